This is an optimization exercise on Yosys and OpenROAD, whose aim is small area, not a production implementation.
At most, simulation tests tie the RTL to the original design; equivalence was not proved.
Order is by start time. A run may have started before the one above it ended, and the first run may already hold edits.
Some runs may be left out. An edit can pass the tests and still lose a function that they never use.
Function not checked in runs 4 to 6: the RTL went through the layout flow alone.

==> flow/design.v <==
module ffm_frame_rx (
    input  wire        clk,
    input  wire        rst,
    input  wire        rx_valid,
    input  wire [7:0]  rx_data,
    output reg         accept,
    output wire [11:0] ch0,
    output wire [11:0] ch1,
    output wire [11:0] ch2,
    output wire [11:0] ch3,
    output wire [11:0] ch4,
    output wire [11:0] ch5,
    output wire [11:0] ch6,
    output wire [11:0] ch7
);
    localparam [7:0]  HDR0    = 8'h20;
    localparam [7:0]  HDR1    = 8'h40;
    localparam [15:0] CK_HDR  = 16'hFFFF - HDR0 - HDR1;    
    localparam integer NCH    = 14;
    reg        sync;         
    reg [4:0]  n;            
    reg [7:0]  prev;         
    reg [15:0] ck;           
    reg [11:0] tf [0:NCH-1]; 
    wire        hdr_match = (prev == HDR0) && (rx_data == HDR1);
    wire [3:0]  pair      = n[4:1];
    wire [15:0] word      = {rx_data, prev};
    wire [15:0] ck_next   = ck - {8'd0, prev} - {8'd0, rx_data};
    integer i;
    always @(posedge clk) begin
        if (rst) begin
            sync   <= 1'b0;
            n      <= 5'd0;
            prev   <= 8'h00;
            ck     <= 16'd0;
            accept <= 1'b0;
            for (i = 0; i < NCH; i = i + 1)
                tf[i] <= 12'd0;
        end else begin
            accept <= 1'b0;
            if (rx_valid) begin
                prev <= rx_data;
                if (hdr_match) begin
                    sync <= 1'b1;
                    n    <= 5'd0;
                    ck   <= CK_HDR;
                end else if (sync) begin
                    if (!n[0]) begin
                        n <= n + 5'd1;
                    end else if (pair < NCH) begin
                        tf[pair] <= word[11:0];
                        ck       <= ck_next;
                        n        <= n + 5'd1;
                    end else begin
                        sync <= 1'b0;
                        n    <= 5'd0;
                        if (word == ck) begin
                            accept <= 1'b1;
                            prev   <= 8'h00;    
                        end
                    end
                end
            end
        end
    end
    assign ch0 = tf[0];
    assign ch1 = tf[1];
    assign ch2 = tf[2];
    assign ch3 = tf[3];
    assign ch4 = tf[4];
    assign ch5 = tf[5];
    assign ch6 = tf[6];
    assign ch7 = tf[7];
endmodule
module ffm_valve #(
    parameter integer TRIM       = 0,
    parameter integer VALVE_MIN  = 50,
    parameter integer VALVE_KNEE = 150
) (
    input  wire        [11:0] x,
    input  wire               dm,
    output reg  signed [15:0] v
);
    localparam integer VALVE_MID = (VALVE_MIN + VALVE_KNEE) / 2;
    wire signed [15:0] o = $signed({4'd0, x}) - TRIM - 16'sd1500;
    wire signed [15:0] m = (o < 0) ? -o : o;
    reg  signed [15:0] c;
    always @* begin
        if (m < VALVE_MIN)
            c = 16'sd0;
        else if (m < VALVE_KNEE)
            c = 16'sd1 + ((m - VALVE_MIN) >>> 1);
        else
            c = m - VALVE_MID;
        if (dm)
            v = o;
        else if (o < 0)
            v = -c;
        else
            v = c;
    end
endmodule
module ffm_ramp #(
    parameter integer STEP     = 10,
    parameter integer RAMP_DB  = 20,
    parameter integer RAMP_MID = 250
) (
    input  wire signed [15:0] target,
    input  wire signed [15:0] prev,
    output reg  signed [15:0] next
);
    wire signed [15:0] abs_t = (target < 0) ? -target : target;
    wire signed [15:0] abs_p = (prev < 0) ? -prev : prev;
    wire signed [15:0] diff  = target - prev;
    wire               snap  = (abs_t < RAMP_DB) && (abs_p > RAMP_MID);
    always @* begin
        if (snap)
            next = target;
        else if (diff > STEP)
            next = prev + STEP;
        else if (diff < -STEP)
            next = prev - STEP;
        else
            next = target;
    end
endmodule
module ffm_mixer (
    input  wire        clk,
    input  wire        rst,
    input  wire        go,           
    input  wire [11:0] ch0,
    input  wire [11:0] ch1,
    input  wire [11:0] ch2,
    input  wire [11:0] ch3,
    input  wire [11:0] ch4,
    input  wire [11:0] ch5,
    input  wire [11:0] ch6,
    input  wire [11:0] ch7,
    output reg  [11:0] duty0,
    output reg  [11:0] duty1,
    output reg  [11:0] duty2,
    output reg  [11:0] duty3,
    output reg  [11:0] duty4,
    output reg  [11:0] duty5,
    output reg  [11:0] duty6,
    output reg  [2:0]  dout,
    output reg  [1:0]  drive_sel,
    output reg         kick
);
    localparam integer SW_LO          = 1300;
    localparam integer SW_HI          = 1700;
    localparam integer CENTER         = 1500;
    localparam integer PUMP_STEP      = 20;
    localparam integer DRV_STEP       = 10;
    localparam integer PUMP_KICK      = 60;
    localparam integer PUMP_DUTY_MIN  = 1500;
    localparam integer PUMP_DUTY_MAX  = 2000;
    localparam integer PUMP_OFF_DUTY  = 1500;
    localparam integer DRV_DUTY_MIN   = 1000;
    localparam integer DRV_DUTY_MAX   = 2000;
    localparam integer VALVE_DUTY_MIN = 1000;
    localparam integer VALVE_DUTY_MAX = 2000;
    reg signed [15:0] ramp_p, ramp_0, ramp_1, ramp_2;
    wire [1:0] mode = (ch6 < SW_LO) ? 2'd0 : (ch6 > SW_HI) ? 2'd2 : 2'd1;
    wire [1:0] aux  = (ch7 < SW_LO) ? 2'd0 : (ch7 > SW_HI) ? 2'd2 : 2'd1;
    wire dm_b = 1'b0;
    wire dm_m = (mode == 2'd2);
    wire dm_s = (mode == 2'd1);
    wire signed [15:0] v_b, v_m, v_s;
    ffm_valve u_valve_b (.x(ch0), .dm(dm_b), .v(v_b));
    ffm_valve u_valve_m (.x(ch1), .dm(dm_m), .v(v_m));
    ffm_valve u_valve_s (.x(ch2), .dm(dm_s), .v(v_s));
    wire signed [15:0] d0 = $signed({4'd0, ch3}) - CENTER;
    wire signed [15:0] d2 = $signed({4'd0, ch5}) - CENTER;
    wire signed [15:0] d1 = $signed({4'd0, ch4}) - CENTER;
    wire signed [15:0] a_b = (v_b < 0) ? -v_b : v_b;
    wire signed [15:0] a_m = (v_m < 0) ? -v_m : v_m;
    wire signed [15:0] a_s = (v_s < 0) ? -v_s : v_s;
    reg signed [15:0] t_p, t_0, t_1, t_2, c_b, c_m, c_s;
    always @* begin
        case (mode)
            2'd1: begin
                t_p = a_b + a_m;
                t_0 = d0 + v_s;
                t_1 = d0 - v_s;
                t_2 = d2;
                c_b = v_b;
                c_m = v_m;
                c_s = 16'sd0;
            end
            2'd2: begin
                t_p = a_b + a_s;
                t_0 = d0 + v_m;
                t_1 = d0 - v_m;
                t_2 = d2;
                c_b = v_b;
                c_m = 16'sd0;
                c_s = v_s;
            end
            default: begin
                t_p = a_b + a_m + a_s;
                t_0 = d0;
                t_1 = d1;
                t_2 = d2;
                c_b = v_b;
                c_m = v_m;
                c_s = v_s;
            end
        endcase
    end
    wire signed [15:0] r_p, r_0, r_1, r_2;
    ffm_ramp #(.STEP(PUMP_STEP)) u_ramp_p (.target(t_p), .prev(ramp_p), .next(r_p));
    ffm_ramp #(.STEP(DRV_STEP))  u_ramp_0 (.target(t_0), .prev(ramp_0), .next(r_0));
    ffm_ramp #(.STEP(DRV_STEP))  u_ramp_1 (.target(t_1), .prev(ramp_1), .next(r_1));
    ffm_ramp #(.STEP(DRV_STEP))  u_ramp_2 (.target(t_2), .prev(ramp_2), .next(r_2));
    wire               pump_active = (r_p != 0);
    wire signed [15:0] p_raw  = CENTER + PUMP_KICK + r_p;
    wire signed [15:0] d0_raw = CENTER + r_0;
    wire signed [15:0] d1_raw = CENTER + r_1;
    wire signed [15:0] d2_raw = CENTER + r_2;
    wire signed [15:0] vb_raw = CENTER + c_b;
    wire signed [15:0] vm_raw = CENTER + c_m;
    wire signed [15:0] vs_raw = CENTER + c_s;
    wire signed [15:0] p_duty =
        !pump_active           ? PUMP_OFF_DUTY :
        (p_raw < PUMP_DUTY_MIN) ? PUMP_DUTY_MIN :
        (p_raw > PUMP_DUTY_MAX) ? PUMP_DUTY_MAX : p_raw;
    wire signed [15:0] d0_duty =
        (d0_raw < DRV_DUTY_MIN) ? DRV_DUTY_MIN : (d0_raw > DRV_DUTY_MAX) ? DRV_DUTY_MAX : d0_raw;
    wire signed [15:0] d1_duty =
        (d1_raw < DRV_DUTY_MIN) ? DRV_DUTY_MIN : (d1_raw > DRV_DUTY_MAX) ? DRV_DUTY_MAX : d1_raw;
    wire signed [15:0] d2_duty =
        (d2_raw < DRV_DUTY_MIN) ? DRV_DUTY_MIN : (d2_raw > DRV_DUTY_MAX) ? DRV_DUTY_MAX : d2_raw;
    wire signed [15:0] vb_duty =
        (vb_raw < VALVE_DUTY_MIN) ? VALVE_DUTY_MIN : (vb_raw > VALVE_DUTY_MAX) ? VALVE_DUTY_MAX : vb_raw;
    wire signed [15:0] vm_duty =
        (vm_raw < VALVE_DUTY_MIN) ? VALVE_DUTY_MIN : (vm_raw > VALVE_DUTY_MAX) ? VALVE_DUTY_MAX : vm_raw;
    wire signed [15:0] vs_duty =
        (vs_raw < VALVE_DUTY_MIN) ? VALVE_DUTY_MIN : (vs_raw > VALVE_DUTY_MAX) ? VALVE_DUTY_MAX : vs_raw;
    always @(posedge clk) begin
        if (rst) begin
            ramp_p    <= 16'sd0;
            ramp_0    <= 16'sd0;
            ramp_1    <= 16'sd0;
            ramp_2    <= 16'sd0;
            duty0     <= CENTER;
            duty1     <= CENTER;
            duty2     <= CENTER;
            duty3     <= PUMP_OFF_DUTY;
            duty4     <= CENTER;
            duty5     <= CENTER;
            duty6     <= CENTER;
            dout      <= 3'b000;
            drive_sel <= 2'd0;
            kick      <= 1'b0;
        end else begin
            kick <= go;
            if (go) begin
                ramp_p    <= r_p;
                ramp_0    <= r_0;
                ramp_1    <= r_1;
                ramp_2    <= r_2;
                duty0     <= vb_duty[11:0];
                duty1     <= vm_duty[11:0];
                duty2     <= vs_duty[11:0];
                duty3     <= p_duty[11:0];
                duty4     <= d0_duty[11:0];
                duty5     <= d1_duty[11:0];
                duty6     <= d2_duty[11:0];
                dout      <= {pump_active, aux == 2'd2, aux != 2'd0};
                drive_sel <= mode;
            end
        end
    end
endmodule
module ffm_servo_mixer (
    input  wire        clk,
    input  wire        rst,
    input  wire        rx_valid,
    input  wire [7:0]  rx_data,
    output wire [11:0] duty0,
    output wire [11:0] duty1,
    output wire [11:0] duty2,
    output wire [11:0] duty3,
    output wire [11:0] duty4,
    output wire [11:0] duty5,
    output wire [11:0] duty6,
    output wire [2:0]  dout,
    output wire [1:0]  drive_sel,
    output wire        kick
);
    wire        accept;
    wire [11:0] ch0, ch1, ch2, ch3, ch4, ch5, ch6, ch7;
    ffm_frame_rx u_rx (
        .clk(clk), .rst(rst),
        .rx_valid(rx_valid), .rx_data(rx_data),
        .accept(accept),
        .ch0(ch0), .ch1(ch1), .ch2(ch2), .ch3(ch3),
        .ch4(ch4), .ch5(ch5), .ch6(ch6), .ch7(ch7)
    );
    ffm_mixer u_mix (
        .clk(clk), .rst(rst), .go(accept),
        .ch0(ch0), .ch1(ch1), .ch2(ch2), .ch3(ch3),
        .ch4(ch4), .ch5(ch5), .ch6(ch6), .ch7(ch7),
        .duty0(duty0), .duty1(duty1), .duty2(duty2), .duty3(duty3),
        .duty4(duty4), .duty5(duty5), .duty6(duty6),
        .dout(dout), .drive_sel(drive_sel), .kick(kick)
    );
endmodule
==> flow/run.sh <==
#!/bin/bash
# synth_recipe.tcl (not shown) runs the flow's synth.tcl, then flattens the netlist and writes it again
# the make line also repeats each setting of config.mk as NAME=value (left out here)
make -C /OpenROAD-flow-scripts/flow DESIGN_CONFIG=/design/flow/config.mk WORK_HOME=/design/flow/orfs CLKGATE_MAP_FILE= SYNTH_SCRIPT=/design/flow/synth_recipe.tcl finish
==> flow/config.mk <==
export PLATFORM = sky130hd
export DESIGN_NAME = ffm_servo_mixer
export DESIGN_NICKNAME = ffm_servo_mixer
export VERILOG_FILES = /design/flow/design.v
export SDC_FILE = /design/flow/constraint.sdc
export NUM_CORES = 4
export LEC_CHECK = 0
export CAP_MARGIN = 20
export CORE_MARGIN = 2
export CORE_UTILIZATION = 40
export SLEW_MARGIN = 20
==> flow/constraint.sdc <==
create_clock -name core_clock -period 20.0 [get_ports {clk}]
set_input_delay 4.0000 -clock core_clock [delete_from_list [all_inputs] [get_ports {clk}]]
set_output_delay 4.0000 -clock core_clock [all_outputs]
set_load 0.01 [all_outputs]
==> results of run 1 <==
[cell families (layout without fill, tap and decap cells)]
kind of cell               after synthesis  in the layout  share of synthesized area [%]
and+or+nand+nor                       1708           1708                           25.6
xor gates and xnor gates               366            366                           10.1
buffers and inverters                  490            495                           5.83
AOI/OAI and AO/OA                     1303           1303                           27.1
DFF                                    281            281                           20.1
adders and majority gates              219            219                           8.73
muxes                                   73             73                           2.43
other                                    1              3                         0.0115
[synthesized netlist by cell type, types with 88 or more instances]
cell	count	area, µm²
xnor2_1	242	2120
edfxtp_1	96	2880
a211oi_1	88	661
dfxtp_1	185	3700
a21oi_1	306	1530
nor3_1	215	1080
clkbuf_1	174	653
xor2_1	113	990
o21ai_0	263	1320
ha_1	202	2530
nand3_1	131	656
nor2_1	467	1750
inv_1	255	957
nand2_1	396	1490
[stage by stage]
step	cells	hold slack, ns	util (%)	instance area (µm²)	setup slack [ns]
after floorplan	4443	0.449	-	32700	7.26
after global placement	5440	0.432	42.9	34600	5.94
after detailed placement	5440	0.438	42.9	34600	5.66
after CTS	5507	0.455	44.4	35900	5.64
after global routing	5508	0.469	44.4	35900	4.04
final	5508	0.449	44.4	35900	5.51
[state kept, by name (all words and copies together), names as in the netlist, 16 cells and up]
register	count
u_mix.ramp_2	16
u_mix.ramp_1	16
u_rx.tf	96
u_rx.ck	16
u_mix.ramp_0	16
u_mix.ramp_p	16
[worst max-delay path, delay by kind of cell, from the launching register on]
kind | cells | cell delay (ns)
compound gates | 25 | 7.38
xor+xnor | 3 | 0.90
fa+ha+maj | 5 | 1.73
buf+inv | 5 | 1.05
flops | 1 | 0.51
mux | 3 | 0.71
simple gates | 11 | 2.10
[per-layer routing]
| metal | wire (µm) | GRT usage (%) |
|---|---|---|
| met5 | 0 | 0 |
| met4 | 3540 | 8.07 |
| met3 | 6140 | 2.90 |
| met2 | 50000 | 41.1 |
| met1 | 49700 | 33.8 |
[worst paths after layout]
kind,from,to,depth (start not counted)
max,u_rx.tf[0][2],u_mix.duty3[4],52
min,u_mix.duty3[10],u_mix.duty3[10],1
max reg2reg,u_rx.tf[0][2],u_mix.duty3[4],52
min reg2reg,u_mix.duty3[10],u_mix.duty3[10],1
[layout make-up]
cell class              count  area [µm²]  share of cell area, %
repair buffers            150        1370                   3.83
well taps                1060        1330                   3.70
multi-input cells        3672       24300                   67.8
clock buffers              53        1090                   3.03
flip-flops and latches    281        6590                   18.4
clock inverters            14         138                  0.384
inverters                 278        1040                   2.91
==> summary.md, run 1 <==
| Metric | Value |
|---|---|
| Die width | 290 µm |
| Sink Count | 281 |
| Number of global-route vias before repair | 30,300 |
| Cell Area, Synth | 32,700 µm² |
| DRT Pass-1 Iters | 5 |
| Vias | 33,000 |
| Setup Viol. Count Final | 0 |
| CP max FO | 25 |
| Hold WC Path Type | flip-flop to flip-flop |
| Seq/Total Area, Yosys | between 20 and 25% |
| Clock root cell | clkbuf_16 |
| WP data required | roughly 20 ns |
| Detailed placement HPWL | a little over 80,000 µm |
| Crit. End Element | flip-flop |
| Clk slew on worst S/H paths | ~0.060 ns |
| Fillers | 8,343 |
| #FFs+latches synth | ~280 |
| I/O Buffers | 100 |
| Initial antenna violation count | 0 |
| Via density | 5.99 |
| Final period utilization | between 70 and 80% |
| Largest net degree at the start of global routing | 65 |
| Fmax | 69.0 MHz |
| Initial core utilization | between 40% and 50% |
| CP max stage delay | roughly 0.7 ns |
| Top-Level Pins | 101 |
| CTS Hold Buffers Added | 0 |
| Clock skew | 0.0286 ns |
| Bufs on Longest Clock Path | 3 |
| Initial DRC Count | 2,572 |
| Mean Syn Cell Area | 7.37 µm² |
| Sum Neg Setup Slack | 0 ns |
| H-tree lvl count | 2 |
| Congestion Overflow GR | 0 |
| Worst reg2reg setup slack | 5.51 ns |
| # diodes | 0 |
| Commonest cells after routing, fill and taps aside | nor2_1, nand2_1, a21oi_1 |
| CP dominant cell by count | a21oi_1 |
| Critical path class | flip-flop to flip-flop |
| Final wirelength | ~110,000 µm |
| Num CTS Buffers | 37 |
| Synth cell types | 130 |
| Max Cap Viol | 0 |
| Rows | 104 |
| Placeable Area | a little over 80,000 µm² |
| Final Net Count | roughly 4,600 |
| Post-synth top flop | dfxtp_1 |
| RSZ-0062 raised after global routing | no |
| First-pass GRT wire length | 171,000 µm |
| Routability Congestion | 0.955 |
| Synthesis-to-finish area growth | 9.58% |
| Cell at the slowest stage of the critical path | a2111oi_0 |
| Most common cell after layout, fill and taps aside | nor2_1 |
| Die area | 84,100 µm² |
| Yosys warnings | 5 |
| Pins Over Slew Limit | 0 |
| Residual DRC | 0 |
| Antenna Nets Post-Route | 0 |
| Share of cells above drive strength 1 | 5.85% |
| CTS tree | done |
| Ys async rst share | 0% |
| Die height | 290 µm |
| Clock Latency Late Sink | 0.58 ns |
| Post-CTS resize count | 0 |
| EDFF count, synth | between 90 and 100 |
| Outcome | complete, no violations |
| CP Data Arrival Time | 14.95 ns |
| Slew margin rel. | 28.8% |
| Slew @ Worst Pin | 1.04 ns |
| Avg WL per Cell | 19.9 µm |
| GRT Overall Usage | 24.9% |
| Post-CTS setup buffer count | 0 |
| Cell count after synthesis | 4,441 |
| Final hold violation count | 0 |
| Crit start category | flip-flop |
| Post-layout min period | 14.49 ns |
Power of run 1 is not shown: the default activity estimate is doubtful for this run.
==> run 2: changes to the inputs <==
==> flow/design.v (replaced) <==
module ffm_servo_mixer (
    input  wire        clk,
    input  wire        rst,
    input  wire        rx_valid,
    input  wire [7:0]  rx_data,
    output wire [11:0] duty0,
    output wire [11:0] duty1,
    output wire [11:0] duty2,
    output wire [11:0] duty3,
    output wire [11:0] duty4,
    output wire [11:0] duty5,
    output wire [11:0] duty6,
    output wire [2:0]  dout,
    output wire [1:0]  drive_sel,
    output wire        kick
);
    reg  [7:0]  prev;            
    reg         sync;            
    reg  [4:0]  n;               
    reg  [15:0] acc;             
    reg  [11:0] w0, w1, w2, w3, w4, w5;   
    reg  [1:0]  mode;            
    reg  [1:0]  auxd;            
    reg  [13:0] q0, q1, q2, q3;  
    reg  [10:0] p0, p1, p2;      
    reg  [1:0]  sel_r;
    reg  [1:0]  dlo_r;
    reg         kick_r;
    wire        busy = !sync && (n != 5'd0);
    wire [4:0]  j    = n - 5'd1;
    wire        hdr    = (prev == 8'h20) && (rx_data == 8'h40);
    wire [11:0] word12 = {rx_data[3:0], prev};
    wire        rx_go  = rx_valid && !hdr && sync;       
    wire        odd    = n[0];
    wire [3:0]  pair   = n[4:1];
    wire        trl    = odd && (pair == 4'd14);
    wire        ck_ok  = (acc[7:0] == 8'd0) && (acc[15:8] == rx_data);
    wire m0 = (mode == 2'd0);
    wire m1 = (mode == 2'd1);
    wire m2 = (mode == 2'd2);
    wire s_duty = busy && (j <= 5'd2);
    wire s_j3   = busy && (j == 5'd3);
    wire s_j9   = busy && (j == 5'd9);
    wire s_tp0  = busy && (j == 5'd18);
    wire s_tpa  = busy && (j == 5'd19 || j == 5'd20);
    wire s_last = busy && (j == 5'd21);
    wire ev_add = busy && ((j == 5'd7 && m2) || (j == 5'd8 && m1));
    wire ev_sub = busy && ((j == 5'd13 && m2) || (j == 5'd14 && m1));
    wire ev_raw = busy && ((j == 5'd10 && m0) || j == 5'd17);
    wire ev     = (s_j3 && m0) || ev_add || ev_sub || ev_raw || s_last;
    wire act    = (j == 5'd0 || j == 5'd18) ? 1'b1 :
                  (j == 5'd1 || j == 5'd19) ? !m2 : !m1;
    wire        lo   = (w0 < 12'd1500);
    wire [11:0] mag  = lo ? (12'd1500 - w0) : (w0 - 12'd1500);
    wire [11:0] cv   = (mag < 12'd50)  ? 12'd0 :
                       (mag < 12'd150) ? ((mag - 12'd48) >> 1) :
                                         (mag - 12'd100);
    wire [11:0] cvd  = (mag >= 12'd600) ? 12'd500 : cv;
    reg  [15:0] a_op, x_op;
    reg         neg;
    always @* begin
        a_op = acc; x_op = 16'd0; neg = 1'b0;
        if (!busy) begin
            x_op = {8'd0, rx_data}; neg = 1'b1;
        end else if (s_duty) begin
            a_op = 16'd1500; x_op = act ? {4'd0, cvd} : 16'd0; neg = lo;
        end else if (s_j3) begin
            a_op = m0 ? 16'd0 : -16'd1500; x_op = {4'd0, w0};
        end else if (s_j9) begin
            a_op = 16'd1500; x_op = {4'd0, w0};
        end else if (ev_raw) begin
            a_op = 16'd0; x_op = {4'd0, w0};
        end else if (ev_add) begin
            x_op = {4'd0, w0};
        end else if (ev_sub) begin
            x_op = {4'd0, w0}; neg = 1'b1;
        end else if (s_tp0) begin
            a_op = 16'd1560; x_op = {4'd0, cv};
        end else if (s_tpa) begin
            x_op = act ? {4'd0, cv} : 16'd0;
        end
    end
    wire [15:0] sum = a_op + (x_op ^ {16{neg}}) + {15'd0, neg};
    wire               pump = s_last;
    wire signed [15:0] t    = sum;
    wire signed [15:0] sx   = pump ? {2'b00, q0} : {{2{q0[13]}}, q0};
    wire signed [15:0] off  = pump ? 16'sd1560 : 16'sd1500;
    wire signed [15:0] stp  = pump ? 16'sd20 : 16'sd10;
    wire signed [15:0] dif  = t - sx;
    wire               snap = (t > off - 16'sd20) && (t < off + 16'sd20) &&
                              ((sx > off + 16'sd250) || (sx < off - 16'sd250));
    wire signed [15:0] rnx  = snap ? t :
                              (dif > stp)  ? sx + stp :
                              (dif < -stp) ? sx - stp : t;
    always @(posedge clk) begin
        if (rst) begin
            prev   <= 8'h00;
            sync   <= 1'b0;
            n      <= 5'd0;
            q0     <= 14'd1500;
            q1     <= 14'd1500;
            q2     <= 14'd1500;
            q3     <= 14'd1560;
            p0     <= 11'd1500;
            p1     <= 11'd1500;
            p2     <= 11'd1500;
            sel_r  <= 2'd0;
            dlo_r  <= 2'd0;
            kick_r <= 1'b0;
        end else begin
            kick_r <= s_last;
            if (busy) begin
                n <= s_last ? 5'd0 : n + 5'd1;
                w0 <= w1; w1 <= w2; w2 <= w3; w3 <= w4; w4 <= w5; w5 <= w0;
                if (s_duty) begin
                    p0 <= p1; p1 <= p2; p2 <= sum[10:0];
                end
                if (s_j3 || s_j9 || s_tp0 || s_tpa)
                    acc <= sum;
                if (ev) begin
                    q0 <= q1; q1 <= q2; q2 <= q3; q3 <= rnx[13:0];
                end
                if (s_last) begin
                    sel_r <= mode;
                    dlo_r <= auxd;
                end
            end else if (rx_valid) begin
                prev <= rx_data;
                if (hdr) begin
                    sync <= 1'b1;
                    n    <= 5'd0;
                    acc  <= 16'hFF9F;
                end else if (sync) begin
                    if (trl) begin
                        sync <= 1'b0;
                        if (ck_ok) begin
                            n    <= 5'd1;        
                            prev <= 8'h00;
                        end else begin
                            n    <= 5'd0;
                        end
                    end else begin
                        n   <= n + 5'd1;
                        acc <= sum;
                        if (odd && pair < 4'd6) begin
                            w0 <= w1; w1 <= w2; w2 <= w3; w3 <= w4; w4 <= w5;
                            w5 <= word12;
                        end
                        if (odd && pair == 4'd6)
                            mode <= (word12 < 12'd1300) ? 2'd0 :
                                    (word12 > 12'd1700) ? 2'd2 : 2'd1;
                        if (odd && pair == 4'd7)
                            auxd <= {word12 > 12'd1700, word12 >= 12'd1300};
                    end
                end
            end
        end
    end
    function [10:0] dclamp(input [13:0] s);
        dclamp = ($signed(s) < 14'sd1000) ? 11'd1000 :
                 ($signed(s) > 14'sd2000) ? 11'd2000 : s[10:0];
    endfunction
    wire        pact = (q3 > 14'd1560);
    assign duty0 = {1'b0, p0};
    assign duty1 = {1'b0, p1};
    assign duty2 = {1'b0, p2};
    assign duty3 = {1'b0, !pact ? 11'd1500 : (q3 > 14'd2000) ? 11'd2000 : q3[10:0]};
    assign duty4 = {1'b0, dclamp(q0)};
    assign duty5 = {1'b0, dclamp(q1)};
    assign duty6 = {1'b0, dclamp(q2)};
    assign dout      = {pact, dlo_r};
    assign drive_sel = sel_r;
    assign kick      = kick_r;
endmodule
==> run 2 against run 1 <==
Still clean. Synthesized cell count shrank 65%. Synthesized area shrank 60%. Core utilization grew 2.1 points.
==> summary.md, run 2 <==
| Metric | Value |
|---|---|
| Post-synth top flop | dfxtp_1 |
| Seq/Total Area, Yosys | 38.0% |
| Final Net Count | 1,663 |
| EDFF count, synth | 92 |
| Post-synth top area share | 21.3% |
| H-tree lvl count | 4 |
| Final cell count without fillers | 1,994 |
| First-pass GRT wire length | 60,300 µm |
| CTS tree | done |
| Placeable Area | 31,700 µm² |
| Routability Congestion | 0.907 |
| DRT Pass-1 Iters | 5 |
| Die width | 184 µm |
| Max Cap Viol | 0 |
| Slew margin rel. | a little under two fifths |
| Commonest cells after routing, fill and taps aside | nand2_1, a21oi_1, dfxtp_1 |
| Cell Area, Synth | 12,900 µm² |
| Number of global-route vias before repair | 10,800 |
| Die height | around 180 µm |
| Ys async rst share | 0% |
| Outcome | complete, no violations |
| Cells after DPL | 1,962 |
| Clk slew on worst S/H paths | 0.08 ns |
| Antenna Nets Post-Route | 0 |
| Congestion Overflow GR | 0 |
| Post-layout min period | 10.85 ns |
| Hold WC Path Type | flip-flop to flip-flop |
| Max reg flops | 16 |
| Hold_ws | around 0.41 ns |
| Reg with most FFs | acc |
| Initial core utilization | between 40% and 50% |
| Sink Count | 200 |
| GRT Overall Usage | 22.8% |
| Initial DRC Count | 1,123 |
| Synth cell types | 103 |
| Fmax | 92.1 MHz |
| Vias | 11,500 |
| I/O Buffers | 92 |
| CP dominant cell by count | a21oi_1 |
| Fillers | 3,104 |
| Slew @ Worst Pin | 0.948 ns |
| Bufs on Longest Clock Path | 2 |
| Leading area contributor after synthesis | edfxtp_1 |
| Num CTS Buffers | 17 |
| Top-Level Pins | 101 |
| Largest net degree at the start of global routing | 73 |
| Crit start category | flip-flop |
| Die area | 33,800 µm² |
| Via density | 5.76 |
| #FFs+latches synth | 200 |
| Final period utilization | between 50% and 60% |
| Worst reg2reg setup slack | 9.15 ns |
| # diodes | 0 |
| Area of the multi-input gates | between 7000 and 8000 µm² |
| Cell at the slowest stage of the critical path | o211ai_1 |
| Sum Neg Setup Slack | 0 ns |
| CP max FO | 11 |
| Mean Syn Cell Area | between 8 and 9 µm² |
| Detailed placement HPWL | 27,800 µm |
| Clock skew | 0.0138 ns |
| Share of cells above drive strength 1 | 6.66% |
| Reg area | 4920 µm² |
| Most frequent cell after synthesis | nand2_1 |
| Pins Over Slew Limit | 0 |
| Fin util | 46.5% |
| Setup Viol. Count Final | 0 |
| Critical path class | flip-flop to flip-flop |
| CTS Hold Buffers Added | 0 |
| Final wirelength | about 38,000 µm |
| Area contributors post-synth | edfxtp_1, dfxtp_1, nand2_1 |
| Post-CTS resize count | 0 |
| Residual DRC | 0 |
| Post-CTS setup buffer count | 0 |
| Top cells by count, synth | nand2_1, a21oi_1, dfxtp_1 |
| Crit. End Element | flip-flop |
| Most common cell after layout, fill and taps aside | nand2_1 |
| CP Data Arrival Time | 11.21 ns |
| RSZ-0062 raised after global routing | no |
| WP data required | 20.36 ns |
| Cell count after synthesis | about 1,500 |
| Yosys warnings | 1 |
| Rows | 65 |
| Final hold violation count | 0 |
| Avg WL per Cell | 19.2 µm |
| CP max stage delay | 0.71 ns |
| Synthesis-to-finish area growth | 13.9% |
| Clock Latency Late Sink | 0.46 ns |
| Initial antenna violation count | 0 |
| Clock root cell | clkbuf_16 |
## run 2: changes by cell type after synthesis, sizes merged, moves of 49 or more
cell,previous run,this run
nor2,471,101
a211oi,92,12
dfxtp,185,108
nor3,217,48
o21ai,279,77
nand2,396,250
xor2,116,19
xnor2,247,28
a21oi,314,114
ha,202,69
inv,262,85
nand3,134,62
clkbuf,174,57
nor4,68,19
## run 2: routing by layer
layer	GRT usage, %	share of wire, %	routed length (µm)	vias up
met5	0	0	0	-
met4	8.67	2.6	991	0
met3	3.09	4.4	1680	64
met2	37.5	47	18200	334
met1	30.6	46	17500	5475
li1	-	-	-	5604
## run 2: layout make-up
cell class	count	area share [%]
Clock inverter	14	1.31
Clock buffer	18	3.05
Multi-Input combinational cell	1171	49.9
Inverter	85	2.16
Tap cell	402	3.41
Timing Repair Buffer	104	6.82
Sequential cell	200	33.4
## run 2: kinds of logic (layout without fill, tap and decap cells)
| kind of cell | Yosys count | count (layout) | share of synthesized area (%) |
|---|---|---|---|
| flops | 200 | 200 | 38.0 |
| fa+ha+maj | 73 | 73 | 7.29 |
| compound gates | 403 | 403 | 21.3 |
| simple gates | 625 | 625 | 23.3 |
| other cells | 2 | 8 | 0.0580 |
| mux | 14 | 14 | 1.14 |
| xor+xnor | 48 | 48 | 3.37 |
| buf+inv | 173 | 221 | 5.59 |
## run 2: final timing paths
kind,from,end,cells past startpoint
worst max register to register,w0[2],q3[1],41
worst max-delay path,w0[2],q3[1],41
worst min-delay path,w4[1],w3[1],0
worst min register to register,w4[1],w3[1],0
## run 2: worst max-delay path: cells and delay by family, from the launching register on
family | cells | cell delay, ns
fa+ha+maj | 4 | 1.32
buf+inv | 3 | 0.60
xor+xnor | 4 | 1.48
simple gates | 8 | 1.86
compound gates | 20 | 4.20
flops | 1 | 0.70
mux | 2 | 0.60
## run 2: per-stage QoR
stage                     instance area, µm²  setup WS, ns
final                                  14800          9.15
after global routing                   14800          8.26
after CTS                              14700          9.25
after detailed placement               14100          9.27
after global placement                 14100          9.46
after floorplan                        13000          9.70
Power of run 2 is not shown: the default activity estimate is doubtful for this run.
==> run 3: changes to the inputs <==
==> flow/design.v (replaced) <==
module ffm_servo_mixer (
    input  wire        clk,
    input  wire        rst,
    input  wire        rx_valid,
    input  wire [7:0]  rx_data,
    output wire [11:0] duty0,
    output wire [11:0] duty1,
    output wire [11:0] duty2,
    output wire [11:0] duty3,
    output wire [11:0] duty4,
    output wire [11:0] duty5,
    output wire [11:0] duty6,
    output wire [2:0]  dout,
    output wire [1:0]  drive_sel,
    output wire        kick
);
    reg  [7:0]  prev;            
    reg         sync;            
    reg  [4:0]  n;               
    reg  [15:0] acc;             
    reg  [11:0] w0, w1, w2, w3, w4, w5;   
    reg  [1:0]  mode;            
    reg  [1:0]  auxd;            
    reg  [13:0] q0, q1, q2, q3;  
    reg  [10:0] p0, p1, p2;      
    reg  [1:0]  sel_r;
    reg  [1:0]  dlo_r;
    reg         kick_r;
    function [15:0] radd(input [15:0] a, input [15:0] b, input ci);
        integer i;
        reg c;
        begin
            c = ci;
            for (i = 0; i < 16; i = i + 1) begin
                radd[i] = a[i] ^ b[i] ^ c;
                c = (a[i] & b[i]) | (a[i] & c) | (b[i] & c);
            end
        end
    endfunction
    function ult(input [15:0] a, input [15:0] b);
        integer i;
        reg c;
        begin
            c = 1'b0;
            for (i = 0; i < 16; i = i + 1)
                c = (~a[i] & b[i]) | (~(a[i] ^ b[i]) & c);
            ult = c;
        end
    endfunction
    function slt(input [15:0] a, input [15:0] b);
        slt = ult({~a[15], a[14:0]}, {~b[15], b[14:0]});
    endfunction
    wire        busy = !sync && (n != 5'd0);
    wire [15:0] n1f  = radd({11'd0, n}, 16'd1, 1'b0);
    wire [4:0]  n1   = n1f[4:0];
    wire [4:0]  j    = radd({11'd0, n}, 16'hFFFF, 1'b0);
    wire        hdr    = (prev == 8'h20) && (rx_data == 8'h40);
    wire [11:0] word12 = {rx_data[3:0], prev};
    wire        rx_go  = rx_valid && !hdr && sync;       
    wire        odd    = n[0];
    wire [3:0]  pair   = n[4:1];
    wire        trl    = odd && (pair == 4'd14);
    wire        ck_ok  = (acc[7:0] == 8'd0) && (acc[15:8] == rx_data);
    wire m0 = (mode == 2'd0);
    wire m1 = (mode == 2'd1);
    wire m2 = (mode == 2'd2);
    wire s_duty = busy && (j == 5'd0 || j == 5'd2 || j == 5'd4);
    wire s_tp0  = busy && (j == 5'd1);
    wire s_tpa  = busy && (j == 5'd3 || j == 5'd5);
    wire s_ev   = busy && (j == 5'd6 || j == 5'd13 || j == 5'd20 || j == 5'd23);
    wire s_j7   = busy && (j == 5'd7);
    wire s_j14  = busy && (j == 5'd14);
    wire s_add  = busy && ((j == 5'd11 && m2) || (j == 5'd12 && m1));
    wire s_sub  = busy && ((j == 5'd18 && m2) || (j == 5'd19 && m1));
    wire s_raw  = busy && ((j == 5'd15 && m0) || j == 5'd22);
    wire s_last = busy && (j == 5'd23);
    wire rot    = busy && !(j == 5'd0 || j == 5'd2 || j == 5'd4 || j == 5'd6 || j == 5'd13);
    wire pump   = busy && (j == 5'd6);
    wire act    = (j[2:1] == 2'd0) ? 1'b1 : (j[2:1] == 2'd1) ? !m2 : !m1;
    wire        ngs  = ult(w0, 1500);
    wire        vbig = ult(w0, 1351) || !ult(w0, 1650);
    wire        dead = !ult(w0, 1451) && ult(w0, 1550);
    wire [12:0] vk   = ngs ? (vbig ? 13'd1400 : 13'd1452) : (vbig ? -13'd1600 : -13'd1548);
    wire [15:0] vr   = radd({3'd0, vk}, {3'd0, {1'b0, w0} ^ {13{ngs}}}, ngs);
    wire [11:0] cv   = dead ? 12'd0 : vbig ? vr[11:0] : {1'b0, vr[11:1]};
    wire [11:0] cvd  = (ult(w0, 901) || !ult(w0, 2100)) ? 12'd500 : cv;
    wire [15:0] sx   = pump ? {2'b00, q0} : {{2{q0[13]}}, q0};
    reg  [15:0] a_op, x_op;
    reg         neg;
    always @* begin
        a_op = acc; x_op = 16'd0; neg = 1'b0;
        if (!busy) begin
            x_op = {8'd0, rx_data}; neg = 1'b1;
        end else if (s_duty) begin
            a_op = 16'd1500; x_op = act ? {4'd0, cvd} : 16'd0; neg = ngs && act;
        end else if (s_tp0) begin
            a_op = 16'd1560; x_op = {4'd0, cv};
        end else if (s_tpa) begin
            x_op = act ? {4'd0, cv} : 16'd0;
        end else if (s_ev) begin
            x_op = sx; neg = 1'b1;
        end else if (s_j7) begin
            a_op = m0 ? 16'd0 : -16'd1500; x_op = {4'd0, w0};
        end else if (s_j14) begin
            a_op = 16'd1500; x_op = {4'd0, w0};
        end else if (s_raw) begin
            a_op = 16'd0; x_op = {4'd0, w0};
        end else if (s_add) begin
            x_op = {4'd0, w0};
        end else if (s_sub) begin
            x_op = {4'd0, w0}; neg = 1'b1;
        end
    end
    wire [15:0] sum = radd(a_op, x_op ^ {16{neg}}, neg);
    wire [15:0] t    = acc;
    wire [15:0] dif  = sum;
        wire               snap = (pump ? (slt(1540, t) && slt(t, 1580) && (slt(1810, sx) || slt(sx, 1310)))
                                    : (slt(1480, t) && slt(t, 1520) && (slt(1750, sx) || slt(sx, 1250))));
    wire               up   = pump ? slt(20, dif) : slt(10, dif);
    wire               dn   = pump ? slt(dif, -16'sd20) : slt(dif, -16'sd10);
    wire [15:0]        stx  = up ? (pump ? 16'd20 : 16'd10) : (pump ? -16'd20 : -16'd10);
    wire [15:0]        qs   = radd({2'b00, q0}, stx, 1'b0);
    wire [13:0]        rnx  = (snap || !(up || dn)) ? acc[13:0] : qs[13:0];
    always @(posedge clk) begin
        if (rst) begin
            prev   <= 8'h00;
            sync   <= 1'b0;
            n      <= 5'd0;
            q0     <= 14'd1560;
            q1     <= 14'd1500;
            q2     <= 14'd1500;
            q3     <= 14'd1500;
            p0     <= 11'd1500;
            p1     <= 11'd1500;
            p2     <= 11'd1500;
            sel_r  <= 2'd0;
            dlo_r  <= 2'd0;
            kick_r <= 1'b0;
        end else begin
            kick_r <= s_last;
            if (busy) begin
                n <= s_last ? 5'd0 : n1;
                if (rot) begin
                    w0 <= w1; w1 <= w2; w2 <= w3; w3 <= w4; w4 <= w5; w5 <= w0;
                end
                if (s_duty) begin
                    p0 <= p1; p1 <= p2; p2 <= sum[10:0];
                end
                if (s_tp0 || s_tpa || s_j7 || s_j14 || s_raw || s_add || s_sub)
                    acc <= sum;
                if (s_ev) begin
                    q0 <= q1; q1 <= q2; q2 <= q3; q3 <= rnx;
                end
                if (s_last) begin
                    sel_r <= mode;
                    dlo_r <= auxd;
                end
            end else if (rx_valid) begin
                prev <= rx_data;
                if (hdr) begin
                    sync <= 1'b1;
                    n    <= 5'd0;
                    acc  <= 16'hFF9F;
                end else if (sync) begin
                    if (trl) begin
                        sync <= 1'b0;
                        if (ck_ok) begin
                            n    <= 5'd1;        
                            prev <= 8'h00;
                        end else begin
                            n    <= 5'd0;
                        end
                    end else begin
                        n   <= n1;
                        acc <= sum;
                        if (odd && ult({12'd0, pair}, 6)) begin
                            w0 <= w1; w1 <= w2; w2 <= w3; w3 <= w4; w4 <= w5;
                            w5 <= word12;
                        end
                        if (odd && pair == 4'd6)
                            mode <= ult(word12, 1300) ? 2'd0 :
                                    ult(1700, word12) ? 2'd2 : 2'd1;
                        if (odd && pair == 4'd7)
                            auxd <= {ult(1700, word12), !ult(word12, 1300)};
                    end
                end
            end
        end
    end
    function [10:0] dclamp(input [13:0] s);
        dclamp = slt({{2{s[13]}}, s}, 1000) ? 11'd1000 :
                 slt(2000, {{2{s[13]}}, s}) ? 11'd2000 : s[10:0];
    endfunction
    wire        pact = ult(1560, q0);
    assign duty0 = {1'b0, p0};
    assign duty1 = {1'b0, p1};
    assign duty2 = {1'b0, p2};
    assign duty3 = {1'b0, !pact ? 11'd1500 : ult(2000, q0) ? 11'd2000 : q0[10:0]};
    assign duty4 = {1'b0, dclamp(q1)};
    assign duty5 = {1'b0, dclamp(q2)};
    assign duty6 = {1'b0, dclamp(q3)};
    assign dout      = {pact, dlo_r};
    assign drive_sel = sel_r;
    assign kick      = kick_r;
endmodule
--- a/flow/config.mk
+++ b/flow/config.mk
@@ -6,4 +6,5 @@
 export NUM_CORES = 4
 export LEC_CHECK = 0
+export ABC_AREA = 1
 export CAP_MARGIN = 20
 export CORE_MARGIN = 2
==> run 3 against run 2 <==
Still clean. Final cell count down 12%. Die area decreased by 16%. Register-to-register slack got worse by 5.1 ns. Clock skew rose by 0.0022 ns. Synthesized area shrank 16%. Synthesized cell count decreased by 14%. Global-route usage decreased by 0.26 points. Maximum frequency shrank 33%. Sequential share of layout area rose by 5.7 points. First-iteration DRC count shrank 29%. Via count fell by 19%. Worst hold slack worse by 0.0031 ns. Critical endpoint is now q3[13].
==> summary.md, run 3 <==
| Metric | Value |
|---|---|
| Outcome | complete, no violations |
| Largest family of logic cells by synthesized area | simple AND/OR/NAND/NOR gates |
| Bufs on Longest Clock Path | 2 |
| Congestion Overflow GR | 0 |
| Detailed placement HPWL | ~23,000 µm |
| Clock root cell | clkbuf_16 |
| Final period utilization | between 80% and 90% |
| Final worst setup slack | 3.84 ns |
| Post-layout min period | 16.16 ns |
| Routability Congestion | 0.957 |
| Crit. End Element | flip-flop |
| Synth cell types | 53 |
| Simple-gate share of the synthesized area | 21.8% |
| Clock Latency Late Sink | 0.45 ns |
| Yosys warnings | 1 |
| Most common cell after layout, fill and taps aside | nand2_1 |
| CP max FO | 9 |
| Cell Area, Synth | 10,900 µm² |
| Post-CTS setup buffer count | 0 |
| Hold_ws | slightly above 0.4 ns |
| Worst Reg-to-Reg Cells | 60 |
| Share of cells above drive strength 1 | under 10% |
| Hold WC Path Type | flip-flop to flip-flop |
| Dpl ws | around 3.4 ns |
| Post-synth top area share | around 25% |
| Leading area contributor after synthesis | edfxtp_1 |
| Clock skew | between 0.015 and 0.02 ns |
| Fin util | 46.9% |
| Slew margin rel. | a little over two fifths |
| CTS Hold Buffers Added | 0 |
| Num CTS Buffers | 17 |
| Mean Syn Cell Area | 8.19 µm² |
| Cell count after synthesis | ~1,300 |
| Crit start category | primary input |
| Initial antenna violation count | 0 |
| CP Data Arrival Time | 16.53 ns |
| Clk slew on worst S/H paths | 0.08 ns |
| Sink Count | 200 |
| Initial DRC Count | ~800 |
| Post-synthesis compound-gate area fraction | 15.1% |
| Synthesis-to-finish area growth | 15.8% |
| Sum Neg Setup Slack | 0 ns |
| Area share of fa/ha/maj cells after synthesis | ~7.8% |
| CP delay by family, top | adder cells |
| Placeable Area | 26,900 µm² |
| I/O Buffers | 92 |
| Final hold violation count | 0 |
| Antenna Nets Post-Route | 0 |
| Via density | 5.33 |
| Largest net degree at the start of global routing | 81 |
| Post-synth top flop | dfxtp_1 |
| Crit. path cell count | 45 |
| Fillers | 2,648 |
| Pins Over Slew Limit | 0 |
| Die width | roughly 170 µm |
| Number of global-route vias before repair | just over 9,000 |
| Top cells by count, synth | nand2_1, inv_1, o21ai_0 |
| Reg with most FFs | acc |
| Rows | 60 |
| Max reg flops | 16 |
| #FFs+latches synth | 200 |
| Seq/Total Area, Yosys | 45.2% |
| Die area | around 29,000 µm² |
| CP max stage delay | 0.59 ns |
| Ys async rst share | 0% |
| WP buf/inv | 5 |
| RSZ-0062 raised after global routing | no |
| Hold Path Stages | 0 |
| Max Cap Viol | 0 |
| Area contributors post-synth | edfxtp_1, dfxtp_1, nand2_1 |
| Mux cell area share after synthesis | less than 1% |
| Die height | 169 µm |
| Fmax | just over 60 MHz |
| Initial core utilization | 40.5% |
| CP dominant cell by count | fa_1 |
| Setup Viol. Count Final | 0 |
| Final Net Count | 1,456 |
| H-tree lvl count | 4 |
| Cell at the slowest stage of the critical path | clkdlybuf4s50_1 |
| Slew @ Worst Pin | 0.871 ns |
| # diodes | 0 |
| Most frequent cell after synthesis | nand2_1 |
| CTS tree | done |
| DRT Pass-1 Iters | 5 |
| GRT Overall Usage | 22.6% |
| Critical path class | primary input to flip-flop |
| Avg WL per Cell | 18.0 µm |
| Commonest cells after routing, fill and taps aside | nand2_1, inv_1, o21ai_0 |
| EDFF count, synth | 92 |
| Post-CTS resize count | 0 |
| Vias | a little over 9,000 |
| First-pass GRT wire length | 50,300 µm |
| WP data required | 20.37 ns |
| Final wirelength | roughly 32,000 µm |
| Residual DRC | 0 |
| Xor/xnor share of the synthesized area | 2.01% |
| Top-Level Pins | 101 |
## run 3: cell types whose count changed after synthesis, moves of 26 or more
cell	previous run	this run
fa_1	4	30
ha_1	69	20
o21ai_0	72	125
nand2_1	249	284
nand3_1	61	90
inv_1	83	146
## run 3: per-layer routing
layer | global-route usage (%) | wire [µm]
met1 | 31.8 | 14900
met2 | 35.7 | 14400
met3 | 3.37 | 1420
met4 | 7.54 | 816
met5 | 0 | 0
## run 3: path summary, 6_finish.rpt
path              start      to  slack [ns]
min reg2reg       w3[1]   w2[1]        0.41
max          rx_data[1]  q3[13]        3.84
max reg2reg       w0[3]  q3[13]        4.01
min               w3[1]   w2[1]        0.41
## run 3: worst register-to-register path: cells and delay by family, from the launching register on
| kind | cells | cell delay, ns |
|---|---|---|
| mux | 1 | 0.21 |
| xor+xnor | 2 | 0.49 |
| flops | 1 | 0.54 |
| fa+ha+maj | 27 | 10.61 |
| simple gates | 18 | 2.24 |
| compound gates | 5 | 0.84 |
| buf+inv | 7 | 0.99 |
## run 3: logic make-up after synthesis
kind of cell,count (synthesis)
flip-flops,200
multiplexers,1
adder cells (fa/ha/maj),50
buffers and inverters,216
XOR/XNOR,25
other,2
AO/OA/AOI/OAI,288
AND/OR/NAND/NOR,547
## run 3: layout make-up
cell class | instances | area [µm²] | share of cell area [%]
clock buffer | 18 | 429 | 3.40
clock inverter | 14 | 136 | 1.08
inverter | 159 | 597 | 4.73
multi-input combinational | 919 | 5130 | 40.7
sequential | 200 | 4920 | 39.1
tap | 341 | 427 | 3.38
timing repair buffer | 98 | 966 | 7.66
## run 3: per-stage QoR
| step | cell area, µm² | std cells |
|---|---|---|
| finish | 12600 | 1749 |
| global placement | 12000 | 1717 |
| global route | 12600 | 1749 |
| CTS | 12600 | 1749 |
| floorplan | 10900 | 1335 |
| detailed placement | 12000 | 1717 |
Power of run 3 is not shown: default switching activity piles up to over one toggle a cycle in this logic, so the estimate is an artifact.
==> run 4: changes to the inputs <==
--- a/flow/design.v
+++ b/flow/design.v
@@ -68,13 +68,15 @@
     wire s_tp0  = busy && (j == 5'd1);
     wire s_tpa  = busy && (j == 5'd3 || j == 5'd5);
-    wire s_ev   = busy && (j == 5'd6 || j == 5'd13 || j == 5'd20 || j == 5'd23);
-    wire s_j7   = busy && (j == 5'd7);
-    wire s_j14  = busy && (j == 5'd14);
-    wire s_add  = busy && ((j == 5'd11 && m2) || (j == 5'd12 && m1));
-    wire s_sub  = busy && ((j == 5'd18 && m2) || (j == 5'd19 && m1));
-    wire s_raw  = busy && ((j == 5'd15 && m0) || j == 5'd22);
-    wire s_last = busy && (j == 5'd23);
-    wire rot    = busy && !(j == 5'd0 || j == 5'd2 || j == 5'd4 || j == 5'd6 || j == 5'd13);
-    wire pump   = busy && (j == 5'd6);
+    wire s_cmp  = busy && (j == 5'd6 || j == 5'd14 || j == 5'd22 || j == 5'd26);
+    wire s_wr   = busy && (j == 5'd7 || j == 5'd15 || j == 5'd23 || j == 5'd27);
+    wire s_j8   = busy && (j == 5'd8);
+    wire s_j16  = busy && (j == 5'd16);
+    wire s_add  = busy && ((j == 5'd12 && m2) || (j == 5'd13 && m1));
+    wire s_sub  = busy && ((j == 5'd20 && m2) || (j == 5'd21 && m1));
+    wire s_raw  = busy && ((j == 5'd17 && m0) || j == 5'd25);
+    wire s_last = busy && (j == 5'd27);
+    wire rot    = busy && !(j == 5'd0 || j == 5'd2 || j == 5'd4 || j == 5'd6 || j == 5'd7 ||
+                            j == 5'd14 || j == 5'd15 || j == 5'd22);
+    wire pump   = busy && (j == 5'd6 || j == 5'd7);
     wire act    = (j[2:1] == 2'd0) ? 1'b1 : (j[2:1] == 2'd1) ? !m2 : !m1;
     wire        ngs  = ult(w0, 1500);
@@ -86,4 +88,5 @@
     wire [11:0] cvd  = (ult(w0, 901) || !ult(w0, 2100)) ? 12'd500 : cv;
     wire [15:0] sx   = pump ? {2'b00, q0} : {{2{q0[13]}}, q0};
+    reg         r_use_t, r_dn;
     reg  [15:0] a_op, x_op;
     reg         neg;
@@ -98,9 +101,14 @@
         end else if (s_tpa) begin
             x_op = act ? {4'd0, cv} : 16'd0;
-        end else if (s_ev) begin
+        end else if (s_cmp) begin
             x_op = sx; neg = 1'b1;
-        end else if (s_j7) begin
+        end else if (s_wr) begin
+            if (!r_use_t) begin
+                a_op = r_dn ? (pump ? -16'd20 : -16'd10) : (pump ? 16'd20 : 16'd10);
+                x_op = sx;
+            end
+        end else if (s_j8) begin
             a_op = m0 ? 16'd0 : -16'd1500; x_op = {4'd0, w0};
-        end else if (s_j14) begin
+        end else if (s_j16) begin
             a_op = 16'd1500; x_op = {4'd0, w0};
         end else if (s_raw) begin
@@ -115,11 +123,8 @@
     wire [15:0] t    = acc;
     wire [15:0] dif  = sum;
-        wire               snap = (pump ? (slt(1540, t) && slt(t, 1580) && (slt(1810, sx) || slt(sx, 1310)))
-                                    : (slt(1480, t) && slt(t, 1520) && (slt(1750, sx) || slt(sx, 1250))));
-    wire               up   = pump ? slt(20, dif) : slt(10, dif);
-    wire               dn   = pump ? slt(dif, -16'sd20) : slt(dif, -16'sd10);
-    wire [15:0]        stx  = up ? (pump ? 16'd20 : 16'd10) : (pump ? -16'd20 : -16'd10);
-    wire [15:0]        qs   = radd({2'b00, q0}, stx, 1'b0);
-    wire [13:0]        rnx  = (snap || !(up || dn)) ? acc[13:0] : qs[13:0];
+    wire        snap = (pump ? (slt(1540, t) && slt(t, 1580) && (slt(1810, sx) || slt(sx, 1310)))
+                             : (slt(1480, t) && slt(t, 1520) && (slt(1750, sx) || slt(sx, 1250))));
+    wire        up   = pump ? slt(20, dif) : slt(10, dif);
+    wire        dn   = pump ? slt(dif, -16'sd20) : slt(dif, -16'sd10);
     always @(posedge clk) begin
         if (rst) begin
@@ -147,8 +152,12 @@
                     p0 <= p1; p1 <= p2; p2 <= sum[10:0];
                 end
-                if (s_tp0 || s_tpa || s_j7 || s_j14 || s_raw || s_add || s_sub)
+                if (s_tp0 || s_tpa || s_j8 || s_j16 || s_raw || s_add || s_sub)
                     acc <= sum;
-                if (s_ev) begin
-                    q0 <= q1; q1 <= q2; q2 <= q3; q3 <= rnx;
+                if (s_cmp) begin
+                    r_use_t <= snap || !(up || dn);
+                    r_dn    <= dn;
+                end
+                if (s_wr) begin
+                    q0 <= q1; q1 <= q2; q2 <= q3; q3 <= sum[13:0];
                 end
                 if (s_last) begin
--- a/flow/config.mk
+++ b/flow/config.mk
@@ -10,3 +10,4 @@
 export CORE_MARGIN = 2
 export CORE_UTILIZATION = 40
+export CTS_BUF_LIST = sky130_fd_sc_hd__clkbuf_8
 export SLEW_MARGIN = 20
==> run 4 against run 3 <==
Still clean on timing, DRC and antenna. Non-clock buffer count fell by 1. Maximum frequency is 56% higher. Via count rose by 2.4%. Clock skew grew 0.024 ns. Worst hold slack worse by 0.0030 ns. Critical endpoint is now r_use_t. Largest cell class unchanged.
==> summary.md, run 4 <==
| Metric | Value |
|---|---|
| Antenna Nets Post-Route | 0 |
| Cell Area, Synth | 10,900 µm² |
| Largest net degree at the start of global routing | 87 |
| Fmax | 96.5 MHz |
| Via density | 5.30 |
| Synthesis-to-finish area growth | 17.1% |
| Initial core utilization | between 40% and 50% |
| Final cell count without fillers | 1,803 |
| Setup Viol. Count Final | 0 |
| Share of cells above drive strength 1 | between 7 and 8% |
| Met1 Wirelength | ~14,000 µm |
| Die height | 169 µm |
| Final wirelength | 32,200 µm |
| Reg with most FFs | acc |
| Top cells by count, synth | nand2_1, inv_1, nor2_1 |
| Initial antenna violation count | 1 |
| #FFs+latches synth | 202 |
| Slew @ Worst Pin | ~0.97 ns |
| Cells after DPL | 1,734 |
| Clock skew | 0.0401 ns |
| Die area | 28,700 µm² |
| Bufs on Longest Clock Path | 3 |
| Post-CTS setup buffer count | 0 |
| Yosys warnings | 1 |
| CP dominant cell by count | fa_1 |
| Vias | 9,552 |
| Cell count after synthesis | ~1,400 |
| Leading area contributor after synthesis | edfxtp_1 |
| Hold WC Path Type | flip-flop to flip-flop |
| Sink Count | 202 |
| Final period utilization | between 50% and 60% |
| WL met2 | 14,500 µm |
| Most frequent cell after synthesis | nand2_1 |
| Crit start category | primary input |
| Number of global-route vias before repair | between 9,000 and 10,000 |
| H-tree lvl count | 2 |
| Die width | 169 µm |
| Sum Neg Setup Slack | 0 ns |
| Rows | 60 |
| Post-synth top flop | dfxtp_1 |
| Outcome | complete, no violations |
| Post-CTS resize count | 0 |
| CP Data Arrival Time | 10.79 ns |
| Metal3 WL | 2240 µm |
| Clk slew on worst S/H paths | 0.06 ns |
| Fin area | ~13,000 µm² |
| EDFF count, synth | 94 |
| Area contributors post-synth | edfxtp_1, dfxtp_1, nand2_1 |
| Detailed placement HPWL | about 23,000 µm |
| CP max stage delay | 0.60 ns |
| WP data required | 20.42 ns |
| Mean Syn Cell Area | 8.10 µm² |
| CTS Hold Buffers Added | 0 |
| Initial DRC Count | 848 |
| Pins Over Slew Limit | 0 |
| Clock Latency Late Sink | 0.55 ns |
| GRT Overall Usage | 22.6% |
| Post-layout min period | between 10 and 15 ns |
| Synth cell types | 62 |
| CP delay by family, top | adder cells |
| DRT Pass-1 Iters | 5 |
| Most common cell after layout, fill and taps aside | nand2_1 |
| Max Cap Viol | 0 |
| Residual DRC | 0 |
| Routability Congestion | approximately 0.96 |
| RSZ-0062 raised after global routing | no |
| Crit. End Element | flip-flop |
| Commonest cells after routing, fill and taps aside | nand2_1, inv_1, nor2_1 |
| Congestion Overflow GR | 0 |
| Seq/Total Area, Yosys | 45.6% |
| Post-synth top area share | 25.8% |
| Slew margin rel. | 34.9% |
| Placed Area | 12,100 µm² |
| CTS tree | done |
| Avg WL per Cell | 17.8 µm |
| Num CTS Buffers | 37 |
| Final Net Count | 1,482 |
| Clock root cell | clkbuf_8 |
| Fin util | about 48% |
| Cell at the slowest stage of the critical path | fa_1 |
| Critical path class | primary input to flip-flop |
| I/O Buffers | 92 |
| CP max FO | 7 |
| First-pass GRT wire length | 50,900 µm |
| Placeable Area | between 20,000 and 30,000 µm² |
| Final hold violation count | 0 |
| Top-Level Pins | 101 |
| Ys async rst share | 0% |
| Max reg flops | 16 |
| WP buf/inv | 7 |
| Max Used Layer | met4 |
run 4: worst reg2reg max path, delay by kind of cell (launching register included):
kind / cells / cell delay, ns
buffers and inverters: 6 / 1.15
flip-flops: 1 / 0.42
AO/OA/AOI/OAI: 3 / 0.37
AND/OR/NAND/NOR: 13 / 1.76
XOR/XNOR: 1 / 0.23
adder cells (fa/ha/maj): 17 / 5.61
run 4: kinds of logic (layout without fill, tap and decap cells):
group	count (synthesis)	in the layout	share of synthesized area, %
flops	202	202	45.6
compound gates	287	287	15.4
simple gates	574	574	22.9
other cells	2	9	0.0687
mux	1	1	0.0915
xor+xnor	26	26	2.15
fa+ha+maj	39	39	5.77
buf+inv	220	324	8.12
run 4: final timing paths:
path | start | to | slack [ns] | depth (start not counted)
max reg2reg | n[0] | r_use_t | 10.36 | 40
max | rx_data[0] | r_use_t | 9.64 | 33
min | w3[10] | w2[10] | 0.41 | 0
min reg2reg | w3[10] | w2[10] | 0.41 | 0
run 4: area by class of cell:
class	count	area [µm²]
diodes	1	2.50
clock inverters	27	176
repair buffers	97	958
clock buffers	41	564
well taps	341	427
fillers	2653	14100
multi-input cells	935	5100
flip-flops and latches	202	4980
inverters	159	599
run 4: metal layers:
layer,track usage (%),vias up
met5,0,-
met4,7.73,0
met3,4.83,69
met2,35.9,359
met1,30.6,4420
li1,-,4704
run 4: metrics by stage:
stage,hold slack [ns],worst slack (ns)
global placement,0.401,9.22
CTS,0.410,9.64
floorplan,0.400,9.88
global route,0.410,9.19
finish,0.408,9.64
detailed placement,0.405,9.05
Power of run 4 is left out for the same reason.
==> run 5: changes to the inputs <==
==> flow/flow/run.sh (new file) <==
#!/bin/bash
export BUFFER_PORTS_ARGS="-buffer_cell sky130_fd_sc_hd__buf_1"
export CTS_ARGS="-sink_clustering_enable -repair_clock_nets -buf_list sky130_fd_sc_hd__clkbuf_16 -sink_clustering_size 40 -dont_use_dummy_load"
bash standard.sh > standard_flow.log 2>&1
==> flow/standard.sh (new file) <==
#!/bin/bash
# synth_recipe.tcl (not shown) runs the flow's synth.tcl, then flattens the netlist and writes it again
# the make line also repeats each setting of config.mk as NAME=value (left out here)
make -C /OpenROAD-flow-scripts/flow DESIGN_CONFIG=/design/flow/config.mk WORK_HOME=/design/flow/orfs CLKGATE_MAP_FILE= SYNTH_SCRIPT=/design/flow/synth_recipe.tcl "${@:-finish}"
--- a/flow/config.mk
+++ b/flow/config.mk
@@ -10,4 +10,3 @@
 export CORE_MARGIN = 2
 export CORE_UTILIZATION = 40
-export CTS_BUF_LIST = sky130_fd_sc_hd__clkbuf_8
 export SLEW_MARGIN = 20
removed: flow/run.sh
==> run 5 against run 4 <==
Still clean. Die area is the same. Clock skew down 0.0027 ns. Design area is 5.6% lower. Count of clock-buffer cells in the layout is 17 lower. Maximum frequency rose by 4.1%. Critical endpoint unchanged. Highest routed layer unchanged.
==> summary.md, run 5 <==
| Metric | Value |
|---|---|
| Rows | 60 |
| RSZ-0062 raised after global routing | no |
| CTS Hold Buffers Added | 0 |
| Largest family of logic cells by synthesized area | simple AND/OR/NAND/NOR gates |
| Number of global-route vias before repair | between 8,000 and 9,000 |
| First-pass GRT wire length | 49,500 µm |
| Routability Congestion | approximately 0.93 |
| Most common cell after layout, fill and taps aside | nand2_1 |
| GRT Overall Usage | approximately 22% |
| Detailed placement HPWL | 22,800 µm |
| Top cells by count, synth | nand2_1, inv_1, nor2_1 |
| Synthesis-to-finish area growth | 10.6% |
| Via density | roughly 5.4 |
| EDFF count, synth | 94 |
| Clock skew | between 0.03 and 0.04 ns |
| Post-synthesis compound-gate area fraction | 15.4% |
| Clock Latency Late Sink | roughly 0.52 ns |
| Reg area | 4980 µm² |
| Clk slew on worst S/H paths | 0.06 ns |
| Area contributors post-synth | edfxtp_1, dfxtp_1, nand2_1 |
| Residual DRC | 0 |
| Xor/xnor share of the synthesized area | 2.15% |
| Synth cell types | just over 60 |
| Clock root cell | clkbuf_16 |
| Initial core utilization | 40.7% |
| Setup Viol. Count Final | 0 |
| Post-CTS resize count | 0 |
| Sum Neg Setup Slack | 0 ns |
| Area of the multi-input gates | 5090 µm² |
| Share of cells above drive strength 1 | under 10% |
| Seq/Total Area, Yosys | 45.6% |
| Final wirelength | between 30,000 and 40,000 µm |
| Commonest cells after routing, fill and taps aside | nand2_1, inv_1, nor2_1 |
| Sink Count | 202 |
| Antenna Nets Post-Route | 0 |
| Placeable Area | ~27,000 µm² |
| Ys async rst share | 0% |
| Num CTS Buffers | 24 |
| H-tree lvl count | 1 |
| Final hold violation count | 0 |
| Die width | 169 µm |
| Mean Syn Cell Area | 8.10 µm² |
| Dpl ws | 9.50 ns |
| Slew @ Worst Pin | 1.02 ns |
| Largest net degree at the start of global routing | 87 |
| Most frequent cell after synthesis | nand2_1 |
| Max Cap Viol | 0 |
| Post-synth top flop | dfxtp_1 |
| Crit start category | primary input |
| Reg with most FFs | acc |
| Initial DRC Count | 866 |
| Final worst setup slack | 10.04 ns |
| DRT Pass-1 Iters | 5 |
| Congestion Overflow GR | 0 |
| Bufs on Longest Clock Path | 3 |
| Die area | 28,700 µm² |
| Fillers | ~2,700 |
| Post-synth top area share | about a quarter |
| # diodes | 0 |
| Top-Level Pins | between 100 and 150 |
| Yosys warnings | 1 |
| Final Net Count | 1,470 |
| Leading area contributor after synthesis | edfxtp_1 |
| WP data required | 20.38 ns |
| CTS tree | done |
| CP dominant cell by count | fa_1 |
| Post-CTS setup buffer count | 0 |
| Final period utilization | 49.8% |
| #FFs+latches synth | 202 |
| Cell at the slowest stage of the critical path | fa_1 |
| Mux cell area share after synthesis | 0.0915% |
| Cell count after synthesis | roughly 1,400 |
| Fmax | about 100 MHz |
| Area share of fa/ha/maj cells after synthesis | around 5.8% |
| CP Data Arrival Time | slightly above 10 ns |
| Pins Over Slew Limit | 0 |
| I/O Buffers | 92 |
| Hold WC Path Type | flip-flop to flip-flop |
| Crit. End Element | flip-flop |
| Max reg flops | 16 |
| CP max FO | 7 |
| Cell Area, Synth | ~11,000 µm² |
| Simple-gate share of the synthesized area | 22.9% |
| Initial antenna violation count | 0 |
| CP max stage delay | 0.59 ns |
| Vias | 9,457 |
| Die height | between 150 and 200 µm |
| Avg WL per Cell | 17.9 µm |
| Critical path class | primary input to flip-flop |
| Outcome | complete, no violations |
| Post-layout min period | 9.96 ns |
| Slew margin rel. | 32.1% |
-- run 5: cell types whose count changed in the layout (fill, tap and decap cells not counted), sizes merged --
| cell | before | now |
|---|---|---|
| diode | 1 | 0 |
| clkdlybuf4s50 | 92 | 0 |
| inv | 167 | 156 |
| clkbuf | 41 | 24 |
| buf | 5 | 98 |
| clkinv | 15 | 3 |
| clkinvlp | 2 | 0 |
| bufinv | 2 | 0 |
-- run 5: metrics by stage --
stage | hold WS, ns | instances | cell area (µm²) | utilization (%)
floorplan | 0.400 | 1357 | 11000 | -
global placement | 0.401 | 1735 | 11500 | 42.8
detailed placement | 0.405 | 1735 | 11500 | 42.8
CTS | 0.407 | 1759 | 12100 | 45.0
global route | 0.414 | 1759 | 12100 | 45.0
finish | 0.407 | 1759 | 12100 | 45.0
-- run 5: logic make-up (layout without fill, tap and decap cells) --
group,after synthesis,count (layout)
buffers and inverters,220,281
XOR/XNOR,26,26
adder cells (fa/ha/maj),39,39
AND/OR/NAND/NOR,574,574
multiplexers,1,1
AO/OA/AOI/OAI,287,287
flip-flops,202,202
other,2,8
-- run 5: final cells by class --
| cell class | count | area share [%] |
|---|---|---|
| flip-flops and latches | 202 | 41.2 |
| well taps | 341 | 3.53 |
| inverters | 159 | 4.95 |
| repair buffers | 98 | 3.23 |
| clock buffers | 24 | 4.96 |
| multi-input cells | 935 | 42.1 |
-- run 5: metal layers --
metal	global-route usage, %	share of wire [%]	vias to the layer above
met2	35.0	45	292
met4	8.18	3.8	0
met5	0	0	-
met3	3.33	6.6	75
li1	-	-	4652
met1	30.3	45	4438
-- run 5: worst max-delay path: cells and delay by family --
| kind | cells | cell delay, ns |
|---|---|---|
| AND/OR/NAND/NOR | 9 | 0.68 |
| AO/OA/AOI/OAI | 2 | 0.22 |
| buffers and inverters | 7 | 0.65 |
| adder cells (fa/ha/maj) | 14 | 4.77 |
-- run 5: worst paths after layout --
| kind | from | endpoint | slack [ns] | cells past startpoint |
|---|---|---|---|---|
| worst max-delay path | rx_data[0] | r_use_t | 10.04 | 32 |
| worst min-delay path | w3[9] | w2[9] | 0.41 | 0 |
| worst max register to register | n[0] | r_use_t | 10.38 | 40 |
| worst min register to register | w3[9] | w2[9] | 0.41 | 0 |
Power of run 5 is left out for the same reason.
==> run 6: changes to the inputs <==
==> flow/flow/run.sh (replaced) <==
#!/bin/bash
export BUFFER_PORTS_ARGS="-buffer_cell sky130_fd_sc_hd__buf_1"
export CTS_ARGS="-sink_clustering_enable -repair_clock_nets -buf_list sky130_fd_sc_hd__clkbuf_8 -sink_clustering_size 25 -dont_use_dummy_load"
bash standard.sh > standard_flow.log 2>&1
==> run 6 against run 5 <==
Still clean on timing, DRC and antenna. Via count is essentially flat. Synthesized cell count is the same. Worst hold slack worse by 0.012 ns. Count of clock-buffer cells in the layout increased by 13. Critical path type unchanged.
==> summary.md, run 6 <==
| Metric | Value |
|---|---|
| Outcome | complete, no violations |
| Antenna Nets Post-Route | 0 |
| Routability Congestion | 0.935 |
| Final cell count without fillers | between 1,500 and 2,000 |
| # diodes | 0 |
| Clk slew on worst S/H paths | 0.06 ns |
| Post-CTS resize count | 0 |
| Final wirelength | 31,600 µm |
| I/O Buffers | 92 |
| Residual DRC | 0 |
| CTS Hold Buffers Added | 0 |
| Cell at the slowest stage of the critical path | fa_1 |
| Die width | 169 µm |
| Fin util | roughly 45% |
| Fin area | 12,000 µm² |
| Sink Count | 202 |
| Most common cell after layout, fill and taps aside | nand2_1 |
| Final period utilization | 49.7% |
| Yosys warnings | 1 |
| Fillers | 2,724 |
| Cell Area, Synth | 10,900 µm² |
| Ys async rst share | 0% |
| Commonest cells after routing, fill and taps aside | nand2_1, inv_1, nor2_1 |
| Max Cap Viol | 0 |
| Area contributors post-synth | edfxtp_1, dfxtp_1, nand2_1 |
| Seq/Total Area, Yosys | 45.6% |
| CTS tree | done |
| Setup Viol. Count Final | 0 |
| Cell count after synthesis | 1,351 |
| First-pass GRT wire length | 49,400 µm |
| Bufs on Longest Clock Path | 3 |
| Final Net Count | 1,483 |
| Top-Level Pins | 101 |
| Clock root cell | clkbuf_8 |
| Top cells by count, synth | nand2_1, inv_1, nor2_1 |
| Crit. End Element | flip-flop |
| Post-synth top flop | dfxtp_1 |
| Initial antenna violation count | 0 |
| Leading area contributor after synthesis | edfxtp_1 |
| Num CTS Buffers | 37 |
| Placed Area | 11,500 µm² |
| Hold WC Path Type | flip-flop to flip-flop |
| #FFs+latches synth | between 200 and 250 |
| DRT Pass-1 Iters | 5 |
| Reg with most FFs | acc |
| GRT Overall Usage | 22.0% |
| Critical path class | primary input to flip-flop |
| Crit start category | primary input |
| Congestion Overflow GR | 0 |
| Rows | 60 |
| Post-layout min period | ~9.9 ns |
| WP data required | 20.40 ns |
| Placeable Area | 26,900 µm² |
| Avg WL per Cell | ~18 µm |
| Initial core utilization | 40.7% |
| H-tree lvl count | 2 |
| CP max FO | 7 |
| Sum Neg Setup Slack | 0 ns |
| Vias | 9,452 |
| EDFF count, synth | 94 |
| Final hold violation count | 0 |
| Slew @ Worst Pin | 1.01 ns |
| Synthesis-to-finish area growth | 9.76% |
| Via density | 5.33 |
| Worst reg2reg setup slack | 10.40 ns |
| Initial DRC Count | 905 |
| CP Data Arrival Time | 10.34 ns |
| Fmax | 101 MHz |
| CP max stage delay | 0.59 ns |
| Number of global-route vias before repair | 9,037 |
| Post-CTS setup buffer count | 0 |
| Mean Syn Cell Area | slightly above 8 µm² |
| Detailed placement HPWL | between 20,000 and 25,000 µm |
| Share of cells above drive strength 1 | 6.85% |
| Pins Over Slew Limit | 0 |
| Most frequent cell after synthesis | nand2_1 |
| Max reg flops | 16 |
| Clock skew | around 0.046 ns |
| Post-synth top area share | 25.8% |
| Largest net degree at the start of global routing | slightly below 90 |
| Die area | 28,700 µm² |
| Synth cell types | 62 |
| Cells after DPL | around 1,700 |
| Die height | 169 µm |
| Clock Latency Late Sink | 0.53 ns |
| Slew margin rel. | 32.6% |
| RSZ-0062 raised after global routing | no |
| CP dominant cell by count | fa_1 |
[run 6: changes by cell type in the layout (fill, tap and decap cells not counted), sizes merged]
cell / change
clkbuf: +13
[run 6: worst paths after layout]
path                                 start       to  cells after the start
worst max-delay path            rx_data[0]  r_use_t                     32
worst max register to register        n[0]  r_use_t                     40
worst min-delay path                 w2[9]    w1[9]                      0
worst min register to register       w2[9]    w1[9]                      0
[run 6: area by class of cell]
class	instances	area, µm²	area share, %
clock buffer	37	509	4.24
multi-input combinational	935	5090	42.4
sequential	202	4980	41.5
tap	341	427	3.55
inverter	159	599	4.99
timing repair buffer	98	390	3.25
[run 6: cells by family (layout without fill, tap and decap cells)]
| family | count (synthesis) | in the layout | synth area share [%] |
|---|---|---|---|
| AOI/OAI and AO/OA | 287 | 287 | 15.4 |
| xor gates and xnor gates | 26 | 26 | 2.15 |
| adders and majority gates | 39 | 39 | 5.77 |
| buffers and inverters | 220 | 294 | 8.12 |
| DFF | 202 | 202 | 45.6 |
| muxes | 1 | 1 | 0.0915 |
| other | 2 | 8 | 0.0687 |
| and+or+nand+nor | 574 | 574 | 22.9 |
[run 6: metrics by stage]
stage          setup slack, ns  hold slack (ns)
6_report                 10.05            0.395
4_1_cts                  10.07            0.399
3_5_place_dp              9.50            0.405
5_1_grt                   9.55            0.408
3_3_place_gp              9.58            0.401
2_1_floorplan             9.88            0.400
[run 6: routing by layer]
layer,vias up,wire (µm),GRT usage [%]
met5,-,0,0
met4,0,1140,8.77
met3,69,1950,3.87
met2,279,14100,35.0
met1,4427,14400,30.0
li1,4677,-,-
[run 6: critical path, delay by kind of cell]
kind | cells | cell delay, ns
AO/OA/AOI/OAI | 2 | 0.22
adder cells (fa/ha/maj) | 14 | 4.77
buffers and inverters | 7 | 0.66
AND/OR/NAND/NOR | 9 | 0.68
Power of run 6 is left out for the same reason.
==> run 7: changes to the inputs <==
--- a/flow/design.v
+++ b/flow/design.v
@@ -54,5 +54,4 @@
     wire [15:0] n1f  = radd({11'd0, n}, 16'd1, 1'b0);
     wire [4:0]  n1   = n1f[4:0];
-    wire [4:0]  j    = radd({11'd0, n}, 16'hFFFF, 1'b0);
     wire        hdr    = (prev == 8'h20) && (rx_data == 8'h40);
     wire [11:0] word12 = {rx_data[3:0], prev};
@@ -65,19 +64,19 @@
     wire m1 = (mode == 2'd1);
     wire m2 = (mode == 2'd2);
-    wire s_duty = busy && (j == 5'd0 || j == 5'd2 || j == 5'd4);
-    wire s_tp0  = busy && (j == 5'd1);
-    wire s_tpa  = busy && (j == 5'd3 || j == 5'd5);
-    wire s_cmp  = busy && (j == 5'd6 || j == 5'd14 || j == 5'd22 || j == 5'd26);
-    wire s_wr   = busy && (j == 5'd7 || j == 5'd15 || j == 5'd23 || j == 5'd27);
-    wire s_j8   = busy && (j == 5'd8);
-    wire s_j16  = busy && (j == 5'd16);
-    wire s_add  = busy && ((j == 5'd12 && m2) || (j == 5'd13 && m1));
-    wire s_sub  = busy && ((j == 5'd20 && m2) || (j == 5'd21 && m1));
-    wire s_raw  = busy && ((j == 5'd17 && m0) || j == 5'd25);
-    wire s_last = busy && (j == 5'd27);
-    wire rot    = busy && !(j == 5'd0 || j == 5'd2 || j == 5'd4 || j == 5'd6 || j == 5'd7 ||
-                            j == 5'd14 || j == 5'd15 || j == 5'd22);
-    wire pump   = busy && (j == 5'd6 || j == 5'd7);
-    wire act    = (j[2:1] == 2'd0) ? 1'b1 : (j[2:1] == 2'd1) ? !m2 : !m1;
+    wire s_duty = busy && (n == 5'd1 || n == 5'd3 || n == 5'd5);
+    wire s_tp0  = busy && (n == 5'd2);
+    wire s_tpa  = busy && (n == 5'd4 || n == 5'd6);
+    wire s_cmp  = busy && (n == 5'd7 || n == 5'd15 || n == 5'd23 || n == 5'd27);
+    wire s_wr   = busy && (n == 5'd8 || n == 5'd16 || n == 5'd24 || n == 5'd28);
+    wire s_j8   = busy && (n == 5'd9);
+    wire s_j16  = busy && (n == 5'd17);
+    wire s_add  = busy && ((n == 5'd13 && m2) || (n == 5'd14 && m1));
+    wire s_sub  = busy && ((n == 5'd21 && m2) || (n == 5'd22 && m1));
+    wire s_raw  = busy && ((n == 5'd18 && m0) || n == 5'd26);
+    wire s_last = busy && (n == 5'd28);
+    wire rot    = busy && !(n == 5'd1 || n == 5'd3 || n == 5'd5 || n == 5'd7 || n == 5'd8 ||
+                            n == 5'd15 || n == 5'd16 || n == 5'd23);
+    wire pump   = busy && (n == 5'd7 || n == 5'd8);
+    wire act    = (n == 5'd1 || n == 5'd2) ? 1'b1 : (n == 5'd3 || n == 5'd4) ? !m2 : !m1;
     wire        ngs  = ult(w0, 1500);
     wire        vbig = ult(w0, 1351) || !ult(w0, 1650);
@@ -94,9 +93,10 @@
         a_op = acc; x_op = 16'd0; neg = 1'b0;
         if (!busy) begin
-            x_op = {8'd0, rx_data}; neg = 1'b1;
+            if (hdr) a_op = 16'hFF9F;
+            else begin x_op = {8'd0, rx_data}; neg = 1'b1; end
         end else if (s_duty) begin
             a_op = 16'd1500; x_op = act ? {4'd0, cvd} : 16'd0; neg = ngs && act;
         end else if (s_tp0) begin
-            a_op = 16'd1560; x_op = {4'd0, cv};
+            a_op = 16'd1500; x_op = {4'd0, cv};
         end else if (s_tpa) begin
             x_op = act ? {4'd0, cv} : 16'd0;
@@ -123,6 +123,5 @@
     wire [15:0] t    = acc;
     wire [15:0] dif  = sum;
-    wire        snap = (pump ? (slt(1540, t) && slt(t, 1580) && (slt(1810, sx) || slt(sx, 1310)))
-                             : (slt(1480, t) && slt(t, 1520) && (slt(1750, sx) || slt(sx, 1250))));
+    wire        snap = slt(1480, t) && slt(t, 1520) && (slt(1750, sx) || slt(sx, 1250));
     wire        up   = pump ? slt(20, dif) : slt(10, dif);
     wire        dn   = pump ? slt(dif, -16'sd20) : slt(dif, -16'sd10);
@@ -132,5 +131,5 @@
             sync   <= 1'b0;
             n      <= 5'd0;
-            q0     <= 14'd1560;
+            q0     <= 14'd1500;
             q1     <= 14'd1500;
             q2     <= 14'd1500;
@@ -170,5 +169,5 @@
                     sync <= 1'b1;
                     n    <= 5'd0;
-                    acc  <= 16'hFF9F;
+                    acc  <= sum;
                 end else if (sync) begin
                     if (trl) begin
@@ -201,9 +200,10 @@
                  slt(2000, {{2{s[13]}}, s}) ? 11'd2000 : s[10:0];
     endfunction
-    wire        pact = ult(1560, q0);
+    wire        pact = ult(1500, q0);
+    wire [15:0] p60  = radd({2'b00, q0}, 16'd60, 1'b0);
     assign duty0 = {1'b0, p0};
     assign duty1 = {1'b0, p1};
     assign duty2 = {1'b0, p2};
-    assign duty3 = {1'b0, !pact ? 11'd1500 : ult(2000, q0) ? 11'd2000 : q0[10:0]};
+    assign duty3 = {1'b0, !pact ? 11'd1500 : ult(1939, q0) ? 11'd2000 : p60[10:0]};
     assign duty4 = {1'b0, dclamp(q1)};
     assign duty5 = {1'b0, dclamp(q2)};
==> flow/flow/run.sh (replaced) <==
#!/bin/bash
# The standard layout, with three changes:
#  - after the standard synthesis, its combinational cells are re-mapped for
#    area (flow/resynth.sh); the registers stay exactly as synthesized;
#  - the port buffers use the smallest buffer cell;
#  - clock tree synthesis uses larger sink clusters and no dummy loads.
set -euo pipefail
export BUFFER_PORTS_ARGS="-buffer_cell sky130_fd_sc_hd__buf_1"
export CTS_ARGS="-sink_clustering_enable -repair_clock_nets -buf_list sky130_fd_sc_hd__clkbuf_8 -sink_clustering_size 16 -sink_clustering_max_diameter 50 -dont_use_dummy_load"
R=$PWD/orfs/results/$FLOW_PLATFORM/ffm_servo_mixer/base
LIB=$FLOW_HOME/platforms/$FLOW_PLATFORM/lib/sky130_fd_sc_hd__tt_025C_1v80.lib
bash standard.sh synth > flow_1_synth.log 2>&1
cp "$R/1_2_yosys.v" standard_synth.v
bash flow/resynth.sh standard_synth.v resynth.v "$LIB" flow_2_resynth.log
cp resynth.v "$R/1_2_yosys.v"
rm -f "$R/1_synth.odb" "$R/1_synth.sdc"
bash standard.sh > flow_3_layout.log 2>&1
==> flow/flow/mkmap.py (new file) <==
#!/usr/bin/env python3
# Write a Yosys techmap that replaces each combinational standard cell used in
# a netlist with its logic function, read from the Liberty file.
# usage: mkmap.py LIB NETLIST > map.v
import re, sys
lib = open(sys.argv[1]).read()
used = set(re.findall(r'\b(sky130_fd_sc_hd__\w+)\s+[\\\w$]', open(sys.argv[2]).read()))

def cell_body(name):
    m = re.search(r'cell\s*\(\s*"?%s"?\s*\)\s*\{' % re.escape(name), lib)
    i = m.end(); depth = 1
    while depth:
        c = lib[i]
        if c == '{': depth += 1
        elif c == '}': depth -= 1
        i += 1
    return lib[m.end():i-1]

def pins(body):
    out = []
    for m in re.finditer(r'\bpin\s*\(\s*"?(\w+)"?\s*\)\s*\{', body):
        i = m.end(); depth = 1
        while depth:
            c = body[i]
            if c == '{': depth += 1
            elif c == '}': depth -= 1
            i += 1
        pb = body[m.end():i-1]
        d = re.search(r'direction\s*:\s*"?(\w+)"?', pb).group(1)
        f = re.search(r'function\s*:\s*"([^"]*)"', pb)
        out.append((m.group(1), d, f.group(1) if f else None))
    return out

def expr(f):
    f = f.replace('!', '~')
    # liberty allows juxtaposition and '*' / '+' for and / or
    f = f.replace('*', '&').replace('+', '|')
    f = re.sub(r'(\w|\))\s+(?=[\w(~])', r'\1 & ', f)
    return f

for name in sorted(used):
    body = cell_body(name)
    if re.search(r'\b(ff|latch|statetable)\s*\(', body):
        continue
    ps = pins(body)
    outs = [p for p in ps if p[1] == 'output']
    if not outs or any(p[2] is None for p in outs):
        continue
    ins = [p for p in ps if p[1] == 'input']
    ports = [p[0] for p in ins] + [p[0] for p in outs]
    print('(* techmap_celltype = "%s" *)' % name)
    print('module _map_%s (%s);' % (name, ', '.join(ports)))
    for p in ins: print('  input %s;' % p[0])
    for p in outs: print('  output %s;' % p[0])
    for p in outs: print('  assign %s = %s;' % (p[0], expr(p[2])))
    print('endmodule')
==> flow/flow/resynth.abc (new file) <==
strash
&get -n
&dch -f
&nf -R 1000
&put
==> flow/flow/resynth.sh (new file) <==
#!/bin/bash
# Re-map the combinational logic of the standard synthesis netlist for area.
# Registers (their instances, names and cell types) are left untouched: only
# the combinational standard cells are turned back into logic and mapped
# again with ABC.
# usage: resynth.sh NETLIST_IN NETLIST_OUT LIB YOSYS_LOG
set -euo pipefail
IN=$1; OUT=$2; LIB=$3; LOG=$4
HERE=$(cd "$(dirname "$0")" && pwd)
DU=""
for c in $(grep -o 'sky130_fd_sc_hd__\(probe\|probec\|lpflow\)[a-z0-9_]*' "$FLOW_HOME/platforms/sky130hd/config.mk" | sort -u); do
  DU="$DU -dont_use $c"
done
python3 "$HERE/mkmap.py" "$LIB" "$IN" > cellmap.v
cat > resynth.ys <<EOT
read_liberty -lib $LIB
read_verilog $IN
hierarchy -top $FLOW_TOP
techmap -map cellmap.v
opt -purge
techmap
opt -fast -purge
abc -liberty $LIB $DU -script $HERE/resynth.abc
opt_clean -purge
hilomap -singleton -hicell sky130_fd_sc_hd__conb_1 HI -locell sky130_fd_sc_hd__conb_1 LO
insbuf -buf sky130_fd_sc_hd__buf_4 A X
splitnets
opt_clean -purge
stat -liberty $LIB
write_verilog -noattr -noexpr -nohex -nodec $OUT
EOT
yosys -l "$LOG" -q resynth.ys > /dev/null
==> run 7 against run 6 <==
Via count is 9.1% lower. Non-clock buffer count is 5 higher. Synthesized cell count is 19% lower. Worst hold slack worse by 0.0056 ns. Wire length is 12% lower. Setup slack worse by 0.94 ns. Register-to-register slack better by 1.4 ns. First-iteration DRC count is 7.7% lower. Sequential share of layout area is 3.8 points higher. Flip-flop and latch count stayed put. Die area is 9.9% lower. Synthesized area is 10% lower. Critical endpoint unchanged. Largest cell class is now sequential cells. Highest routed layer unchanged.
==> summary.md, run 7 <==
| Metric | Value |
|---|---|
| Outcome | complete, no violations |
| Initial DRC Count | 835 |
| CP max stage delay | around 0.9 ns |
| Cell Area, Synth | 9830 µm² |
| DRT Pass-1 Iters | 5 |
| Pins Over Slew Limit | 0 |
| Via density | approximately 5.6 |
| Critical path class | primary input to flip-flop |
| RSZ-0062 raised after global routing | no |
| Fin util | 45.3% |
| Top-Level Pins | 101 |
| Cell count after synthesis | 1,100 |
| Clock skew | 0.0661 ns |
| Reg with most FFs | acc |
| Die area | 25,800 µm² |
| Max Cap Viol | 0 |
| H-tree lvl count | 1 |
| Slew @ Worst Pin | 1.04 ns |
| Hold_ws | between 0.3 and 0.4 ns |
| Num CTS Buffers | 24 |
| Rows | 57 |
| Synthesis-to-finish area growth | 11.9% |
| CP dominant cell by count | o21ai_0 |
| Mean Syn Cell Area | ~8.9 µm² |
| Bufs on Longest Clock Path | 3 |
| # diodes | 0 |
| Antenna Nets Post-Route | 0 |
| Crit path launch | rx_data[1] |
| Area of the multi-input gates | 4760 µm² |
| Congestion Overflow GR | 0 |
| Setup Viol. Count Final | 0 |
| Commonest cells after routing, fill and taps aside | nand2_1, a21oi_1, nor2_1 |
| Most common cell after layout, fill and taps aside | nand2_1 |
| Final period utilization | roughly 54% |
| Sink Count | 202 |
| WP data required | 20.31 ns |
| Initial core utilization | 40.5% |
| Final wirelength | 27,800 µm |
| Detailed placement HPWL | 19,500 µm |
| Hold WC Path Type | flip-flop to flip-flop |
| Vias | 8,596 |
| CTS Hold Buffers Added | 0 |
| Number of global-route vias before repair | around 8,000 |
| Final Net Count | 1,237 |
| Final hold violation count | 0 |
| Largest net degree at the start of global routing | 73 |
| Max reg flops | 16 |
| Yosys warnings | 1 |
| Worst reg2reg setup slack | approximately 12 ns |
| Die width | 161 µm |
| Reg area | 4980 µm² |
| Clk slew on worst S/H paths | 0.08 ns |
| Slew margin rel. | between 30% and 40% |
| Fillers | 2,469 |
| Die height | 161 µm |
| Post-CTS setup buffer count | 0 |
| First-pass GRT wire length | approximately 44,000 µm |
| Fmax | about 90 MHz |
| Hold Path Origin | w5[10] |
| Cell at the slowest stage of the critical path | a311oi_2 |
| I/O Buffers | 92 |
| Initial antenna violation count | 0 |
| Crit. End Element | flip-flop |
| Placeable Area | 24,200 µm² |
| GRT Overall Usage | approximately a fifth |
| Clock root cell | clkbuf_8 |
| Sum Neg Setup Slack | 0 ns |
| CP Data Arrival Time | about 11 ns |
| R2R Path Start | n[3] |
| Post-layout min period | between 10 and 15 ns |
| Post-CTS resize count | 0 |
| CP max FO | 12 |
| Routability Congestion | about 0.96 |
| Share of cells above drive strength 1 | 3.43% |
| Residual DRC | 0 |
| Crit start category | primary input |
| CTS tree | done |
| Avg WL per Cell | 17.9 µm |
| Clock Latency Late Sink | around 0.56 ns |
-- run 7: worst max-delay path, delay by kind of cell --
| kind | cells | cell delay (ns) |
|---|---|---|
| AND/OR/NAND/NOR | 11 | 1.93 |
| adder cells (fa/ha/maj) | 3 | 1.07 |
| XOR/XNOR | 1 | 0.17 |
| buffers and inverters | 3 | 0.76 |
| multiplexers | 1 | 0.23 |
| AO/OA/AOI/OAI | 11 | 3.03 |
-- run 7: through the flow --
stage | instance area, µm² | instances | worst slack (ns)
final | 11000 | 1548 | 9.12
after global placement | 10700 | 1524 | 9.00
after floorplan | 9850 | 1106 | 7.37
after CTS | 11000 | 1548 | 9.19
after detailed placement | 10700 | 1524 | 8.61
after global routing | 11000 | 1548 | 8.31
-- run 7: final timing paths --
path,cells after the start,to
worst max-delay path,30,r_use_t
worst min-delay path,0,w4[10]
worst max register to register,36,r_use_t
worst min register to register,0,w4[10]
-- run 7: per-layer routing --
metal,GRT usage [%],wire [µm]
met1,29.4,12800
met3,3.28,1630
met5,0,0
met4,6.17,769
met2,33.9,12500
-- run 7: layout make-up --
cell class                      count  area share (%)
Sequential cell                   202            45.3
Multi-Input combinational cell    873            43.3
Timing Repair Buffer              103            3.93
Tap cell                          324            3.69
Clock buffer                       24            3.00
Inverter                           22           0.751
Power of run 7 is not shown: the default activity estimate is doubtful for this run.
==> run 8: changes to the inputs <==
--- a/flow/flow/run.sh
+++ b/flow/flow/run.sh
@@ -7,5 +7,5 @@
 set -euo pipefail
 export BUFFER_PORTS_ARGS="-buffer_cell sky130_fd_sc_hd__buf_1"
-export CTS_ARGS="-sink_clustering_enable -repair_clock_nets -buf_list sky130_fd_sc_hd__clkbuf_8 -sink_clustering_size 16 -sink_clustering_max_diameter 50 -dont_use_dummy_load"
+export CTS_ARGS="-sink_clustering_enable -repair_clock_nets -buf_list sky130_fd_sc_hd__clkbuf_16 -sink_clustering_size 25 -sink_clustering_max_diameter 60 -dont_use_dummy_load"
 R=$PWD/orfs/results/$FLOW_PLATFORM/ffm_servo_mixer/base
 LIB=$FLOW_HOME/platforms/$FLOW_PLATFORM/lib/sky130_fd_sc_hd__tt_025C_1v80.lib
==> run 8 against run 7 <==
Global-route usage is essentially flat. Die area is the same. Via count grew 0.19%. Design area grew 1.1%. Largest cell class unchanged. Critical endpoint unchanged. Worst hold slack gained 0.011 ns.
==> summary.md, run 8 <==
| Metric | Value |
|---|---|
| GRT Overall Usage | 21.1% |
| Congestion Overflow GR | 0 |
| R2R Path Start | n[3] |
| Num CTS Buffers | 18 |
| Routability Congestion | 0.959 |
| Die area | around 26,000 µm² |
| Sink Count | 202 |
| Number of global-route vias before repair | between 7,000 and 8,000 |
| I/O Buffers | slightly above 90 |
| Initial core utilization | 40.5% |
| Rows | between 50 and 60 |
| Max Cap Viol | 0 |
| CTS tree | done |
| Largest net degree at the start of global routing | 73 |
| Final wirelength | 27,700 µm |
| Vias | 8,612 |
| Final Net Count | between 1,000 and 1,500 |
| RR Endpoint | r_use_t |
| Worst Reg-to-Reg Cells | 36 |
| CP Data Arrival Time | 11.21 ns |
| Antenna Nets Post-Route | 0 |
| Max reg flops | 16 |
| Hold WC Path Type | flip-flop to flip-flop |
| First-pass GRT wire length | between 40,000 and 50,000 µm |
| Most common cell after layout, fill and taps aside | nand2_1 |
| Die width | 161 µm |
| Post-CTS resize count | 0 |
| Slew margin rel. | 31.8% |
| Final period utilization | roughly 55% |
| Area of the multi-input gates | 4760 µm² |
| Clk slew on worst S/H paths | 0.09 ns |
| Reg with most FFs | acc |
| Post-CTS setup buffer count | 0 |
| Slew @ Worst Pin | 1.02 ns |
| Critical path class | primary input to flip-flop |
| WP data required | 20.27 ns |
| Via density | 5.58 |
| Fmax | 91.4 MHz |
| Hold Path Sink | w3[9] |
| Share of cells above drive strength 1 | 2.96% |
| Clock Latency Late Sink | between 0.5 and 0.6 ns |
| Initial antenna violation count | 0 |
| Crit. End Element | flip-flop |
| Hold Path Origin | w4[9] |
| Avg WL per Cell | 17.9 µm |
| Sum Neg Setup Slack | 0 ns |
| Yosys warnings | 1 |
| Final hold violation count | 0 |
| Die height | about 160 µm |
| CTS Hold Buffers Added | 0 |
| Cell Area, Synth | 9830 µm² |
| Clock skew | 0.0572 ns |
| Pins Over Slew Limit | 0 |
| Mean Syn Cell Area | 8.93 µm² |
| Hold Path Stages | 0 |
| CP max FO | 12 |
| Reg area | 4980 µm² |
| Synthesis-to-finish area growth | 13.1% |
| Cell at the slowest stage of the critical path | a311oi_2 |
| CP max stage delay | 0.89 ns |
| Clock root cell | clkbuf_16 |
| # diodes | 0 |
| Outcome | complete, no violations |
| Residual DRC | 0 |
| Setup Viol. Count Final | 0 |
| Commonest cells after routing, fill and taps aside | nand2_1, a21oi_1, nor2_1 |
| Crit start category | primary input |
| H-tree lvl count | 1 |
| Cell count after synthesis | 1,100 |
| Bufs on Longest Clock Path | 3 |
| Placeable Area | 24,200 µm² |
| CP dominant cell by count | o21ai_0 |
| RSZ-0062 raised after global routing | no |
| Initial DRC Count | 902 |
| Detailed placement HPWL | 19,500 µm |
| Post-layout min period | 10.94 ns |
| Worst reg2reg setup slack | 11.81 ns |
| Fillers | 2,457 |
| Top-Level Pins | 101 |
| DRT Pass-1 Iters | 5 |
-- run 8: metal layers --
layer	vias up	GRT usage, %	routed length (µm)
li1	4208	-	-
met1	4087	29.3	12700
met2	262	33.8	12500
met3	55	3.31	1670
met4	0	6.57	826
met5	-	0	0
-- run 8: metrics by stage --
step	setup slack [ns]	cells	hold slack, ns	util, %	cell area [µm²]
after floorplan	7.37	1106	0.400	-	9850
after global placement	9.00	1524	0.401	44.0	10700
after detailed placement	8.61	1524	0.405	44.0	10700
after CTS	9.13	1542	0.403	45.8	11100
after global routing	8.27	1542	0.401	45.8	11100
final	9.06	1542	0.400	45.8	11100
-- run 8: worst max-delay path by stage --
stage	endpoint	cells after the start	slack [ns]	startpoint
after CTS	r_use_t	30	9.13	rx_data[1]
final	r_use_t	30	9.06	rx_data[1]
after detailed placement	r_use_t	30	8.61	rx_data[1]
after global placement	r_use_t	30	9.00	rx_data[1]
after global routing	r_use_t	30	8.27	rx_data[1]
after floorplan	w0[0]	6	7.37	rx_data[6]
-- run 8: area by class of cell --
| cell class | count | area share (%) |
|---|---|---|
| Tap cell | 324 | 3.65 |
| Clock buffer | 18 | 4.05 |
| Timing Repair Buffer | 103 | 3.88 |
| Multi-Input combinational cell | 873 | 42.8 |
| Sequential cell | 202 | 44.9 |
| Inverter | 22 | 0.743 |
-- run 8: critical path, delay by kind of cell --
kind	cells	cell delay, ns
compound gates	11	3.01
mux	1	0.23
xor+xnor	1	0.17
buf+inv	3	0.76
fa+ha+maj	3	1.06
simple gates	11	1.97
Power of run 8 is not shown: the default activity estimate is doubtful for this run.
==> run 9: changes to the inputs <==
--- a/flow/flow/run.sh
+++ b/flow/flow/run.sh
@@ -7,5 +7,5 @@
 set -euo pipefail
 export BUFFER_PORTS_ARGS="-buffer_cell sky130_fd_sc_hd__buf_1"
-export CTS_ARGS="-sink_clustering_enable -repair_clock_nets -buf_list sky130_fd_sc_hd__clkbuf_16 -sink_clustering_size 25 -sink_clustering_max_diameter 60 -dont_use_dummy_load"
+export CTS_ARGS="-sink_clustering_enable -repair_clock_nets -buf_list sky130_fd_sc_hd__clkbuf_8 -sink_clustering_size 20 -sink_clustering_max_diameter 50 -dont_use_dummy_load"
 R=$PWD/orfs/results/$FLOW_PLATFORM/ffm_servo_mixer/base
 LIB=$FLOW_HOME/platforms/$FLOW_PLATFORM/lib/sky130_fd_sc_hd__tt_025C_1v80.lib
--- a/flow/flow/resynth.sh
+++ b/flow/flow/resynth.sh
@@ -24,5 +24,5 @@
 opt_clean -purge
 hilomap -singleton -hicell sky130_fd_sc_hd__conb_1 HI -locell sky130_fd_sc_hd__conb_1 LO
-insbuf -buf sky130_fd_sc_hd__buf_4 A X
+insbuf -buf sky130_fd_sc_hd__buf_1 A X
 splitnets
 opt_clean -purge
--- a/flow/config.mk
+++ b/flow/config.mk
@@ -9,4 +9,4 @@
 export CAP_MARGIN = 20
 export CORE_MARGIN = 2
-export CORE_UTILIZATION = 40
+export CORE_UTILIZATION = 60
 export SLEW_MARGIN = 20
==> run 9 against run 8 <==
First-iteration DRC count down 1.9%. Critical path depth stayed put. Clock skew up 0.0044 ns. Count of clock-buffer cells in the layout increased by 2. Wire length fell by 7.0%. Maximum frequency up 1.2%. Worst hold slack worse by 0.035 ns. Synthesized area down 0.34%. Via count grew 1.2%. Die area decreased by 33%. Largest cell class unchanged. Global-route usage rose by 7.8 points. Sequential share of layout area increased by 1.3 points.
==> summary.md, run 9 <==
| Metric | Value |
|---|---|
| Initial DRC Count | 885 |
| Fmax | 92.5 MHz |
| CP max stage delay | 0.93 ns |
| Cell Area, Synth | 9790 µm² |
| Clock skew | 0.0616 ns |
| Vias | 8,717 |
| # diodes | 0 |
| CP max FO | 12 |
| Synthesis-to-finish area growth | 10.3% |
| Clock root cell | clkbuf_8 |
| Die width | 132 µm |
| Placeable Area | 15,900 µm² |
| Commonest cells after routing, fill and taps aside | nand2_1, a21oi_1, nor2_1 |
| WP data required | roughly 20 ns |
| Final worst setup slack | 9.19 ns |
| Hold_ws | 0.366 ns |
| Via density | 6.07 |
| Clock Latency Late Sink | 0.54 ns |
| Critical path class | primary input to flip-flop |
| CP Data Arrival Time | around 11 ns |
| Post-CTS resize count | 0 |
| Fin util | slightly below 70% |
| GRT Overall Usage | 28.8% |
| Rows | 46 |
| RSZ-0062 raised after global routing | no |
| Final Net Count | roughly 1,200 |
| Cell count after synthesis | 1,100 |
| Mean Syn Cell Area | 8.90 µm² |
| Residual DRC | 0 |
| CTS tree | done |
| Share of cells above drive strength 1 | 3.11% |
| Die area | 17,400 µm² |
| Fillers | ~1,400 |
| Setup Viol. Count Final | 0 |
| Avg WL per Cell | 17.9 µm |
| Final wirelength | roughly 26,000 µm |
| CP dominant cell by count | o21ai_0 |
| Final period utilization | 54.0% |
| Die height | around 130 µm |
| Crit. End Element | flip-flop |
| Antenna Nets Post-Route | 0 |
| Cell at the slowest stage of the critical path | a311oi_2 |
| Pins Over Slew Limit | 0 |
| Final hold violation count | 0 |
| WP buf/inv | 3 |
| Post-CTS setup buffer count | 0 |
| Hold WC Path Type | flip-flop to flip-flop |
| Max reg flops | 16 |
| Congestion Overflow GR | 0 |
| I/O Buffers | 92 |
| Initial core utilization | 61.4% |
| Slew margin rel. | 27.8% |
| Detailed placement HPWL | 17,900 µm |
| Bufs on Longest Clock Path | 3 |
| CP delay by family, top | compound AO/OA/AOI/OAI gates |
| Yosys warnings | 1 |
| Sum Neg Setup Slack | 0 ns |
| H-tree lvl count | 1 |
| Largest net degree at the start of global routing | 73 |
| Top-Level Pins | 101 |
| Initial antenna violation count | 0 |
| Reg with most FFs | acc |
| Clk slew on worst S/H paths | 0.07 ns |
| CTS Hold Buffers Added | 0 |
| Most common cell after layout, fill and taps aside | nand2_1 |
| Slew @ Worst Pin | 1.08 ns |
| Crit start category | primary input |
| Number of global-route vias before repair | 7,707 |
| Sink Count | 202 |
| Max Cap Viol | 0 |
| Dpl ws | 8.78 ns |
| DRT Pass-1 Iters | 6 |
| First-pass GRT wire length | 40,700 µm |
| Outcome | complete, no violations |
| Routability Congestion | 0.977 |
| Post-layout min period | 10.81 ns |
| Num CTS Buffers | 20 |
run 9: layout make-up:
type | count | area [µm²] | share of cell area [%]
Multi-Input combinational cell | 873 | 4760 | 44.0
Clock buffer | 20 | 275 | 2.55
Sequential cell | 202 | 4980 | 46.1
Timing Repair Buffer | 103 | 432 | 4.00
Tap cell | 216 | 270 | 2.50
Inverter | 22 | 82.6 | 0.764
run 9: final timing paths:
path	start	end	slack, ns	cells past startpoint
max	rx_data[1]	r_use_t	9.19	30
min	w4[11]	w3[11]	0.37	0
max reg2reg	n[4]	r_use_t	11.73	31
min reg2reg	w4[11]	w3[11]	0.37	0
run 9: through the flow:
step | std cells | cell area [µm²]
finish | 1436 | 10800
global route | 1436 | 10800
CTS | 1436 | 10800
detailed placement | 1416 | 10500
global placement | 1416 | 10500
floorplan | 1106 | 9820
run 9: per-layer routing:
metal / GRT usage [%] / wire, µm / vias up
li1: - / - / 4209
met1: 43.1 / 11600 / 4053
met2: 43.6 / 11300 / 400
met3: 4.00 / 2040 / 55
met4: 9.00 / 802 / 0
met5: 0 / 0 / -
Power of run 9 is not shown: the default activity estimate is doubtful for this run.
==> run 10: changes to the inputs <==
--- a/flow/flow/run.sh
+++ b/flow/flow/run.sh
@@ -7,5 +7,5 @@
 set -euo pipefail
 export BUFFER_PORTS_ARGS="-buffer_cell sky130_fd_sc_hd__buf_1"
-export CTS_ARGS="-sink_clustering_enable -repair_clock_nets -buf_list sky130_fd_sc_hd__clkbuf_8 -sink_clustering_size 20 -sink_clustering_max_diameter 50 -dont_use_dummy_load"
+export CTS_ARGS="-sink_clustering_enable -repair_clock_nets -buf_list sky130_fd_sc_hd__clkbuf_4 -sink_clustering_size 12 -sink_clustering_max_diameter 45 -dont_use_dummy_load"
 R=$PWD/orfs/results/$FLOW_PLATFORM/ffm_servo_mixer/base
 LIB=$FLOW_HOME/platforms/$FLOW_PLATFORM/lib/sky130_fd_sc_hd__tt_025C_1v80.lib
--- a/flow/config.mk
+++ b/flow/config.mk
@@ -9,4 +9,4 @@
 export CAP_MARGIN = 20
 export CORE_MARGIN = 2
-export CORE_UTILIZATION = 60
+export CORE_UTILIZATION = 40
 export SLEW_MARGIN = 20
==> run 10 against run 9 <==
Still clean. Largest cell class unchanged. Design area rose by 0.74%. Global-route usage fell by 8.0 points. Die area rose by 48%. Flip-flop and latch count did not move.
==> summary.md, run 10 <==
| Metric | Value |
|---|---|
| Detailed placement HPWL | 19,300 µm |
| Yosys warnings | 1 |
| Critical path class | primary input to flip-flop |
| Mean Syn Cell Area | 8.90 µm² |
| Post-layout min period | about 10 ns |
| Die height | 160 µm |
| Crit. path cell count | 31 |
| Initial antenna violation count | 1 |
| Setup Viol. Count Final | 0 |
| Final hold violation count | 0 |
| Clock skew | 0.0691 ns |
| First-pass GRT wire length | 43,300 µm |
| Crit path launch | rx_data[1] |
| Final period utilization | 49.9% |
| Fillers | approximately 2,400 |
| Dpl ws | 9.42 ns |
| R2R Path Start | n[4] |
| Final wirelength | 27,300 µm |
| Max reg flops | 16 |
| Crit start category | primary input |
| Vias | 8,587 |
| Reg with most FFs | acc |
| Pins Over Slew Limit | 0 |
| Die width | ~160 µm |
| Antenna Nets Post-Route | 0 |
| CP Data Arrival Time | 10.38 ns |
| Die area | 25,800 µm² |
| H-tree lvl count | 1 |
| Rows | 57 |
| Cell count after synthesis | 1,100 |
| CP dominant cell by count | o21ai_0 |
| Synthesis-to-finish area growth | 11.1% |
| Number of global-route vias before repair | 8,073 |
| Share of cells above drive strength 1 | ~3.8% |
| Final cell count without fillers | 1,554 |
| Hold WC Path Type | flip-flop to flip-flop |
| Slew margin rel. | 40.3% |
| Clk slew on worst S/H paths | 0.10 ns |
| CTS Hold Buffers Added | 0 |
| CP delay by family, top | compound AO/OA/AOI/OAI gates |
| Hold Path Stages | 0 |
| CP max FO | 12 |
| DRT Pass-1 Iters | 6 |
| Via density | 5.53 |
| Avg WL per Cell | ~18 µm |
| CTS tree | done |
| Max Cap Viol | 0 |
| Hold Path Origin | w2[0] |
| Final Net Count | 1,242 |
| CP max stage delay | 0.42 ns |
| Post-CTS setup buffer count | 0 |
| Sum Neg Setup Slack | 0 ns |
| Num CTS Buffers | 28 |
| Worst Reg-to-Reg Cells | 35 |
| Placeable Area | 24,200 µm² |
| Post-CTS resize count | 0 |
| Routability Congestion | around 0.94 |
| Slew @ Worst Pin | around 0.89 ns |
| Sink Count | 202 |
| Outcome | complete, no violations |
| Clock root cell | clkbuf_4 |
| Initial DRC Count | 740 |
| Clock Latency Late Sink | 0.68 ns |
| Final worst setup slack | 10.03 ns |
| Cell at the slowest stage of the critical path | and2_0 |
| Crit. End Element | flip-flop |
| WP buf/inv | 4 |
| GRT Overall Usage | 20.8% |
| Commonest cells after routing, fill and taps aside | nand2_1, a21oi_1, nor2_1 |
| Cell Area, Synth | ~10000 µm² |
| Largest net degree at the start of global routing | 73 |
| Bufs on Longest Clock Path | 3 |
| Congestion Overflow GR | 0 |
| WP data required | about 20 ns |
| Top-Level Pins | 101 |
| Most common cell after layout, fill and taps aside | nand2_1 |
| Residual DRC | 0 |
| I/O Buffers | between 90 and 100 |
| Cells after DPL | 1,525 |
| RSZ-0062 raised after global routing | no |
| Initial core utilization | around 40% |
| Fmax | 100 MHz |
==> run 10: stage by stage <==
stage	util, %	instance area (µm²)	hold WS [ns]
final	45.0	10900	0.399
after global routing	45.0	10900	0.404
after CTS	45.0	10900	0.393
after detailed placement	44.1	10700	0.405
after global placement	44.1	10700	0.401
after floorplan	-	9820	0.400
==> run 10: final timing paths <==
| path | endpoint | slack (ns) |
|---|---|---|
| worst max-delay path | r_use_t | 10.03 |
| worst min-delay path | w1[0] | 0.40 |
| worst max register to register | r_use_t | 12.09 |
| worst min register to register | w1[0] | 0.40 |
==> run 10: layer usage <==
| metal | GRT usage, % | vias to the layer above | part of all wire (%) |
|---|---|---|---|
| met1 | 28.9 | 4025 | 45 |
| met2 | 33.9 | 269 | 46 |
| met4 | 6.22 | 0 | 2.9 |
| li1 | - | 4241 | - |
| met3 | 2.92 | 52 | 5.9 |
| met5 | 0 | - | 0 |
==> run 10: cell type report <==
class / count / area (µm²) / area share, %
tap: 324 / 405 / 3.73
antenna: 1 / 2.50 / 0.0230
timing repair buffer: 104 / 439 / 4.04
inverter: 22 / 82.6 / 0.759
sequential: 202 / 4980 / 45.8
clock buffer: 28 / 210 / 1.93
multi-input combinational: 873 / 4760 / 43.7
Power of run 10 is not shown: the default activity estimate is doubtful for this run.
==> run 11: changes to the inputs <==
--- a/flow/flow/run.sh
+++ b/flow/flow/run.sh
@@ -7,5 +7,5 @@
 set -euo pipefail
 export BUFFER_PORTS_ARGS="-buffer_cell sky130_fd_sc_hd__buf_1"
-export CTS_ARGS="-sink_clustering_enable -repair_clock_nets -buf_list sky130_fd_sc_hd__clkbuf_4 -sink_clustering_size 12 -sink_clustering_max_diameter 45 -dont_use_dummy_load"
+export CTS_ARGS="-sink_clustering_enable -repair_clock_nets -buf_list sky130_fd_sc_hd__clkbuf_4 -sink_clustering_size 10 -sink_clustering_max_diameter 40 -dont_use_dummy_load"
 R=$PWD/orfs/results/$FLOW_PLATFORM/ffm_servo_mixer/base
 LIB=$FLOW_HOME/platforms/$FLOW_PLATFORM/lib/sky130_fd_sc_hd__tt_025C_1v80.lib
--- a/flow/config.mk
+++ b/flow/config.mk
@@ -9,4 +9,4 @@
 export CAP_MARGIN = 20
 export CORE_MARGIN = 2
-export CORE_UTILIZATION = 40
+export CORE_UTILIZATION = 60
 export SLEW_MARGIN = 20
==> run 11 against run 10 <==
Maximum frequency is 6.6% lower. Wire length is 5.7% lower. First-iteration DRC count is 17% higher. Clock skew is 0.019 ns lower. Final cell count is 6.9% lower. Largest cell class unchanged.
==> summary.md, run 11 <==
| Metric | Value |
|---|---|
| I/O Buffers | 92 |
| Die area | 17,400 µm² |
| Critical path class | primary input to flip-flop |
| Slew margin rel. | 27.9% |
| Fmax | 93.6 MHz |
| Initial core utilization | 61.4% |
| Met2 Usage GRT | 43.5% |
| Reg with most FFs | acc |
| Rows | 46 |
| CTS tree | done |
| Die height | 132 µm |
| First-pass GRT wire length | 40,700 µm |
| Sink Count | 202 |
| Cell Area, Synth | 9790 µm² |
| Pins Over Slew Limit | 0 |
| Most common cell after layout, fill and taps aside | nand2_1 |
| Sum Neg Setup Slack | 0 ns |
| GRT met3 Usage | 5.07% |
| Synthesis-to-finish area growth | 9.75% |
| Die width | 132 µm |
| Final Net Count | approximately 1,200 |
| Slew @ Worst Pin | 1.08 ns |
| Avg WL per Cell | around 18 µm |
| Placed Area | 10,500 µm² |
| Cell count after synthesis | between 1,000 and 1,500 |
| Initial DRC Count | 868 |
| Congestion Overflow GR | 0 |
| Clk slew on worst S/H paths | 0.09 ns |
| Hold Path Origin | w4[1] |
| CP Data Arrival Time | 11.06 ns |
| Grt peak-use layer | met2 |
| Share of cells above drive strength 1 | under 10% |
| Mean Syn Cell Area | 8.90 µm² |
| Num CTS Buffers | 29 |
| CP dominant cell by count | o21ai_0 |
| GRT Overall Usage | between 20 and 30% |
| Hold Path Stages | 0 |
| Placeable Area | 15,900 µm² |
| Outcome | complete, no violations |
| Post-layout min period | roughly 11 ns |
| Commonest cells after routing, fill and taps aside | nand2_1, a21oi_1, nor2_1 |
| Max Cap Viol | 0 |
| Clock root cell | clkbuf_4 |
| Initial antenna violation count | 1 |
| Max reg flops | 16 |
| CP max stage delay | just over 0.9 ns |
| Fin area | between 10,000 and 15,000 µm² |
| Post-CTS setup buffer count | 0 |
| Top-Level Pins | 101 |
| WP data required | 20.38 ns |
| Clock Latency Late Sink | 0.65 ns |
| R2R Path Start | n[4] |
| Final hold violation count | 0 |
| CTS Hold Buffers Added | 0 |
| Clock skew | 0.0503 ns |
| Post-CTS resize count | 0 |
| Final period utilization | 53.4% |
| Detailed placement HPWL | 17,900 µm |
| Yosys warnings | 1 |
| Hold WC Path Type | flip-flop to flip-flop |
| RSZ-0062 raised after global routing | no |
| Bufs on Longest Clock Path | 3 |
| Final wirelength | 25,800 µm |
| Hold Path Sink | w3[1] |
| CP max FO | 12 |
| Worst Reg-to-Reg Cells | 31 |
| Residual DRC | 0 |
| Via density | 6.06 |
| RR Endpoint | r_use_t |
| Largest net degree at the start of global routing | 73 |
| Worst reg2reg setup slack | 11.81 ns |
| Vias | 8,756 |
| Number of global-route vias before repair | ~7,800 |
| H-tree lvl count | 1 |
| DRT Pass-1 Iters | 5 |
| Cell at the slowest stage of the critical path | a311oi_2 |
| Crit start category | primary input |
| Antenna Nets Post-Route | 0 |
| Routability Congestion | 0.977 |
| Setup Viol. Count Final | 0 |
| Crit. End Element | flip-flop |
| Fillers | approximately 1,400 |
| GRT met1 Usage | approximately 43% |
## run 11: through the flow
stage / hold slack, ns / utilization [%] / worst slack (ns) / std cells
final: 0.383 / 67.4 / 9.32 / 1446
after global routing: 0.383 / 67.4 / 8.46 / 1446
after CTS: 0.384 / 67.4 / 9.47 / 1445
after detailed placement: 0.405 / 66.0 / 8.78 / 1416
after global placement: 0.401 / 66.0 / 9.02 / 1416
after floorplan: 0.400 / - / 7.37 / 1106
## run 11: cell type report
| type | count | area [µm²] | area share [%] |
|---|---|---|---|
| repair buffers | 103 | 432 | 4.02 |
| inverters | 22 | 82.6 | 0.768 |
| flip-flops and latches | 202 | 4980 | 46.4 |
| diodes | 1 | 2.50 | 0.0233 |
| multi-input cells | 873 | 4760 | 44.3 |
| well taps | 216 | 270 | 2.51 |
| clock buffers | 29 | 218 | 2.03 |
## run 11: worst max-delay path, delay by kind of cell
family | cells | cell delay (ns)
fa+ha+maj | 3 | 1.06
mux | 1 | 0.23
compound gates | 11 | 2.94
buf+inv | 3 | 0.75
xor+xnor | 1 | 0.17
simple gates | 11 | 1.90
## run 11: how the worst max path moves through the flow
| stage | start | endpoint | slack (ns) | depth (start not counted) |
|---|---|---|---|---|
| after floorplan | rx_data[6] | w0[0] | 7.37 | 6 |
| after global placement | rx_data[1] | r_use_t | 9.02 | 30 |
| after detailed placement | rx_data[1] | r_use_t | 8.78 | 30 |
| after CTS | rx_data[1] | r_use_t | 9.47 | 30 |
| after global routing | rx_data[1] | r_use_t | 8.46 | 31 |
| final | rx_data[1] | r_use_t | 9.32 | 30 |
## run 11: per-layer routing
metal,share of wire [%],routed length [µm]
met1,45,11600
met2,43,11200
met3,8.8,2260
met4,2.9,740
met5,0,0
Power of run 11 is not shown: the default activity estimate is doubtful for this run.
==> run 12: changes to the inputs <==
--- a/flow/config.mk
+++ b/flow/config.mk
@@ -7,6 +7,6 @@
 export LEC_CHECK = 0
 export ABC_AREA = 1
-export CAP_MARGIN = 20
+export CAP_MARGIN = 5
 export CORE_MARGIN = 2
-export CORE_UTILIZATION = 60
-export SLEW_MARGIN = 20
+export CORE_UTILIZATION = 70
+export SLEW_MARGIN = 5
==> run 12 against run 11 <==
Still clean. Sequential share of layout area is 0.24 points higher. Via count up 6.2%. Non-clock buffer count up 1. Register-to-register slack better by 0.16 ns. Count of clock-buffer cells in the layout is 2 lower. Maximum frequency is 7.5% higher. Design area decreased by 0.51%. Critical path depth is the same. Critical endpoint unchanged. Highest routed layer unchanged.
==> summary.md, run 12 <==
| Metric | Value |
|---|---|
| Clock Latency Late Sink | 0.69 ns |
| Pins Over Slew Limit | 0 |
| Initial antenna violation count | 0 |
| Fmax | 101 MHz |
| Crit start category | primary input |
| Top-Level Pins | 101 |
| Max reg flops | 16 |
| CTS Hold Buffers Added | 0 |
| Outcome | complete, no violations |
| GRT Overall Usage | 38.4% |
| Clock root cell | clkbuf_4 |
| Die width | between 100 and 150 µm |
| Commonest cells after routing, fill and taps aside | nand2_1, a21oi_1, nor2_1 |
| CP max FO | 12 |
| Fin util | 77.6% |
| Avg WL per Cell | 20.0 µm |
| First-pass GRT wire length | roughly 45,000 µm |
| Via density | 6.61 |
| Slew @ Worst Pin | 0.969 ns |
| Setup Viol. Count Final | 0 |
| Max Cap Viol | 0 |
| Die area | 15,000 µm² |
| Final hold violation count | 0 |
| Initial core utilization | 71.1% |
| Antenna Nets Post-Route | 0 |
| Sink Count | roughly 200 |
| Reg area | 4980 µm² |
| Final worst setup slack | 10.07 ns |
| WP buf/inv | 3 |
| DRT Pass-1 Iters | 6 |
| Clk slew on worst S/H paths | 0.10 ns |
| Mean Syn Cell Area | 8.90 µm² |
| Die height | 122 µm |
| Placeable Area | around 14,000 µm² |
| Final wirelength | 28,100 µm |
| RSZ-0062 raised after global routing | no |
| Number of global-route vias before repair | 8,458 |
| Rows | 43 |
| Congestion Overflow GR | 0 |
| Largest net degree at the start of global routing | 88 |
| CP Data Arrival Time | 10.38 ns |
| CP max stage delay | 0.42 ns |
| Vias | ~9,300 |
| Yosys warnings | 1 |
| Clock skew | 0.105 ns |
| Bufs on Longest Clock Path | 3 |
| WP data required | 20.45 ns |
| Fillers | 979 |
| Cell Area, Synth | 9790 µm² |
| Slew margin rel. | 34.8% |
| CP delay by family, top | compound AO/OA/AOI/OAI gates |
| Final period utilization | 49.7% |
| Dpl ws | 9.43 ns |
| Sum Neg Setup Slack | 0 ns |
| Num CTS Buffers | 27 |
| Post-CTS resize count | 0 |
| Reg with most FFs | acc |
| I/O Buffers | 92 |
| Cell count after synthesis | 1,100 |
| CP dominant cell by count | o21ai_0 |
| Residual DRC | 0 |
| Final Net Count | 1,241 |
| # diodes | 0 |
| Area of the multi-input gates | 4760 µm² |
| Hold_ws | 0.366 ns |
| Initial DRC Count | 1,512 |
| Most common cell after layout, fill and taps aside | nand2_1 |
| H-tree lvl count | 1 |
| Cell at the slowest stage of the critical path | and2_0 |
| Critical path class | primary input to flip-flop |
| Post-layout min period | 9.93 ns |
| CTS tree | done |
| Post-CTS setup buffer count | 0 |
| Crit. End Element | flip-flop |
| Synthesis-to-finish area growth | 9.19% |
| Routability Congestion | 1.01 |
| Hold WC Path Type | flip-flop to flip-flop |
| Detailed placement HPWL | 20,100 µm |
| Share of cells above drive strength 1 | 3.75% |
==> run 12: area by class of cell <==
| cell class | count | area share, % |
|---|---|---|
| well taps | 180 | 2.11 |
| flip-flops and latches | 202 | 46.6 |
| multi-input cells | 873 | 44.5 |
| clock buffers | 27 | 1.90 |
| inverters | 22 | 0.772 |
| repair buffers | 104 | 4.11 |
==> run 12: metal layers <==
metal	share of wire [%]	wire, µm	vias to the layer above	GRT usage, %
met5	0	0	-	0
met4	4.4	1240	0	14.4
met3	10	2860	126	8.41
met2	47	13300	613	61.5
met1	38	10800	4341	51.5
li1	-	-	4221	-
==> run 12: per-stage QoR <==
| stage | std cells | cell area, µm² |
|---|---|---|
| global placement | 1381 | 10500 |
| CTS | 1408 | 10700 |
| finish | 1408 | 10700 |
| global route | 1408 | 10700 |
| detailed placement | 1381 | 10500 |
| floorplan | 1106 | 9820 |
==> run 12: worst paths after layout <==
check              from  endpoint  slack, ns  cells after the start
max          rx_data[1]   r_use_t      10.07                     30
min              w5[10]    w4[10]       0.37                      0
max reg2reg        n[3]   r_use_t      11.97                     34
min reg2reg      w5[10]    w4[10]       0.37                      0
Power of run 12 is not shown: the default activity estimate is doubtful for this run.
==> run 13: changes to the inputs <==
--- a/flow/config.mk
+++ b/flow/config.mk
@@ -7,6 +7,6 @@
 export LEC_CHECK = 0
 export ABC_AREA = 1
-export CAP_MARGIN = 5
+export CAP_MARGIN = 10
 export CORE_MARGIN = 2
-export CORE_UTILIZATION = 70
-export SLEW_MARGIN = 5
+export CORE_UTILIZATION = 60
+export SLEW_MARGIN = 10
==> run 13 against run 12 <==
Worst hold slack better by 0.017 ns. Maximum frequency fell by 7.0%. Global-route usage shrank 9.5 points. Design area rose by 0.51%. Still clean. Sequential share of layout area shrank 0.24 points.
==> summary.md, run 13 <==
| Metric | Value |
|---|---|
| Commonest cells after routing, fill and taps aside | nand2_1, a21oi_1, nor2_1 |
| Mean Syn Cell Area | approximately 8.9 µm² |
| Initial antenna violation count | 1 |
| Cell at the slowest stage of the critical path | a311oi_2 |
| Detailed placement HPWL | 17,900 µm |
| I/O Buffers | 92 |
| Fmax | 93.6 MHz |
| Max Cap Viol | 0 |
| CP Data Arrival Time | 11.06 ns |
| First-pass GRT wire length | about 41,000 µm |
| Final period utilization | between 50% and 60% |
| Final hold violation count | 0 |
| Slew margin rel. | 27.9% |
| Crit start category | primary input |
| Clk slew on worst S/H paths | about 0.09 ns |
| Cell count after synthesis | 1,100 |
| Final wirelength | 25,800 µm |
| RSZ-0062 raised after global routing | no |
| Synthesis-to-finish area growth | 9.75% |
| Most common cell after layout, fill and taps aside | nand2_1 |
| Antenna Nets Post-Route | 0 |
| CP max stage delay | roughly 0.93 ns |
| WL met2 | 11,200 µm |
| WP data required | slightly above 20 ns |
| DRT Pass-1 Iters | 5 |
| Die area | 17,400 µm² |
| Post-layout min period | 10.68 ns |
| Via density | between 6 and 7 |
| Setup Viol. Count Final | 0 |
| Bufs on Longest Clock Path | 3 |
| Top-Level Pins | 101 |
| Final Net Count | roughly 1,200 |
| Avg WL per Cell | 17.8 µm |
| Sum Neg Setup Slack | 0 ns |
| Die height | 132 µm |
| Metal3 WL | 2260 µm |
| Sink Count | 202 |
| Number of global-route vias before repair | approximately 7,800 |
| Met1 Wirelength | 11,600 µm |
| Rows | 46 |
| GRT Overall Usage | ~29% |
| CP max FO | 12 |
| Max reg flops | 16 |
| CTS Hold Buffers Added | 0 |
| Slew @ Worst Pin | 1.08 ns |
| Hold WC Path Type | flip-flop to flip-flop |
| Critical path class | primary input to flip-flop |
| Clock Latency Late Sink | between 0.6 and 0.7 ns |
| Die width | roughly 130 µm |
| Post-CTS setup buffer count | 0 |
| Reg with most FFs | acc |
| Clock root cell | clkbuf_4 |
| Residual DRC | 0 |
| Pins Over Slew Limit | 0 |
| Placeable Area | ~16,000 µm² |
| Congestion Overflow GR | 0 |
| CP dominant cell by count | o21ai_0 |
| Num CTS Buffers | 29 |
| Outcome | complete, no violations |
| Vias | 8,756 |
| CTS tree | done |
| Max Used Layer | met4 |
| Clock skew | 0.0503 ns |
| Initial core utilization | 61.4% |
| Post-CTS resize count | 0 |
| Crit. End Element | flip-flop |
| Cell Area, Synth | 9790 µm² |
| Largest net degree at the start of global routing | 73 |
| Initial DRC Count | 868 |
| H-tree lvl count | 1 |
| Routability Congestion | roughly 0.98 |
| Share of cells above drive strength 1 | roughly 3.8% |
| Yosys warnings | 1 |
run 13: final cells by class:
| type | count | area [µm²] |
|---|---|---|
| Sequential cell | 202 | 4980 |
| Antenna cell | 1 | 2.50 |
| Inverter | 22 | 82.6 |
| Multi-Input combinational cell | 873 | 4760 |
| Fill cell | 1368 | 5190 |
| Timing Repair Buffer | 103 | 432 |
| Clock buffer | 29 | 218 |
| Tap cell | 216 | 270 |
run 13: path summary, 6_finish.rpt:
path,startpoint,end,slack [ns],cells after the start
min,w4[1],w3[1],0.38,0
max reg2reg,n[4],r_use_t,11.81,31
max,rx_data[1],r_use_t,9.32,30
min reg2reg,w4[1],w3[1],0.38,0
run 13: layer usage:
layer | vias up | global-route usage (%)
li1 | 4236 | -
met4 | 0 | 9.24
met5 | - | 0
met2 | 379 | 43.5
met1 | 4081 | 42.7
met3 | 60 | 5.07
run 13: per-stage QoR:
step                      cells  cell area, µm²  worst slack (ns)  hold WS [ns]  utilization (%)
after CTS                  1445           10700              9.47         0.384             67.4
after global placement     1416           10500              9.02         0.401             66.0
after detailed placement   1416           10500              8.78         0.405             66.0
after floorplan            1106            9820              7.37         0.400                -
after global routing       1446           10700              8.46         0.383             67.4
final                      1446           10700              9.32         0.383             67.4
run 13: worst max-delay path, delay by kind of cell:
family / cells / cell delay, ns
xor gates and xnor gates: 1 / 0.17
muxes: 1 / 0.23
AOI/OAI and AO/OA: 11 / 2.94
buffers and inverters: 3 / 0.75
and+or+nand+nor: 11 / 1.90
adders and majority gates: 3 / 1.06
Power of run 13 is not shown: the default activity estimate is doubtful for this run.
==> run 14: changes to the inputs <==
--- a/flow/design.v
+++ b/flow/design.v
@@ -64,26 +64,27 @@
     wire m1 = (mode == 2'd1);
     wire m2 = (mode == 2'd2);
-    wire s_duty = busy && (n == 5'd1 || n == 5'd3 || n == 5'd5);
-    wire s_tp0  = busy && (n == 5'd2);
-    wire s_tpa  = busy && (n == 5'd4 || n == 5'd6);
-    wire s_cmp  = busy && (n == 5'd7 || n == 5'd15 || n == 5'd23 || n == 5'd27);
-    wire s_wr   = busy && (n == 5'd8 || n == 5'd16 || n == 5'd24 || n == 5'd28);
-    wire s_j8   = busy && (n == 5'd9);
-    wire s_j16  = busy && (n == 5'd17);
-    wire s_add  = busy && ((n == 5'd13 && m2) || (n == 5'd14 && m1));
-    wire s_sub  = busy && ((n == 5'd21 && m2) || (n == 5'd22 && m1));
-    wire s_raw  = busy && ((n == 5'd18 && m0) || n == 5'd26);
-    wire s_last = busy && (n == 5'd28);
-    wire rot    = busy && !(n == 5'd1 || n == 5'd3 || n == 5'd5 || n == 5'd7 || n == 5'd8 ||
-                            n == 5'd15 || n == 5'd16 || n == 5'd23);
-    wire pump   = busy && (n == 5'd7 || n == 5'd8);
-    wire act    = (n == 5'd1 || n == 5'd2) ? 1'b1 : (n == 5'd3 || n == 5'd4) ? !m2 : !m1;
+    wire s_duty = busy && (n == 5'd1 || n == 5'd4 || n == 5'd7);
+    wire s_tpa  = busy && (n == 5'd2 || n == 5'd5 || n == 5'd8);
+    wire s_tpb  = busy && (n == 5'd3 || n == 5'd6 || n == 5'd9);
+    wire s_cmp  = busy && (n == 5'd10 || n == 5'd18 || n == 5'd26 || n == 5'd30);
+    wire s_wr   = busy && (n == 5'd11 || n == 5'd19 || n == 5'd27 || n == 5'd31);
+    wire s_j11  = busy && (n == 5'd12);
+    wire s_j19  = busy && (n == 5'd20);
+    wire s_add  = busy && ((n == 5'd16 && m2) || (n == 5'd17 && m1));
+    wire s_sub  = busy && ((n == 5'd24 && m2) || (n == 5'd25 && m1));
+    wire s_raw  = busy && ((n == 5'd21 && m0) || n == 5'd29);
+    wire s_last = busy && (n == 5'd31);
+    wire rot    = busy && !(n == 5'd1 || n == 5'd2 || n == 5'd4 || n == 5'd5 || n == 5'd7 ||
+                            n == 5'd8 || n == 5'd10 || n == 5'd11 || n == 5'd18 || n == 5'd19 ||
+                            n == 5'd26);
+    wire pump   = busy && (n == 5'd10 || n == 5'd11);
+    wire act    = (n <= 5'd3) ? 1'b1 : (n <= 5'd6) ? !m2 : !m1;
     wire        ngs  = ult(w0, 1500);
     wire        vbig = ult(w0, 1351) || !ult(w0, 1650);
     wire        dead = !ult(w0, 1451) && ult(w0, 1550);
-    wire [12:0] vk   = ngs ? (vbig ? 13'd1400 : 13'd1452) : (vbig ? -13'd1600 : -13'd1548);
-    wire [15:0] vr   = radd({3'd0, vk}, {3'd0, {1'b0, w0} ^ {13{ngs}}}, ngs);
-    wire [11:0] cv   = dead ? 12'd0 : vbig ? vr[11:0] : {1'b0, vr[11:1]};
-    wire [11:0] cvd  = (ult(w0, 901) || !ult(w0, 2100)) ? 12'd500 : cv;
+    wire        vsat = ult(w0, 901) || !ult(w0, 2100);
+    wire [15:0] m7   = radd({9'd0, w0[6:0] ^ {7{ngs}}}, ngs ? 16'd44 : 16'd116, ngs);
+    wire [15:0] xa   = vbig ? (ngs ? 16'd1400 : -16'd1600) : dead ? 16'd0 : {10'd0, m7[6:1]};
+    wire [15:0] kd   = ngs ? (vbig ? 16'd100 : 16'd1549) : (vbig ? -16'd100 : 16'd1452);
     wire [15:0] sx   = pump ? {2'b00, q0} : {{2{q0[13]}}, q0};
     reg         r_use_t, r_dn;
@@ -96,9 +97,10 @@
             else begin x_op = {8'd0, rx_data}; neg = 1'b1; end
         end else if (s_duty) begin
-            a_op = 16'd1500; x_op = act ? {4'd0, cvd} : 16'd0; neg = ngs && act;
-        end else if (s_tp0) begin
-            a_op = 16'd1500; x_op = {4'd0, cv};
+            a_op = kd; x_op = {4'd0, w0};
         end else if (s_tpa) begin
-            x_op = act ? {4'd0, cv} : 16'd0;
+            if (n == 5'd2) a_op = 16'd1500;
+            x_op = act ? xa : 16'd0;
+        end else if (s_tpb) begin
+            x_op = (act && vbig) ? {4'd0, w0} : 16'd0; neg = act && vbig && ngs;
         end else if (s_cmp) begin
             x_op = sx; neg = 1'b1;
@@ -108,7 +110,7 @@
                 x_op = sx;
             end
-        end else if (s_j8) begin
+        end else if (s_j11) begin
             a_op = m0 ? 16'd0 : -16'd1500; x_op = {4'd0, w0};
-        end else if (s_j16) begin
+        end else if (s_j19) begin
             a_op = 16'd1500; x_op = {4'd0, w0};
         end else if (s_raw) begin
@@ -121,4 +123,7 @@
     end
     wire [15:0] sum = radd(a_op, x_op ^ {16{neg}}, neg);
+    wire [10:0] dv  = !act || dead ? 11'd1500 :
+                      vsat ? (ngs ? 11'd1000 : 11'd2000) :
+                      vbig ? sum[10:0] : sum[11:1];
     wire [15:0] t    = acc;
     wire [15:0] dif  = sum;
@@ -149,7 +154,7 @@
                 end
                 if (s_duty) begin
-                    p0 <= p1; p1 <= p2; p2 <= sum[10:0];
-                end
-                if (s_tp0 || s_tpa || s_j8 || s_j16 || s_raw || s_add || s_sub)
+                    p0 <= p1; p1 <= p2; p2 <= dv;
+                end
+                if (s_tpa || s_tpb || s_j11 || s_j19 || s_raw || s_add || s_sub)
                     acc <= sum;
                 if (s_cmp) begin
==> flow/flow/resynth.abc (replaced) <==
strash
&get -n
&dch -f
&nf -R 1000
&put
strash
&get -n
&dch -f
&nf -R 1000
&put
strash
&get -n
&dch -f
&nf -R 1000
&put
strash
&get -n
&dch -f
&nf -R 1000
&put
strash
&get -n
&dch -f
&nf -R 1000
&put
--- a/flow/config.mk
+++ b/flow/config.mk
@@ -7,6 +7,6 @@
 export LEC_CHECK = 0
 export ABC_AREA = 1
-export CAP_MARGIN = 10
+export CAP_MARGIN = 20
 export CORE_MARGIN = 2
 export CORE_UTILIZATION = 60
-export SLEW_MARGIN = 10
+export SLEW_MARGIN = 20
==> run 14 against run 13 <==
Setup slack worse by 0.14 ns. Register-to-register slack worse by 0.33 ns. Non-clock buffer count unchanged. Still clean. First-iteration DRC count down 7.7%. Critical path depth increased by 9. Core utilization shrank 0.25 points. Clock skew grew 0.042 ns.
==> summary.md, run 14 <==
| Metric | Value |
|---|---|
| Crit. End Element | flip-flop |
| Vias | 8,058 |
| Top-Level Pins | ~100 |
| Hold Path Origin | w4[5] |
| Met2 Usage GRT | 46.1% |
| Final wirelength | roughly 25,000 µm |
| Post-CTS setup buffer count | 0 |
| Sink Count | 202 |
| Cell at the slowest stage of the critical path | or4_1 |
| Grt peak-use layer | met2 |
| Slew @ Worst Pin | 1.05 ns |
| Hold WC Path Type | flip-flop to flip-flop |
| Post-CTS resize count | 0 |
| Die height | 129 µm |
| Sum Neg Setup Slack | 0 ns |
| Mean Syn Cell Area | 9.67 µm² |
| Most common cell after layout, fill and taps aside | nand2_1 |
| Critical path class | primary input to flip-flop |
| Rows | 45 |
| Dpl ws | approximately 8.6 ns |
| Final period utilization | approximately 54% |
| GRT Overall Usage | 30.3% |
| Initial antenna violation count | 0 |
| Antenna Nets Post-Route | 0 |
| Number of global-route vias before repair | 7,294 |
| RSZ-0062 raised after global routing | no |
| GRT met3 Usage | 4.57% |
| R2R Path Start | w0[3] |
| I/O Buffers | 92 |
| Final hold violation count | 0 |
| Yosys warnings | 1 |
| Initial core utilization | 61.3% |
| Bufs on Longest Clock Path | 3 |
| Routability Congestion | 1.01 |
| First-pass GRT wire length | just under 40,000 µm |
| Slew margin rel. | 29.9% |
| GRT met1 Usage | between 40 and 50% |
| Largest net degree at the start of global routing | between 70 and 80 |
| CTS Hold Buffers Added | 0 |
| Crit path launch | rx_data[3] |
| Initial DRC Count | between 800 and 900 |
| Avg WL per Cell | 19.5 µm |
| Cell count after synthesis | about 960 |
| Num CTS Buffers | 29 |
| H-tree lvl count | 1 |
| Via density | roughly 6.3 |
| Detailed placement HPWL | 18,000 µm |
| Clock root cell | clkbuf_4 |
| CP max FO | 8 |
| Cells after DPL | 1,251 |
| DRT Pass-1 Iters | 6 |
| Final worst setup slack | 9.18 ns |
| Fmax | just over 90 MHz |
| Post-layout min period | 10.82 ns |
| Residual DRC | 0 |
| Congestion Overflow GR | 0 |
| Max reg flops | 16 |
| Reg with most FFs | acc |
| Clock skew | between 0.09 and 0.1 ns |
| Commonest cells after routing, fill and taps aside | nand2_1, dfxtp_1, nor2_1 |
| Die width | 129 µm |
| Final cell count without fillers | 1,280 |
| Cell Area, Synth | ~9300 µm² |
| Die area | 16,500 µm² |
| Worst reg2reg setup slack | 11.48 ns |
| Crit start category | primary input |
| # diodes | 0 |
| Max Cap Viol | 0 |
| Synthesis-to-finish area growth | 9.62% |
| Setup Viol. Count Final | 0 |
| CTS tree | done |
| Share of cells above drive strength 1 | between 4 and 5% |
| Clock Latency Late Sink | 0.68 ns |
| Outcome | complete, no violations |
| Final Net Count | 1,105 |
| WP data required | 20.44 ns |
| Pins Over Slew Limit | 0 |
| Hold_ws | 0.422 ns |
| CP Data Arrival Time | 11.26 ns |
| Placeable Area | about 15,000 µm² |
| CP max stage delay | approximately 0.55 ns |
| Clk slew on worst S/H paths | 0.10 ns |
## run 14: layer usage
| metal | part of all wire (%) | up-vias | routed length, µm |
|---|---|---|---|
| met5 | 0 | - | 0 |
| met4 | 3.0 | 0 | 745 |
| met3 | 7.5 | 62 | 1860 |
| met2 | 44 | 380 | 11000 |
| met1 | 46 | 3780 | 11400 |
| li1 | - | 3836 | - |
## run 14: through the flow
| stage | utilization (%) | area (µm²) |
|---|---|---|
| final | 67.2 | 10200 |
| after global routing | 67.2 | 10200 |
| after CTS | 67.1 | 10200 |
| after detailed placement | 65.7 | 9990 |
| after global placement | 65.7 | 9990 |
| after floorplan | - | 9340 |
## run 14: final timing paths
path,to,depth (start not counted)
max,r_use_t,39
min,w3[5],0
max reg2reg,r_use_t,41
min reg2reg,w3[5],0
## run 14: layout make-up
cell class | count | area, µm²
fillers | 1291 | 4990
flip-flops and latches | 202 | 4980
multi-input cells | 726 | 4220
repair buffers | 103 | 428
well taps | 188 | 235
clock buffers | 29 | 218
inverters | 32 | 120
## run 14: critical path: cells and delay by family
kind | cells | cell delay (ns)
AO/OA/AOI/OAI | 17 | 2.87
adder cells (fa/ha/maj) | 3 | 1.09
AND/OR/NAND/NOR | 13 | 2.27
XOR/XNOR | 1 | 0.23
buffers and inverters | 3 | 0.35
multiplexers | 2 | 0.44
Power of run 14 is not shown: the default activity estimate is doubtful for this run.
==> run 15: changes to the inputs <==
==> flow/flow/resynth.abc (replaced) <==
strash
&get -n
&dch -f
&nf -R 1000
&put
strash
&get -n
&dch
&nf -R 1000
&put
strash
&get -n
&dch -f
&nf -R 1000
&put
strash
&get -n
&dch
&nf -R 1000
&put
strash
&get -n
&dch -f
&nf -R 1000
&put
strash
&get -n
&dch
&nf -R 1000
&put
strash
&get -n
&dch -f
&nf -R 1000
&put
strash
&get -n
&dch
&nf -R 1000
&put
strash
&get -n
&dch -f
&nf -R 1000
&put
strash
&get -n
&dch
&nf -R 1000
&put
strash
&get -n
&dch -f
&nf -R 1000
&put
strash
&get -n
&dch
&nf -R 1000
&put
strash
&get -n
&dch -f
&nf -R 1000
&put
strash
&get -n
&dch
&nf -R 1000
&put
strash
&get -n
&dch -f
&nf -R 1000
&put
strash
&get -n
&dch
&nf -R 1000
&put
strash
&get -n
&dch -f
&nf -R 1000
&put
strash
&get -n
&dch
&nf -R 1000
&put
strash
&get -n
&dch -f
&nf -R 1000
&put
strash
&get -n
&dch
&nf -R 1000
&put
==> run 15 against run 14 <==
Global-route usage fell by 1.1 points. Worst hold slack worse by 0.050 ns. Setup slack better by 0.46 ns. Clock skew rose by 0.054 ns. Critical path type unchanged. Highest routed layer unchanged.
==> summary.md, run 15 <==
| Metric | Value |
|---|---|
| Cell Area, Synth | a little over 9000 µm² |
| Pins Over Slew Limit | 0 |
| Final Net Count | about 1,100 |
| Sink Count | between 200 and 250 |
| WP data required | 20.43 ns |
| Routability Congestion | ~0.95 |
| Clock Latency Late Sink | 0.70 ns |
| Final period utilization | between 50% and 60% |
| Max Used Layer | met4 |
| Residual DRC | 0 |
| I/O Buffers | slightly above 90 |
| Initial antenna violation count | 1 |
| Post-CTS setup buffer count | 0 |
| CTS Hold Buffers Added | 0 |
| Clock skew | 0.146 ns |
| Initial DRC Count | 954 |
| H-tree lvl count | 1 |
| First-pass GRT wire length | 37,500 µm |
| Slew @ Worst Pin | ~0.95 ns |
| Fmax | around 96 MHz |
| Avg WL per Cell | 19.3 µm |
| CP Data Arrival Time | ~11 ns |
| Detailed placement HPWL | roughly 17,000 µm |
| Final hold violation count | 0 |
| Die area | about 16,000 µm² |
| Clk slew on worst S/H paths | approximately 0.10 ns |
| Cell count after synthesis | 926 |
| Outcome | complete, no violations |
| Metal3 WL | 2010 µm |
| Top-Level Pins | 101 |
| Antenna Nets Post-Route | 0 |
| Reg with most FFs | acc |
| Slew margin rel. | between 30 and 40% |
| Post-layout min period | about 10 ns |
| WL met2 | 10,600 µm |
| CP dominant cell by count | nand2_1 |
| GRT Overall Usage | 29.2% |
| Num CTS Buffers | 28 |
| Crit start category | primary input |
| Via density | roughly 6.2 |
| Hold WC Path Type | flip-flop to flip-flop |
| Sum Neg Setup Slack | 0 ns |
| Cell at the slowest stage of the critical path | mux2_1 |
| Yosys warnings | 1 |
| Synthesis-to-finish area growth | 9.74% |
| Worst Reg-to-Reg Cells | 35 |
| Most common cell after layout, fill and taps aside | nor2_1 |
| Die height | 127 µm |
| DRT Pass-1 Iters | 8 |
| Hold Path Stages | 0 |
| Reg area | 4980 µm² |
| Congestion Overflow GR | 0 |
| Bufs on Longest Clock Path | 3 |
| Area of the multi-input gates | 4060 µm² |
| Commonest cells after routing, fill and taps aside | nor2_1, dfxtp_1, nand2_1 |
| Final wirelength | approximately 24,000 µm |
| Share of cells above drive strength 1 | 4.08% |
| Number of global-route vias before repair | 6,996 |
| Setup Viol. Count Final | 0 |
| Fillers | 1,232 |
| Post-CTS resize count | 0 |
| Rows | 45 |
| Crit. End Element | flip-flop |
| Mean Syn Cell Area | 9.86 µm² |
| CTS tree | done |
| Initial core utilization | 60.8% |
| RSZ-0062 raised after global routing | no |
| Die width | 127 µm |
| Met1 Wirelength | 10,600 µm |
| Largest net degree at the start of global routing | 73 |
| Critical path class | primary input to flip-flop |
| Vias | ~7,700 |
| CP max stage delay | 0.54 ns |
| Clock root cell | clkbuf_4 |
| Placeable Area | about 15,000 µm² |
| Max reg flops | 16 |
| CP max FO | 15 |
| Max Cap Viol | 0 |
[run 15: routing by layer]
layer | GRT usage, % | vias to the layer above
met1 | 42.2 | 3599
met3 | 4.73 | 48
li1 | - | 3683
met4 | 11.0 | 0
met5 | 0 | -
met2 | 44.5 | 387
[run 15: through the flow]
| step | cells | setup WS (ns) | hold slack [ns] | area (µm²) | util [%] |
|---|---|---|---|---|---|
| after detailed placement | 1213 | 9.02 | 0.405 | 9810 | 65.2 |
| after CTS | 1241 | 9.74 | 0.369 | 10000 | 66.6 |
| after floorplan | 932 | 10.12 | 0.400 | 9160 | - |
| after global routing | 1243 | 8.95 | 0.368 | 10000 | 66.7 |
| after global placement | 1213 | 9.23 | 0.400 | 9800 | 65.2 |
| final | 1243 | 9.64 | 0.372 | 10000 | 66.7 |
[run 15: cell type report]
| type | count | share of cell area, % |
|---|---|---|
| Tap cell | 188 | 2.35 |
| Timing Repair Buffer | 102 | 4.19 |
| Antenna cell | 2 | 0.0499 |
| Sequential cell | 202 | 49.7 |
| Inverter | 29 | 1.09 |
| Multi-Input combinational cell | 692 | 40.5 |
| Clock buffer | 28 | 2.10 |
[run 15: worst paths after layout]
check,from,to,slack (ns)
worst max-delay path,rx_data[1],r_use_t,9.64
worst min register to register,w1[9],w0[9],0.37
worst min-delay path,w1[9],w0[9],0.37
worst max register to register,n[3],r_use_t,11.58
[run 15: critical path: cells and delay by family]
kind | cells | cell delay, ns
simple gates | 13 | 2.31
fa+ha+maj | 4 | 1.42
compound gates | 9 | 1.63
xor+xnor | 1 | 0.25
buf+inv | 5 | 0.51
mux | 2 | 0.69
Power of run 15 is not shown: the default activity estimate is doubtful for this run.

[re-timing with driven ports]
Ports are ideal in the flow. The routed layouts listed here were re-timed in OpenROAD. Step 1 assumes that a clkbuf_16 drives the clock port and a buf_2 every other input. Step 2 also shifts input and output timing later by t, the mid clock arrival at the registers, as if the neighbouring blocks saw the same clock. Slacks: ideal / step 1 / step 2; pairs: ideal / step 1.
| run | t (ns) | slack for setup (ns) | worst setup path at the end | worst register clock-pin slew, ns | cell pins on the clock port's net |
|---|---|---|---|---|---|
| run 1 | 0.634 | 5.511 / 5.511 / 5.511 | register to register | 0.07 / 0.07 | 1 |
| run 2 | 0.501 | 9.148 / 9.148 / 9.148 | register to register | 0.09 / 0.09 | 1 |
| run 3 | 0.488 | 3.842 / 3.867 / 3.379 | input to register | 0.08 / 0.08 | 1 |
| run 4 | 0.575 | 9.636 / 9.664 / 9.089 | input to register | 0.07 / 0.07 | 1 |
| run 5 | 0.553 | 10.040 / 10.070 / 9.517 | input to register | 0.06 / 0.06 | 1 |
| run 6 | 0.546 | 10.055 / 10.081 / 9.534 | input to register | 0.06 / 0.06 | 1 |
| run 7 | 0.576 | 9.118 / 9.142 / 8.566 | input to register | 0.09 / 0.09 | 1 |
| run 8 | 0.535 | 9.064 / 9.091 / 8.555 | input to register | 0.09 / 0.09 | 1 |
| run 9 | 0.542 | 9.193 / 9.209 / 8.667 | input to register | 0.11 / 0.11 | 1 |
| run 10 | 0.691 | 10.026 / 10.049 / 9.358 | input to register | 0.12 / 0.12 | 1 |
| run 11 | 0.664 | 9.321 / 9.342 / 8.678 | input to register | 0.10 / 0.10 | 1 |
| run 12 | 0.674 | 10.066 / 10.082 / 9.408 | input to register | 0.11 / 0.11 | 1 |
| run 13 | 0.664 | 9.321 / 9.342 / 8.678 | input to register | 0.10 / 0.10 | 1 |
| run 14 | 0.670 | 9.180 / 9.197 / 8.527 | input to register | 0.11 / 0.11 | 1 |
| run 15 | 0.666 | 9.637 / 9.655 / 8.989 | input to register | 0.11 / 0.11 | 1 |
After both steps every run listed still meets setup and hold. For run 10, which loses most, drivers alone change the setup slack by +0.023 ns; drivers and shift together by -0.668 ns.
